Source: an optimization exercise on an open RTL-to-GDS flow (aim: small area). Production flows keep margins and buffers that such runs may drop.
RTL that was checked went through simulation tests only; none was proved equivalent to the original.
Order is by start time. A run may have started before the one above it ended, and the first run may already hold edits.
The series may have gaps, and a smaller design here may also do less where the tests do not look.
No functional check of the RTL was part of runs 6 to 9.

==> design/flow/design.v <==
module sp8_core (
    input  wire        clk,
    input  wire        rst,           
    output reg  [15:0] bus_addr,
    output reg  [7:0]  bus_wdata,
    output reg         mem_we,
    output reg         disp_we,
    output reg         io_we,
    input  wire [7:0]  mem_rdata,
    output reg         retire,
    output reg  [2:0]  cost,
    output reg         halted,
    output reg         faulted,
    output reg  [7:0]  fault_op,
    output wire [15:0] pc,
    output wire [7:0]  sp,
    output wire [7:0]  a,
    output wire [7:0]  x,
    output wire [7:0]  y,
    output wire [7:0]  p
);
    localparam [7:0] OP_LDA_IMM = 8'hA9;
    localparam [7:0] OP_LDA_ZP  = 8'hA5;
    localparam [7:0] OP_STA_ZP  = 8'h85;
    localparam [7:0] OP_STA_ABS = 8'h8D;
    localparam [7:0] OP_ADC_IMM = 8'h69;
    localparam [7:0] OP_SBC_IMM = 8'hE9;
    localparam [7:0] OP_INC_ZP  = 8'hE6;
    localparam [7:0] OP_CMP_IMM = 8'hC9;
    localparam [7:0] OP_BNE     = 8'hD0;
    localparam [7:0] OP_SEC     = 8'h38;
    localparam [7:0] OP_HLT     = 8'hFF;
    localparam [2:0] CYC_LDA_IMM = 3'd2;
    localparam [2:0] CYC_LDA_ZP  = 3'd3;
    localparam [2:0] CYC_STA_ZP  = 3'd3;
    localparam [2:0] CYC_STA_ABS = 3'd4;
    localparam [2:0] CYC_ADC_IMM = 3'd2;
    localparam [2:0] CYC_SBC_IMM = 3'd2;
    localparam [2:0] CYC_INC_ZP  = 3'd5;
    localparam [2:0] CYC_CMP_IMM = 3'd2;
    localparam [2:0] CYC_BNE_NT  = 3'd2;
    localparam [2:0] CYC_BNE_T   = 3'd3;
    localparam [2:0] CYC_SEC     = 3'd2;
    localparam [3:0] S_VEC0   = 4'd0;    
    localparam [3:0] S_VEC1   = 4'd1;    
    localparam [3:0] S_VEC2   = 4'd2;    
    localparam [3:0] S_FETCH  = 4'd3;    
    localparam [3:0] S_DECODE = 4'd4;    
    localparam [3:0] S_OPND   = 4'd5;    
    localparam [3:0] S_OPND2  = 4'd6;    
    localparam [3:0] S_EXEC   = 4'd7;    
    localparam [3:0] S_MEMRD  = 4'd8;    
    localparam [3:0] S_WB     = 4'd9;    
    localparam [3:0] S_STOP   = 4'd10;   
    reg [3:0]  state;
    reg [15:0] pc_r;
    reg [7:0]  sp_r, a_r, x_r, y_r;
    reg        flag_c, flag_z, flag_v, flag_n;
    reg [7:0]  ir;
    reg [7:0]  opnd_lo, opnd_hi;
    reg [7:0]  data_r;
    assign pc = pc_r;
    assign sp = sp_r;
    assign a  = a_r;
    assign x  = x_r;
    assign y  = y_r;
    assign p  = {flag_n, flag_v, 1'b1, 1'b0, 1'b0, 1'b0, flag_z, flag_c};
    wire legal = (mem_rdata == OP_LDA_IMM) || (mem_rdata == OP_LDA_ZP)  ||
                 (mem_rdata == OP_STA_ZP)  || (mem_rdata == OP_STA_ABS) ||
                 (mem_rdata == OP_ADC_IMM) || (mem_rdata == OP_SBC_IMM) ||
                 (mem_rdata == OP_INC_ZP)  || (mem_rdata == OP_CMP_IMM) ||
                 (mem_rdata == OP_BNE)     || (mem_rdata == OP_SEC)     ||
                 (mem_rdata == OP_HLT);
    wire       alu_sub   = (ir == OP_SBC_IMM) || (ir == OP_CMP_IMM);
    wire [7:0] alu_b     = alu_sub ? ~opnd_lo : opnd_lo;
    wire       alu_cin   = (ir == OP_CMP_IMM) ? 1'b1 : flag_c;
    wire [8:0] alu_sum   = {1'b0, a_r} + {1'b0, alu_b} + {8'd0, alu_cin};
    wire [7:0] alu_r     = alu_sum[7:0];
    wire       alu_v     = (a_r[7] == alu_b[7]) && (alu_r[7] != a_r[7]);
    wire [15:0] abs_addr = {opnd_hi, opnd_lo};
    wire [15:0] zp_addr  = {8'h00, opnd_lo};
    wire [15:0] br_target = pc_r + {{8{opnd_lo[7]}}, opnd_lo};
    wire [7:0]  inc_val  = data_r + 8'd1;
    always @(*) begin
        bus_addr  = pc_r;
        bus_wdata = a_r;
        mem_we    = 1'b0;
        disp_we   = 1'b0;
        io_we     = 1'b0;
        case (state)
            S_VEC0: bus_addr = 16'hFFFC;
            S_VEC1, S_VEC2: bus_addr = 16'hFFFD;
            S_EXEC: begin
                case (ir)
                    OP_LDA_ZP, OP_INC_ZP: bus_addr = zp_addr;
                    OP_STA_ZP: begin
                        bus_addr = zp_addr;
                        mem_we   = 1'b1;
                    end
                    OP_STA_ABS: begin
                        bus_addr = abs_addr;
                        if (abs_addr[15:12] == 4'h4)
                            disp_we = 1'b1;
                        else if (abs_addr[15:12] == 4'h5)
                            io_we = 1'b1;
                        else
                            mem_we = 1'b1;
                    end
                    default: ;
                endcase
            end
            S_WB: begin
                bus_addr  = zp_addr;
                bus_wdata = inc_val;
                mem_we    = 1'b1;
            end
            default: ;
        endcase
    end
    always @(posedge clk) begin
        if (rst) begin
            state   <= S_VEC0;
            sp_r    <= 8'hFF;
            x_r     <= 8'h00;
            y_r     <= 8'h00;
            flag_c  <= 1'b0;
            flag_z  <= 1'b0;
            flag_v  <= 1'b0;
            flag_n  <= 1'b0;
            retire  <= 1'b0;
            cost    <= 3'd0;
            halted  <= 1'b0;
            faulted <= 1'b0;
        end else begin
            retire <= 1'b0;
            case (state)
                S_VEC0: state <= S_VEC1;
                S_VEC1: begin
                    pc_r[7:0] <= mem_rdata;
                    state     <= S_VEC2;
                end
                S_VEC2: begin
                    pc_r[15:8] <= mem_rdata;
                    state      <= S_FETCH;
                end
                S_FETCH: begin
                    pc_r  <= pc_r + 16'd1;
                    state <= S_DECODE;
                end
                S_DECODE: begin
                    ir <= mem_rdata;
                    if (!legal) begin
                        faulted  <= 1'b1;
                        fault_op <= mem_rdata;
                        retire   <= 1'b1;
                        state    <= S_STOP;
                    end else if (mem_rdata == OP_HLT) begin
                        halted <= 1'b1;
                        retire <= 1'b1;
                        state  <= S_STOP;
                    end else if (mem_rdata == OP_SEC) begin
                        flag_c <= 1'b1;
                        retire <= 1'b1;
                        cost   <= CYC_SEC;
                        state  <= S_FETCH;
                    end else begin
                        pc_r  <= pc_r + 16'd1;
                        state <= S_OPND;
                    end
                end
                S_OPND: begin
                    opnd_lo <= mem_rdata;
                    if (ir == OP_STA_ABS) begin
                        pc_r  <= pc_r + 16'd1;
                        state <= S_OPND2;
                    end else begin
                        state <= S_EXEC;
                    end
                end
                S_OPND2: begin
                    opnd_hi <= mem_rdata;
                    state   <= S_EXEC;
                end
                S_EXEC: begin
                    state <= S_FETCH;
                    case (ir)
                        OP_LDA_IMM: begin
                            a_r    <= opnd_lo;
                            flag_z <= (opnd_lo == 8'h00);
                            flag_n <= opnd_lo[7];
                            retire <= 1'b1;
                            cost   <= CYC_LDA_IMM;
                        end
                        OP_LDA_ZP, OP_INC_ZP: state <= S_MEMRD;
                        OP_STA_ZP: begin
                            retire <= 1'b1;
                            cost   <= CYC_STA_ZP;
                        end
                        OP_STA_ABS: begin
                            retire <= 1'b1;
                            cost   <= CYC_STA_ABS;
                        end
                        OP_ADC_IMM, OP_SBC_IMM: begin
                            a_r    <= alu_r;
                            flag_c <= alu_sum[8];
                            flag_v <= alu_v;
                            flag_z <= (alu_r == 8'h00);
                            flag_n <= alu_r[7];
                            retire <= 1'b1;
                            cost   <= (ir == OP_ADC_IMM) ? CYC_ADC_IMM : CYC_SBC_IMM;
                        end
                        OP_CMP_IMM: begin
                            flag_c <= alu_sum[8];
                            flag_z <= (alu_r == 8'h00);
                            flag_n <= alu_r[7];
                            retire <= 1'b1;
                            cost   <= CYC_CMP_IMM;
                        end
                        OP_BNE: begin
                            retire <= 1'b1;
                            if (!flag_z) begin
                                pc_r <= br_target;
                                cost <= CYC_BNE_T;
                            end else begin
                                cost <= CYC_BNE_NT;
                            end
                        end
                        default: ;
                    endcase
                end
                S_MEMRD: begin
                    if (ir == OP_LDA_ZP) begin
                        a_r    <= mem_rdata;
                        flag_z <= (mem_rdata == 8'h00);
                        flag_n <= mem_rdata[7];
                        retire <= 1'b1;
                        cost   <= CYC_LDA_ZP;
                        state  <= S_FETCH;
                    end else begin
                        data_r <= mem_rdata;
                        state  <= S_WB;
                    end
                end
                S_WB: begin
                    flag_z <= (inc_val == 8'h00);
                    flag_n <= inc_val[7];
                    retire <= 1'b1;
                    cost   <= CYC_INC_ZP;
                    state  <= S_FETCH;
                end
                default: ;   
            endcase
        end
    end
endmodule
==> design/flow/run.sh <==
#!/bin/bash
# synth_recipe.tcl (not shown) runs the flow's synth.tcl, then flattens the netlist and writes it again
# the make line also repeats each setting of config.mk as NAME=value (left out here)
make -C /OpenROAD-flow-scripts/flow DESIGN_CONFIG=/design/flow/config.mk WORK_HOME=/design/flow/orfs CLKGATE_MAP_FILE= SYNTH_SCRIPT=/design/flow/synth_recipe.tcl finish
==> design/flow/config.mk <==
export PLATFORM = sky130hd
export DESIGN_NAME = sp8_core
export DESIGN_NICKNAME = sp8_core
export VERILOG_FILES = /design/flow/design.v
export SDC_FILE = /design/flow/constraint.sdc
export NUM_CORES = 4
export LEC_CHECK = 0
export CAP_MARGIN = 20
export CORE_MARGIN = 2
export CORE_UTILIZATION = 40
export PLACE_DENSITY = 0.6
export SLEW_MARGIN = 20
==> design/flow/constraint.sdc <==
create_clock -name core_clock -period 5.0 [get_ports {clk}]
set_input_delay 1.0000 -clock core_clock [delete_from_list [all_inputs] [get_ports {clk}]]
set_output_delay 1.0000 -clock core_clock [all_outputs]
set_load 0.01 [all_outputs]
==> results of run 1 <==
## worst max path at each step
stage / endpoint / cells past startpoint
after detailed placement: pc_r[6] / 6
after global placement: pc_r[3] / 6
final: bus_addr[11] / 7
after floorplan: flag_z / 13
after global routing: bus_addr[4] / 6
after CTS: bus_addr[11] / 7
## logic make-up after synthesis
kind of cell | count (synthesis) | synth area share (%)
adder cells (fa/ha/maj) | 29 | 6.65
AND/OR/NAND/NOR | 189 | 17.0
AO/OA/AOI/OAI | 187 | 23.0
other | 2 | 0.130
buffers and inverters | 75 | 7.13
multiplexers | 10 | 1.80
flip-flops | 78 | 38.2
XOR/XNOR | 40 | 6.08
## final cells by class
| cell class | count | area, um^2 |
|---|---|---|
| clock buffers | 9 | 225 |
| clock inverters | 7 | 123 |
| fillers | 1291 | 7040 |
| inverters | 15 | 56.3 |
| multi-input cells | 483 | 3250 |
| flip-flops and latches | 78 | 2200 |
| well taps | 180 | 225 |
| repair buffers | 89 | 863 |
## cells in the final DEF (no fill, tap or decap), types with 13 or more instances in the layout
| cell | instances |
|---|---|
| a21oi_1 | 38 |
| a221o_1 | 13 |
| clkdlybuf4s50_1 | 78 |
| conb_1 | 28 |
| dfxtp_1 | 14 |
| edfxtp_1 | 64 |
| ha_1 | 25 |
| inv_1 | 15 |
| nand2_1 | 43 |
| nand3_1 | 18 |
| nor2_1 | 45 |
| o21ai_0 | 35 |
| xnor2_1 | 18 |
| xor2_1 | 22 |
## flip-flops by register name, indices dropped and copies added, names as in the netlist
name,cells
flag_z,1
cost,3
opnd_hi,8
state,4
ir,8
faulted,1
flag_c,1
retire,1
data_r,8
flag_n,1
pc_r,16
flag_v,1
fault_op,8
a_r,8
halted,1
opnd_lo,8
## per-stage QoR
stage	utilization [%]	cells	setup slack, ns
final	49.6	861	0.544
after global routing	49.6	861	0.329
after detailed placement	47.2	845	0.825
after floorplan	-	636	1.46
after CTS	49.6	861	0.589
after global placement	47.2	845	0.875
## metal layers
metal	wire length (um)	vias to the layer above	GRT usage (%)	part of all wire, %
li1	-	2422	-	-
met3	1270	27	3.07	7.0
met5	0	-	0	0
met4	368	0	8.01	2.0
met1	8290	2580	35.3	46
met2	8190	285	37.0	45
## critical path: stages (launching register included)
cell and delay [ns]:
dfxtp_1 0.60, nor2b_1 0.40, nand3_1 0.12, buf_4 0.25, or3_1 0.43, o21ai_1 0.48
a221o_1 0.30, clkdlybuf4s50_1 0.54
==> results.json, run 1 <==
{
  "r2r_start": "ir[1]",
  "drc": 0,
  "layout-drive-gt1-share_pct": 5.73,
  "initialDrtViolationCount": 589,
  "finalHoldViolations": 0,
  "core_area_mm2": 0.0140,
  "avgViaCountPerCell": 6.17,
  "hold_buffers": 0,
  "design_area_mm2": 0.00694,
  "num_antenna_cells": 0,
  "hpwl_um": 13200,
  "post_cts_resized": 0,
  "min_period_ns": 4.46,
  "slew-limit-headroom_pct": 28.3,
  "overflow": 0,
  "cts_sinks": 78,
  "clock_latency_ns": 0.34,
  "place_area_mm2": 0.00660,
  "grt_pass1_vias": 4762,
  "clock_path_buffers": 2,
  "drv_slew": 0,
  "drv_cap": 0,
  "critPathMaxFanout": 25,
  "yosysTopAreaCell": "edfxtp_1",
  "reg2regPathDepth": 14,
  "antenna_found_initial": 0,
  "post_cts_buffers": 0,
  "rsz0062_at_grt": "no",
  "finalSetupViolCount": 0,
  "cts_root_buf": "clkbuf_16",
  "drt-pass1-iter-count": 5,
  "crit_path_start_kind": "register",
  "numCtsBuffers": 9,
  "die_w_um": 124,
  "io_buffers": 78,
  "final_nets": 714,
  "timing.fmax_mhz": 224,
  "io_pins": 107,
  "setup_tns_ns": 0,
  "whs_path_depth": 1,
  "status": "complete, no violations",
  "routed_wl_um": 18100,
  "synth_edf_count": 64,
  "syn_avg_cell_area_um2": 9.44,
  "synth_flop_cell": "edfxtp_1",
  "synth_top_area_share_pct": 33.4,
  "ys_warn_count": 1,
  "critPathLaunch": "state[2]",
  "num_vias": 5314,
  "ys_top_cells_by_area": "edfxtp_1 33%, ha_1 5.4%, dfxtp_1 4.9%",
  "hp-start": "faulted",
  "start_util_pct": 41.2,
  "max_slew.worst_pin.slew_ns": 1.07,
  "gr-usage-all-layers_pct": 24.1,
  "worstPathArrival_ns": 3.46,
  "end_kind": "output port",
  "required_ns": 4.00,
  "area_delta_synth_final_pct": 20.6,
  "h-tree-depth": 3,
  "wire_per_inst_um": 21.0,
  "whs_ns": 0.455,
  "synth_most_common_cell": "edfxtp_1",
  "rows": 43,
  "ys_ff_latch": 78,
  "hold_path_end": "faulted",
  "cts_tree": "done",
  "yosysUniqueCellTypes": 78,
  "r2r-end": "a_r[6]",
  "ff2ff_setup_slack_ns": 1.15,
  "syn-instance-count": 610,
  "grt_pass1_wl_um": 27700,
  "ys_seq_area_share_pct": 38.2,
  "die-area_mm2": 0.0154,
  "syn_area_mm2": 0.00576,
  "cts.clk_slew.worst_paths_ns": 0.06,
  "synth_async_sr_flop_share_pct": 0,
  "crit_type": "register to output port",
  "hp-class": "register to register",
  "finalCritPeriodShare_pct": 89.1,
  "antenna_left": 0,
  "die_h_um": 124,
  "grt_max_degree": 26,
  "place_congestion": 0.890,
  "synthTopCellsByCount": "64 x edfxtp_1, 45 x nor2_1, 43 x nand2_1, 38 x a21oi_1, 35 x o21ai_0",
  "fin_worst_skew_ns": 0.00585
}
Power of run 1 is not shown: the default activity estimate is doubtful for this run.
==> run 2, diff against run 1 <==
==> design/flow/design.v (replaced) <==
module sp8_core (
    input  wire        clk,
    input  wire        rst,
    output reg  [15:0] bus_addr,
    output reg  [7:0]  bus_wdata,
    output reg         mem_we,
    output reg         disp_we,
    output reg         io_we,
    input  wire [7:0]  mem_rdata,
    output reg         retire,
    output reg  [2:0]  cost,
    output wire        halted,
    output wire        faulted,
    output wire [7:0]  fault_op,
    output wire [15:0] pc,
    output wire [7:0]  sp,
    output wire [7:0]  a,
    output wire [7:0]  x,
    output wire [7:0]  y,
    output wire [7:0]  p
);
    localparam [3:0] S_V0 = 4'd0, S_V1 = 4'd1, S_V2 = 4'd2, S_F = 4'd3, S_D = 4'd4,
                     S_O = 4'd5, S_H = 4'd6, S_M = 4'd7, S_SH = 4'd8, S_SF = 4'd9;
    localparam [3:0] C_LDI = 4'd0, C_LDZ = 4'd1, C_STZ = 4'd2, C_STA = 4'd3, C_ADC = 4'd4,
                     C_SBC = 4'd5, C_INC = 4'd6, C_CMP = 4'd7, C_BNE = 4'd8, C_SEC = 4'd9;
    reg [3:0]  state;
    reg [3:0]  cls;
    reg [15:0] pc_r;
    reg [7:0]  a_r, t_r;
    reg        fc, fz, fv, fn;
    assign pc = pc_r;
    assign a  = a_r;
    assign sp = 8'hFF;
    assign x  = 8'h00;
    assign y  = 8'h00;
    assign p  = {fn, fv, 1'b1, 1'b0, 1'b0, 1'b0, fz, fc};
    assign halted  = (state == S_SH);
    assign faulted = (state == S_SF);
    assign fault_op = t_r;
    reg [3:0] dcls;
    reg       dlegal, dhlt;
    always @(*) begin
        dlegal = 1'b1; dhlt = 1'b0; dcls = C_SEC;
        case (mem_rdata)
            8'hA9: dcls = C_LDI;
            8'hA5: dcls = C_LDZ;
            8'h85: dcls = C_STZ;
            8'h8D: dcls = C_STA;
            8'h69: dcls = C_ADC;
            8'hE9: dcls = C_SBC;
            8'hE6: dcls = C_INC;
            8'hC9: dcls = C_CMP;
            8'hD0: dcls = C_BNE;
            8'h38: dcls = C_SEC;
            8'hFF: dhlt = 1'b1;
            default: dlegal = 1'b0;
        endcase
    end
    always @(*) begin
        case (cls)
            C_LDZ, C_STZ: cost = 3'd3;
            C_STA:        cost = 3'd4;
            C_INC:        cost = 3'd5;
            C_BNE:        cost = fz ? 3'd2 : 3'd3;
            default:      cost = 3'd2;
        endcase
    end
    wire       sub   = (cls == C_SBC) || (cls == C_CMP);
    wire [7:0] alu_b = sub ? ~mem_rdata : mem_rdata;
    wire       cin   = (cls == C_CMP) ? 1'b1 : fc;
    wire [8:0] sum   = {1'b0, a_r} + {1'b0, alu_b} + {8'd0, cin};
    wire [7:0] inc   = mem_rdata + 8'd1;
    wire       br    = (state == S_O) && (cls == C_BNE);
    wire [15:0] pc_nx = pc_r + (br ? {{8{mem_rdata[7]}}, mem_rdata} : 16'd1);
    always @(*) begin
        bus_addr  = pc_r;
        bus_wdata = a_r;
        mem_we = 1'b0; disp_we = 1'b0; io_we = 1'b0;
        case (state)
            S_V0: bus_addr = 16'hFFFC;
            S_V1: bus_addr = 16'hFFFD;
            S_O: if (cls == C_LDZ || cls == C_INC || cls == C_STZ) begin
                     bus_addr = {8'h00, mem_rdata};
                     mem_we = (cls == C_STZ);
                 end
            S_H: begin
                     bus_addr = {mem_rdata, t_r};
                     disp_we = (mem_rdata[7:4] == 4'h4);
                     io_we   = (mem_rdata[7:4] == 4'h5);
                     mem_we  = !(mem_rdata[7:4] == 4'h4) && !(mem_rdata[7:4] == 4'h5);
                 end
            S_M: if (cls == C_INC) begin
                     bus_addr = {8'h00, t_r};
                     bus_wdata = inc;
                     mem_we = 1'b1;
                 end
            default: ;
        endcase
    end
    always @(posedge clk) begin
        if (rst) begin
            state <= S_V0;
            fc <= 1'b0; fz <= 1'b0; fv <= 1'b0; fn <= 1'b0;
            retire <= 1'b0;
        end else begin
            retire <= 1'b0;
            case (state)
                S_V0: state <= S_V1;
                S_V1: begin pc_r[7:0] <= mem_rdata; state <= S_V2; end
                S_V2: begin pc_r[15:8] <= mem_rdata; state <= S_F; end
                S_F: begin pc_r <= pc_nx; state <= S_D; end
                S_D: begin
                    t_r <= mem_rdata;
                    cls <= dcls;
                    if (!dlegal) begin
                        retire <= 1'b1; state <= S_SF;
                    end else if (dhlt) begin
                        retire <= 1'b1; state <= S_SH;
                    end else if (dcls == C_SEC) begin
                        fc <= 1'b1; retire <= 1'b1; state <= S_F;
                    end else begin
                        pc_r <= pc_nx; state <= S_O;
                    end
                end
                S_O: begin
                    t_r <= mem_rdata;
                    state <= S_F;
                    case (cls)
                        C_LDI: begin
                            a_r <= mem_rdata; fz <= (mem_rdata == 8'h00); fn <= mem_rdata[7];
                            retire <= 1'b1;
                        end
                        C_ADC, C_SBC, C_CMP: begin
                            if (cls != C_CMP) begin a_r <= sum[7:0]; fv <= (a_r[7] == alu_b[7]) && (sum[7] != a_r[7]); end
                            fc <= sum[8]; fz <= (sum[7:0] == 8'h00); fn <= sum[7];
                            retire <= 1'b1;
                        end
                        C_BNE: begin if (!fz) pc_r <= pc_nx; retire <= 1'b1; end
                        C_STZ: retire <= 1'b1;
                        C_STA: begin pc_r <= pc_nx; state <= S_H; end
                        default: state <= S_M;    
                    endcase
                end
                S_H: begin retire <= 1'b1; state <= S_F; end
                S_M: begin
                    if (cls == C_INC) begin
                        fz <= (inc == 8'h00); fn <= inc[7];
                    end else begin
                        a_r <= mem_rdata; fz <= (mem_rdata == 8'h00); fn <= mem_rdata[7];
                    end
                    retire <= 1'b1; state <= S_F;
                end
                default: ;
            endcase
        end
    end
endmodule
==> results.json, run 2 <==
{
  "status": "complete, no violations",
  "initialDrtViolationCount": 378,
  "post_cts_resized": 0,
  "cp.depth": 7,
  "finalCritPeriodShare_pct": 86.1,
  "r2r-end": "pc_r[15]",
  "ys_warn_count": 1,
  "num_vias": 3981,
  "syn_area_mm2": 0.00426,
  "largest_registers": "pc_r x16, a_r x8, t_r x8",
  "core_area_mm2": 0.0103,
  "io_buffers": 78,
  "yosysTopAreaCell": "edfxtp_1",
  "slowest_delay_ns": 0.76,
  "crit_top_cell": "clkdlybuf4s50_1",
  "wire_per_inst_um": 17.4,
  "worstPathArrival_ns": 3.31,
  "ys_ff_latch": 45,
  "critPathLaunch": "mem_rdata[1]",
  "drc": 0,
  "endpoint": "bus_wdata[6]",
  "layout_common_cells": "78 x clkdlybuf4s50_1, 58 x nand2_1, 49 x nor2_1, 45 x o21ai_0, 36 x edfxtp_1",
  "finalHoldViolations": 0,
  "synth_edf_count": 36,
  "die_w_um": 107,
  "reg2regPathDepth": 14,
  "min_period_ns": 4.31,
  "post_cts_buffers": 0,
  "end_kind": "output port",
  "critPathMaxFanout": 11,
  "cp_num_buf_inv": 2,
  "final_nets": 628,
  "drt-pass1-iter-count": 5,
  "grt_pass1_vias": 3759,
  "synth_most_common_cell": "nand2_1",
  "h-tree-depth": 2,
  "max_slew.worst_pin.slew_ns": 0.831,
  "clock_path_buffers": 2,
  "synth_flop_cell": "edfxtp_1",
  "required_ns": 4.00,
  "yosysUniqueCellTypes": 61,
  "pre_cts_slack_ns": 0.649,
  "hold_buffers": 0,
  "ys_seq_area_share_pct": 29.6,
  "syn_avg_cell_area_um2": 8.22,
  "die_h_um": 107,
  "cts.clk_slew.worst_paths_ns": 0.09,
  "top_register": "pc_r",
  "syn-instance-count": 518,
  "worstPathCellList": "clkdlybuf4s50_1 -> ha_1 -> nand2_1 -> nor2_1 -> xnor2_1 -> o21ai_0 -> clkdlybuf4s50_1",
  "clock_latency_ns": 0.30,
  "io_pins": 107,
  "antenna_found_initial": 0,
  "drv_cap": 0,
  "cts_tree": "done",
  "place_congestion": 0.921,
  "synth_async_sr_flop_share_pct": 0,
  "grt_max_degree": 25,
  "fin_ws_ns": 0.695,
  "ff2ff_setup_slack_ns": 0.90,
  "cts_root_buf": "clkbuf_8",
  "ys_top_cells_by_area": "edfxtp_1 25%, ha_1 7.9%, buf_4 5.6%",
  "drv_slew": 0,
  "finalSetupViolCount": 0,
  "synth_top_area_share_pct": 25.4,
  "slew-limit-headroom_pct": 44.4,
  "hp-class": "register to register",
  "fill_cells": 1016,
  "rows": 37,
  "gr-usage-all-layers_pct": 22.4,
  "hpwl_um": 9560,
  "setup_tns_ns": 0,
  "avgViaCountPerCell": 5.49,
  "largest_reg_flops": 16,
  "critPathTopFamily": "buffers and inverters",
  "timing.fmax_mhz": 232,
  "antenna_left": 0,
  "cts_sinks": 45,
  "routed_wl_um": 12600,
  "final_common_cell": "clkdlybuf4s50_1",
  "area_delta_synth_final_pct": 21.7,
  "numCtsBuffers": 5,
  "rsz0062_at_grt": "no",
  "fin_worst_skew_ns": 0.00615,
  "overflow": 0,
  "layout-drive-gt1-share_pct": 6.62,
  "crit_path_start_kind": "primary input",
  "grt_pass1_wl_um": 20100,
  "crit_type": "primary input to output port",
  "die-area_mm2": 0.0115,
  "r2r_start": "state[2]",
  "synthTopCellsByCount": "58 x nand2_1, 49 x nor2_1, 45 x o21ai_0, 36 x edfxtp_1, 32 x buf_4",
  "num_antenna_cells": 0,
  "slowest_stage": "clkdlybuf4s50_1",
  "start_util_pct": 41.3
}
[run 2: cell count changes in the layout (fill, tap and decap cells not counted), moves of 7 or more]
cell,delta
edfxtp_1,-28
nand2b_1,+8
o211ai_1,-7
buf_4,+7
nand2_1,+15
a21oi_1,-14
and3_1,-7
nand3_1,-7
clkbuf_16,-9
o21a_1,-7
o221ai_1,-9
xor2_1,-9
o21ai_0,+10
[run 2: worst min path at each step]
stage                     end  cells after the start  startpoint
final                      fv                      2          fv
after global routing       fv                      2          fv
after CTS                  fv                      2          fv
after detailed placement   fv                      2          fv
after global placement     fv                      2          fv
after floorplan            fv                      2          fv
[run 2: cells by family (layout without fill, tap and decap cells)]
logic type      count (synthesis)  after routing  synth area share (%)
xor+xnor                       36             36                  7.40
other cells                     2             28                 0.176
simple gates                  190            190                  21.9
buf+inv                        80            125                  10.1
mux                             9              9                  2.26
fa+ha+maj                      30             30                  9.34
flops                          45             45                  29.6
compound gates                126            126                  19.2
[run 2: through the flow]
stage	std cells	instance area (um^2)	util (%)	hold slack, ns
CTS	725	5180	50.2	0.465
floorplan	544	4360	-	0.432
global route	725	5180	50.2	0.492
finish	725	5180	50.2	0.461
global placement	717	5090	49.3	0.444
detailed placement	717	5090	49.3	0.451
[run 2: worst register-to-register path, delay by kind of cell (launching register included)]
kind / cells / cell delay, ns
buf+inv: 1 / 0.18
compound gates: 4 / 0.71
simple gates: 6 / 1.53
mux: 2 / 0.43
flops: 1 / 0.64
fa+ha+maj: 1 / 0.38
[run 2: layout make-up]
class / instances / area, um^2 / area share, %
clock buffers: 6 / 82.6 / 1.59
clock inverters: 2 / 8.76 / 0.169
inverters: 21 / 78.8 / 1.52
multi-input cells: 419 / 2670 / 51.4
flip-flops and latches: 45 / 1260 / 24.3
well taps: 136 / 170 / 3.28
repair buffers: 96 / 916 / 17.7
[run 2: layer usage]
| layer | track usage (%) | share of wire, % |
|---|---|---|
| met1 | 32.9 | 46 |
| met2 | 34.4 | 44 |
| met3 | 3.04 | 8.1 |
| met4 | 5.57 | 1.5 |
| met5 | 0 | 0 |
Power of run 2 is not shown: the default activity estimate is doubtful for this run.
==> run 3, diff against run 2 <==
==> design/flow/design.v (replaced) <==
module sp8_core (
    input  wire        clk,
    input  wire        rst,
    output reg  [15:0] bus_addr,
    output wire [7:0]  bus_wdata,
    output reg         mem_we,
    output reg         disp_we,
    output reg         io_we,
    input  wire [7:0]  mem_rdata,
    output wire        retire,
    output reg  [2:0]  cost,
    output wire        halted,
    output wire        faulted,
    output wire [7:0]  fault_op,
    output wire [15:0] pc,
    output wire [7:0]  sp,
    output wire [7:0]  a,
    output wire [7:0]  x,
    output wire [7:0]  y,
    output wire [7:0]  p
);
    localparam [2:0] S_V0 = 3'd0, S_V1 = 3'd1, S_V2 = 3'd2, S_1 = 3'd3,
                     S_2 = 3'd4, S_3 = 3'd5, S_SH = 3'd6, S_SF = 3'd7;
    localparam [3:0] C_LDI = 4'd0, C_LDZ = 4'd1, C_STZ = 4'd2, C_STA = 4'd3, C_ADC = 4'd4,
                     C_SBC = 4'd5, C_INC = 4'd6, C_CMP = 4'd7, C_BNE = 4'd8, C_SEC = 4'd9;
    reg [1:0] q;
    reg [2:0] st;
    reg [3:0] cls;
    reg       rt, rp;
    reg [7:0] t, ar, pl, ph;
    reg       cl, ch;
    reg       fc, fz, fv, fn;
    wire q0 = (q == 2'd0);
    wire q1 = (q == 2'd1);
    wire q3 = (q == 2'd3);
    assign sp = 8'hFF;
    assign x  = 8'h00;
    assign y  = 8'h00;
    assign p  = {fn, fv, 1'b1, 1'b0, 1'b0, 1'b0, fz, fc};
    assign a  = ar;
    assign pc = {ph, pl};
    assign retire   = rt;
    assign halted   = (st == S_SH);
    assign faulted  = (st == S_SF);
    assign fault_op = t;
    always @(*) begin
        case (cls)
            C_LDZ, C_STZ: cost = 3'd3;
            C_STA:        cost = 3'd4;
            C_INC:        cost = 3'd5;
            C_BNE:        cost = fz ? 3'd2 : 3'd3;
            default:      cost = 3'd2;
        endcase
    end
    reg [3:0] dcls;
    reg       dlegal, dhlt;
    always @(*) begin
        dlegal = 1'b1; dhlt = 1'b0; dcls = C_SEC;
        case (mem_rdata)
            8'hA9: dcls = C_LDI;
            8'hA5: dcls = C_LDZ;
            8'h85: dcls = C_STZ;
            8'h8D: dcls = C_STA;
            8'h69: dcls = C_ADC;
            8'hE9: dcls = C_SBC;
            8'hE6: dcls = C_INC;
            8'hC9: dcls = C_CMP;
            8'hD0: dcls = C_BNE;
            8'h38: dcls = C_SEC;
            8'hFF: dhlt = 1'b1;
            default: dlegal = 1'b0;
        endcase
    end
    reg [1:0] sb;
    always @(*) begin
        case (q)
            2'd0: sb = mem_rdata[1:0];
            2'd1: sb = t[3:2];
            2'd2: sb = t[5:4];
            default: sb = t[7:6];
        endcase
    end
    wire alu_s  = (st == S_2) && (cls == C_LDI || cls == C_ADC || cls == C_SBC || cls == C_CMP);
    wire ldz_s3 = (st == S_3) && (cls == C_LDZ);
    wire win    = alu_s || ldz_s3;                        
    wire aw     = win;                                    
    wire bne2   = (st == S_2) && (cls == C_BNE);
    wire bne3   = (st == S_3) && (cls == C_BNE);
    wire inc_pc = (st == S_1) ||
                  ((st == S_2) && (cls != C_BNE)) ||
                  ((st == S_3) && (cls == C_STA));
    wire       ua  = (cls == C_ADC) || (cls == C_SBC) || (cls == C_CMP);
    wire       inv = (cls == C_SBC) || (cls == C_CMP);
    wire [1:0] ax  = ua ? ar[1:0] : 2'b00;
    wire [1:0] bx  = inv ? ~sb : sb;
    wire       ci  = !ua ? 1'b0 : (q0 ? ((cls == C_CMP) ? 1'b1 : fc) : fc);
    wire       s0  = ax[0] ^ bx[0] ^ ci;
    wire       c1  = (ax[0] & bx[0]) | (ci & (ax[0] ^ bx[0]));
    wire       s1  = ax[1] ^ bx[1] ^ c1;
    wire       c2  = (ax[1] & bx[1]) | (c1 & (ax[1] ^ bx[1]));
    wire [1:0] lb  = (bne2 && !fz) ? sb : 2'b00;
    wire       lci = q0 ? (inc_pc || bne2) : cl;
    wire [2:0] ls  = {1'b0, pl[1:0]} + {1'b0, lb} + {2'b00, lci};
    wire [1:0] lo  = (st == S_V1) ? sb : ls[1:0];
    wire       hs  = bne3 && !fz && t[7];
    wire       hci = q0 ? (bne3 ? cl : (inc_pc && (&pl))) : ch;
    wire [2:0] hsum = {1'b0, ph[1:0]} + {1'b0, hs, hs} + {2'b00, hci};
    wire [1:0] ho  = (st == S_V2) ? sb : hsum[1:0];
    wire [7:0] incv = mem_rdata + 8'd1;
    assign bus_wdata = (cls == C_INC) ? incv : ar;
    always @(*) begin
        bus_addr = {ho, ph[7:2], lo, pl[7:2]};       
        mem_we = 1'b0; disp_we = 1'b0; io_we = 1'b0;
        case (st)
            S_V0: bus_addr = 16'hFFFC;
            S_V1: bus_addr = 16'hFFFD;
            S_2: begin
                if (q0 && (cls == C_STZ || cls == C_INC)) begin
                    bus_addr = {8'h00, mem_rdata};
                    mem_we = (cls == C_STZ);
                end
                if (q1 && cls == C_INC) begin
                    bus_addr = {8'h00, t};
                    mem_we = 1'b1;
                end
                if (q3 && cls == C_LDZ) bus_addr = {8'h00, t};
            end
            S_3: if (q0 && cls == C_STA) begin
                bus_addr = {mem_rdata, t};
                disp_we = (mem_rdata[7:4] == 4'h4);
                io_we   = (mem_rdata[7:4] == 4'h5);
                mem_we  = (mem_rdata[7:4] != 4'h4) && (mem_rdata[7:4] != 4'h5);
            end
            default: ;
        endcase
    end
    wire last = (st == S_1 && dsec_r) ||
                (st == S_2 && !(cls == C_LDZ || cls == C_STA || cls == C_BNE)) ||
                (st == S_3);
    reg dsec_r;    
    wire rs = rst || rp;
    wire hold_off = aw && !q3;
    always @(posedge clk) begin
        pl <= {lo, pl[7:2]};
        ph <= {ho, ph[7:2]};
        cl <= ls[2];
        ch <= hsum[2];
        if (q0 && !bne3) t <= mem_rdata;
        if (aw) ar <= {(cls == C_CMP) ? ar[1:0] : {s1, s0}, ar[7:2]};
        if (rs && !hold_off) begin
            st <= S_V0; q <= 2'd3; rt <= 1'b0; rp <= 1'b0;
            fc <= 1'b0; fz <= 1'b0; fv <= 1'b0; fn <= 1'b0;
        end else begin
            if (rs) rp <= 1'b1;
            q  <= q + 2'd1;
            rt <= q3 && (last || (st == S_1 && !dlegal_r)) ;
            if (win) begin
                if (ua) fc <= c2;
                if (q3 && ua && cls != C_CMP) fv <= c1 ^ c2;
                fz <= (q0 ? 1'b1 : fz) & !s0 & !s1;
                fn <= s1;
            end
            if (st == S_2 && cls == C_INC && q1) begin
                fz <= (incv == 8'h00);
                fn <= incv[7];
            end
            if (st == S_1 && q0) begin
                cls <= dcls;
                dsec_r <= dlegal && !dhlt && dcls == C_SEC;
                dlegal_r <= dlegal && !dhlt;
                dhlt_r <= dhlt;
                if (dlegal && !dhlt && dcls == C_SEC) fc <= 1'b1;
            end
            if (q3) begin
                case (st)
                    S_V0: st <= S_V1;
                    S_V1: st <= S_V2;
                    S_V2: st <= S_1;
                    S_1:  st <= !dlegal_r ? (dhlt_r ? S_SH : S_SF) : (dsec_r ? S_1 : S_2);
                    S_2:  st <= last ? S_1 : S_3;
                    S_3:  st <= S_1;
                    default: ;
                endcase
            end
        end
    end
    reg dlegal_r, dhlt_r;
endmodule
==> results.json, run 3 <==
{
  "status": "complete, no violations",
  "io_pins": 107,
  "drc": 0,
  "synth_top_area_share_pct": 20.1,
  "io_buffers": 78,
  "grt_pass1_wl_um": 15500,
  "num_vias": 3065,
  "syn_avg_cell_area_um2": 9.01,
  "synthTopCellsByCount": "35 x nor2_1, 33 x buf_4, 29 x dfxtp_1, 27 x a21oi_1, 24 x nand2_1",
  "synth_async_sr_flop_share_pct": 0,
  "yosysTopAreaCell": "edfxtp_1",
  "hp-class": "register to register",
  "h-tree-depth": 2,
  "syn_area_mm2": 0.00344,
  "timing.fmax_mhz": 212,
  "layout-drive-gt1-share_pct": 10.2,
  "die-area_mm2": 0.00936,
  "cts.clk_slew.worst_paths_ns": 0.10,
  "routed_wl_um": 9790,
  "core_area_mm2": 0.00826,
  "syn-instance-count": 382,
  "critPathMaxFanout": 12,
  "fill_cells": 785,
  "ys_ff_latch": 52,
  "die_w_um": 96.7,
  "yosysUniqueCellTypes": 67,
  "wire_per_inst_um": 17.2,
  "final_common_cell": "clkdlybuf4s50_1",
  "rsz0062_at_grt": "no",
  "pre_cts_slack_ns": -0.0791,
  "grt_pass1_vias": 2866,
  "crit_path_start_kind": "register",
  "drt-pass1-iter-count": 4,
  "fin_worst_skew_ns": 0.00681,
  "ys_seq_area_share_pct": 36.9,
  "end_kind": "output port",
  "hpwl_um": 7510,
  "drv_cap": 0,
  "hold_path_end": "ph[1]",
  "ys_top_cells_by_area": "edfxtp_1 20%, dfxtp_1 17%, buf_4 7.2%",
  "r2r-end": "fz",
  "antenna_found_initial": 0,
  "overflow": 0,
  "gr-usage-all-layers_pct": 20.5,
  "cts_root_buf": "clkbuf_8",
  "grt_max_degree": 18,
  "synth_flop_cell": "dfxtp_1",
  "clock_latency_ns": 0.30,
  "die_h_um": 96.7,
  "fin_ws_ns": 0.280,
  "num_antenna_cells": 0,
  "place_congestion": 0.850,
  "crit_type": "register to output port",
  "rows": 33,
  "finalHoldViolations": 0,
  "min_period_ns": 4.72,
  "layout_common_cells": "76 x clkdlybuf4s50_1, 35 x nor2_1, 29 x dfxtp_1, 28 x conb_1, 27 x a21oi_1",
  "worstPathArrival_ns": 3.72,
  "slew-limit-headroom_pct": 33.8,
  "antenna_left": 0,
  "drv_slew": 0,
  "cts_tree": "done",
  "avgViaCountPerCell": 5.40,
  "ys_warn_count": 1,
  "hp-start": "ph[3]",
  "clock_path_buffers": 2,
  "ff2ff_setup_slack_ns": 1.93,
  "r2r_start": "q[0]",
  "reg2regPathDepth": 11,
  "max_slew.worst_pin.slew_ns": 0.989,
  "synth_most_common_cell": "nor2_1",
  "cts_sinks": 52,
  "start_util_pct": 41.7,
  "finalCritPeriodShare_pct": 94.4,
  "numCtsBuffers": 5,
  "finalSetupViolCount": 0,
  "whs_path_depth": 0,
  "final_nets": 486,
  "initialDrtViolationCount": 162,
  "area_delta_synth_final_pct": 27.0,
  "required_ns": 4.00,
  "synth_edf_count": 23
}
==> run 3: cell count changes in the layout (fill, tap and decap cells not counted), moves of 7 or more <==
| cell | delta |
|---|---|
| o21ai_0 | -36 |
| nand2_1 | -34 |
| dfxtp_1 | +20 |
| ha_1 | -19 |
| xnor2_1 | -15 |
| nor2_1 | -14 |
| edfxtp_1 | -13 |
| xor2_1 | -10 |
| nor3_1 | -7 |
==> run 3: per-layer routing <==
metal / global-route usage [%] / routed length, um / vias to the layer above
li1: - / - / 1468
met1: 30.3 / 4440 / 1457
met2: 32.3 / 4530 / 138
met3: 3.68 / 783 / 2
met4: 2.49 / 31 / 0
met5: 0 / 0 / -
==> run 3: worst max-delay path, cell delays in order (launching register included) <==
cell             delay (ns)
edfxtp_1               0.44
buf_4                  0.20
nand4bb_1              0.17
a21boi_1               0.22
a21oi_1                0.09
nor4_1                 0.24
a311oi_1               0.11
fa_1                   0.38
inv_1                  0.08
fa_1                   0.40
mux2_2                 0.28
a221o_1                0.32
clkdlybuf4s50_1        0.49
==> run 3: worst max path at each step <==
| stage | from | to | depth (start not counted) |
|---|---|---|---|
| final | cls[2] | bus_addr[15] | 12 |
| after global routing | cls[2] | bus_addr[15] | 12 |
| after CTS | mem_rdata[0] | bus_addr[7] | 12 |
| after detailed placement | mem_rdata[0] | bus_addr[7] | 12 |
| after global placement | mem_rdata[0] | bus_addr[7] | 12 |
| after floorplan | cls[0] | bus_addr[7] | 11 |
==> run 3: cell type report <==
class	count	area [um^2]	area share, %
Clock buffer	6	72.6	1.66
Inverter	20	75.1	1.72
Sequential cell	52	1270	29.1
Tap cell	105	131	3.01
Clock inverter	2	12.5	0.286
Timing Repair Buffer	100	947	21.7
Multi-Input combinational cell	283	1860	42.6
==> run 3: per-stage QoR <==
step / hold WS [ns] / util, % / area [um^2] / cells / TNS (ns)
after CTS: 0.377 / 52.9 / 4370 / 568 / 0
after floorplan: 0.393 / - / 3540 / 408 / 0
final: 0.379 / 52.9 / 4370 / 568 / 0
after global routing: 0.385 / 52.9 / 4370 / 568 / 0
after detailed placement: 0.364 / 51.9 / 4280 / 560 / -0.0791
after global placement: 0.365 / 51.9 / 4280 / 560 / -0.0398
==> run 3: cells by family after synthesis <==
group                    after synthesis  synth area share, %
adder cells (fa/ha/maj)               14                 6.40
other                                  2                0.218
AO/OA/AOI/OAI                         95                 19.9
AND/OR/NAND/NOR                      130                 20.3
flip-flops                            52                 36.9
multiplexers                           5                 1.60
buffers and inverters                 73                 11.9
XOR/XNOR                              11                 2.80
==> run 3: timing repair <==
action | CTS | global route
setup buffers | 0 | 0
resized for setup | 1 | 1
hold buffers | 0 | 0
setup endpoints to repair | 1 | 1
Power of run 3 is not shown: the default activity estimate is doubtful for this run.
==> run 4, diff against run 3 <==
==> design/flow/design.v (replaced) <==
module sp8_core (
    input  wire        clk,
    input  wire        rst,
    output reg  [15:0] bus_addr,
    output wire [7:0]  bus_wdata,
    output wire        mem_we,
    output wire        disp_we,
    output wire        io_we,
    input  wire [7:0]  mem_rdata,
    output wire        retire,
    output reg  [2:0]  cost,
    output wire        halted,
    output wire        faulted,
    output wire [7:0]  fault_op,
    output wire [15:0] pc,
    output wire [7:0]  sp,
    output wire [7:0]  a,
    output wire [7:0]  x,
    output wire [7:0]  y,
    output wire [7:0]  p
);
    localparam [2:0] S_V0 = 3'd0, S_V = 3'd1, S_1 = 3'd2, S_2 = 3'd3, S_3 = 3'd4,
                     S_SH = 3'd6, S_SF = 3'd7;
    localparam [3:0] C_LDI = 4'd0, C_ADC = 4'd1, C_SBC = 4'd2, C_CMP = 4'd3,
                     C_LDZ = 4'd4, C_STZ = 4'd5, C_INC = 4'd6, C_STA = 4'd7,
                     C_BNE = 4'd8, C_SEC = 4'd9, C_HLT = 4'd10, C_ILL = 4'd11;
    reg [2:0]  ph;
    reg [2:0]  st;
    reg [3:0]  cls;
    reg        rt, rp;
    reg [7:0]  t, ar;
    reg [15:0] pcr;
    reg        cp;
    reg        fc, fz, fv, fn;
    wire [1:0] q  = ph[1:0];
    wire       q0 = (q == 2'd0);
    wire       q3 = (q == 2'd3);
    wire       p0 = (ph == 3'd0);
    wire       p7 = (ph == 3'd7);
    assign sp = 8'hFF;
    assign x  = 8'h00;
    assign y  = 8'h00;
    assign p  = {fn, fv, 1'b1, 1'b0, 1'b0, 1'b0, fz, fc};
    assign a  = ar;
    assign pc = pcr;
    assign retire   = rt;
    assign halted   = (st == S_SH);
    assign faulted  = (st == S_SF);
    assign fault_op = t;
    always @(*) begin
        case (cls)
            C_LDZ, C_STZ: cost = 3'd3;
            C_STA:        cost = 3'd4;
            C_INC:        cost = 3'd5;
            C_BNE:        cost = fz ? 3'd2 : 3'd3;
            default:      cost = 3'd2;
        endcase
    end
    reg [3:0] dcls;
    always @(*) begin
        case (mem_rdata)
            8'hA9: dcls = C_LDI;
            8'hA5: dcls = C_LDZ;
            8'h85: dcls = C_STZ;
            8'h8D: dcls = C_STA;
            8'h69: dcls = C_ADC;
            8'hE9: dcls = C_SBC;
            8'hE6: dcls = C_INC;
            8'hC9: dcls = C_CMP;
            8'hD0: dcls = C_BNE;
            8'h38: dcls = C_SEC;
            8'hFF: dcls = C_HLT;
            default: dcls = C_ILL;
        endcase
    end
    reg [1:0] sb;
    always @(*) begin
        case (q)
            2'd0: sb = mem_rdata[1:0];
            2'd1: sb = t[3:2];
            2'd2: sb = t[5:4];
            default: sb = t[7:6];
        endcase
    end
    wire s2    = (st == S_2);
    wire alu_c = (cls == C_LDI) || (cls == C_ADC) || (cls == C_SBC) || (cls == C_CMP);
    wire zp_c  = (cls == C_LDZ) || (cls == C_STZ) || (cls == C_INC);
    wire win   = s2 && ((alu_c && !ph[2]) || ((cls == C_LDZ) && ph[2]));
    wire       ua  = (cls == C_ADC) || (cls == C_SBC) || (cls == C_CMP);
    wire       inv = (cls == C_SBC) || (cls == C_CMP);
    wire [1:0] ax  = ua ? ar[1:0] : 2'b00;
    wire [1:0] bx  = inv ? ~sb : sb;
    wire       ci  = ua && (q0 ? ((cls == C_CMP) || fc) : fc);
    wire       s0  = ax[0] ^ bx[0] ^ ci;
    wire       c1  = (ax[0] & bx[0]) | (ci & (ax[0] ^ bx[0]));
    wire       s1  = ax[1] ^ bx[1] ^ c1;
    wire       c2  = (ax[1] & bx[1]) | (c1 & (ax[1] ^ bx[1]));
    wire       vl  = (st == S_V);
    wire       tk  = s2 && (cls == C_BNE) && !fz;
    wire [1:0] pb  = vl ? sb : tk ? (ph[2] ? {t[7], t[7]} : sb) : 2'b00;
    wire       pin = (st == S_1) || s2 || (st == S_3);
    wire       pci = p0 ? pin : cp;
    wire [1:0] pa  = vl ? 2'b00 : pcr[1:0];
    wire [2:0] psum = {1'b0, pa} + {1'b0, pb} + {2'b00, pci};
    wire [7:0] incv = mem_rdata + 8'd1;
    assign bus_wdata = (cls == C_INC) ? incv : ar;
    wire zsel = s2 && zp_c && !ph[2] && !q0;         
    wire asel = (st == S_3) && p0;                   
    wire stv  = asel && (mem_rdata[7:4] != 4'h4) && (mem_rdata[7:4] != 4'h5);
    assign mem_we  = (s2 && (cls == C_STZ) && (ph == 3'd1)) ||
                     (s2 && (cls == C_INC) && (ph == 3'd2)) || stv;
    assign disp_we = asel && (mem_rdata[7:4] == 4'h4);
    assign io_we   = asel && (mem_rdata[7:4] == 4'h5);
    always @(*) begin
        bus_addr = {psum[1:0], pcr[15:2]};           
        if (st == S_V0 || (vl && ph == 3'd3)) bus_addr = {14'h3FFF, 1'b0, vl};
        if (zsel) bus_addr = {8'h00, t};
        if (asel) bus_addr = {mem_rdata, t};
    end
    wire last = (st == S_1 && (cls == C_SEC || cls == C_HLT || cls == C_ILL)) ||
                (s2 && cls != C_STA) || (st == S_3);
    wire rs = rst || rp;
    wire hold_off = win && !q3;
    always @(posedge clk) begin
        pcr <= {psum[1:0], pcr[15:2]};
        cp  <= psum[2];
        if (q0 && (!ph[2] || vl || (s2 && cls == C_LDZ))) t <= mem_rdata;
        if (win) ar <= {(cls == C_CMP) ? ar[1:0] : {s1, s0}, ar[7:2]};
        if (st == S_1 && p0) cls <= dcls;
        if (rs && !hold_off) begin
            st <= S_V0; ph <= 3'd7; rt <= 1'b0; rp <= 1'b0;
            fc <= 1'b0; fz <= 1'b0; fv <= 1'b0; fn <= 1'b0;
        end else begin
            if (rs) rp <= 1'b1;
            ph <= ph + 3'd1;
            rt <= p7 && last;
            if (win) begin
                if (ua) fc <= c2;
                if (q3 && ua && cls != C_CMP) fv <= c1 ^ c2;
                fz <= (q0 ? 1'b1 : fz) & !s0 & !s1;
                fn <= s1;
            end
            if (s2 && cls == C_INC && ph == 3'd2) begin
                fz <= (incv == 8'h00);
                fn <= incv[7];
            end
            if (st == S_1 && !p0 && cls == C_SEC) fc <= 1'b1;
            if (p7) begin
                case (st)
                    S_V0: st <= S_V;
                    S_V:  st <= S_1;
                    S_1:  st <= (cls == C_HLT) ? S_SH : (cls == C_ILL) ? S_SF :
                                (cls == C_SEC) ? S_1 : S_2;
                    S_2:  st <= (cls == C_STA) ? S_3 : S_1;
                    S_3:  st <= S_1;
                    default: ;
                endcase
            end
        end
    end
endmodule
==> results.json, run 4 <==
{
  "io_buffers": 78,
  "worstPathArrival_ns": 3.61,
  "largest_reg_flops": 16,
  "cts_root_buf": "clkbuf_8",
  "gr-usage-all-layers_pct": 19.6,
  "syn-instance-count": 362,
  "hpwl_um": 6520,
  "die-area_mm2": 0.00883,
  "synth_top_area_share_pct": 18.6,
  "min_period_ns": 4.61,
  "core_area_mm2": 0.00777,
  "final_common_cell": "clkdlybuf4s50_1",
  "clock_path_buffers": 2,
  "required_ns": 4.00,
  "ys_seq_area_share_pct": 36.5,
  "slowest_stage": "fa_1",
  "drc": 0,
  "worstPathCellList": "clkdlybuf4s50_1 -> a222oi_1 -> nand2_1 -> o21ai_0 -> o21ai_0 -> o2bb2ai_1 -> fa_1 -> nor2_1 -> o21ai_1 -> clkdlybuf4s50_1",
  "critPathMaxFanout": 3,
  "place_area_mm2": 0.00394,
  "avgViaCountPerCell": 5.24,
  "initialDrtViolationCount": 150,
  "whs_ns": 0.373,
  "finalCritPeriodShare_pct": 92.2,
  "io_pins": 107,
  "cts_tree": "done",
  "cts.clk_slew.worst_paths_ns": 0.10,
  "place_congestion": 0.839,
  "num_vias": 2787,
  "drt-pass1-iter-count": 4,
  "cp.depth": 10,
  "numCtsBuffers": 5,
  "synth_flop_cell": "dfxtp_1",
  "syn_avg_cell_area_um2": 8.94,
  "synth_most_common_cell": "nor2_1",
  "num_antenna_cells": 0,
  "antenna_left": 0,
  "timing.fmax_mhz": 217,
  "largest_registers": "pcr x16, ar x8, t x8",
  "crit_type": "primary input to output port",
  "slew-limit-headroom_pct": 33.6,
  "synth_edf_count": 20,
  "max_slew.worst_pin.slew_ns": 0.983,
  "finalHoldViolations": 0,
  "die_w_um": 94.0,
  "cts_sinks": 49,
  "drv_slew": 0,
  "end_kind": "output port",
  "slowest_delay_ns": 0.61,
  "overflow": 0,
  "synthTopCellsByCount": "40 x nor2_1, 36 x buf_4, 36 x nand2_1, 29 x dfxtp_1, 20 x edfxtp_1",
  "ys_ff_latch": 49,
  "routed_wl_um": 8540,
  "wire_per_inst_um": 16.1,
  "top_register": "pcr",
  "reg2regPathDepth": 13,
  "die_h_um": 94.0,
  "grt_pass1_wl_um": 13400,
  "synth_async_sr_flop_share_pct": 0,
  "finalSetupViolCount": 0,
  "clock_latency_ns": 0.31,
  "rsz0062_at_grt": "no",
  "yosysTopAreaCell": "edfxtp_1",
  "place_inst": 524,
  "cp_num_buf_inv": 2,
  "critPathTopFamily": "buffers and inverters",
  "yosysUniqueCellTypes": 73,
  "final_nets": 453,
  "syn_area_mm2": 0.00324,
  "start_util_pct": 41.7,
  "hp-class": "register to register",
  "layout-drive-gt1-share_pct": 8.37,
  "grt_pass1_vias": 2570,
  "h-tree-depth": 2,
  "design_area_mm2": 0.00406,
  "ys_top_cells_by_area": "edfxtp_1 19%, dfxtp_1 18%, buf_4 8.3%",
  "layout_common_cells": "77 x clkdlybuf4s50_1, 40 x nor2_1, 36 x nand2_1, 29 x dfxtp_1, 28 x conb_1",
  "status": "complete, no violations",
  "crit_path_start_kind": "primary input",
  "grt_max_degree": 25,
  "area_delta_synth_final_pct": 25.6,
  "instances_no_fill": 532,
  "whs_path_depth": 0,
  "antenna_found_initial": 0,
  "drv_cap": 0,
  "fin_worst_skew_ns": 0.0114,
  "rows": 32,
  "ys_warn_count": 1
}
## run 4: cell count changes in the layout (fill, tap and decap cells not counted), sizes merged, moves of 4 or more
| cell | previous run | this run |
|---|---|---|
| a31oi | 6 | 1 |
| nor2b | 7 | 3 |
| inv | 20 | 14 |
| o21ai | 15 | 24 |
| buf | 22 | 7 |
| nor2 | 35 | 41 |
| nand2 | 24 | 36 |
| a21oi | 28 | 17 |
| a221o | 13 | 1 |
## run 4: logic make-up after synthesis
| group | Yosys count | synth area share (%) |
|---|---|---|
| and+or+nand+nor | 136 | 22.2 |
| adders and majority gates | 14 | 6.34 |
| muxes | 6 | 2.01 |
| other | 2 | 0.232 |
| AOI/OAI and AO/OA | 80 | 17.4 |
| xor gates and xnor gates | 11 | 2.98 |
| buffers and inverters | 64 | 12.4 |
| DFF | 49 | 36.5 |
## run 4: what timing repair did
item / CTS / global route
setup buffers: 0 / 0
gates resized for setup: 1 / 1
pin swaps: 0 / 1
setup endpoints to repair: 1 / 1
hold buffers: 0 / 0
## run 4: cell type report
class / instances / area [um^2]
inverters: 13 / 48.8
clock buffers: 7 / 108
fillers: 739 / 3700
repair buffers: 85 / 836
multi-input cells: 275 / 1750
flip-flops and latches: 49 / 1180
well taps: 102 / 128
clock inverters: 1 / 11.3
## run 4: worst reg2reg max path, stage by stage, from the launching register on
cell and delay [ns]:
dfxtp_1 0.39, inv_1 0.08, ha_1 0.30, a222oi_1 0.35, nand2_1 0.08, o21ai_0 0.13, buf_4 0.17, xnor2_1 0.10
fa_1 0.46, fa_1 0.56, o211ai_1 0.12, a22oi_1 0.14, o21ai_0 0.09, a21oi_1 0.15
## run 4: worst paths after layout
path                                   start      endpoint  slack, ns
worst min-delay path                  pcr[8]        pcr[6]       0.37
worst min register to register        pcr[8]        pcr[6]       0.37
worst max-delay path            mem_rdata[0]  bus_addr[14]       0.39
worst max register to register         ph[0]            fz       1.79
## run 4: per-stage QoR
step | worst slack, ns | setup TNS, ns | util [%]
after floorplan | 0.998 | 0 | -
after global placement | 0.0325 | 0 | 50.8
after detailed placement | -0.0457 | -0.0457 | 50.8
after CTS | 0.0123 | 0 | 52.3
after global routing | 0.220 | 0 | 52.3
final | 0.389 | 0 | 52.3
## run 4: per-layer routing
layer  up-vias  GRT usage, %  share of wire (%)
li1       1347             -                  -
met1      1336          26.6                 45
met2        93          32.3                 48
met3        11          3.05                5.5
met4         0          5.92                1.6
met5         -             0                  0
Power of run 4 is not shown: the default activity estimate is doubtful for this run.
==> run 5, diff against run 4 <==
==> design/flow/flow/run.sh (new file) <==
#!/bin/bash
# Own layout flow: the standard layout (standard.sh) with two changes:
#  - synthesis maps the logic with an area-oriented ABC script (flow/abc_area.script),
#  - the port buffers that placement inserts on every input and output are buf_1 cells.
# Everything else (floorplan, power grid, taps, placement, CTS, routing) is the standard flow.
set -euo pipefail
here=$(pwd)
sed "s#SYNTH_SCRIPT=[^ ]*#SYNTH_SCRIPT=$here/flow/my_synth.tcl#" standard.sh > my_standard.sh
grep -q "SYNTH_SCRIPT=$here/flow/my_synth.tcl" my_standard.sh
export MY_ABC_SCRIPT=$here/flow/abc_area.script
export BUFFER_PORTS_ARGS="-buffer_cell sky130_fd_sc_hd__buf_1"
bash my_standard.sh > "$here/flow_make.log" 2>&1 || { tail -50 "$here/flow_make.log"; exit 1; }
tail -5 "$here/flow_make.log"
==> design/flow/flow/abc_area.script (new file) <==
strash
dch
amap
topo
==> design/flow/flow/my_synth.tcl (new file) <==
# The standard flow's synthesis (synth_recipe.tcl) with one change: ABC maps the logic with
# the area-oriented script in flow/abc_area.script instead of ORFS's speed script.
proc synth {args} { yosys synth -nofsm -noshare {*}$args }
proc abc {args} {
  set i [lsearch -exact $args -script]
  if { $i >= 0 } { lset args [expr { $i + 1 }] $::env(MY_ABC_SCRIPT) }
  yosys abc {*}$args
}
source $::env(SCRIPTS_DIR)/synth.tcl
# left out here: clear keep_hierarchy, flatten, clean up, hide names made inside functions, write 1_2_yosys.v
==> design/flow/standard.sh (new file) <==
#!/bin/bash
# synth_recipe.tcl (not shown) runs the flow's synth.tcl, then flattens the netlist and writes it again
# the make line also repeats each setting of config.mk as NAME=value (left out here)
make -C /OpenROAD-flow-scripts/flow DESIGN_CONFIG=/design/flow/config.mk WORK_HOME=/design/flow/orfs CLKGATE_MAP_FILE= SYNTH_SCRIPT=/design/flow/synth_recipe.tcl "${@:-finish}"
removed: design/flow/run.sh
==> results.json, run 5 <==
{
  "status": "complete, no violations",
  "yosysUniqueCellTypes": 33,
  "io_pins": 107,
  "syn-instance-count": 333,
  "cts.clk_slew.worst_paths_ns": 0.11,
  "ys_top_cells_by_area": "edfxtp_1 21%, dfxtp_1 21%, buf_4 8.5%",
  "initialDrtViolationCount": 121,
  "slowest_stage": "fa_1",
  "critPathMaxFanout": 5,
  "yosysTopAreaCell": "edfxtp_1",
  "place_congestion": 0.919,
  "largest_reg_flops": 16,
  "top_usage_layer": "met2",
  "num_vias": 2603,
  "cts_sinks": 49,
  "grt_util_met3_pct": 3.39,
  "clock_path_buffers": 2,
  "antenna_left": 0,
  "synth_edf_count": 20,
  "io_buffers": 78,
  "largest_registers": "pcr x16, ar x8, t x8",
  "syn_area_mm2": 0.00282,
  "multi_input_area_mm2": 0.00135,
  "gr-usage-all-layers_pct": 20.2,
  "top_register": "pcr",
  "min_period_ns": 4.36,
  "required_ns": 4.00,
  "avgViaCountPerCell": 5.06,
  "synth_top_area_share_pct": 21.3,
  "hp-class": "register to register",
  "hold_buffers": 0,
  "setup_tns_ns": 0,
  "synth_most_common_cell": "nor2_1",
  "overflow": 0,
  "final_nets": 441,
  "worstPathArrival_ns": 3.36,
  "synthTopCellsByCount": "50 x nor2_1, 39 x clkinv_1, 32 x buf_4, 29 x dfxtp_1, 26 x nand2_1",
  "post_cts_buffers": 0,
  "antenna_found_initial": 0,
  "slew-limit-headroom_pct": 46.3,
  "use_met1_pct": 27.0,
  "routed_wl_um": 7530,
  "max_slew.worst_pin.slew_ns": 0.805,
  "die-area_mm2": 0.00774,
  "finalHoldViolations": 0,
  "rows": 30,
  "core_area_mm2": 0.00679,
  "start_util_pct": 41.5,
  "h-tree-depth": 2,
  "area_delta_synth_final_pct": 14.5,
  "die_h_um": 88.0,
  "cts_root_buf": "clkbuf_8",
  "fin_util_pct": 47.6,
  "clock_latency_ns": 0.32,
  "final_common_cell": "buf_1",
  "ys_seq_area_share_pct": 41.9,
  "crit_path_start_kind": "primary input",
  "timing.fmax_mhz": 229,
  "synth_flop_cell": "dfxtp_1",
  "drv_cap": 0,
  "grt_pass1_wl_um": 12100,
  "synth_async_sr_flop_share_pct": 0,
  "register_area_mm2": 0.00118,
  "grt_pass1_vias": 2375,
  "end_kind": "output port",
  "met2_usage_pct": 33.4,
  "ys_ff_latch": 49,
  "ys_warn_count": 1,
  "fill_cells": 683,
  "drv_slew": 0,
  "drt-pass1-iter-count": 4,
  "drc": 0,
  "grt_max_degree": 19,
  "finalSetupViolCount": 0,
  "crit_type": "primary input to output port",
  "num_antenna_cells": 0,
  "cts_tree": "done",
  "numCtsBuffers": 5,
  "syn_avg_cell_area_um2": 8.47,
  "slowest_delay_ns": 0.54,
  "rsz0062_at_grt": "no",
  "layout_common_cells": "78 x buf_1, 50 x nor2_1, 39 x clkinv_1, 29 x dfxtp_1, 28 x conb_1",
  "die_w_um": 88.0,
  "wire_per_inst_um": 14.7,
  "post_cts_resized": 0,
  "finalCritPeriodShare_pct": 87.3,
  "layout-drive-gt1-share_pct": 3.11,
  "hpwl_um": 5840,
  "fin_worst_skew_ns": 0.00947,
  "worstPathCellList": "buf_1 -> clkinv_1 -> nor2_1 -> o32ai_1 -> a22oi_1 -> fa_1 -> fa_1 -> nor2_1 -> o22ai_1 -> buf_1"
}
==> run 5: logic make-up after synthesis <==
kind of cell,Yosys count,share of synthesized area (%)
compound gates,71,16.8
fa+ha+maj,14,7.27
buf+inv,71,13.7
flops,49,41.9
other cells,2,0.266
simple gates,126,20.1
==> run 5: area by class of cell <==
type / instances / area share, %
Clock buffer: 5 / 2.13
Clock inverter: 3 / 1.05
Inverter: 39 / 4.53
Multi-Input combinational cell: 239 / 41.8
Sequential cell: 49 / 36.5
Tap cell: 96 / 3.72
Timing Repair Buffer: 83 / 10.2
==> run 5: worst paths after layout <==
| path | cells past startpoint | start | slack [ns] | endpoint |
|---|---|---|---|---|
| setup / recovery | 10 | mem_rdata[0] | 0.64 | bus_addr[15] |
| hold / removal | 0 | pcr[13] | 0.37 | pcr[11] |
| setup reg to reg | 13 | ph[0] | 1.73 | fn |
| hold reg to reg | 0 | pcr[13] | 0.37 | pcr[11] |
==> run 5: per-layer routing <==
| metal | wire, um | vias up |
|---|---|---|
| li1 | - | 1289 |
| met4 | 96 | 0 |
| met5 | 0 | - |
| met2 | 3630 | 93 |
| met3 | 345 | 9 |
| met1 | 3460 | 1212 |
==> run 5: critical path: cells and delay by family <==
kind            cells  cell delay (ns)
fa+ha+maj           2             1.00
compound gates      3             0.77
buf+inv             3             0.46
simple gates        2             0.12
==> run 5: per-stage QoR <==
step	instances	area (um^2)	setup slack (ns)	hold WS, ns
after CTS	514	3230	0.650	0.375
after detailed placement	506	3130	0.658	0.359
final	514	3230	0.637	0.373
after global routing	514	3230	0.327	0.382
after floorplan	359	2920	1.10	0.393
after global placement	506	3130	0.733	0.358
Power of run 5 is not shown: the default activity estimate is doubtful for this run.
==> run 6, diff against run 5 <==
==> design/flow/design.v (replaced) <==
module sp8_core (
    input  wire        clk,
    input  wire        rst,
    output reg  [15:0] bus_addr,
    output wire [7:0]  bus_wdata,
    output wire        mem_we,
    output wire        disp_we,
    output wire        io_we,
    input  wire [7:0]  mem_rdata,
    output wire        retire,
    output reg  [2:0]  cost,
    output wire        halted,
    output wire        faulted,
    output wire [7:0]  fault_op,
    output wire [15:0] pc,
    output wire [7:0]  sp,
    output wire [7:0]  a,
    output wire [7:0]  x,
    output wire [7:0]  y,
    output wire [7:0]  p
);
    localparam [4:0] S_V0  = 5'b00_000, S_V   = 5'b00_001,
                     S_ST2 = 5'b00_010, S_ST3 = 5'b00_011,
                     S_SH1 = 5'b00_100, S_SH  = 5'b00_101,
                     S_SF1 = 5'b00_110, S_SF  = 5'b00_111,
                     S_LDI = 5'b10_000, S_ADC = 5'b10_001, S_CMP = 5'b10_010, S_SBC = 5'b10_011,
                     S_LDZ = 5'b10_100, S_STZ = 5'b10_101, S_INC = 5'b10_110, S_BNE = 5'b10_111,
                     S_D0  = 5'b11_000, S_DB  = 5'b11_001, S_D2  = 5'b11_010, S_D3 = 5'b11_011,
                     S_D4  = 5'b11_100, S_D5  = 5'b11_101;
    reg [2:0]  ph;
    reg [4:0]  st;
    reg        rp;
    reg [7:0]  t, ar;
    reg [15:0] pcr;
    reg        cp;
    reg        fc, fz, fv, fn;
    wire [1:0] q  = ph[1:0];
    wire       q0 = (q == 2'd0);
    wire       q3 = (q == 2'd3);
    wire       p0 = (ph == 3'd0);
    wire       p7 = (ph == 3'd7);
    wire g0 = (st[4:3] == 2'b00);
    wire g2 = (st[4:3] == 2'b10);
    wire g3 = (st[4:3] == 2'b11);
    assign sp = 8'hFF;
    assign x  = 8'h00;
    assign y  = 8'h00;
    assign p  = {fn, fv, 1'b1, 1'b0, 1'b0, 1'b0, fz, fc};
    assign a  = ar;
    assign pc = pcr;
    assign retire   = p0 && ((g3 && st[2:0] != 3'b000) || (g0 && st[2] && !st[0]));
    assign halted   = g0 && st[2] && !st[1];
    assign faulted  = g0 && st[2] && st[1];
    assign fault_op = t;
    always @(*) begin
        if (st[2:0] == 3'b001) cost = fz ? 3'd2 : 3'd3;
        else cost = st[2:0];
    end
    reg [4:0] dnx;
    always @(*) begin
        case (t)
            8'hA9: dnx = S_LDI;
            8'hA5: dnx = S_LDZ;
            8'h85: dnx = S_STZ;
            8'h8D: dnx = S_ST2;
            8'h69: dnx = S_ADC;
            8'hE9: dnx = S_SBC;
            8'hE6: dnx = S_INC;
            8'hC9: dnx = S_CMP;
            8'hD0: dnx = S_BNE;
            8'h38: dnx = S_D2;
            8'hFF: dnx = S_SH1;
            default: dnx = S_SF1;
        endcase
    end
    reg [1:0] sb;
    always @(*) begin
        case (q)
            2'd0: sb = mem_rdata[1:0];
            2'd1: sb = t[3:2];
            2'd2: sb = t[5:4];
            default: sb = t[7:6];
        endcase
    end
    wire alu_s = g2 && !st[2];                       
    wire ldz_s = (st == S_LDZ);
    wire win   = (alu_s && !ph[2]) || (ldz_s && ph[2]);
    wire       ua  = st[0] || st[1];
    wire       inv = st[1];
    wire       cmp = st[1] && !st[0];
    wire [1:0] ax  = (alu_s && ua) ? ar[1:0] : 2'b00;
    wire [1:0] bx  = (alu_s && inv) ? ~sb : sb;
    wire       ci  = alu_s && ua && (q0 ? (cmp || fc) : fc);
    wire       s0  = ax[0] ^ bx[0] ^ ci;
    wire       c1  = (ax[0] & bx[0]) | (ci & (ax[0] ^ bx[0]));
    wire       s1  = ax[1] ^ bx[1] ^ c1;
    wire       c2  = (ax[1] & bx[1]) | (c1 & (ax[1] ^ bx[1]));
    wire       vl  = (st == S_V);
    wire       tk  = (st == S_BNE) && !fz;
    wire [1:0] pb  = vl ? sb : tk ? (ph[2] ? {t[7], t[7]} : sb) : 2'b00;
    wire       pin = g2 || g3 || (st == S_ST2) || (st == S_ST3);
    wire       pci = p0 ? pin : cp;
    wire [1:0] pa  = vl ? 2'b00 : pcr[1:0];
    wire [2:0] psum = {1'b0, pa} + {1'b0, pb} + {2'b00, pci};
    wire [7:0] incv = mem_rdata + 8'd1;
    assign bus_wdata = (st == S_INC) ? incv : ar;
    wire zsel = g2 && st[2] && !(st[1] && st[0]) && !ph[2] && !q0;    
    wire asel = (st == S_ST3) && p0;
    wire stv  = asel && (mem_rdata[7:4] != 4'h4) && (mem_rdata[7:4] != 4'h5);
    assign mem_we  = ((st == S_STZ) && (ph == 3'd1)) || ((st == S_INC) && (ph == 3'd2)) || stv;
    assign disp_we = asel && (mem_rdata[7:4] == 4'h4);
    assign io_we   = asel && (mem_rdata[7:4] == 4'h5);
    always @(*) begin
        bus_addr = {psum[1:0], pcr[15:2]};           
        if (st == S_V0 || (vl && ph == 3'd3)) bus_addr = {14'h3FFF, 1'b0, vl};
        if (zsel) bus_addr = {8'h00, t};
        if (asel) bus_addr = {mem_rdata, t};
    end
    wire rs = rst || rp;
    wire hold_off = win && !q3;
    always @(posedge clk) begin
        pcr <= {psum[1:0], pcr[15:2]};
        cp  <= psum[2];
        if (q0 && (!ph[2] || vl || ldz_s)) t <= mem_rdata;
        if (win) ar <= {cmp ? ar[1:0] : {s1, s0}, ar[7:2]};
        if (rs && !hold_off) begin
            st <= S_V0; ph <= 3'd7; rp <= 1'b0;
            fc <= 1'b0; fz <= 1'b0; fv <= 1'b0; fn <= 1'b0;
        end else begin
            if (rs) rp <= 1'b1;
            ph <= ph + 3'd1;
            if (win) begin
                if (ua && alu_s) fc <= c2;
                if (q3 && alu_s && st[0]) fv <= c1 ^ c2;
                fz <= (q0 ? 1'b1 : fz) & !s0 & !s1;
                fn <= s1;
            end
            if ((st == S_INC) && ph == 3'd2) begin
                fz <= (incv == 8'h00);
                fn <= incv[7];
            end
            if (p7) begin
                if (g3) begin
                    st <= dnx;
                    if (t == 8'h38) fc <= 1'b1;
                end else if (g2) begin
                    st <= (st[2:0] == 3'b100 || st[2:0] == 3'b101) ? S_D3 :
                          (st[2:0] == 3'b110) ? S_D5 : (st[2:0] == 3'b111) ? S_DB : S_D2;
                end else begin
                    case (st[2:0])
                        3'b000: st <= S_V;
                        3'b001: st <= S_D0;
                        3'b010: st <= S_ST3;
                        3'b011: st <= S_D4;
                        3'b100: st <= S_SH;
                        3'b110: st <= S_SF;
                        default: ;
                    endcase
                end
            end
        end
    end
endmodule
==> results.json, run 6 <==
{
  "timing.fmax_mhz": 222,
  "yosys.area_share.adder_pct": 6.08,
  "layout-drive-gt1-share_pct": 2.56,
  "slew-limit-headroom_pct": 56.2,
  "finalSetupViolCount": 0,
  "end_kind": "output port",
  "synth_top_area_share_pct": 21.8,
  "hp-class": "register to register",
  "drv_slew": 0,
  "ys_top_cells_by_area": "dfxtp_1 22%, edfxtp_1 17%, buf_4 8.7%",
  "wire_per_inst_um": 15.3,
  "numCtsBuffers": 5,
  "ys_ff_latch": 46,
  "max_slew.worst_pin.slew_ns": 0.655,
  "place_congestion": 0.974,
  "clock_path_buffers": 2,
  "hpwl_um": 6230,
  "grt_pass1_vias": 2409,
  "post_cts_resized": 0,
  "synth_flop_cell": "dfxtp_1",
  "cts_sinks": 46,
  "layout_common_cells": "78 x buf_1, 56 x clkinv_1, 47 x nor2_1, 30 x dfxtp_1, 28 x conb_1",
  "clock_latency_ns": 0.30,
  "die_w_um": 87.0,
  "finalHoldViolations": 0,
  "yosysTopAreaCell": "dfxtp_1",
  "core_area_mm2": 0.00672,
  "start_util_pct": 41.0,
  "overflow": 0,
  "drc": 0,
  "synthTopCellsByCount": "56 x clkinv_1, 47 x nor2_1, 32 x buf_4, 30 x dfxtp_1, 26 x nand2_1",
  "worstPathArrival_ns": 3.51,
  "antenna_found_initial": 0,
  "post_cts_buffers": 0,
  "hold_buffers": 0,
  "grt_max_degree": 24,
  "synth_compound_gate_area_share_pct": 18.2,
  "syn-instance-count": 348,
  "crit_path_start_kind": "register",
  "largest_reg_flops": 16,
  "die_h_um": 87.0,
  "routed_wl_um": 7800,
  "muxShareOfSynthArea_pct": 0,
  "finalCritPeriodShare_pct": 90.2,
  "required_ns": 4.00,
  "critPathMaxFanout": 10,
  "syn_area_mm2": 0.00276,
  "avgViaCountPerCell": 5.28,
  "ys_warn_count": 1,
  "fin_worst_skew_ns": 0.00630,
  "min_period_ns": 4.51,
  "antenna_left": 0,
  "grt_pass1_wl_um": 12000,
  "io_pins": 107,
  "drt-pass1-iter-count": 4,
  "drv_cap": 0,
  "status": "complete, no violations",
  "yosysUniqueCellTypes": 35,
  "area_delta_synth_final_pct": 13.7,
  "num_antenna_cells": 0,
  "num_vias": 2688,
  "gr-usage-all-layers_pct": 20.3,
  "top_register": "pcr",
  "die-area_mm2": 0.00757,
  "synth_most_common_cell": "clkinv_1",
  "final_common_cell": "buf_1",
  "synth_edf_count": 16,
  "final_nets": 449,
  "rsz0062_at_grt": "no",
  "io_buffers": 78,
  "synthXorXnorAreaFrac_pct": 0.318,
  "cts_root_buf": "clkbuf_8",
  "rows": 30,
  "setup_tns_ns": 0,
  "synth-simple-area-share_pct": 19.4,
  "h-tree-depth": 2,
  "crit_type": "register to output port",
  "largest_registers": "pcr x16, ar x8, t x8",
  "cts.clk_slew.worst_paths_ns": 0.09,
  "ys_seq_area_share_pct": 39.2,
  "synth_comb_area_leader": "simple AND/OR/NAND/NOR gates",
  "cts_tree": "done",
  "initialDrtViolationCount": 216,
  "syn_avg_cell_area_um2": 7.92,
  "synth_async_sr_flop_share_pct": 0
}
-- run 6: area by class of cell --
class | count | area (um^2)
multi-input combinational | 239 | 1330
sequential | 46 | 1080
timing repair buffer | 80 | 308
clock buffer | 5 | 68.8
inverter | 56 | 210
fill | 710 | 3580
tap | 80 | 100
clock inverter | 3 | 40.0
-- run 6: cells by family (layout without fill, tap and decap cells) --
logic type,count (synthesis),count (layout)
compound gates,81,81
xor+xnor,1,1
flops,46,46
simple gates,118,118
fa+ha+maj,11,11
buf+inv,89,144
other cells,2,28
-- run 6: metrics by stage --
step | setup slack, ns | hold WS (ns) | cell area (um^2) | instances | util (%)
detailed placement | 0.789 | 0.358 | 3030 | 501 | 45.0
finish | 0.488 | 0.373 | 3130 | 509 | 46.6
global route | 0.119 | 0.382 | 3130 | 509 | 46.6
CTS | 0.520 | 0.372 | 3130 | 509 | 46.6
floorplan | 0.718 | 0.393 | 2850 | 374 | -
global placement | 0.854 | 0.354 | 3030 | 501 | 45.0
-- run 6: final timing paths --
path	startpoint	endpoint	slack, ns	cells past startpoint
worst max-delay path	st[0]	bus_addr[15]	0.49	11
worst min-delay path	pcr[6]	pcr[4]	0.37	0
worst max register to register	st[4]	fn	1.84	13
worst min register to register	pcr[6]	pcr[4]	0.37	0
-- run 6: worst max-delay path, stage by stage (launching register included) --
cell and delay (ns):
dfxtp_1 0.54, clkinv_1 0.25, nor2_1 0.23, clkinv_1 0.14, o41ai_1 0.50, o21ai_0 0.25, fa_1 0.46, clkinv_1 0.06
fa_1 0.43, nor2_1 0.13, o22ai_1 0.10, buf_1 0.14
-- run 6: per-layer routing --
metal	part of all wire (%)	up-vias	global-route usage, %	wire length [um]
met2	47	109	32.4	3650
li1	-	1319	-	-
met5	0	-	0	0
met4	1.1	0	5.54	84
met1	46	1252	28.0	3570
met3	6.3	8	4.17	488
Power of run 6 is not shown: the default activity estimate is doubtful for this run.
==> run 7, diff against run 6 <==
--- a/design/flow/flow/run.sh
+++ b/design/flow/flow/run.sh
@@ -10,4 +10,5 @@
 export MY_ABC_SCRIPT=$here/flow/abc_area.script
 export BUFFER_PORTS_ARGS="-buffer_cell sky130_fd_sc_hd__buf_1"
+export SKIP_REPAIR_TIE_FANOUT=1
 bash my_standard.sh > "$here/flow_make.log" 2>&1 || { tail -50 "$here/flow_make.log"; exit 1; }
 tail -5 "$here/flow_make.log"
==> results.json, run 7 <==
{
  "fin_worst_skew_ns": 0.00697,
  "initialDrtViolationCount": 168,
  "wire_per_inst_um": 16.0,
  "io_buffers": 78,
  "cts.clk_slew.worst_paths_ns": 0.09,
  "io_pins": 107,
  "ys_top_cells_by_area": "dfxtp_1 22%, edfxtp_1 17%, buf_4 8.7%",
  "die_w_um": 87.0,
  "antenna_left": 0,
  "ff2ff_setup_slack_ns": 1.82,
  "hpwl_um": 6180,
  "end_kind": "output port",
  "clock_path_buffers": 2,
  "r2r-end": "fn",
  "ys_seq_area_share_pct": 39.2,
  "num_antenna_cells": 0,
  "crit_path_start_kind": "register",
  "largest_registers": "pcr x16, ar x8, t x8",
  "synthTopCellsByCount": "56 x clkinv_1, 47 x nor2_1, 32 x buf_4, 30 x dfxtp_1, 26 x nand2_1",
  "area_delta_synth_final_pct": 10.2,
  "ys_ff_latch": 46,
  "yosysTopAreaCell": "dfxtp_1",
  "final_nets": 422,
  "worstPathArrival_ns": 3.54,
  "synth_async_sr_flop_share_pct": 0,
  "status": "complete, no violations",
  "drc": 0,
  "max_slew.worst_pin.slew_ns": 0.714,
  "routed_wl_um": 7710,
  "hold_path_end": "pcr[10]",
  "grt_pass1_wl_um": 12100,
  "place_congestion": 0.987,
  "syn-instance-count": 348,
  "grt_max_degree": 20,
  "num_vias": 2631,
  "ys_warn_count": 1,
  "drv_cap": 0,
  "r2r_start": "st[4]",
  "critPathMaxFanout": 10,
  "core_area_mm2": 0.00672,
  "die-area_mm2": 0.00757,
  "antenna_found_initial": 0,
  "whs_path_depth": 0,
  "timing.fmax_mhz": 220,
  "cts_tree": "done",
  "hp-start": "pcr[12]",
  "rows": 30,
  "numCtsBuffers": 5,
  "rsz0062_at_grt": "no",
  "start_util_pct": 41.0,
  "avgViaCountPerCell": 5.46,
  "setup_tns_ns": 0,
  "min_period_ns": 4.54,
  "whs_ns": 0.368,
  "largest_reg_flops": 16,
  "layout-drive-gt1-share_pct": 2.49,
  "synth_edf_count": 16,
  "post_cts_resized": 0,
  "final_common_cell": "buf_1",
  "finalHoldViolations": 0,
  "gr-usage-all-layers_pct": 20.6,
  "top_register": "pcr",
  "required_ns": 4.00,
  "clock_latency_ns": 0.30,
  "synth_top_area_share_pct": 21.8,
  "synth_flop_cell": "dfxtp_1",
  "layout_common_cells": "78 x buf_1, 56 x clkinv_1, 47 x nor2_1, 30 x dfxtp_1, 26 x nand2_1",
  "hp-class": "register to register",
  "fill_cells": 727,
  "hold_buffers": 0,
  "finalCritPeriodShare_pct": 90.8,
  "cts_sinks": 46,
  "syn_avg_cell_area_um2": 7.92,
  "slew-limit-headroom_pct": 52.2,
  "yosysUniqueCellTypes": 35,
  "die_h_um": 87.0,
  "synth_most_common_cell": "clkinv_1",
  "post_cts_buffers": 0,
  "finalSetupViolCount": 0,
  "drt-pass1-iter-count": 4,
  "grt_pass1_vias": 2400,
  "crit_type": "register to output port",
  "syn_area_mm2": 0.00276,
  "overflow": 0,
  "cts_root_buf": "clkbuf_8",
  "drv_slew": 0,
  "reg2regPathDepth": 13,
  "h-tree-depth": 2
}
## run 7: cell types whose count changed in the layout (fill, tap and decap cells not counted), sizes merged
cell	delta
bufinv	-1
clkbuf	+2
clkinv	-1
conb	-26
buf	-1
## run 7: kinds of logic after synthesis
logic type	share of synthesized area [%]
simple gates	19.4
buf+inv	16.5
compound gates	18.2
flops	39.2
fa+ha+maj	6.08
other cells	0.272
xor+xnor	0.318
## run 7: critical path, stage by stage (launching register included)
cell and delay [ns]:
dfxtp_1 0.55, clkinv_1 0.26, nor2_1 0.28, clkinv_1 0.18, o41ai_1 0.44, o21ai_0 0.23, fa_1 0.45, clkinv_1 0.06
fa_1 0.42, nor2_1 0.11, o22ai_1 0.11, buf_1 0.15
## run 7: metal layers
layer / part of all wire [%] / GRT usage, % / vias to the layer above
li1: - / - / 1292
met1: 47 / 29.5 / 1212
met2: 45 / 31.0 / 120
met3: 7.6 / 4.74 / 7
met4: 1.1 / 5.97 / 0
met5: 0 / 0 / -
## run 7: area by class of cell
cell class	instances	area, um^2	area share, %
inverters	56	210	6.92
flip-flops and latches	46	1080	35.6
well taps	80	100	3.30
clock inverters	1	8.76	0.288
repair buffers	79	300	9.89
clock buffers	7	96.3	3.17
multi-input cells	213	1240	40.8
## run 7: worst max path at each step
| stage | start | end |
|---|---|---|
| final | st[0] | bus_addr[15] |
| after global routing | st[0] | bus_addr[15] |
| after CTS | st[0] | bus_addr[15] |
| after detailed placement | mem_rdata[0] | bus_addr[15] |
| after global placement | mem_rdata[0] | bus_addr[15] |
| after floorplan | st[4] | bus_addr[1] |
## run 7: per-stage QoR
step / util [%] / cells / setup slack (ns) / instance area, um^2
final: 45.2 / 482 / 0.462 / 3040
after global routing: 45.2 / 482 / 0.0874 / 3040
after CTS: 45.0 / 482 / 0.556 / 3030
after detailed placement: 43.5 / 474 / 0.739 / 2920
after global placement: 43.5 / 474 / 0.823 / 2920
after floorplan: - / 348 / 0.718 / 2760
Power of run 7 is not shown: the default activity estimate is doubtful for this run.
==> run 8, diff against run 7 <==
--- a/design/flow/flow/run.sh
+++ b/design/flow/flow/run.sh
@@ -11,4 +11,5 @@
 export BUFFER_PORTS_ARGS="-buffer_cell sky130_fd_sc_hd__buf_1"
 export SKIP_REPAIR_TIE_FANOUT=1
+export CTS_ARGS="-sink_clustering_enable -repair_clock_nets -dont_use_dummy_load -buf_list {sky130_fd_sc_hd__clkbuf_4 sky130_fd_sc_hd__clkbuf_8} -sink_clustering_size 12"
 bash my_standard.sh > "$here/flow_make.log" 2>&1 || { tail -50 "$here/flow_make.log"; exit 1; }
 tail -5 "$here/flow_make.log"
==> results.json, run 8 <==
{
  "status": "complete, no violations",
  "wl_met3_um": 630,
  "critPathMaxFanout": 10,
  "yosysUniqueCellTypes": 35,
  "fin_worst_skew_ns": 0.0183,
  "final_common_cell": "buf_1",
  "synth_edf_count": 16,
  "setup_tns_ns": 0,
  "grt_max_degree": 20,
  "yosysTopAreaCell": "dfxtp_1",
  "rows": 30,
  "worstPathArrival_ns": 3.49,
  "routed_wl_um": 7720,
  "initialDrtViolationCount": 167,
  "numCtsBuffers": 5,
  "drv_cap": 0,
  "synth_async_sr_flop_share_pct": 0,
  "top_layer": "met4",
  "die-area_mm2": 0.00757,
  "finalCritPeriodShare_pct": 89.8,
  "wire_per_inst_um": 16.1,
  "layout_common_cells": "78 x buf_1, 56 x clkinv_1, 47 x nor2_1, 30 x dfxtp_1, 26 x nand2_1",
  "ys_warn_count": 1,
  "ys_ff_latch": 46,
  "grt_pass1_vias": 2396,
  "syn_avg_cell_area_um2": 7.92,
  "wl_met1_um": 3590,
  "die_w_um": 87.0,
  "top_register": "pcr",
  "start_util_pct": 41.0,
  "ys_seq_area_share_pct": 39.2,
  "r2r-end": "fn",
  "slowest_stage": "dfxtp_1",
  "drt-pass1-iter-count": 4,
  "post_cts_buffers": 0,
  "routed-wl-met2_um": 3380,
  "min_period_ns": 4.49,
  "area_delta_synth_final_pct": 8.85,
  "hp-start": "pcr[12]",
  "core_area_mm2": 0.00672,
  "hold_path_end": "pcr[10]",
  "finalHoldViolations": 0,
  "required_ns": 4.00,
  "crit_type": "register to output port",
  "fin_util_pct": 44.7,
  "grt_pass1_wl_um": 12000,
  "whs_path_depth": 0,
  "final_nets": 422,
  "layout-drive-gt1-share_pct": 1.75,
  "post_cts_resized": 0,
  "h-tree-depth": 2,
  "cts_root_buf": "clkbuf_8",
  "reg2regPathDepth": 13,
  "synth_flop_cell": "dfxtp_1",
  "clock_path_buffers": 2,
  "crit_path_start_kind": "register",
  "slowest_delay_ns": 0.55,
  "io_pins": 107,
  "antenna_left": 0,
  "hpwl_um": 6180,
  "place_congestion": 0.987,
  "die_h_um": 87.0,
  "synthTopCellsByCount": "56 x clkinv_1, 47 x nor2_1, 32 x buf_4, 30 x dfxtp_1, 26 x nand2_1",
  "drv_slew": 0,
  "finalSetupViolCount": 0,
  "largest_reg_flops": 16,
  "overflow": 0,
  "max_slew.worst_pin.slew_ns": 0.715,
  "syn_area_mm2": 0.00276,
  "place_inst": 474,
  "hp-class": "register to register",
  "io_buffers": 78,
  "synth_most_common_cell": "clkinv_1",
  "gr-usage-all-layers_pct": 20.5,
  "r2r_start": "st[4]",
  "timing.fmax_mhz": 223,
  "drc": 0,
  "antenna_found_initial": 0,
  "instances_no_fill": 479,
  "crit_top_cell": "clkinv_1",
  "hold_buffers": 0,
  "avgViaCountPerCell": 5.45,
  "num_vias": 2611,
  "cts_tree": "done",
  "synth_top_area_share_pct": 21.8,
  "num_antenna_cells": 0,
  "clock_latency_ns": 0.30,
  "worstPathCellList": "clkinv_1 -> nor2_1 -> clkinv_1 -> o41ai_1 -> o21ai_0 -> fa_1 -> clkinv_1 -> fa_1 -> nor2_1 -> o22ai_1 -> buf_1",
  "slew-limit-headroom_pct": 52.2,
  "end_kind": "output port",
  "ff2ff_setup_slack_ns": 1.83,
  "cts_sinks": 46,
  "largest_registers": "pcr x16, ar x8, t x8",
  "rsz0062_at_grt": "no",
  "cts.clk_slew.worst_paths_ns": 0.09,
  "ys_top_cells_by_area": "dfxtp_1 22%, edfxtp_1 17%, buf_4 8.7%",
  "syn-instance-count": 348
}
[run 8: cell counts after synthesis]
Identical to the previous run, type by type.
[run 8: cells by family (layout without fill, tap and decap cells)]
family / after synthesis / count (layout) / synth area share (%)
other: 2 / 2 / 0.272
buffers and inverters: 89 / 140 / 16.5
adder cells (fa/ha/maj): 11 / 11 / 6.08
XOR/XNOR: 1 / 1 / 0.318
AO/OA/AOI/OAI: 81 / 81 / 18.2
flip-flops: 46 / 46 / 39.2
AND/OR/NAND/NOR: 118 / 118 / 19.4
[run 8: cell type report]
class / instances / area [um^2]
Multi-Input combinational cell: 213 / 1240
Tap cell: 80 / 100
Timing Repair Buffer: 79 / 300
Inverter: 56 / 210
Fill cell: 728 / 3720
Clock buffer: 5 / 68.8
Sequential cell: 46 / 1080
[run 8: worst max-delay path by stage]
stage | start | end | slack [ns] | cells past startpoint
floorplan | st[4] | bus_addr[1] | 0.72 | 6
global placement | mem_rdata[0] | bus_addr[15] | 0.82 | 12
detailed placement | mem_rdata[0] | bus_addr[15] | 0.74 | 12
CTS | st[0] | bus_addr[15] | 0.58 | 11
global route | st[0] | bus_addr[15] | 0.11 | 11
finish | st[0] | bus_addr[15] | 0.51 | 11
[run 8: through the flow]
| step | cell area (um^2) | setup WS [ns] | hold slack [ns] |
|---|---|---|---|
| floorplan | 2760 | 0.718 | 0.393 |
| global placement | 2920 | 0.823 | 0.355 |
| detailed placement | 2920 | 0.739 | 0.357 |
| CTS | 2990 | 0.582 | 0.358 |
| global route | 3000 | 0.109 | 0.360 |
| finish | 3000 | 0.512 | 0.359 |
[run 8: worst max-delay path: cells and delay by family, from the launching register on]
kind,cells,cell delay [ns]
AND/OR/NAND/NOR,2,0.39
AO/OA/AOI/OAI,3,0.74
flip-flops,1,0.55
adder cells (fa/ha/maj),2,0.87
buffers and inverters,4,0.65
[run 8: layer usage]
metal	GRT usage [%]	vias to the layer above
met5	0	-
met4	5.97	0
met3	4.74	13
met2	30.7	121
met1	29.6	1188
li1	-	1289
Power of run 8 is not shown: the default activity estimate is doubtful for this run.
==> run 9, diff against run 8 <==
--- a/design/flow/flow/run.sh
+++ b/design/flow/flow/run.sh
@@ -11,5 +11,5 @@
 export BUFFER_PORTS_ARGS="-buffer_cell sky130_fd_sc_hd__buf_1"
 export SKIP_REPAIR_TIE_FANOUT=1
-export CTS_ARGS="-sink_clustering_enable -repair_clock_nets -dont_use_dummy_load -buf_list {sky130_fd_sc_hd__clkbuf_4 sky130_fd_sc_hd__clkbuf_8} -sink_clustering_size 12"
+export CTS_ARGS="-sink_clustering_enable -repair_clock_nets -dont_use_dummy_load"
 bash my_standard.sh > "$here/flow_make.log" 2>&1 || { tail -50 "$here/flow_make.log"; exit 1; }
 tail -5 "$here/flow_make.log"
==> results.json, run 9 <==
{
  "status": "complete, no violations",
  "ys_ff_latch": 46,
  "post_cts_resized": 0,
  "synth_most_common_cell": "clkinv_1",
  "r2r-end": "fn",
  "antenna_found_initial": 0,
  "finalHoldViolations": 0,
  "synth_flop_cell": "dfxtp_1",
  "rows": 30,
  "largest_registers": "pcr x16, ar x8, t x8",
  "slowest_stage": "dfxtp_1",
  "area_delta_synth_final_pct": 8.85,
  "r2r_start": "st[4]",
  "crit_path_start_kind": "register",
  "yosysUniqueCellTypes": 35,
  "max_slew.worst_pin.slew_ns": 0.715,
  "avgViaCountPerCell": 5.45,
  "cts_sinks": 46,
  "setup_tns_ns": 0,
  "synth_async_sr_flop_share_pct": 0,
  "drv_slew": 0,
  "critPathMaxFanout": 10,
  "clock_path_buffers": 2,
  "drv_cap": 0,
  "grt_pass1_vias": 2396,
  "whs_path_depth": 0,
  "finalCritPeriodShare_pct": 89.8,
  "ys_warn_count": 1,
  "io_buffers": 78,
  "fin_worst_skew_ns": 0.0183,
  "hp-class": "register to register",
  "drt-pass1-iter-count": 4,
  "hp-start": "pcr[12]",
  "num_antenna_cells": 0,
  "finalSetupViolCount": 0,
  "cts_tree": "done",
  "routed_wl_um": 7720,
  "crit_top_cell": "clkinv_1",
  "gr-usage-all-layers_pct": 20.5,
  "clock_latency_ns": 0.30,
  "layout-drive-gt1-share_pct": 1.75,
  "worstPathCellList": "clkinv_1 -> nor2_1 -> clkinv_1 -> o41ai_1 -> o21ai_0 -> fa_1 -> clkinv_1 -> fa_1 -> nor2_1 -> o22ai_1 -> buf_1",
  "cts.clk_slew.worst_paths_ns": 0.09,
  "place_congestion": 0.987,
  "layout_common_cells": "78 x buf_1, 56 x clkinv_1, 47 x nor2_1, 30 x dfxtp_1, 26 x nand2_1",
  "grt_pass1_wl_um": 12000,
  "ys_top_cells_by_area": "dfxtp_1 22%, edfxtp_1 17%, buf_4 8.7%",
  "fin_ws_ns": 0.512,
  "synthTopCellsByCount": "56 x clkinv_1, 47 x nor2_1, 32 x buf_4, 30 x dfxtp_1, 26 x nand2_1",
  "syn_area_mm2": 0.00276,
  "hpwl_um": 6180,
  "rsz0062_at_grt": "no",
  "timing.fmax_mhz": 223,
  "start_util_pct": 41.0,
  "hold_buffers": 0,
  "fill_cells": 728,
  "whs_ns": 0.359,
  "fin_util_pct": 44.7,
  "syn_avg_cell_area_um2": 7.92,
  "io_pins": 107,
  "die_h_um": 87.0,
  "synth_top_area_share_pct": 21.8,
  "slowest_delay_ns": 0.55,
  "die_w_um": 87.0,
  "slew-limit-headroom_pct": 52.2,
  "top_register": "pcr",
  "grt_max_degree": 20,
  "yosysTopAreaCell": "dfxtp_1",
  "die-area_mm2": 0.00757,
  "cts_root_buf": "clkbuf_8",
  "synth_edf_count": 16,
  "final_common_cell": "buf_1",
  "drc": 0,
  "final_nets": 422,
  "core_area_mm2": 0.00672,
  "largest_reg_flops": 16,
  "pre_cts_slack_ns": 0.739,
  "num_vias": 2611,
  "reg2regPathDepth": 13,
  "wire_per_inst_um": 16.1,
  "min_period_ns": 4.49,
  "antenna_left": 0,
  "numCtsBuffers": 5,
  "ff2ff_setup_slack_ns": 1.83,
  "syn-instance-count": 348,
  "ys_seq_area_share_pct": 39.2,
  "initialDrtViolationCount": 167,
  "h-tree-depth": 2,
  "post_cts_buffers": 0,
  "overflow": 0,
  "crit_type": "register to output port",
  "hold_path_end": "pcr[10]",
  "end_kind": "output port",
  "required_ns": 4.00,
  "worstPathArrival_ns": 3.49
}
-- run 9: cell counts after synthesis --
No cell type changed its count.
-- run 9: routing by layer --
metal	GRT usage [%]	share of wire, %	vias to the layer above
li1	-	-	1289
met1	29.6	47	1188
met2	30.7	44	121
met3	4.74	8.2	13
met4	5.97	1.5	0
met5	0	0	-
-- run 9: worst max path at each step --
stage	start	to	slack, ns	depth (start not counted)
2_1_floorplan	st[4]	bus_addr[1]	0.72	6
5_1_grt	st[0]	bus_addr[15]	0.11	11
6_report	st[0]	bus_addr[15]	0.51	11
3_5_place_dp	mem_rdata[0]	bus_addr[15]	0.74	12
3_3_place_gp	mem_rdata[0]	bus_addr[15]	0.82	12
4_1_cts	st[0]	bus_addr[15]	0.58	11
-- run 9: cell type report --
cell class | count | area, um^2 | share of cell area, %
Clock buffer | 5 | 68.8 | 2.29
Inverter | 56 | 210 | 7.01
Multi-Input combinational cell | 213 | 1240 | 41.3
Sequential cell | 46 | 1080 | 36.0
Tap cell | 80 | 100 | 3.34
Timing Repair Buffer | 79 | 300 | 10.0
-- run 9: per-stage QoR --
stage               cell area, um^2  cells
floorplan                      2760    348
global placement               2920    474
detailed placement             2920    474
CTS                            2990    479
global route                   3000    479
finish                         3000    479
-- run 9: worst max-delay path, delay by kind of cell (launching register included) --
family	cells	cell delay, ns
fa+ha+maj	2	0.87
flops	1	0.55
simple gates	2	0.39
compound gates	3	0.74
buf+inv	4	0.65
-- run 9: cells by family after synthesis --
group	after synthesis	synth area share, %
buffers and inverters	89	16.5
AND/OR/NAND/NOR	118	19.4
flip-flops	46	39.2
other	2	0.272
AO/OA/AOI/OAI	81	18.2
adder cells (fa/ha/maj)	11	6.08
XOR/XNOR	1	0.318
Power of run 9 is not shown: the default activity estimate is doubtful for this run.
==> run 10, diff against run 9 <==
--- a/design/flow/design.v
+++ b/design/flow/design.v
@@ -24,8 +24,7 @@
                      S_SH1 = 5'b00_100, S_SH  = 5'b00_101,
                      S_SF1 = 5'b00_110, S_SF  = 5'b00_111,
-                     S_LDI = 5'b10_000, S_ADC = 5'b10_001, S_CMP = 5'b10_010, S_SBC = 5'b10_011,
-                     S_LDZ = 5'b10_100, S_STZ = 5'b10_101, S_INC = 5'b10_110, S_BNE = 5'b10_111,
-                     S_D0  = 5'b11_000, S_DB  = 5'b11_001, S_D2  = 5'b11_010, S_D3 = 5'b11_011,
-                     S_D4  = 5'b11_100, S_D5  = 5'b11_101;
+                     S_DSTA = 5'b01_000, S_DSEC = 5'b01_001, S_DNONE = 5'b01_010,
+                     S_STZ = 5'b10_000, S_LDZ = 5'b10_001, S_BNE = 5'b10_010, S_INC = 5'b10_011,
+                     S_LDI = 5'b10_100, S_ADC = 5'b10_101, S_CMP = 5'b10_110, S_SBC = 5'b10_111;
     reg [2:0]  ph;
     reg [4:0]  st;
@@ -49,29 +48,26 @@
     assign a  = ar;
     assign pc = pcr;
-    assign retire   = p0 && ((g3 && st[2:0] != 3'b000) || (g0 && st[2] && !st[0]));
+    wire ds = st[3];                                 
+    assign retire   = p0 && ((ds && st != S_DNONE) || (g0 && st[2] && !st[0]));
     assign halted   = g0 && st[2] && !st[1];
     assign faulted  = g0 && st[2] && st[1];
     assign fault_op = t;
     always @(*) begin
-        if (st[2:0] == 3'b001) cost = fz ? 3'd2 : 3'd3;
-        else cost = st[2:0];
-    end
-    reg [4:0] dnx;
-    always @(*) begin
-        case (t)
-            8'hA9: dnx = S_LDI;
-            8'hA5: dnx = S_LDZ;
-            8'h85: dnx = S_STZ;
-            8'h8D: dnx = S_ST2;
-            8'h69: dnx = S_ADC;
-            8'hE9: dnx = S_SBC;
-            8'hE6: dnx = S_INC;
-            8'hC9: dnx = S_CMP;
-            8'hD0: dnx = S_BNE;
-            8'h38: dnx = S_D2;
-            8'hFF: dnx = S_SH1;
-            default: dnx = S_SF1;
+        if (!st[4]) cost = st[0] ? 3'd2 : 3'd4;      
+        else case (st[2:0])
+            3'b000, 3'b001: cost = 3'd3;
+            3'b010:         cost = fz ? 3'd2 : 3'd3;
+            3'b011:         cost = 3'd5;
+            default:        cost = 3'd2;
         endcase
     end
+    wire d_alu = (t[3:0] == 4'h9) && !t[4] &&
+                 ((t[7] & t[6]) | (t[7] & t[5]) | (t[6] & t[5]));    
+    wire d_zp5 = (t[3:0] == 4'h5) && t[7] && !t[6] && !t[4];         
+    wire d_two = d_alu || d_zp5 || (t == 8'hE6) || (t == 8'hD0);
+    wire d_sec = (t == 8'h38);
+    wire [2:0] d_c = {t[3], t[6] & (t[7] | !t[3]), t[5] & (t[6] | !t[3])};
+    wire [4:0] dnx = d_two ? {2'b10, d_c} : (t == 8'h8D) ? S_ST2 : d_sec ? S_DSEC :
+                     (t == 8'hFF) ? S_SH1 : S_SF1;
     reg [1:0] sb;
     always @(*) begin
@@ -83,7 +79,9 @@
         endcase
     end
-    wire alu_s = g2 && !st[2];                       
+    wire alu_s = g2 && st[2];                        
     wire ldz_s = (st == S_LDZ);
-    wire win   = (alu_s && !ph[2]) || (ldz_s && ph[2]);
+    wire zw    = g2 && !st[2] && st[0];              
+    wire win   = (alu_s && !ph[2]) || (zw && ph[2]);         
+    wire aw    = (alu_s && !ph[2]) || (ldz_s && ph[2]);      
     wire       ua  = st[0] || st[1];
     wire       inv = st[1];
@@ -99,5 +97,5 @@
     wire       tk  = (st == S_BNE) && !fz;
     wire [1:0] pb  = vl ? sb : tk ? (ph[2] ? {t[7], t[7]} : sb) : 2'b00;
-    wire       pin = g2 || g3 || (st == S_ST2) || (st == S_ST3);
+    wire       pin = st[4] || st[3] || (st == S_ST2) || (st == S_ST3);
     wire       pci = p0 ? pin : cp;
     wire [1:0] pa  = vl ? 2'b00 : pcr[1:0];
@@ -105,5 +103,5 @@
     wire [7:0] incv = mem_rdata + 8'd1;
     assign bus_wdata = (st == S_INC) ? incv : ar;
-    wire zsel = g2 && st[2] && !(st[1] && st[0]) && !ph[2] && !q0;    
+    wire zsel = g2 && !st[2] && (st[0] || !st[1]) && !ph[2] && !q0;    
     wire asel = (st == S_ST3) && p0;
     wire stv  = asel && (mem_rdata[7:4] != 4'h4) && (mem_rdata[7:4] != 4'h5);
@@ -118,10 +116,10 @@
     end
     wire rs = rst || rp;
-    wire hold_off = win && !q3;
+    wire hold_off = aw && !q3;
     always @(posedge clk) begin
         pcr <= {psum[1:0], pcr[15:2]};
         cp  <= psum[2];
-        if (q0 && (!ph[2] || vl || ldz_s)) t <= mem_rdata;
-        if (win) ar <= {cmp ? ar[1:0] : {s1, s0}, ar[7:2]};
+        if (q0 && (!ph[2] || vl || zw)) t <= mem_rdata;
+        if (aw) ar <= {cmp ? ar[1:0] : {s1, s0}, ar[7:2]};
         if (rs && !hold_off) begin
             st <= S_V0; ph <= 3'd7; rp <= 1'b0;
@@ -132,25 +130,20 @@
             if (win) begin
                 if (ua && alu_s) fc <= c2;
-                if (q3 && alu_s && st[0]) fv <= c1 ^ c2;
+                if (q3 && alu_s && st[0]) fv <= c1 ^ c2;      
                 fz <= (q0 ? 1'b1 : fz) & !s0 & !s1;
                 fn <= s1;
             end
-            if ((st == S_INC) && ph == 3'd2) begin
-                fz <= (incv == 8'h00);
-                fn <= incv[7];
-            end
             if (p7) begin
-                if (g3) begin
+                if (ds) begin
                     st <= dnx;
-                    if (t == 8'h38) fc <= 1'b1;
+                    if (d_sec) fc <= 1'b1;
                 end else if (g2) begin
-                    st <= (st[2:0] == 3'b100 || st[2:0] == 3'b101) ? S_D3 :
-                          (st[2:0] == 3'b110) ? S_D5 : (st[2:0] == 3'b111) ? S_DB : S_D2;
+                    st[3] <= 1'b1;
                 end else begin
                     case (st[2:0])
                         3'b000: st <= S_V;
-                        3'b001: st <= S_D0;
+                        3'b001: st <= S_DNONE;
                         3'b010: st <= S_ST3;
-                        3'b011: st <= S_D4;
+                        3'b011: st <= S_DSTA;
                         3'b100: st <= S_SH;
                         3'b110: st <= S_SF;
==> results.json, run 10 <==
{
  "final_nets": 404,
  "ys_warn_count": 1,
  "worstPathArrival_ns": 3.34,
  "cts.clk_slew.worst_paths_ns": 0.10,
  "fin_worst_skew_ns": 0.0265,
  "rsz0062_at_grt": "no",
  "drv_slew": 0,
  "die_w_um": 85.5,
  "synth_edf_count": 16,
  "num_antenna_cells": 0,
  "end_kind": "output port",
  "cts_root_buf": "clkbuf_8",
  "required_ns": 4.00,
  "top_register": "pcr",
  "min_period_ns": 4.34,
  "crit_type": "register to output port",
  "start_util_pct": 41.6,
  "whs_ns": 0.346,
  "gr-usage-all-layers_pct": 19.4,
  "hpwl_um": 5440,
  "largest_reg_flops": 16,
  "post_cts_buffers": 0,
  "yosysUniqueCellTypes": 34,
  "cp_num_buf_inv": 3,
  "critPathMaxFanout": 10,
  "synthTopCellsByCount": "53 x clkinv_1, 53 x nor2_1, 32 x buf_4, 30 x dfxtp_1",
  "core_area_mm2": 0.00639,
  "fin_ws_ns": 0.663,
  "h-tree-depth": 2,
  "num_vias": 2418,
  "synth_flop_cell": "dfxtp_1",
  "clock_path_buffers": 2,
  "ys_seq_area_share_pct": 40.7,
  "syn_area_mm2": 0.00266,
  "grt_pass1_vias": 2266,
  "overflow": 0,
  "yosysTopAreaCell": "dfxtp_1",
  "layout-drive-gt1-share_pct": 1.84,
  "crit_path_start_kind": "register",
  "worstPathCellList": "clkinv_1 -> nor2_1 -> nand3_1 -> o41ai_1 -> o21ai_0 -> fa_1 -> clkinv_1 -> fa_1 -> nor2_1 -> o22ai_1 -> buf_1",
  "die_h_um": 85.5,
  "synth_async_sr_flop_share_pct": 0,
  "final_common_cell": "buf_1",
  "slowest_delay_ns": 0.54,
  "antenna_left": 0,
  "place_congestion": 0.863,
  "ys_top_cells_by_area": "dfxtp_1 23%, edfxtp_1 18%, buf_4 9.0%",
  "hold_buffers": 0,
  "numCtsBuffers": 5,
  "ys_ff_latch": 46,
  "cts_tree": "done",
  "largest_registers": "pcr x16, ar x8, t x8",
  "rows": 29,
  "io_buffers": 78,
  "pre_cts_slack_ns": 0.782,
  "grt_pass1_wl_um": 11100,
  "area_delta_synth_final_pct": 8.77,
  "wire_per_inst_um": 15.0,
  "routed_wl_um": 6880,
  "status": "complete, no violations",
  "syn-instance-count": 328,
  "finalHoldViolations": 0,
  "cts_sinks": 46,
  "die-area_mm2": 0.00731,
  "drc": 0,
  "grt_max_degree": 20,
  "initialDrtViolationCount": 129,
  "setup_tns_ns": 0,
  "io_pins": 107,
  "slew-limit-headroom_pct": 40.5,
  "avgViaCountPerCell": 5.28,
  "slowest_stage": "dfxtp_1",
  "syn_avg_cell_area_um2": 8.09,
  "antenna_found_initial": 0,
  "hp-class": "register to register",
  "post_cts_resized": 0,
  "finalCritPeriodShare_pct": 86.7,
  "synth_top_area_share_pct": 22.6,
  "clock_latency_ns": 0.30,
  "layout_common_cells": "78 x buf_1, 53 x clkinv_1, 53 x nor2_1, 30 x dfxtp_1",
  "drt-pass1-iter-count": 4,
  "critPathTopFamily": "adder cells",
  "timing.fmax_mhz": 231,
  "drv_cap": 0,
  "finalSetupViolCount": 0,
  "max_slew.worst_pin.slew_ns": 0.893
}
run 10: layout make-up:
class                      count  area [um^2]
clock buffer                   5         68.8
fill                         704         3500
inverter                      53          199
multi-input combinational    197         1130
sequential                    46         1080
tap                           77         96.3
timing repair buffer          80          308
run 10: metrics by stage:
stage               cell area [um^2]  instances  utilization [%]
floorplan                       2660        328                -
global placement                2820        453             44.1
detailed placement              2820        453             44.1
global route                    2890        458             45.2
finish                          2890        458             45.2
CTS                             2890        458             45.2
run 10: logic make-up after synthesis:
| kind of cell | share of synthesized area [%] |
|---|---|
| xor gates and xnor gates | 0.330 |
| DFF | 40.7 |
| adders and majority gates | 6.31 |
| buffers and inverters | 16.5 |
| other | 0.283 |
| AOI/OAI and AO/OA | 18.8 |
| and+or+nand+nor | 17.0 |
run 10: worst paths after layout:
path                        to  depth (start not counted)  startpoint  slack (ns)
setup reg to reg         st[3]                          8       st[4]        1.84
hold reg to reg        pcr[11]                          0     pcr[13]        0.35
hold / removal         pcr[11]                          0     pcr[13]        0.35
setup / recovery  bus_addr[15]                         11       st[1]        0.66
run 10: metal layers:
metal  track usage (%)  routed length [um]  vias up
met2              29.8                3170       80
met5                 0                   0        -
met1              27.2                3160     1120
li1                  -                   -     1208
met4              7.65                 108        0
met3              3.21                 443       10
Power of run 10 is not shown: the default activity estimate is doubtful for this run.
==> run 11, diff against run 10 <==
==> design/flow/flow/abc_area.script (replaced) <==
strash
balance
rewrite
refactor
balance
rewrite
rewrite -z
balance
refactor -z
rewrite -z
balance
balance
rewrite
refactor
balance
rewrite
rewrite -z
balance
refactor -z
rewrite -z
balance
dch -f
amap
topo
==> results.json, run 11 <==
{
  "core_area_mm2": 0.00635,
  "largest_reg_flops": 16,
  "overflow": 0,
  "hp-class": "register to register",
  "rows": 29,
  "syn_avg_cell_area_um2": 8.20,
  "syn_area_mm2": 0.00263,
  "largest_registers": "pcr x16, ar x8, t x8",
  "yosys.area_share.adder_pct": 6.37,
  "routed_wl_um": 6970,
  "die_w_um": 85.1,
  "cts.clk_slew.worst_paths_ns": 0.08,
  "synth_compound_gate_area_share_pct": 20.1,
  "timing.fmax_mhz": 230,
  "die-area_mm2": 0.00725,
  "ys_seq_area_share_pct": 41.0,
  "r2r-end": "fv",
  "clock_path_buffers": 2,
  "synth_flop_cell": "dfxtp_1",
  "yosysUniqueCellTypes": 37,
  "clock_latency_ns": 0.30,
  "synth_edf_count": 16,
  "synth-simple-area-share_pct": 15.9,
  "muxShareOfSynthArea_pct": 0,
  "yosysTopAreaCell": "dfxtp_1",
  "ys_top_cells_by_area": "dfxtp_1 23%, edfxtp_1 18%, buf_4 9.1%",
  "antenna_found_initial": 0,
  "end_kind": "output port",
  "grt_pass1_wl_um": 10900,
  "die_h_um": 85.1,
  "top_register": "pcr",
  "syn-instance-count": 321,
  "min_period_ns": 4.34,
  "slowest_stage": "fa_1",
  "fill_cells": 658,
  "r2r_start": "st[4]",
  "ff2ff_setup_slack_ns": 1.87,
  "h-tree-depth": 2,
  "finalHoldViolations": 0,
  "status": "complete, no violations",
  "post_cts_buffers": 0,
  "synthXorXnorAreaFrac_pct": 0,
  "synth_most_common_cell": "clkinv_1",
  "numCtsBuffers": 5,
  "cts_sinks": 46,
  "grt_pass1_vias": 2204,
  "drc": 0,
  "grt_max_degree": 20,
  "io_buffers": 78,
  "hpwl_um": 5460,
  "synth_async_sr_flop_share_pct": 0,
  "synthTopCellsByCount": "50 x clkinv_1, 48 x nor2_1, 32 x buf_4, 30 x dfxtp_1, 27 x o21ai_0",
  "crit_type": "register to output port",
  "final_nets": 396,
  "gr-usage-all-layers_pct": 19.0,
  "final_common_cell": "buf_1",
  "layout_common_cells": "78 x buf_1, 50 x clkinv_1, 48 x nor2_1, 30 x dfxtp_1, 27 x o21ai_0",
  "start_util_pct": 41.5,
  "initialDrtViolationCount": 133,
  "hold_buffers": 0,
  "drv_cap": 0,
  "avgViaCountPerCell": 5.49,
  "finalCritPeriodShare_pct": 86.9,
  "crit_path_start_kind": "register",
  "antenna_left": 0,
  "worstPathCellList": "clkinv_1 -> nor2_1 -> clkinv_1 -> nor2_1 -> clkinv_1 -> o41ai_1 -> o21ai_0 -> fa_1 -> clkinv_1 -> fa_1 -> o21ai_0 -> o21ai_0 -> buf_1",
  "finalSetupViolCount": 0,
  "reg2regPathDepth": 13,
  "cts_root_buf": "clkbuf_8",
  "synth_top_area_share_pct": 22.8,
  "io_pins": 107,
  "rsz0062_at_grt": "no",
  "worstPathArrival_ns": 3.34,
  "multi_input_area_mm2": 0.00112,
  "slowest_delay_ns": 0.45,
  "required_ns": 4.00,
  "setup_tns_ns": 0,
  "num_antenna_cells": 0,
  "critPathMaxFanout": 7,
  "crit_top_cell": "clkinv_1",
  "drv_slew": 0,
  "max_slew.worst_pin.slew_ns": 0.881,
  "wire_per_inst_um": 15.5,
  "cts_tree": "done",
  "num_vias": 2469,
  "drt-pass1-iter-count": 5,
  "place_congestion": 0.934,
  "layout-drive-gt1-share_pct": 1.61,
  "ys_warn_count": 1,
  "critPathLaunch": "st[1]",
  "post_cts_resized": 0,
  "endpoint": "bus_addr[15]",
  "register_area_mm2": 0.00108,
  "slew-limit-headroom_pct": 40.7,
  "fin_worst_skew_ns": 0.0153,
  "synth_comb_area_leader": "compound AO/OA/AOI/OAI gates",
  "ys_ff_latch": 46,
  "area_delta_synth_final_pct": 8.55
}
-- run 11: changes by cell type in the layout (fill, tap and decap cells not counted), moves of 2 or more --
cell / change
nand4_1: -3
a32o_1: +3
nand3_1: -3
a311oi_1: +2
or3_1: +2
clkinv_1: -3
o22ai_1: -9
o21ai_0: +16
nor2_1: -5
a211oi_1: -3
a222oi_1: +2
-- run 11: layout make-up --
class | count | area share (%)
clock buffer | 5 | 2.41
inverter | 50 | 6.56
multi-input combinational | 193 | 39.3
sequential | 46 | 37.8
tap | 77 | 3.37
timing repair buffer | 79 | 10.5
-- run 11: worst min-delay path by stage --
stage,start,endpoint,slack (ns),depth (start not counted)
finish,pcr[4],pcr[2],0.37,0
global route,pcr[4],pcr[2],0.37,0
CTS,pcr[4],pcr[2],0.37,0
detailed placement,pcr[4],pcr[2],0.36,0
global placement,pcr[4],pcr[2],0.36,0
floorplan,pcr[12],pcr[10],0.39,0
-- run 11: layer usage --
| layer | global-route usage [%] | vias to the layer above | part of all wire (%) |
|---|---|---|---|
| met4 | 6.49 | 0 | 2.0 |
| met1 | 26.5 | 1140 | 45 |
| met5 | 0 | - | 0 |
| met3 | 3.11 | 11 | 7.9 |
| met2 | 29.9 | 119 | 45 |
| li1 | - | 1199 | - |
-- run 11: cell families after synthesis --
group,count (synthesis)
AND/OR/NAND/NOR,97
buffers and inverters,82
flip-flops,46
AO/OA/AOI/OAI,83
other,2
adder cells (fa/ha/maj),11
-- run 11: per-stage QoR --
| step | instances | setup WS, ns | util [%] | instance area, um^2 | hold WS, ns |
|---|---|---|---|---|---|
| 2_1_floorplan | 321 | 1.12 | - | 2630 | 0.390 |
| 3_3_place_gp | 445 | 0.938 | 43.9 | 2790 | 0.358 |
| 3_5_place_dp | 445 | 0.919 | 43.9 | 2790 | 0.359 |
| 4_1_cts | 450 | 0.667 | 45.0 | 2860 | 0.370 |
| 5_1_grt | 450 | 0.276 | 45.0 | 2860 | 0.373 |
| 6_report | 450 | 0.657 | 45.0 | 2860 | 0.366 |
-- run 11: critical path: cells and delay by family, from the launching register on --
kind,cells,cell delay (ns)
adders and majority gates,2,0.88
AOI/OAI and AO/OA,4,0.83
and+or+nand+nor,2,0.32
buffers and inverters,5,0.58
DFF,1,0.44
Power of run 11 is not shown: the default activity estimate is doubtful for this run.
==> run 12, diff against run 11 <==
--- a/design/flow/design.v
+++ b/design/flow/design.v
@@ -87,7 +87,8 @@
     wire       inv = st[1];
     wire       cmp = st[1] && !st[0];
-    wire [1:0] ax  = (alu_s && ua) ? ar[1:0] : 2'b00;
-    wire [1:0] bx  = (alu_s && inv) ? ~sb : sb;
-    wire       ci  = alu_s && ua && (q0 ? (cmp || fc) : fc);
+    wire       au  = st[2] && ua;
+    wire [1:0] ax  = au ? ar[1:0] : 2'b00;
+    wire [1:0] bx  = (st[2] && inv) ? ~sb : sb;
+    wire       ci  = au && (q0 ? (cmp || fc) : fc);
     wire       s0  = ax[0] ^ bx[0] ^ ci;
     wire       c1  = (ax[0] & bx[0]) | (ci & (ax[0] ^ bx[0]));
@@ -103,13 +104,15 @@
     wire [7:0] incv = mem_rdata + 8'd1;
     assign bus_wdata = (st == S_INC) ? incv : ar;
-    wire zsel = g2 && !st[2] && (st[0] || !st[1]) && !ph[2] && !q0;    
-    wire asel = (st == S_ST3) && p0;
-    wire stv  = asel && (mem_rdata[7:4] != 4'h4) && (mem_rdata[7:4] != 4'h5);
+    wire zsel = g2 && !st[2] && !ph[2];              
+    wire asel = (st == S_ST3) && !ph[2];             
+    wire vsel = (st == S_V0) || (vl && !ph[2]);      
+    wire ast  = (st == S_ST3) && p0;
+    wire stv  = ast && (mem_rdata[7:4] != 4'h4) && (mem_rdata[7:4] != 4'h5);
     assign mem_we  = ((st == S_STZ) && (ph == 3'd1)) || ((st == S_INC) && (ph == 3'd2)) || stv;
-    assign disp_we = asel && (mem_rdata[7:4] == 4'h4);
-    assign io_we   = asel && (mem_rdata[7:4] == 4'h5);
+    assign disp_we = ast && (mem_rdata[7:4] == 4'h4);
+    assign io_we   = ast && (mem_rdata[7:4] == 4'h5);
     always @(*) begin
         bus_addr = {psum[1:0], pcr[15:2]};           
-        if (st == S_V0 || (vl && ph == 3'd3)) bus_addr = {14'h3FFF, 1'b0, vl};
+        if (vsel) bus_addr = {14'h3FFF, 1'b0, vl};
         if (zsel) bus_addr = {8'h00, t};
         if (asel) bus_addr = {mem_rdata, t};
@@ -129,5 +132,5 @@
             ph <= ph + 3'd1;
             if (win) begin
-                if (ua && alu_s) fc <= c2;
+                if (au) fc <= c2;
                 if (q3 && alu_s && st[0]) fv <= c1 ^ c2;      
                 fz <= (q0 ? 1'b1 : fz) & !s0 & !s1;
==> results.json, run 12 <==
{
  "status": "complete, no violations",
  "io_pins": 107,
  "r2r-end": "fz",
  "cts_tree": "done",
  "die-area_mm2": 0.00726,
  "syn_area_mm2": 0.00264,
  "end_kind": "output port",
  "ff2ff_setup_slack_ns": 2.13,
  "rows": 29,
  "post_cts_buffers": 0,
  "ys_top_cells_by_area": "dfxtp_1 23%, edfxtp_1 18%, buf_4 9.1%",
  "grt_pass1_wl_um": 10900,
  "layout-drive-gt1-share_pct": 1.34,
  "yosysUniqueCellTypes": 35,
  "min_period_ns": 4.46,
  "h-tree-depth": 2,
  "r2r_start": "ph[0]",
  "avgViaCountPerCell": 5.40,
  "crit_path_start_kind": "register",
  "hold_buffers": 0,
  "hp-class": "register to register",
  "post_cts_resized": 0,
  "cts_root_buf": "clkbuf_8",
  "finalSetupViolCount": 0,
  "grt_max_degree": 21,
  "top_register": "pcr",
  "clock_path_buffers": 2,
  "final_common_cell": "buf_1",
  "drv_cap": 0,
  "drv_slew": 0,
  "drt-pass1-iter-count": 5,
  "syn-instance-count": 322,
  "fin_worst_skew_ns": 0.0187,
  "synth_edf_count": 16,
  "drc": 0,
  "num_antenna_cells": 0,
  "finalCritPeriodShare_pct": 89.3,
  "numCtsBuffers": 5,
  "wire_per_inst_um": 15.3,
  "ys_warn_count": 1,
  "core_area_mm2": 0.00635,
  "die_h_um": 85.2,
  "initialDrtViolationCount": 198,
  "num_vias": 2428,
  "ys_seq_area_share_pct": 41.0,
  "antenna_left": 0,
  "routed_wl_um": 6900,
  "fill_cells": 629,
  "max_slew.worst_pin.slew_ns": 0.962,
  "setup_tns_ns": 0,
  "critPathLaunch": "st[1]",
  "endpoint": "bus_addr[15]",
  "timing.fmax_mhz": 224,
  "finalHoldViolations": 0,
  "clock_latency_ns": 0.30,
  "largest_reg_flops": 16,
  "die_w_um": 85.2,
  "required_ns": 4.00,
  "final_nets": 395,
  "synth_async_sr_flop_share_pct": 0,
  "rsz0062_at_grt": "no",
  "place_congestion": 0.950,
  "io_buffers": 78,
  "layout_common_cells": "78 x buf_1, 49 x clkinv_1, 39 x o21ai_0, 38 x nor2_1, 30 x dfxtp_1",
  "synthTopCellsByCount": "49 x clkinv_1, 39 x o21ai_0, 38 x nor2_1, 32 x buf_4, 30 x dfxtp_1",
  "cts_sinks": 46,
  "critPathMaxFanout": 7,
  "slew-limit-headroom_pct": 35.9,
  "gr-usage-all-layers_pct": 19.1,
  "synth_top_area_share_pct": 22.8,
  "reg2regPathDepth": 12,
  "hpwl_um": 5420,
  "grt_pass1_vias": 2220,
  "synth_flop_cell": "dfxtp_1",
  "crit_type": "register to output port",
  "largest_registers": "pcr x16, ar x8, t x8",
  "start_util_pct": 41.5,
  "synth_most_common_cell": "clkinv_1",
  "syn_avg_cell_area_um2": 8.19,
  "antenna_found_initial": 0,
  "yosysTopAreaCell": "dfxtp_1",
  "area_delta_synth_final_pct": 8.25,
  "cts.clk_slew.worst_paths_ns": 0.09,
  "worstPathArrival_ns": 3.46,
  "ys_ff_latch": 46,
  "overflow": 0
}
[run 12: cell count changes after synthesis, moves of 2 or more]
cell and change:
a211oi_1 +3, o41ai_1 +2, a21oi_1 -7, a31oi_1 +2, a32o_1 -2, nand3_1 +2
a22oi_1 +3, o32ai_1 -2, a311oi_1 -2, nor2_1 -10, o21ai_0 +12
[run 12: critical path, cell delays in order, from the launching register on]
cell and delay [ns]:
dfxtp_1 0.44, clkinv_1 0.24, nor2_1 0.39, nand3_1 0.16, o41ai_1 0.36, o21ai_0 0.21
fa_1 0.45, clkinv_1 0.06, fa_1 0.43, o21ai_0 0.17, o21ai_0 0.11, buf_1 0.14
[run 12: cells by family after synthesis]
logic type,share of synthesized area [%]
and+or+nand+nor,15.7
AOI/OAI and AO/OA,21.1
buffers and inverters,16.1
DFF,41.0
adders and majority gates,5.88
other,0.285
[run 12: worst min path at each step]
stage / cells after the start / endpoint / start
final: 0 / pcr[7] / pcr[9]
after global routing: 0 / pcr[8] / pcr[10]
after CTS: 0 / pcr[7] / pcr[9]
after detailed placement: 0 / pcr[7] / pcr[9]
after global placement: 0 / pcr[7] / pcr[9]
after floorplan: 0 / pcr[10] / pcr[12]
[run 12: area by class of cell]
cell class	instances	area [um^2]	area share, %
Inverter	49	184	6.44
Sequential cell	46	1080	37.9
Clock buffer	5	68.8	2.41
Tap cell	77	96.3	3.37
Multi-Input combinational cell	195	1130	39.7
Timing Repair Buffer	78	293	10.3
[run 12: metal layers]
layer	vias up	GRT usage, %	part of all wire [%]
met2	112	32.2	47
met4	0	6.49	1.9
met5	-	0	0
li1	1196	-	-
met3	12	3.21	7.2
met1	1108	24.8	44
[run 12: stage by stage]
step           std cells  cell area (um^2)  util, %  hold slack [ns]  setup WS, ns
3_5_place_dp         445              2790     43.9            0.356         0.891
2_1_floorplan        322              2640        -            0.390          1.34
6_report             450              2860     45.0            0.367         0.535
4_1_cts              450              2860     45.0            0.369         0.549
5_1_grt              450              2860     45.0            0.374         0.296
3_3_place_gp         445              2790     43.9            0.353         0.956
Power of run 12 is not shown: the default activity estimate is doubtful for this run.
==> run 13, diff against run 12 <==
--- a/design/flow/flow/abc_area.script
+++ b/design/flow/flow/abc_area.script
@@ -1,3 +1,13 @@
 strash
+balance
+rewrite
+refactor
+balance
+rewrite
+rewrite -z
+balance
+refactor -z
+rewrite -z
+balance
 balance
 rewrite
==> results.json, run 13 <==
{
  "status": "complete, no violations",
  "h-tree-depth": 2,
  "hpwl_um": 5510,
  "post_cts_resized": 0,
  "cts.clk_slew.worst_paths_ns": 0.09,
  "whs_ns": 0.373,
  "syn_avg_cell_area_um2": 8.33,
  "finalSetupViolCount": 0,
  "synth_most_common_cell": "clkinv_1",
  "die-area_mm2": 0.00723,
  "design_area_mm2": 0.00286,
  "syn_area_mm2": 0.00263,
  "layout-drive-gt1-share_pct": 1.90,
  "clock_path_buffers": 2,
  "crit_type": "register to output port",
  "reg2regPathDepth": 9,
  "multi_input_area_mm2": 0.00114,
  "end_kind": "output port",
  "synthTopCellsByCount": "44 x clkinv_1, 39 x nor2_1, 38 x o21ai_0, 32 x buf_4, 30 x dfxtp_1",
  "io_buffers": 78,
  "synth_top_area_share_pct": 22.9,
  "min_period_ns": 4.27,
  "largest_registers": "pcr x16, ar x8, t x8",
  "overflow": 0,
  "synth_flop_cell": "dfxtp_1",
  "register_area_mm2": 0.00108,
  "place_congestion": 0.840,
  "core_area_mm2": 0.00635,
  "num_vias": 2446,
  "wire_per_inst_um": 16.0,
  "ys_ff_latch": 46,
  "fin_worst_skew_ns": 0.0195,
  "place_area_mm2": 0.00279,
  "whs_path_depth": 0,
  "top_register": "pcr",
  "drc": 0,
  "cts_root_buf": "clkbuf_8",
  "antenna_left": 0,
  "timing.fmax_mhz": 234,
  "antenna_found_initial": 0,
  "ff2ff_setup_slack_ns": 1.64,
  "ys_top_cells_by_area": "dfxtp_1 23%, edfxtp_1 18%, buf_4 9.2%",
  "crit_path_start_kind": "register",
  "cts_sinks": 46,
  "hold_path_end": "pcr[2]",
  "grt_pass1_wl_um": 11400,
  "post_cts_buffers": 0,
  "numCtsBuffers": 5,
  "drv_cap": 0,
  "yosysTopAreaCell": "dfxtp_1",
  "rows": 29,
  "io_pins": 107,
  "die_w_um": 85.0,
  "worstPathArrival_ns": 3.27,
  "finalHoldViolations": 0,
  "routed_wl_um": 7130,
  "cts_tree": "done",
  "r2r-end": "st[3]",
  "largest_reg_flops": 16,
  "drt-pass1-iter-count": 4,
  "drv_slew": 0,
  "setup_tns_ns": 0,
  "synth_async_sr_flop_share_pct": 0,
  "rsz0062_at_grt": "no",
  "final_nets": 390,
  "syn-instance-count": 315,
  "layout_common_cells": "78 x buf_1, 44 x clkinv_1, 39 x nor2_1, 38 x o21ai_0, 30 x dfxtp_1",
  "hp-class": "register to register",
  "ys_seq_area_share_pct": 41.2,
  "r2r_start": "st[2]",
  "max_slew.worst_pin.slew_ns": 0.902,
  "initialDrtViolationCount": 220,
  "ys_warn_count": 1,
  "gr-usage-all-layers_pct": 19.9,
  "synth_edf_count": 16,
  "hp-start": "pcr[4]",
  "start_util_pct": 41.3,
  "grt_pass1_vias": 2285,
  "avgViaCountPerCell": 5.50,
  "slew-limit-headroom_pct": 39.9,
  "clock_latency_ns": 0.30,
  "instances_no_fill": 445,
  "critPathMaxFanout": 9,
  "required_ns": 4.00,
  "area_delta_synth_final_pct": 8.87,
  "hold_buffers": 0,
  "num_antenna_cells": 0,
  "grt_max_degree": 21,
  "yosysUniqueCellTypes": 39,
  "place_inst": 440,
  "final_common_cell": "buf_1",
  "die_h_um": 85.0,
  "finalCritPeriodShare_pct": 85.4,
  "fill_cells": 658
}
run 13: kinds of logic after synthesis:
| logic type | share of synthesized area, % |
|---|---|
| AO/OA/AOI/OAI | 21.6 |
| other | 0.286 |
| adder cells (fa/ha/maj) | 5.91 |
| flip-flops | 41.2 |
| buffers and inverters | 15.4 |
| AND/OR/NAND/NOR | 15.6 |
run 13: metal layers:
metal | GRT usage (%) | wire [um] | up-vias
met5 | 0 | 0 | -
met4 | 6.20 | 95 | 0
met3 | 3.99 | 530 | 9
met2 | 31.4 | 3330 | 97
met1 | 27.5 | 3180 | 1146
li1 | - | - | 1194
run 13: worst max-delay path, cell delays in order (launching register included):
cell and delay, ns:
dfxtp_1 0.51, clkinv_1 0.27, nand2_1 0.18, nor2_1 0.07, nand2_1 0.14, clkinv_1 0.10, nor2_1 0.16, o21ai_0 0.15
fa_1 0.45, clkinv_1 0.06, fa_1 0.43, o21ai_0 0.18, o21ai_0 0.13, buf_1 0.16
run 13: stage by stage:
stage	utilization, %	setup WS (ns)
5_1_grt	45.0	0.371
3_3_place_gp	43.9	0.910
6_report	45.0	0.730
2_1_floorplan	-	1.34
4_1_cts	45.0	0.785
3_5_place_dp	43.9	0.867
run 13: worst max-delay path by stage:
stage | startpoint | end | slack [ns] | cells after the start
floorplan | st[1] | bus_addr[15] | 1.34 | 10
global placement | mem_rdata[0] | bus_addr[15] | 0.91 | 10
detailed placement | mem_rdata[0] | bus_addr[15] | 0.87 | 10
CTS | st[2] | bus_addr[15] | 0.78 | 13
global route | st[2] | bus_addr[15] | 0.37 | 13
finish | st[2] | bus_addr[15] | 0.73 | 13
run 13: layout make-up:
class | instances | share of cell area [%]
Tap cell | 77 | 3.37
Inverter | 44 | 5.78
Multi-Input combinational cell | 193 | 39.8
Clock buffer | 5 | 2.41
Sequential cell | 46 | 37.8
Timing Repair Buffer | 80 | 10.8
Power of run 13 is not shown: the default activity estimate is doubtful for this run.
==> run 14, diff against run 13 <==
==> design/flow/flow/abc_area.script (replaced) <==
strash
&get -n
&deepsyn -J 1000 -T 3000
&put
dch -f
amap
topo
==> results.json, run 14 <==
{
  "status": "complete, no violations",
  "drv_cap": 0,
  "cts.clk_slew.worst_paths_ns": 0.08,
  "synth_top_area_share_pct": 23.6,
  "top_register": "pcr",
  "num_antenna_cells": 0,
  "initialDrtViolationCount": 116,
  "r2r-end": "fc",
  "syn_avg_cell_area_um2": 8.44,
  "ys_warn_count": 1,
  "grt_max_degree": 20,
  "synth_most_common_cell": "nor2_1",
  "reg2regPathDepth": 10,
  "num_vias": 2268,
  "post_cts_buffers": 0,
  "finalHoldViolations": 0,
  "yosysTopAreaCell": "dfxtp_1",
  "largest_reg_flops": 16,
  "die_h_um": 83.8,
  "ys_ff_latch": 46,
  "drc": 0,
  "yosysUniqueCellTypes": 31,
  "avgViaCountPerCell": 5.25,
  "synth_async_sr_flop_share_pct": 0,
  "min_period_ns": 4.41,
  "layout-drive-gt1-share_pct": 1.97,
  "critPathMaxFanout": 10,
  "crit_path_start_kind": "register",
  "synth_flop_cell": "dfxtp_1",
  "rsz0062_at_grt": "no",
  "max_slew.worst_pin.slew_ns": 0.976,
  "finalSetupViolCount": 0,
  "hpwl_um": 5280,
  "r2r_start": "ph[0]",
  "syn_area_mm2": 0.00255,
  "crit_type": "register to output port",
  "largest_registers": "pcr x16, ar x8, t x8",
  "ys_seq_area_share_pct": 42.4,
  "synth_edf_count": 16,
  "die_w_um": 83.8,
  "ff2ff_setup_slack_ns": 2.08,
  "clock_latency_ns": 0.30,
  "place_congestion": 0.880,
  "drv_slew": 0,
  "end_kind": "output port",
  "drt-pass1-iter-count": 4,
  "final_nets": 377,
  "numCtsBuffers": 5,
  "start_util_pct": 40.8,
  "layout_common_cells": "78 x buf_1, 54 x nor2_1, 45 x clkinv_1, 30 x dfxtp_1, 21 x a21oi_1",
  "area_delta_synth_final_pct": 9.13,
  "gr-usage-all-layers_pct": 19.4,
  "grt_pass1_vias": 2150,
  "syn-instance-count": 302,
  "cts_tree": "done",
  "rows": 29,
  "clock_path_buffers": 2,
  "cts_root_buf": "clkbuf_8",
  "hp-class": "register to register",
  "slowest_stage": "nor2_1",
  "finalCritPeriodShare_pct": 88.1,
  "slew-limit-headroom_pct": 34.9,
  "worstPathArrival_ns": 3.41,
  "overflow": 0,
  "ys_top_cells_by_area": "dfxtp_1 24%, edfxtp_1 19%, buf_4 9.4%",
  "hold_path_end": "pcr[12]",
  "io_buffers": 78,
  "grt_pass1_wl_um": 10800,
  "synthTopCellsByCount": "54 x nor2_1, 45 x clkinv_1, 32 x buf_4, 30 x dfxtp_1, 21 x a21oi_1",
  "wire_per_inst_um": 15.7,
  "antenna_left": 0,
  "h-tree-depth": 2,
  "required_ns": 4.00,
  "final_common_cell": "buf_1",
  "hp-start": "pcr[14]",
  "post_cts_resized": 0,
  "core_area_mm2": 0.00624,
  "cts_sinks": 46,
  "die-area_mm2": 0.00703,
  "antenna_found_initial": 0,
  "worstPathCellList": "nor2_1 -> clkinv_1 -> nor2_1 -> clkinv_1 -> nor3_1 -> buf_4 -> nor2_1 -> clkinv_1 -> nor2_1 -> clkinv_1 -> a22oi_1 -> o21ai_0 -> buf_1",
  "whs_path_depth": 0,
  "hold_buffers": 0,
  "fin_worst_skew_ns": 0.00815,
  "io_pins": 107,
  "setup_tns_ns": 0,
  "timing.fmax_mhz": 227,
  "slowest_delay_ns": 0.54,
  "routed_wl_um": 6790
}
[run 14: worst max path at each step]
stage            startpoint      endpoint  slack, ns  cells after the start
6_report              st[2]   bus_addr[0]       0.59                     13
5_1_grt               st[2]   bus_addr[0]       0.37                     13
4_1_cts               st[0]  bus_addr[15]       0.62                     10
3_5_place_dp   mem_rdata[0]  bus_addr[15]       0.72                     10
3_3_place_gp   mem_rdata[0]  bus_addr[15]       0.73                     10
2_1_floorplan         st[0]  bus_addr[15]       1.13                      9
[run 14: worst max-delay path: cells and delay by family, from the launching register on]
family	cells	cell delay, ns
flops	1	0.51
buf+inv	6	1.17
simple gates	5	1.09
compound gates	2	0.33
[run 14: final cells by class]
cell class | count | area (um^2)
well taps | 77 | 96.3
multi-input cells | 179 | 1060
flip-flops and latches | 46 | 1080
repair buffers | 80 | 308
inverters | 45 | 169
fillers | 641 | 3460
clock buffers | 5 | 68.8
[run 14: cell families after synthesis]
kind of cell    synth area share (%)
simple gates                    16.3
buf+inv                         16.1
compound gates                  18.9
flops                           42.4
fa+ha+maj                       6.09
other cells                    0.295
[run 14: per-stage QoR]
step / hold WS [ns] / area [um^2] / util [%] / std cells / setup WS, ns
5_1_grt: 0.382 / 2780 / 44.6 / 432 / 0.370
3_3_place_gp: 0.360 / 2710 / 43.5 / 427 / 0.732
2_1_floorplan: 0.393 / 2550 / - / 302 / 1.13
4_1_cts: 0.372 / 2780 / 44.6 / 432 / 0.618
3_5_place_dp: 0.360 / 2710 / 43.5 / 427 / 0.717
6_report: 0.369 / 2780 / 44.6 / 432 / 0.593
[run 14: routing by layer]
layer	share of wire [%]	up-vias	GRT usage (%)	wire [um]
met5	0	-	0	0
met4	1.8	0	6.74	123
met3	6.1	9	4.35	417
met2	46	69	30.7	3160
met1	46	1058	26.2	3090
li1	-	1132	-	-
Power of run 14 is not shown: the default activity estimate is doubtful for this run.
==> run 15, diff against run 14 <==
--- a/design/flow/design.v
+++ b/design/flow/design.v
@@ -125,8 +125,5 @@
         if (q0 && (!ph[2] || vl || zw)) t <= mem_rdata;
         if (aw) ar <= {cmp ? ar[1:0] : {s1, s0}, ar[7:2]};
-        if (rs && !hold_off) begin
-            st <= S_V0; ph <= 3'd7; rp <= 1'b0;
-            fc <= 1'b0; fz <= 1'b0; fv <= 1'b0; fn <= 1'b0;
-        end else begin
+        if (!(rs && !hold_off)) begin
             if (rs) rp <= 1'b1;
             ph <= ph + 3'd1;
@@ -155,4 +152,7 @@
                 end
             end
+        end else begin
+            st <= S_V0; ph <= 3'd7; rp <= 1'b0;
+            fc <= 1'b0; fz <= 1'b0; fv <= 1'b0; fn <= 1'b0;
         end
     end
==> results.json, run 15 <==
{
  "ys_ff_latch": 46,
  "cts.clk_slew.worst_paths_ns": 0.10,
  "rsz0062_at_grt": "no",
  "slowest_stage": "or4_1",
  "finalSetupViolCount": 0,
  "avgViaCountPerCell": 5.41,
  "antenna_left": 0,
  "layout_common_cells": "78 x buf_1, 48 x nor2_1, 44 x clkinv_1, 30 x dfxtp_1, 20 x a21oi_1",
  "end_kind": "output port",
  "drc": 0,
  "die_h_um": 83.9,
  "routed_wl_um": 6860,
  "finalCritPeriodShare_pct": 89.6,
  "ys_warn_count": 1,
  "synth_edf_count": 16,
  "instances_no_fill": 434,
  "ys_top_cells_by_area": "dfxtp_1 24%, edfxtp_1 19%, buf_4 9.4%",
  "max_slew.worst_pin.slew_ns": 0.949,
  "yosysTopAreaCell": "dfxtp_1",
  "critPathMaxFanout": 6,
  "timing.fmax_mhz": 223,
  "finalHoldViolations": 0,
  "syn_area_mm2": 0.00255,
  "place_inst": 429,
  "grt_pass1_wl_um": 10800,
  "synthTopCellsByCount": "48 x nor2_1, 44 x clkinv_1, 32 x buf_4, 30 x dfxtp_1, 20 x a21oi_1",
  "drv_cap": 0,
  "slowest_delay_ns": 0.55,
  "crit_top_cell": "clkinv_1",
  "synth_most_common_cell": "nor2_1",
  "fin_util_pct": 44.4,
  "clock_path_buffers": 2,
  "h-tree-depth": 2,
  "place_area_mm2": 0.00272,
  "syn-instance-count": 304,
  "io_pins": 107,
  "place_congestion": 0.868,
  "largest_reg_flops": 16,
  "ys_seq_area_share_pct": 42.3,
  "start_util_pct": 40.7,
  "critPathTopFamily": "simple AND/OR/NAND/NOR gates",
  "grt_max_degree": 20,
  "syn_avg_cell_area_um2": 8.40,
  "layout-drive-gt1-share_pct": 1.96,
  "die-area_mm2": 0.00704,
  "crit_path_start_kind": "register",
  "cts_tree": "done",
  "hold_buffers": 0,
  "numCtsBuffers": 5,
  "final_nets": 379,
  "cts_sinks": 46,
  "hp-class": "register to register",
  "top_register": "pcr",
  "yosysUniqueCellTypes": 32,
  "cts_root_buf": "clkbuf_8",
  "num_antenna_cells": 0,
  "wire_per_inst_um": 15.8,
  "min_period_ns": 4.48,
  "worstPathCellList": "clkinv_1 -> nor2_1 -> clkinv_1 -> or4_1 -> o21a_1 -> fa_1 -> clkinv_1 -> fa_1 -> a221o_1 -> buf_1",
  "slew-limit-headroom_pct": 36.8,
  "clock_latency_ns": 0.30,
  "cp_num_buf_inv": 4,
  "num_vias": 2348,
  "setup_tns_ns": 0,
  "fill_cells": 649,
  "gr-usage-all-layers_pct": 19.3,
  "worstPathArrival_ns": 3.48,
  "area_delta_synth_final_pct": 9.11,
  "overflow": 0,
  "synth_top_area_share_pct": 23.5,
  "drt-pass1-iter-count": 4,
  "design_area_mm2": 0.00279,
  "crit_type": "register to output port",
  "final_common_cell": "buf_1",
  "status": "complete, no violations",
  "core_area_mm2": 0.00628,
  "fin_worst_skew_ns": 0.0239,
  "rows": 29,
  "drv_slew": 0,
  "hpwl_um": 5380,
  "die_w_um": 83.9,
  "grt_pass1_vias": 2187,
  "post_cts_buffers": 0,
  "io_buffers": 78,
  "synth_flop_cell": "dfxtp_1",
  "post_cts_resized": 0,
  "required_ns": 4.00,
  "synth_async_sr_flop_share_pct": 0,
  "initialDrtViolationCount": 137,
  "largest_registers": "pcr x16, ar x8, t x8",
  "antenna_found_initial": 0
}
[run 15: cell count changes after synthesis, moves of 2 or more]
cell / delta
o22a_1: -3
nand3_1: -3
o22ai_1: +2
nand2_1: +4
o21ai_0: +6
a221oi_1: -2
nor2_1: -6
nor3_1: +5
[run 15: worst reg2reg max path: cells and delay by family (launching register included)]
| kind | cells | cell delay, ns |
|---|---|---|
| AOI/OAI and AO/OA | 2 | 0.79 |
| buffers and inverters | 2 | 0.44 |
| DFF | 1 | 0.39 |
| and+or+nand+nor | 4 | 1.32 |
[run 15: final cells by class]
| class | instances | area, um^2 | share of cell area, % |
|---|---|---|---|
| Timing Repair Buffer | 80 | 308 | 11.0 |
| Multi-Input combinational cell | 182 | 1070 | 38.3 |
| Sequential cell | 46 | 1080 | 38.8 |
| Tap cell | 77 | 96.3 | 3.46 |
| Inverter | 44 | 165 | 5.93 |
| Clock buffer | 5 | 68.8 | 2.47 |
[run 15: stage by stage]
stage	hold slack, ns	setup WS [ns]
after floorplan	0.393	1.20
after global placement	0.360	0.691
after detailed placement	0.361	0.656
after CTS	0.350	0.512
after global routing	0.353	0.237
final	0.352	0.521
[run 15: path summary, 6_finish.rpt]
kind         cells after the start      endpoint     from  slack, ns
max                             10  bus_addr[15]    st[1]       0.52
min                              0       pcr[11]  pcr[13]       0.35
max reg2reg                      8         ph[1]    st[4]       1.96
min reg2reg                      0       pcr[11]  pcr[13]       0.35
[run 15: cells by family (layout without fill, tap and decap cells)]
kind of cell / Yosys count / after routing / synth area share, %
AO/OA/AOI/OAI: 74 / 74 / 18.8
adder cells (fa/ha/maj): 10 / 10 / 6.08
buffers and inverters: 76 / 129 / 15.9
flip-flops: 46 / 46 / 42.3
other: 2 / 2 / 0.294
AND/OR/NAND/NOR: 96 / 96 / 16.7
[run 15: routing by layer]
layer	up-vias	wire length, um	track usage [%]
met4	0	108	7.18
met5	-	0	0
met1	1107	3050	25.4
li1	1142	-	-
met3	10	501	4.45
met2	89	3200	31.1
Power of run 15 is not shown: the default activity estimate is doubtful for this run.
==> run 16, diff against run 15 <==
--- a/design/flow/flow/run.sh
+++ b/design/flow/flow/run.sh
@@ -11,5 +11,5 @@
 export BUFFER_PORTS_ARGS="-buffer_cell sky130_fd_sc_hd__buf_1"
 export SKIP_REPAIR_TIE_FANOUT=1
-export CTS_ARGS="-sink_clustering_enable -repair_clock_nets -dont_use_dummy_load"
+export CTS_ARGS="-sink_clustering_enable -repair_clock_nets -dont_use_dummy_load -sink_clustering_size 24 -sink_clustering_max_diameter 300 -sink_clustering_levels 1"
 bash my_standard.sh > "$here/flow_make.log" 2>&1 || { tail -50 "$here/flow_make.log"; exit 1; }
 tail -5 "$here/flow_make.log"
==> results.json, run 16 <==
{
  "status": "complete, no violations",
  "required_ns": 4.00,
  "clock_latency_ns": 0.30,
  "timing.fmax_mhz": 223,
  "h-tree-depth": 2,
  "min_period_ns": 4.48,
  "wire_per_inst_um": 15.8,
  "cts_tree": "done",
  "avgViaCountPerCell": 5.41,
  "worstPathCellList": "clkinv_1 -> nor2_1 -> clkinv_1 -> or4_1 -> o21a_1 -> fa_1 -> clkinv_1 -> fa_1 -> a221o_1 -> buf_1",
  "initialDrtViolationCount": 137,
  "ys_seq_area_share_pct": 42.3,
  "finalCritPeriodShare_pct": 89.6,
  "multi_input_area_mm2": 0.00107,
  "setup_tns_ns": 0,
  "ys_ff_latch": 46,
  "num_antenna_cells": 0,
  "drv_slew": 0,
  "slowest_delay_ns": 0.55,
  "grt_pass1_wl_um": 10800,
  "place_inst": 429,
  "slew-limit-headroom_pct": 36.8,
  "whs_path_depth": 0,
  "ys_top_cells_by_area": "dfxtp_1 24%, edfxtp_1 19%, buf_4 9.4%",
  "drc": 0,
  "clock_path_buffers": 2,
  "final_common_cell": "buf_1",
  "place_congestion": 0.868,
  "post_cts_buffers": 0,
  "yosysTopAreaCell": "dfxtp_1",
  "antenna_found_initial": 0,
  "end_kind": "output port",
  "reg2regPathDepth": 8,
  "post_cts_resized": 0,
  "numCtsBuffers": 5,
  "start_util_pct": 40.7,
  "synth_most_common_cell": "nor2_1",
  "hpwl_um": 5380,
  "synth_async_sr_flop_share_pct": 0,
  "rsz0062_at_grt": "no",
  "worstPathArrival_ns": 3.48,
  "syn_area_mm2": 0.00255,
  "slowest_stage": "or4_1",
  "register_area_mm2": 0.00108,
  "largest_reg_flops": 16,
  "io_buffers": 78,
  "largest_registers": "pcr x16, ar x8, t x8",
  "hold_buffers": 0,
  "hp-class": "register to register",
  "synth_flop_cell": "dfxtp_1",
  "synthTopCellsByCount": "48 x nor2_1, 44 x clkinv_1, 32 x buf_4, 30 x dfxtp_1, 20 x a21oi_1",
  "die_w_um": 83.9,
  "antenna_left": 0,
  "core_area_mm2": 0.00628,
  "finalSetupViolCount": 0,
  "cts_sinks": 46,
  "layout-drive-gt1-share_pct": 1.96,
  "max_slew.worst_pin.slew_ns": 0.949,
  "synth_top_area_share_pct": 23.5,
  "final_nets": 379,
  "crit_path_start_kind": "register",
  "synth_edf_count": 16,
  "fill_cells": 649,
  "die_h_um": 83.9,
  "layout_common_cells": "78 x buf_1, 48 x nor2_1, 44 x clkinv_1, 30 x dfxtp_1, 20 x a21oi_1",
  "overflow": 0,
  "drv_cap": 0,
  "syn-instance-count": 304,
  "instances_no_fill": 434,
  "critPathMaxFanout": 6,
  "ys_warn_count": 1,
  "yosysUniqueCellTypes": 32,
  "rows": 29,
  "finalHoldViolations": 0,
  "critPathTopFamily": "simple AND/OR/NAND/NOR gates",
  "grt_max_degree": 20,
  "drt-pass1-iter-count": 4,
  "crit_top_cell": "clkinv_1",
  "top_register": "pcr",
  "routed_wl_um": 6860,
  "cts_root_buf": "clkbuf_8",
  "io_pins": 107,
  "cts.clk_slew.worst_paths_ns": 0.10,
  "num_vias": 2348,
  "cp.depth": 10,
  "gr-usage-all-layers_pct": 19.3,
  "cp_num_buf_inv": 4,
  "grt_pass1_vias": 2187,
  "crit_type": "register to output port",
  "die-area_mm2": 0.00704,
  "syn_avg_cell_area_um2": 8.40,
  "fin_worst_skew_ns": 0.0239,
  "area_delta_synth_final_pct": 9.11
}
==> run 16: path summary, 6_finish.rpt <==
| check | start | end | slack [ns] |
|---|---|---|---|
| min | pcr[13] | pcr[11] | 0.35 |
| max | st[1] | bus_addr[15] | 0.52 |
| min reg2reg | pcr[13] | pcr[11] | 0.35 |
| max reg2reg | st[4] | ph[1] | 1.96 |
==> run 16: layer usage <==
layer | vias to the layer above | routed length, um | track usage [%]
met3 | 10 | 501 | 4.45
li1 | 1142 | - | -
met4 | 0 | 108 | 7.18
met5 | - | 0 | 0
met2 | 89 | 3200 | 31.1
met1 | 1107 | 3050 | 25.4
==> run 16: cell families (layout without fill, tap and decap cells) <==
family | after synthesis | after routing | synth area share (%)
fa+ha+maj | 10 | 10 | 6.08
simple gates | 96 | 96 | 16.7
other cells | 2 | 2 | 0.294
buf+inv | 76 | 129 | 15.9
compound gates | 74 | 74 | 18.8
flops | 46 | 46 | 42.3
==> run 16: metrics by stage <==
stage	area (um^2)	hold WS (ns)	util, %	setup WS [ns]
5_1_grt	2790	0.353	44.4	0.237
4_1_cts	2790	0.350	44.4	0.512
6_report	2790	0.352	44.4	0.521
3_3_place_gp	2720	0.360	43.3	0.691
2_1_floorplan	2550	0.393	-	1.20
3_5_place_dp	2720	0.361	43.3	0.656
==> run 16: layout make-up <==
class	instances	share of cell area, %
clock buffer	5	2.47
inverter	44	5.93
sequential	46	38.8
multi-input combinational	182	38.3
timing repair buffer	80	11.0
tap	77	3.46
Power of run 16 is not shown: the default activity estimate is doubtful for this run.
==> run 17, diff against run 16 <==
--- a/design/flow/flow/run.sh
+++ b/design/flow/flow/run.sh
@@ -11,5 +11,5 @@
 export BUFFER_PORTS_ARGS="-buffer_cell sky130_fd_sc_hd__buf_1"
 export SKIP_REPAIR_TIE_FANOUT=1
-export CTS_ARGS="-sink_clustering_enable -repair_clock_nets -dont_use_dummy_load -sink_clustering_size 24 -sink_clustering_max_diameter 300 -sink_clustering_levels 1"
+export CTS_ARGS="-sink_clustering_enable -repair_clock_nets -dont_use_dummy_load -sink_clustering_size 16 -sink_clustering_max_diameter 200"
 bash my_standard.sh > "$here/flow_make.log" 2>&1 || { tail -50 "$here/flow_make.log"; exit 1; }
 tail -5 "$here/flow_make.log"
==> results.json, run 17 <==
{
  "finalCritPeriodShare_pct": 89.6,
  "yosysTopAreaCell": "dfxtp_1",
  "fin_ws_ns": 0.521,
  "synth_edf_count": 16,
  "final_common_cell": "buf_1",
  "slowest_stage": "or4_1",
  "rows": 29,
  "design_area_mm2": 0.00279,
  "syn_area_mm2": 0.00255,
  "crit_path_start_kind": "register",
  "timing.fmax_mhz": 223,
  "numCtsBuffers": 5,
  "overflow": 0,
  "cts.clk_slew.worst_paths_ns": 0.10,
  "drt-pass1-iter-count": 4,
  "routed_wl_um": 6860,
  "drc": 0,
  "pre_cts_slack_ns": 0.656,
  "wire_per_inst_um": 15.8,
  "crit_top_cell": "clkinv_1",
  "gr-usage-all-layers_pct": 19.3,
  "fin_worst_skew_ns": 0.0239,
  "required_ns": 4.00,
  "top_register": "pcr",
  "cts_root_buf": "clkbuf_8",
  "cts_tree": "done",
  "r2r_start": "st[4]",
  "hpwl_um": 5380,
  "core_area_mm2": 0.00628,
  "io_buffers": 78,
  "worstPathArrival_ns": 3.48,
  "num_vias": 2348,
  "area_delta_synth_final_pct": 9.11,
  "initialDrtViolationCount": 137,
  "h-tree-depth": 2,
  "clock_latency_ns": 0.30,
  "drv_slew": 0,
  "critPathTopFamily": "simple AND/OR/NAND/NOR gates",
  "hp-class": "register to register",
  "rsz0062_at_grt": "no",
  "cp_num_buf_inv": 4,
  "status": "complete, no violations",
  "cts_sinks": 46,
  "grt_max_degree": 20,
  "post_cts_resized": 0,
  "grt_pass1_wl_um": 10800,
  "syn_avg_cell_area_um2": 8.40,
  "grt_pass1_vias": 2187,
  "layout_common_cells": "78 x buf_1, 48 x nor2_1, 44 x clkinv_1, 30 x dfxtp_1, 20 x a21oi_1",
  "end_kind": "output port",
  "hold_buffers": 0,
  "critPathLaunch": "st[1]",
  "drv_cap": 0,
  "die_w_um": 83.9,
  "synth_async_sr_flop_share_pct": 0,
  "hp-start": "pcr[13]",
  "place_congestion": 0.868,
  "syn-instance-count": 304,
  "finalHoldViolations": 0,
  "critPathMaxFanout": 6,
  "max_slew.worst_pin.slew_ns": 0.949,
  "io_pins": 107,
  "start_util_pct": 40.7,
  "worstPathCellList": "clkinv_1 -> nor2_1 -> clkinv_1 -> or4_1 -> o21a_1 -> fa_1 -> clkinv_1 -> fa_1 -> a221o_1 -> buf_1",
  "ys_top_cells_by_area": "dfxtp_1 24%, edfxtp_1 19%, buf_4 9.4%",
  "final_nets": 379,
  "antenna_found_initial": 0,
  "setup_tns_ns": 0,
  "ys_ff_latch": 46,
  "ys_seq_area_share_pct": 42.3,
  "clock_path_buffers": 2,
  "largest_registers": "pcr x16, ar x8, t x8",
  "post_cts_buffers": 0,
  "antenna_left": 0,
  "avgViaCountPerCell": 5.41,
  "yosysUniqueCellTypes": 32,
  "synth_most_common_cell": "nor2_1",
  "synthTopCellsByCount": "48 x nor2_1, 44 x clkinv_1, 32 x buf_4, 30 x dfxtp_1, 20 x a21oi_1",
  "die_h_um": 83.9,
  "slowest_delay_ns": 0.55,
  "synth_flop_cell": "dfxtp_1",
  "largest_reg_flops": 16,
  "synth_top_area_share_pct": 23.5,
  "slew-limit-headroom_pct": 36.8,
  "crit_type": "register to output port",
  "place_area_mm2": 0.00272,
  "layout-drive-gt1-share_pct": 1.96,
  "fin_util_pct": 44.4,
  "num_antenna_cells": 0,
  "ys_warn_count": 1,
  "finalSetupViolCount": 0,
  "min_period_ns": 4.48,
  "die-area_mm2": 0.00704
}
-- run 17: cell counts after synthesis --
No cell type changed its count.
-- run 17: logic make-up (layout without fill, tap and decap cells) --
kind of cell               count (synthesis)  after routing  share of synthesized area, %
and+or+nand+nor                           96             96                          16.7
buffers and inverters                     76            129                          15.9
AOI/OAI and AO/OA                         74             74                          18.8
adders and majority gates                 10             10                          6.08
DFF                                       46             46                          42.3
other                                      2              2                         0.294
-- run 17: final timing paths --
| path | end | slack, ns | cells after the start |
|---|---|---|---|
| setup / recovery | bus_addr[15] | 0.52 | 10 |
| hold / removal | pcr[11] | 0.35 | 0 |
| setup reg to reg | ph[1] | 1.96 | 8 |
| hold reg to reg | pcr[11] | 0.35 | 0 |
-- run 17: worst register-to-register path: stages, from the launching register on --
cell	delay, ns
dfxtp_1	0.39
clkinv_1	0.20
nor2_1	0.25
nand3_1	0.14
o21ai_0	0.32
clkinv_1	0.24
nor2_1	0.61
a21oi_1	0.47
or2_0	0.32
-- run 17: metal layers --
metal | part of all wire [%] | up-vias | track usage [%]
met4 | 1.6 | 0 | 7.18
met1 | 44 | 1107 | 25.4
met5 | 0 | - | 0
met3 | 7.3 | 10 | 4.45
met2 | 47 | 89 | 31.1
li1 | - | 1142 | -
-- run 17: final cells by class --
| cell class | count | area [um^2] |
|---|---|---|
| Fill cell | 649 | 3490 |
| Clock buffer | 5 | 68.8 |
| Timing Repair Buffer | 80 | 308 |
| Tap cell | 77 | 96.3 |
| Sequential cell | 46 | 1080 |
| Multi-Input combinational cell | 182 | 1070 |
| Inverter | 44 | 165 |
-- run 17: through the flow --
stage,hold WS (ns),std cells
after floorplan,0.393,304
after global placement,0.360,429
after detailed placement,0.361,429
after CTS,0.350,434
after global routing,0.353,434
final,0.352,434
Power of run 17 is not shown: the default activity estimate is doubtful for this run.
==> run 18, diff against run 17 <==
--- a/design/flow/flow/run.sh
+++ b/design/flow/flow/run.sh
@@ -11,5 +11,5 @@
 export BUFFER_PORTS_ARGS="-buffer_cell sky130_fd_sc_hd__buf_1"
 export SKIP_REPAIR_TIE_FANOUT=1
-export CTS_ARGS="-sink_clustering_enable -repair_clock_nets -dont_use_dummy_load -sink_clustering_size 16 -sink_clustering_max_diameter 200"
+export CTS_ARGS="-sink_clustering_enable -repair_clock_nets -dont_use_dummy_load"
 bash my_standard.sh > "$here/flow_make.log" 2>&1 || { tail -50 "$here/flow_make.log"; exit 1; }
 tail -5 "$here/flow_make.log"
==> design/flow/flow/abc_area.script (replaced) <==
strash
balance
rewrite
refactor
balance
rewrite
rewrite -z
balance
refactor -z
rewrite -z
balance
balance
rewrite
refactor
balance
rewrite
rewrite -z
balance
refactor -z
rewrite -z
balance
&get -n
&deepsyn -J 1000 -T 3000
&put
dch -f
amap
topo
==> results.json, run 18 <==
{
  "largest_registers": "pcr x16, ar x8, t x8",
  "die-area_mm2": 0.00699,
  "syn_area_mm2": 0.00254,
  "synth_top_area_share_pct": 23.7,
  "post_cts_resized": 0,
  "crit_type": "register to output port",
  "layout-drive-gt1-share_pct": 1.71,
  "overflow": 0,
  "ys_seq_area_share_pct": 42.6,
  "hold_buffers": 0,
  "core_area_mm2": 0.00624,
  "cts_tree": "done",
  "drc": 0,
  "timing.fmax_mhz": 228,
  "io_pins": 107,
  "final_common_cell": "buf_1",
  "layout_common_cells": "78 x buf_1, 49 x nor2_1, 40 x clkinv_1, 30 x dfxtp_1, 19 x a21oi_1",
  "syn-instance-count": 298,
  "rsz0062_at_grt": "no",
  "finalHoldViolations": 0,
  "critPathMaxFanout": 8,
  "num_antenna_cells": 0,
  "top_register": "pcr",
  "yosysUniqueCellTypes": 36,
  "cts_root_buf": "clkbuf_8",
  "yosysTopAreaCell": "dfxtp_1",
  "initialDrtViolationCount": 187,
  "slew-limit-headroom_pct": 38.3,
  "io_buffers": 78,
  "synthTopCellsByCount": "49 x nor2_1, 40 x clkinv_1, 32 x buf_4, 30 x dfxtp_1, 19 x a21oi_1",
  "finalCritPeriodShare_pct": 87.8,
  "avgViaCountPerCell": 5.36,
  "ff2ff_setup_slack_ns": 1.75,
  "required_ns": 4.00,
  "setup_tns_ns": 0,
  "hp-class": "register to register",
  "synth_edf_count": 16,
  "post_cts_buffers": 0,
  "drt-pass1-iter-count": 4,
  "synth_async_sr_flop_share_pct": 0,
  "drv_cap": 0,
  "status": "complete, no violations",
  "numCtsBuffers": 5,
  "ys_warn_count": 1,
  "rows": 29,
  "antenna_left": 0,
  "grt_pass1_wl_um": 10900,
  "end_kind": "output port",
  "worstPathArrival_ns": 3.39,
  "finalSetupViolCount": 0,
  "cts.clk_slew.worst_paths_ns": 0.09,
  "fin_worst_skew_ns": 0.0193,
  "hpwl_um": 5310,
  "h-tree-depth": 2,
  "clock_path_buffers": 2,
  "min_period_ns": 4.39,
  "start_util_pct": 40.6,
  "place_congestion": 0.906,
  "final_nets": 372,
  "die_h_um": 83.6,
  "grt_pass1_vias": 2192,
  "max_slew.worst_pin.slew_ns": 0.921,
  "syn_avg_cell_area_um2": 8.51,
  "routed_wl_um": 6840,
  "ys_top_cells_by_area": "dfxtp_1 24%, edfxtp_1 19%, buf_4 9.5%",
  "ys_ff_latch": 46,
  "clock_latency_ns": 0.30,
  "drv_slew": 0,
  "wire_per_inst_um": 16.0,
  "gr-usage-all-layers_pct": 19.5,
  "die_w_um": 83.6,
  "grt_max_degree": 20,
  "largest_reg_flops": 16,
  "crit_path_start_kind": "register",
  "antenna_found_initial": 0,
  "synth_flop_cell": "dfxtp_1",
  "synth_most_common_cell": "nor2_1",
  "cts_sinks": 46,
  "area_delta_synth_final_pct": 8.88,
  "num_vias": 2288
}
-- run 18: changes by cell type in the layout (fill, tap and decap cells not counted), moves of 3 or more --
cell / before / now
clkinv_1: 44 / 40
nand2_1: 14 / 17
nor3_1: 12 / 9
o21ai_0: 18 / 15
-- run 18: final cells by class --
type / instances / area, um^2
Inverter: 40 / 150
Fill cell: 652 / 3480
Tap cell: 77 / 96.3
Clock buffer: 5 / 68.8
Timing Repair Buffer: 79 / 300
Multi-Input combinational cell: 180 / 1060
Sequential cell: 46 / 1080
-- run 18: cells by family (layout without fill, tap and decap cells) --
kind of cell	Yosys count	after routing	share of synthesized area, %
AOI/OAI and AO/OA	73	73	19.2
adders and majority gates	10	10	6.12
buffers and inverters	72	124	15.4
DFF	46	46	42.6
other	2	2	0.296
and+or+nand+nor	95	95	16.3
-- run 18: metal layers --
layer	global-route usage [%]	up-vias	part of all wire (%)
met5	0	-	0
met1	25.7	1092	45
met4	6.01	0	1.4
li1	-	1116	-
met3	4.65	8	7.0
met2	31.9	72	47
-- run 18: final timing paths --
check / startpoint / cells after the start / to
setup reg to reg: st[0] / 10 / st[0]
hold / removal: pcr[8] / 0 / pcr[6]
setup / recovery: st[0] / 10 / bus_addr[15]
hold reg to reg: pcr[8] / 0 / pcr[6]
-- run 18: worst max-delay path: stages, from the launching register on --
cell and delay, ns:
dfxtp_1 0.49, nor2_1 0.18, a211oi_1 0.32, nand3_1 0.16, or3_1 0.42, o21a_1 0.14, fa_1 0.42, clkinv_1 0.06
fa_1 0.44, a221o_1 0.33, buf_1 0.13
-- run 18: through the flow --
stage	hold slack [ns]	setup WS, ns	util (%)	cells	instance area (um^2)
after floorplan	0.393	1.14	-	298	2540
after global placement	0.356	0.775	43.1	422	2690
after detailed placement	0.356	0.713	43.1	422	2690
after CTS	0.351	0.617	44.2	427	2760
after global routing	0.350	0.369	44.2	427	2760
final	0.348	0.608	44.2	427	2760
Power of run 18 is not shown: the default activity estimate is doubtful for this run.
==> run 19, diff against run 18 <==
--- a/design/flow/flow/run.sh
+++ b/design/flow/flow/run.sh
@@ -11,5 +11,5 @@
 export BUFFER_PORTS_ARGS="-buffer_cell sky130_fd_sc_hd__buf_1"
 export SKIP_REPAIR_TIE_FANOUT=1
-export CTS_ARGS="-sink_clustering_enable -repair_clock_nets -dont_use_dummy_load"
+export CTS_ARGS="-repair_clock_nets -dont_use_dummy_load -buf_list {sky130_fd_sc_hd__clkbuf_4 sky130_fd_sc_hd__clkbuf_8}"
 bash my_standard.sh > "$here/flow_make.log" 2>&1 || { tail -50 "$here/flow_make.log"; exit 1; }
 tail -5 "$here/flow_make.log"
==> design/flow/flow/abc_area.script (replaced) <==
strash
&get -n
&deepsyn -J 1000 -T 3000
&put
dch -f
amap
topo
==> results.json, run 19 <==
{
  "synth_edf_count": 16,
  "critPathMaxFanout": 6,
  "max_slew.worst_pin.slew_ns": 0.949,
  "timing.fmax_mhz": 223,
  "wire_per_inst_um": 15.8,
  "cts.clk_slew.worst_paths_ns": 0.10,
  "yosysTopAreaCell": "dfxtp_1",
  "hpwl_um": 5380,
  "final_common_cell": "buf_1",
  "h-tree-depth": 2,
  "gr-usage-all-layers_pct": 19.3,
  "synth_async_sr_flop_share_pct": 0,
  "syn_area_mm2": 0.00255,
  "antenna_left": 0,
  "largest_registers": "pcr x16, ar x8, t x8",
  "clock_latency_ns": 0.30,
  "finalHoldViolations": 0,
  "io_pins": 107,
  "die-area_mm2": 0.00704,
  "die_h_um": 83.9,
  "ys_seq_area_share_pct": 42.3,
  "die_w_um": 83.9,
  "required_ns": 4.00,
  "overflow": 0,
  "critPathLaunch": "st[1]",
  "avgViaCountPerCell": 5.41,
  "finalSetupViolCount": 0,
  "crit_type": "register to output port",
  "finalCritPeriodShare_pct": 89.6,
  "drv_slew": 0,
  "pre_cts_slack_ns": 0.656,
  "min_period_ns": 4.48,
  "multi_input_area_mm2": 0.00107,
  "register_area_mm2": 0.00108,
  "layout_common_cells": "78 x buf_1, 48 x nor2_1, 44 x clkinv_1, 30 x dfxtp_1, 20 x a21oi_1",
  "io_buffers": 78,
  "cts_sinks": 46,
  "ys_warn_count": 1,
  "place_congestion": 0.868,
  "post_cts_resized": 0,
  "rsz0062_at_grt": "no",
  "start_util_pct": 40.7,
  "routed_wl_um": 6860,
  "slew-limit-headroom_pct": 36.8,
  "synthTopCellsByCount": "48 x nor2_1, 44 x clkinv_1, 32 x buf_4, 30 x dfxtp_1, 20 x a21oi_1",
  "grt_max_degree": 20,
  "area_delta_synth_final_pct": 9.11,
  "synth_most_common_cell": "nor2_1",
  "num_vias": 2348,
  "ys_top_cells_by_area": "dfxtp_1 24%, edfxtp_1 19%, buf_4 9.4%",
  "drc": 0,
  "antenna_found_initial": 0,
  "core_area_mm2": 0.00628,
  "post_cts_buffers": 0,
  "ys_ff_latch": 46,
  "final_nets": 379,
  "drv_cap": 0,
  "setup_tns_ns": 0,
  "r2r_start": "st[4]",
  "clock_path_buffers": 2,
  "crit_path_start_kind": "register",
  "numCtsBuffers": 5,
  "syn_avg_cell_area_um2": 8.40,
  "syn-instance-count": 304,
  "hold_buffers": 0,
  "rows": 29,
  "cts_tree": "done",
  "status": "complete, no violations",
  "yosysUniqueCellTypes": 32,
  "fin_worst_skew_ns": 0.0239,
  "synth_top_area_share_pct": 23.5,
  "num_antenna_cells": 0,
  "grt_pass1_wl_um": 10800,
  "end_kind": "output port",
  "hp-class": "register to register",
  "grt_pass1_vias": 2187,
  "hp-start": "pcr[13]",
  "cts_root_buf": "clkbuf_8",
  "fin_ws_ns": 0.521,
  "initialDrtViolationCount": 137,
  "fill_cells": 649,
  "layout-drive-gt1-share_pct": 1.96,
  "drt-pass1-iter-count": 4,
  "synth_flop_cell": "dfxtp_1",
  "largest_reg_flops": 16,
  "top_register": "pcr",
  "worstPathArrival_ns": 3.48
}
==> run 19: changes by cell type in the layout (fill, tap and decap cells not counted), sizes merged, moves of 2 or more <==
cell and delta:
a211oi +2, o22ai +2, nand2 -3, o22a -2, o21ai +3, clkinv +4, nor3 +3
==> run 19: cell families (layout without fill, tap and decap cells) <==
family | count (synthesis) | after routing | share of synthesized area, %
AND/OR/NAND/NOR | 96 | 96 | 16.7
buffers and inverters | 76 | 129 | 15.9
AO/OA/AOI/OAI | 74 | 74 | 18.8
flip-flops | 46 | 46 | 42.3
adder cells (fa/ha/maj) | 10 | 10 | 6.08
other | 2 | 2 | 0.294
==> run 19: final cells by class <==
cell class / count / area share [%]
tap: 77 / 3.46
timing repair buffer: 80 / 11.0
multi-input combinational: 182 / 38.3
inverter: 44 / 5.93
sequential: 46 / 38.8
clock buffer: 5 / 2.47
==> run 19: worst max-delay path, stage by stage (launching register included) <==
cell,delay (ns)
dfxtp_1,0.41
clkinv_1,0.19
nor2_1,0.36
clkinv_1,0.18
or4_1,0.55
o21a_1,0.15
fa_1,0.42
clkinv_1,0.06
fa_1,0.42
a221o_1,0.34
buf_1,0.13
==> run 19: routing by layer <==
layer | global-route usage, % | up-vias | wire (um)
met5 | 0 | - | 0
met4 | 7.18 | 0 | 108
met3 | 4.45 | 10 | 501
met2 | 31.1 | 89 | 3200
met1 | 25.4 | 1107 | 3050
li1 | - | 1142 | -
==> run 19: final timing paths <==
| kind | end | slack, ns | depth (start not counted) |
|---|---|---|---|
| setup / recovery | bus_addr[15] | 0.52 | 10 |
| hold / removal | pcr[11] | 0.35 | 0 |
| setup reg to reg | ph[1] | 1.96 | 8 |
| hold reg to reg | pcr[11] | 0.35 | 0 |
==> run 19: metrics by stage <==
stage / hold slack, ns / cell area (um^2) / utilization [%] / instances
floorplan: 0.393 / 2550 / - / 304
global placement: 0.360 / 2720 / 43.3 / 429
detailed placement: 0.361 / 2720 / 43.3 / 429
CTS: 0.350 / 2790 / 44.4 / 434
global route: 0.353 / 2790 / 44.4 / 434
finish: 0.352 / 2790 / 44.4 / 434
Power of run 19 is not shown: the default activity estimate is doubtful for this run.
==> run 20, diff against run 19 <==
--- a/design/flow/flow/run.sh
+++ b/design/flow/flow/run.sh
@@ -11,5 +11,5 @@
 export BUFFER_PORTS_ARGS="-buffer_cell sky130_fd_sc_hd__buf_1"
 export SKIP_REPAIR_TIE_FANOUT=1
-export CTS_ARGS="-repair_clock_nets -dont_use_dummy_load -buf_list {sky130_fd_sc_hd__clkbuf_4 sky130_fd_sc_hd__clkbuf_8}"
+export CTS_ARGS="-sink_clustering_enable -repair_clock_nets -dont_use_dummy_load -root_buf sky130_fd_sc_hd__clkbuf_8 -buf_list {sky130_fd_sc_hd__clkbuf_4 sky130_fd_sc_hd__clkbuf_8} -sink_clustering_buffer sky130_fd_sc_hd__clkbuf_4 -sink_clustering_size 6 -sink_buffer_max_cap_derate 0.3"
 bash my_standard.sh > "$here/flow_make.log" 2>&1 || { tail -50 "$here/flow_make.log"; exit 1; }
 tail -5 "$here/flow_make.log"
==> results.json, run 20 <==
{
  "status": "complete, no violations",
  "cts.clk_slew.worst_paths_ns": 0.10,
  "cp_num_buf_inv": 4,
  "avgViaCountPerCell": 5.41,
  "layout-drive-gt1-share_pct": 1.96,
  "slew-limit-headroom_pct": 36.8,
  "worstPathCellList": "clkinv_1 -> nor2_1 -> clkinv_1 -> or4_1 -> o21a_1 -> fa_1 -> clkinv_1 -> fa_1 -> a221o_1 -> buf_1",
  "cts_sinks": 46,
  "grt_max_degree": 20,
  "critPathMaxFanout": 6,
  "drv_cap": 0,
  "synth_edf_count": 16,
  "finalCritPeriodShare_pct": 89.6,
  "synth_most_common_cell": "nor2_1",
  "drv_slew": 0,
  "layout_common_cells": "78 x buf_1, 48 x nor2_1, 44 x clkinv_1, 30 x dfxtp_1, 20 x a21oi_1",
  "muxShareOfSynthArea_pct": 0,
  "yosys.area_share.adder_pct": 6.08,
  "yosysTopAreaCell": "dfxtp_1",
  "min_period_ns": 4.48,
  "die_h_um": 83.9,
  "cts_root_buf": "clkbuf_8",
  "ys_seq_area_share_pct": 42.3,
  "rows": 29,
  "core_area_mm2": 0.00628,
  "crit_top_cell": "clkinv_1",
  "drc": 0,
  "timing.fmax_mhz": 223,
  "final_nets": 379,
  "synth_top_area_share_pct": 23.5,
  "io_pins": 107,
  "synth-simple-area-share_pct": 16.7,
  "yosysUniqueCellTypes": 32,
  "largest_reg_flops": 16,
  "num_vias": 2348,
  "routed_wl_um": 6860,
  "synthXorXnorAreaFrac_pct": 0,
  "overflow": 0,
  "slowest_delay_ns": 0.55,
  "post_cts_buffers": 0,
  "area_delta_synth_final_pct": 9.11,
  "hold_buffers": 0,
  "synthTopCellsByCount": "48 x nor2_1, 44 x clkinv_1, 32 x buf_4, 30 x dfxtp_1, 20 x a21oi_1",
  "syn_avg_cell_area_um2": 8.40,
  "end_kind": "output port",
  "top_register": "pcr",
  "slowest_stage": "or4_1",
  "gr-usage-all-layers_pct": 19.3,
  "hpwl_um": 5380,
  "num_antenna_cells": 0,
  "fin_worst_skew_ns": 0.0239,
  "syn-instance-count": 304,
  "drt-pass1-iter-count": 4,
  "finalSetupViolCount": 0,
  "die-area_mm2": 0.00704,
  "cts_tree": "done",
  "synth_flop_cell": "dfxtp_1",
  "place_congestion": 0.868,
  "required_ns": 4.00,
  "crit_type": "register to output port",
  "register_area_mm2": 0.00108,
  "critPathTopFamily": "simple AND/OR/NAND/NOR gates",
  "post_cts_resized": 0,
  "grt_pass1_wl_um": 10800,
  "wire_per_inst_um": 15.8,
  "multi_input_area_mm2": 0.00107,
  "die_w_um": 83.9,
  "antenna_left": 0,
  "rsz0062_at_grt": "no",
  "synth_compound_gate_area_share_pct": 18.8,
  "ys_ff_latch": 46,
  "initialDrtViolationCount": 137,
  "synth_comb_area_leader": "compound AO/OA/AOI/OAI gates",
  "max_slew.worst_pin.slew_ns": 0.949,
  "hp-class": "register to register",
  "clock_latency_ns": 0.30,
  "grt_pass1_vias": 2187,
  "syn_area_mm2": 0.00255,
  "ys_top_cells_by_area": "dfxtp_1 24%, edfxtp_1 19%, buf_4 9.4%",
  "clock_path_buffers": 2,
  "io_buffers": 78,
  "largest_registers": "pcr x16, ar x8, t x8",
  "crit_path_start_kind": "register",
  "synth_async_sr_flop_share_pct": 0,
  "final_common_cell": "buf_1",
  "start_util_pct": 40.7,
  "fill_cells": 649,
  "antenna_found_initial": 0,
  "worstPathArrival_ns": 3.48,
  "ff2ff_setup_slack_ns": 1.96,
  "finalHoldViolations": 0,
  "setup_tns_ns": 0,
  "h-tree-depth": 2,
  "ys_warn_count": 1,
  "numCtsBuffers": 5
}
[run 20: cell counts after synthesis]
Identical to the previous run, type by type.
[run 20: logic make-up after synthesis]
kind of cell / count (synthesis)
simple gates: 96
flops: 46
compound gates: 74
buf+inv: 76
fa+ha+maj: 10
other cells: 2
[run 20: worst register-to-register path: stages, from the launching register on]
cell and delay [ns]:
dfxtp_1 0.39, clkinv_1 0.20, nor2_1 0.25, nand3_1 0.14, o21ai_0 0.32, clkinv_1 0.24, nor2_1 0.61, a21oi_1 0.47
or2_0 0.32
[run 20: cell type report]
class | instances | share of cell area, %
Sequential cell | 46 | 38.8
Multi-Input combinational cell | 182 | 38.3
Timing Repair Buffer | 80 | 11.0
Inverter | 44 | 5.93
Tap cell | 77 | 3.46
Clock buffer | 5 | 2.47
[run 20: path summary, 6_finish.rpt]
path | startpoint | to | depth (start not counted)
min | pcr[13] | pcr[11] | 0
max | st[1] | bus_addr[15] | 10
max reg2reg | st[4] | ph[1] | 8
min reg2reg | pcr[13] | pcr[11] | 0
[run 20: per-layer routing]
metal  track usage, %  wire [um]  up-vias
li1                 -          -     1142
met1             25.4       3050     1107
met2             31.1       3200       89
met3             4.45        501       10
met4             7.18        108        0
met5                0          0        -
[run 20: through the flow]
step | hold slack [ns] | area [um^2] | cells | worst slack (ns) | util, %
3_5_place_dp | 0.361 | 2720 | 429 | 0.656 | 43.3
6_report | 0.352 | 2790 | 434 | 0.521 | 44.4
3_3_place_gp | 0.360 | 2720 | 429 | 0.691 | 43.3
2_1_floorplan | 0.393 | 2550 | 304 | 1.20 | -
4_1_cts | 0.350 | 2790 | 434 | 0.512 | 44.4
5_1_grt | 0.353 | 2790 | 434 | 0.237 | 44.4
Power of run 20 is not shown: the default activity estimate is doubtful for this run.
==> run 21, diff against run 20 <==
==> design/flow/run.sh (new file) <==
#!/bin/bash
# synth_recipe.tcl (not shown) runs the flow's synth.tcl, then flattens the netlist and writes it again
# the make line also repeats each setting of config.mk as NAME=value (left out here)
make -C /OpenROAD-flow-scripts/flow DESIGN_CONFIG=/design/flow/config.mk WORK_HOME=/design/flow/orfs CLKGATE_MAP_FILE= SYNTH_SCRIPT=/design/flow/synth_recipe.tcl finish
removed: design/flow/flow/run.sh
removed: design/flow/flow/abc_area.script
removed: design/flow/flow/my_synth.tcl
removed: design/flow/standard.sh
==> results.json, run 21 <==
{
  "status": "complete, no violations",
  "drc": 0,
  "post_cts_buffers": 0,
  "whs_ns": 0.369,
  "overflow": 0,
  "finalSetupViolCount": 0,
  "synth_top_area_share_pct": 20.9,
  "required_ns": 4.00,
  "critPathMaxFanout": 2,
  "die-area_mm2": 0.00788,
  "place_congestion": 0.831,
  "avgViaCountPerCell": 4.97,
  "largest_registers": "pcr x16, ar x8, t x8",
  "layout_common_cells": "78 x clkdlybuf4s50_1, 36 x nor2_1, 30 x nand2_1, 30 x dfxtp_1, 28 x conb_1",
  "crit_path_start_kind": "primary input",
  "h-tree-depth": 2,
  "cts.clk_slew.worst_paths_ns": 0.08,
  "drv_slew": 0,
  "worstPathCellList": "clkdlybuf4s50_1 -> a222oi_1 -> nand2_1 -> o21ai_0 -> nand2_1 -> nand2_1 -> fa_1 -> inv_1 -> fa_1 -> nor2_1 -> o21ai_0 -> clkdlybuf4s50_1",
  "timing.fmax_mhz": 214,
  "final_nets": 412,
  "routed_wl_um": 7780,
  "setup_tns_ns": 0,
  "grt_pass1_vias": 2281,
  "max_slew.worst_pin.slew_ns": 0.665,
  "antenna_left": 0,
  "synthTopCellsByCount": "36 x nor2_1, 33 x buf_4, 30 x dfxtp_1, 30 x nand2_1, 17 x a21oi_1",
  "hpwl_um": 5730,
  "ff2ff_setup_slack_ns": 1.90,
  "die_w_um": 88.8,
  "core_area_mm2": 0.00687,
  "start_util_pct": 41.8,
  "grt_max_degree": 25,
  "drv_cap": 0,
  "syn_avg_cell_area_um2": 8.84,
  "io_buffers": 78,
  "top_register": "pcr",
  "post_cts_resized": 0,
  "min_period_ns": 4.67,
  "slew-limit-headroom_pct": 55.4,
  "yosysTopAreaCell": "dfxtp_1",
  "layout-drive-gt1-share_pct": 5.60,
  "crit_type": "primary input to output port",
  "antenna_found_initial": 0,
  "final_common_cell": "clkdlybuf4s50_1",
  "ys_ff_latch": 46,
  "fin_worst_skew_ns": 0.00852,
  "critPathLaunch": "mem_rdata[0]",
  "cts_tree": "done",
  "initialDrtViolationCount": 133,
  "die_h_um": 88.8,
  "ys_warn_count": 1,
  "end_kind": "output port",
  "slowest_delay_ns": 0.57,
  "clock_latency_ns": 0.30,
  "numCtsBuffers": 5,
  "endpoint": "bus_addr[15]",
  "r2r_start": "ph[0]",
  "num_antenna_cells": 0,
  "syn_area_mm2": 0.00287,
  "grt_pass1_wl_um": 12400,
  "yosysUniqueCellTypes": 65,
  "ys_top_cells_by_area": "dfxtp_1 21%, edfxtp_1 17%, buf_4 8.6%",
  "num_vias": 2428,
  "clock_path_buffers": 2,
  "synth_edf_count": 16,
  "rows": 30,
  "slowest_stage": "clkdlybuf4s50_1",
  "synth_most_common_cell": "nor2_1",
  "hp-class": "register to register",
  "synth_async_sr_flop_share_pct": 0,
  "worstPathArrival_ns": 3.67,
  "io_pins": 107,
  "finalCritPeriodShare_pct": 93.4,
  "cts_root_buf": "clkbuf_8",
  "cts_sinks": 46,
  "crit_top_cell": "nand2_1",
  "syn-instance-count": 325,
  "drt-pass1-iter-count": 4,
  "finalHoldViolations": 0,
  "reg2regPathDepth": 11,
  "rsz0062_at_grt": "no",
  "synth_flop_cell": "dfxtp_1",
  "hold_buffers": 0,
  "ys_seq_area_share_pct": 37.6,
  "gr-usage-all-layers_pct": 20.6,
  "r2r-end": "fc",
  "area_delta_synth_final_pct": 27.0,
  "wire_per_inst_um": 15.9,
  "largest_reg_flops": 16
}
run 21: cell count changes after synthesis, moves of 5 or more:
cell / previous run / this run
a221o_1: 6 / 0
buf_2: 0 / 8
clkinv_1: 44 / 0
inv_1: 0 / 13
nand2_1: 14 / 30
nand2b_1: 0 / 6
nand3_1: 5 / 11
nor2_1: 48 / 36
nor3_1: 12 / 4
o21ai_0: 18 / 11
o21ai_1: 0 / 13
o22ai_1: 9 / 1
xor2_1: 0 / 5
run 21: area by class of cell:
type / instances / area (um^2)
Fill cell: 683 / 3220
Sequential cell: 46 / 1080
Timing Repair Buffer: 82 / 811
Clock inverter: 3 / 16.3
Tap cell: 96 / 120
Multi-Input combinational cell: 243 / 1500
Inverter: 14 / 52.6
Clock buffer: 5 / 68.8
run 21: routing by layer:
| layer | vias to the layer above | GRT usage (%) | part of all wire [%] |
|---|---|---|---|
| met5 | - | 0 | 0 |
| met4 | 0 | 5.10 | 1.0 |
| met3 | 6 | 4.76 | 5.5 |
| met2 | 79 | 32.2 | 46 |
| met1 | 1139 | 28.9 | 48 |
| li1 | 1204 | - | - |
run 21: how the worst min path moves through the flow:
stage | from | endpoint | cells past startpoint | slack (ns)
2_1_floorplan | pcr[2] | pcr[0] | 0 | 0.39
3_3_place_gp | pcr[3] | pcr[1] | 0 | 0.36
3_5_place_dp | pcr[3] | pcr[1] | 0 | 0.36
4_1_cts | pcr[4] | pcr[2] | 0 | 0.37
5_1_grt | pcr[4] | pcr[2] | 0 | 0.38
6_report | pcr[13] | pcr[11] | 0 | 0.37
run 21: per-stage QoR:
step | worst slack [ns] | std cells | utilization (%) | cell area (um^2)
after floorplan | 1.36 | 351 | - | 2970
after global placement | 0.361 | 481 | 51.9 | 3570
after detailed placement | 0.338 | 481 | 51.9 | 3570
after CTS | 0.313 | 489 | 53.2 | 3650
after global routing | 0.131 | 489 | 53.2 | 3650
final | 0.331 | 489 | 53.2 | 3650
run 21: worst max-delay path: cells and delay by family:
family | cells | cell delay [ns]
AO/OA/AOI/OAI | 3 | 0.62
adder cells (fa/ha/maj) | 2 | 0.67
buffers and inverters | 3 | 1.07
AND/OR/NAND/NOR | 4 | 0.31
run 21: cells by family after synthesis:
group | share of synthesized area [%]
other cells | 0.261
xor+xnor | 2.74
simple gates | 21.5
fa+ha+maj | 5.75
buf+inv | 13.5
flops | 37.6
compound gates | 17.2
mux | 1.44
Power of run 21 is not shown: the default activity estimate is doubtful for this run.
==> run 22, diff against run 21 <==
==> design/flow/flow/run.sh (new file) <==
#!/bin/bash
# Own layout flow: the standard layout (standard.sh) with these changes:
#  - synthesis maps the logic with an area-oriented ABC script (flow/abc_area.script),
#  - constant outputs share one tie cell per value (no tie fanout repair),
#  - CTS inserts no dummy load cells.
# Everything else (floorplan, power grid, taps, port buffers, placement, routing) is the standard flow.
set -euo pipefail
here=$(pwd)
sed "s#SYNTH_SCRIPT=[^ ]*#SYNTH_SCRIPT=$here/flow/my_synth.tcl#" standard.sh > my_standard.sh
grep -q "SYNTH_SCRIPT=$here/flow/my_synth.tcl" my_standard.sh
export MY_ABC_SCRIPT=$here/flow/abc_area.script
export SKIP_REPAIR_TIE_FANOUT=1
export CTS_ARGS="-sink_clustering_enable -repair_clock_nets -dont_use_dummy_load"
bash my_standard.sh > "$here/flow_make.log" 2>&1 || { tail -50 "$here/flow_make.log"; exit 1; }
tail -5 "$here/flow_make.log"
==> design/flow/flow/abc_area.script (new file) <==
strash
balance
rewrite
refactor
balance
rewrite
rewrite -z
balance
refactor -z
rewrite -z
balance
balance
rewrite
refactor
balance
rewrite
rewrite -z
balance
refactor -z
rewrite -z
balance
&get -n
&deepsyn -J 1000 -T 3000
&put
dch -f
amap
topo
==> design/flow/flow/my_synth.tcl (new file) <==
# The standard flow's synthesis (synth_recipe.tcl) with one change: ABC maps the logic with
# the area-oriented script in flow/abc_area.script instead of ORFS's speed script.
proc synth {args} { yosys synth -nofsm -noshare {*}$args }
proc abc {args} {
  set i [lsearch -exact $args -script]
  if { $i >= 0 } { lset args [expr { $i + 1 }] $::env(MY_ABC_SCRIPT) }
  yosys abc {*}$args
}
source $::env(SCRIPTS_DIR)/synth.tcl
# left out here: clear keep_hierarchy, flatten, clean up, hide names made inside functions, write 1_2_yosys.v
==> design/flow/standard.sh (new file) <==
#!/bin/bash
# synth_recipe.tcl (not shown) runs the flow's synth.tcl, then flattens the netlist and writes it again
# the make line also repeats each setting of config.mk as NAME=value (left out here)
make -C /OpenROAD-flow-scripts/flow DESIGN_CONFIG=/design/flow/config.mk WORK_HOME=/design/flow/orfs CLKGATE_MAP_FILE= SYNTH_SCRIPT=/design/flow/synth_recipe.tcl "${@:-finish}"
removed: design/flow/run.sh
==> results.json, run 22 <==
{
  "largest_reg_flops": 16,
  "syn-instance-count": 298,
  "synth_top_area_share_pct": 23.7,
  "ys_ff_latch": 46,
  "grt_pass1_wl_um": 12100,
  "rsz0062_at_grt": "no",
  "syn_avg_cell_area_um2": 8.51,
  "io_buffers": 78,
  "synthTopCellsByCount": "49 x nor2_1, 40 x clkinv_1, 32 x buf_4, 30 x dfxtp_1, 19 x a21oi_1",
  "num_antenna_cells": 0,
  "clock_latency_ns": 0.29,
  "finalHoldViolations": 0,
  "ys_top_cells_by_area": "dfxtp_1 24%, edfxtp_1 19%, buf_4 9.5%",
  "io_pins": 107,
  "timing.fmax_mhz": 215,
  "gr-usage-all-layers_pct": 21.6,
  "die-area_mm2": 0.00699,
  "layout_common_cells": "77 x clkdlybuf4s50_1, 49 x nor2_1, 40 x clkinv_1, 30 x dfxtp_1, 19 x a21oi_1",
  "antenna_found_initial": 0,
  "min_period_ns": 4.64,
  "area_delta_synth_final_pct": 29.4,
  "cts_root_buf": "clkbuf_8",
  "die_h_um": 83.6,
  "rows": 29,
  "drv_cap": 0,
  "core_area_mm2": 0.00624,
  "end_kind": "output port",
  "routed_wl_um": 7360,
  "finalSetupViolCount": 0,
  "avgViaCountPerCell": 5.50,
  "synth_flop_cell": "dfxtp_1",
  "antenna_left": 0,
  "fill_cells": 615,
  "cts_sinks": 46,
  "start_util_pct": 40.6,
  "fin_worst_skew_ns": 0.0194,
  "finalCritPeriodShare_pct": 92.8,
  "slew-limit-headroom_pct": 40.5,
  "grt_max_degree": 20,
  "initialDrtViolationCount": 244,
  "max_slew.worst_pin.slew_ns": 0.893,
  "crit_type": "primary input to output port",
  "largest_registers": "pcr x16, ar x8, t x8",
  "crit_path_start_kind": "primary input",
  "overflow": 0,
  "required_ns": 4.00,
  "drt-pass1-iter-count": 6,
  "register_area_mm2": 0.00108,
  "synth_most_common_cell": "nor2_1",
  "critPathMaxFanout": 2,
  "syn_area_mm2": 0.00254,
  "cts_tree": "done",
  "ys_warn_count": 1,
  "grt_pass1_vias": 2344,
  "cts.clk_slew.worst_paths_ns": 0.08,
  "drv_slew": 0,
  "hpwl_um": 5730,
  "hp-class": "register to register",
  "place_area_mm2": 0.00320,
  "num_vias": 2369,
  "final_common_cell": "clkdlybuf4s50_1",
  "place_congestion": 0.862,
  "layout-drive-gt1-share_pct": 2.82,
  "worstPathArrival_ns": 3.64,
  "yosysTopAreaCell": "dfxtp_1",
  "numCtsBuffers": 5,
  "multi_input_area_mm2": 0.00106,
  "status": "complete, no violations",
  "drc": 0,
  "design_area_mm2": 0.00328,
  "top_register": "pcr",
  "clock_path_buffers": 2,
  "ys_seq_area_share_pct": 42.6,
  "yosysUniqueCellTypes": 36,
  "die_w_um": 83.6,
  "h-tree-depth": 2,
  "final_nets": 376,
  "synth_edf_count": 16,
  "synth_async_sr_flop_share_pct": 0,
  "setup_tns_ns": 0,
  "wire_per_inst_um": 17.1
}
run 22: cell count changes after synthesis, sizes merged, moves of 7 or more:
cell,previous run,this run
o21ai,24,15
buf,44,32
nor2,37,49
clkinv,0,40
inv,14,0
nand3,11,4
nand2,31,17
run 22: logic make-up (layout without fill, tap and decap cells):
family	after synthesis	after routing	share of synthesized area (%)
other	2	2	0.296
buffers and inverters	72	128	15.4
AO/OA/AOI/OAI	73	73	19.2
adder cells (fa/ha/maj)	10	10	6.12
flip-flops	46	46	42.6
AND/OR/NAND/NOR	95	95	16.3
run 22: final cells by class:
cell class	count	share of cell area, %
Clock buffer	5	2.10
Sequential cell	46	32.9
Timing Repair Buffer	83	25.0
Multi-Input combinational cell	180	32.4
Tap cell	77	2.94
Inverter	40	4.57
run 22: timing repair:
item	in CTS	in global routing
hold buffers	0	0
endpoints found under the setup margin	0	1
setup buffers	0	1
gates resized for setup	0	1
run 22: critical path: stages:
cell	delay (ns)
clkdlybuf4s50_1	0.50
a222oi_1	0.10
o22ai_1	0.24
clkinv_1	0.13
o21a_1	0.21
fa_1	0.42
clkinv_1	0.07
fa_1	0.47
a221o_1	0.33
dlymetal6s2s_1	0.17
run 22: metal layers:
metal	GRT usage [%]	vias up	part of all wire, %	wire length (um)
li1	-	1130	-	-
met1	29.6	1113	43	3130
met2	35.5	111	47	3480
met3	3.76	15	8.3	611
met4	5.28	0	1.9	138
met5	0	-	0	0
run 22: metrics by stage:
stage | util, % | worst slack, ns | hold slack [ns] | std cells
6_report | 52.6 | 0.359 | 0.370 | 431
5_1_grt | 52.6 | 0.313 | 0.378 | 431
4_1_cts | 52.4 | 0.102 | 0.369 | 430
3_5_place_dp | 51.3 | 0.101 | 0.358 | 425
3_3_place_gp | 51.3 | 0.188 | 0.354 | 425
2_1_floorplan | - | 1.14 | 0.393 | 298
run 22: path summary, 6_finish.rpt:
check,startpoint,endpoint,slack [ns],cells after the start
worst min-delay path,pcr[7],pcr[5],0.37,0
worst max register to register,st[0],st[0],1.81,10
worst max-delay path,mem_rdata[0],bus_addr[15],0.36,10
worst min register to register,pcr[7],pcr[5],0.37,0
Power of run 22 is not shown: the default activity estimate is doubtful for this run.

-- separate check: timing with driven ports --
How much do the figures lean on ideal ports? The routed layouts below were timed once more, with nothing changed but the port constraints. Step 1, drivers: a clkbuf_16 drives clk and a buf_2 each remaining input, both assumed. Step 2, shift: input delay + t, output delay - t, t = (earliest + latest rising clock arrival at the registers) / 2. This alone moves slack from input paths to output paths. Slacks: ideal / step 1 / step 2; pairs: ideal / step 1.
run	t, ns	setup WS [ns]	worst hold slack (ns)	worst data-port slew with drivers (ns)	cell pins on the clock port's net
run 1	0.380	0.544 / 0.506 / 0.734	0.455 / 0.455 / 0.455	0.04	1
run 2	0.337	0.695 / 0.672 / 0.628	0.461 / 0.461 / 0.461	0.05	1
run 3	0.331	0.280 / 0.248 / 0.467	0.379 / 0.379 / 0.379	0.04	1
run 4	0.335	0.389 / 0.357 / 0.357	0.373 / 0.373 / 0.373	0.04	1
run 5	0.344	0.637 / 0.618 / 0.618	0.373 / 0.373 / 0.373	0.04	1
run 6	0.325	0.488 / 0.458 / 0.771	0.373 / 0.373 / 0.373	0.04	1
run 7	0.330	0.462 / 0.432 / 0.704	0.368 / 0.368 / 0.368	0.04	1
run 8	0.324	0.512 / 0.483 / 0.719	0.359 / 0.359 / 0.359	0.04	1
run 9	0.324	0.512 / 0.483 / 0.719	0.359 / 0.359 / 0.359	0.04	1
run 10	0.322	0.663 / 0.632 / 0.750	0.346 / 0.346 / 0.346	0.04	1
run 11	0.321	0.657 / 0.628 / 0.893	0.366 / 0.366 / 0.366	0.03	1
run 12	0.325	0.535 / 0.506 / 0.830	0.367 / 0.367 / 0.367	0.03	1
run 13	0.323	0.730 / 0.699 / 0.805	0.373 / 0.373 / 0.373	0.03	1
run 14	0.324	0.593 / 0.565 / 0.671	0.369 / 0.369 / 0.369	0.03	1
run 15	0.317	0.521 / 0.491 / 0.594	0.352 / 0.352 / 0.352	0.03	1
run 16	0.317	0.521 / 0.491 / 0.594	0.352 / 0.352 / 0.352	0.03	1
run 17	0.317	0.521 / 0.491 / 0.594	0.352 / 0.352 / 0.352	0.03	1
run 18	0.323	0.608 / 0.578 / 0.678	0.348 / 0.348 / 0.348	0.03	1
run 19	0.317	0.521 / 0.491 / 0.594	0.352 / 0.352 / 0.352	0.03	1
run 20	0.317	0.521 / 0.491 / 0.594	0.352 / 0.352 / 0.352	0.03	1
run 21	0.330	0.331 / 0.308 / 0.308	0.369 / 0.369 / 0.369	0.03	1
run 22	0.312	0.359 / 0.332 / 0.332	0.370 / 0.370 / 0.370	0.04	1
After both steps setup and hold are still met in every run listed. For run 2, which loses most, drivers alone change the setup slack by -0.023 ns; drivers and shift together by -0.067 ns.
